This design comes from an exercise in tuning for small area, a short achievable clock period and few clock cycles on the open sky130 flow, not from production work.
Where RTL was checked, it was by simulation tests only, not by an equivalence proof against the original.
Runs are listed by start time; runs that overlapped did not see each other's results, and the first one shown may already differ from the original design.
Not every run is shown, and edits may drop behaviour that the tests do not exercise.
For runs 5 to 8, 11 and 12, only the layout was checked, not whether the RTL still works.

==> flow/design.v <==
module w25n_txn_engine (
    input  wire        clk,
    input  wire        rst,
    input  wire        start,
    input  wire [31:0] hdr,
    input  wire [2:0]  hlen,
    input  wire [31:0] plen,
    input  wire        psrc_din,
    input  wire        pdst_dout,
    output reg         done,
    output reg         err,
    output reg  [23:0] cap,
    input  wire        din_valid,
    output wire        din_ready,
    input  wire [7:0]  din_data,
    output reg         dout_valid,
    output reg  [7:0]  dout_data,
    output reg         bus_valid,
    output reg  [7:0]  bus_tx,
    output reg         bus_last,
    input  wire        bus_ready,
    input  wire [7:0]  bus_rx,
    input  wire        bus_err
);
    localparam E_IDLE = 2'd0;
    localparam E_LOAD = 2'd1;
    localparam E_SEND = 2'd2;
    reg [1:0]  es;
    reg [31:0] hdr_r;
    reg [2:0]  hlen_r;
    reg [2:0]  hidx;
    reg [31:0] pcnt;
    reg        psrc_r;
    reg        pdst_r;
    reg        in_pay;    
    wire       hdr_phase = (hidx != hlen_r);
    wire [7:0] hdr_byte  = (hidx == 3'd0) ? hdr_r[31:24] :
                           (hidx == 3'd1) ? hdr_r[23:16] :
                           (hidx == 3'd2) ? hdr_r[15:8]  : hdr_r[7:0];
    assign din_ready = (es == E_LOAD) && !hdr_phase && psrc_r;
    always @(posedge clk) begin
        if (rst) begin
            es         <= E_IDLE;
            done       <= 1'b0;
            err        <= 1'b0;
            bus_valid  <= 1'b0;
            bus_last   <= 1'b0;
            dout_valid <= 1'b0;
        end else begin
            done       <= 1'b0;
            dout_valid <= 1'b0;
            case (es)
                E_IDLE: begin
                    if (start) begin
                        hdr_r  <= hdr;
                        hlen_r <= hlen;
                        hidx   <= 3'd0;
                        pcnt   <= plen;
                        psrc_r <= psrc_din;
                        pdst_r <= pdst_dout;
                        err    <= 1'b0;
                        es     <= E_LOAD;
                    end
                end
                E_LOAD: begin
                    if (hdr_phase) begin
                        bus_tx    <= hdr_byte;
                        bus_last  <= (hidx == hlen_r - 3'd1) && (pcnt == 32'd0);
                        bus_valid <= 1'b1;
                        in_pay    <= 1'b0;
                        es        <= E_SEND;
                    end else if (!psrc_r || din_valid) begin
                        bus_tx    <= psrc_r ? din_data : 8'h00;
                        bus_last  <= (pcnt == 32'd1);
                        bus_valid <= 1'b1;
                        in_pay    <= 1'b1;
                        es        <= E_SEND;
                    end
                end
                E_SEND: begin
                    if (bus_ready) begin
                        bus_valid <= 1'b0;
                        cap       <= {cap[15:0], bus_rx};
                        if (in_pay) begin
                            pcnt <= pcnt - 32'd1;
                            if (pdst_r) begin
                                dout_valid <= 1'b1;
                                dout_data  <= bus_rx;
                            end
                        end else begin
                            hidx <= hidx + 3'd1;
                        end
                        if (bus_last) begin
                            done <= 1'b1;
                            err  <= bus_err;
                            es   <= E_IDLE;
                        end else begin
                            es   <= E_LOAD;
                        end
                    end
                end
                default: es <= E_IDLE;
            endcase
        end
    end
endmodule
module w25n_encoder (
    input  wire        clk,
    input  wire        rst,
    input  wire        req_valid,
    output wire        req_ready,
    input  wire [31:0] req_word0,
    input  wire [31:0] req_a,
    input  wire [31:0] req_b,
    input  wire        din_valid,
    output wire        din_ready,
    input  wire [7:0]  din_data,
    output wire        dout_valid,
    output wire [7:0]  dout_data,
    output reg         res_valid,
    output reg  [7:0]  res_kind,
    output reg  [31:0] res_info,
    output reg  [23:0] res_rec,
    output wire        bus_valid,
    output wire [7:0]  bus_tx,
    output wire        bus_last,
    input  wire        bus_ready,
    input  wire [7:0]  bus_rx,
    input  wire        bus_err
);
    localparam [31:0] CAPACITY  = 32'h1000_0000;   
    localparam [31:0] SCAN_END  = 32'h0001_FFC0;   
    localparam [7:0] OPC_RESET   = 8'hFF;
    localparam [7:0] OPC_JEDEC   = 8'h9F;
    localparam [7:0] OPC_RDREG   = 8'h0F;
    localparam [7:0] OPC_WRREG   = 8'h1F;
    localparam [7:0] OPC_WREN    = 8'h06;
    localparam [7:0] OPC_WRDI    = 8'h04;
    localparam [7:0] OPC_BERASE  = 8'hD8;
    localparam [7:0] OPC_LOAD    = 8'h02;
    localparam [7:0] OPC_RLOAD   = 8'h84;
    localparam [7:0] OPC_PEXEC   = 8'h10;
    localparam [7:0] OPC_PREAD   = 8'h13;
    localparam [7:0] OPC_RDATA   = 8'h03;
    localparam [7:0] OPC_PWRDN   = 8'hB9;
    localparam [7:0] SEL_SR1 = 8'hA0;
    localparam [7:0] SEL_SR3 = 8'hC0;
    localparam [7:0] RQ_RESET  = 8'h01;
    localparam [7:0] RQ_JEDEC  = 8'h02;
    localparam [7:0] RQ_WREN   = 8'h03;
    localparam [7:0] RQ_WRDI   = 8'h04;
    localparam [7:0] RQ_RDREG  = 8'h05;
    localparam [7:0] RQ_WRREG  = 8'h06;
    localparam [7:0] RQ_BERASE = 8'h07;
    localparam [7:0] RQ_PLOAD  = 8'h08;
    localparam [7:0] RQ_PLOADR = 8'h09;
    localparam [7:0] RQ_PEXEC  = 8'h0A;
    localparam [7:0] RQ_PREAD  = 8'h0B;
    localparam [7:0] RQ_RDATA  = 8'h0C;
    localparam [7:0] RQ_UNPROT = 8'h0D;
    localparam [7:0] RQ_PWRDN  = 8'h0E;
    localparam [7:0] RQ_SREAD  = 8'h20;
    localparam [7:0] RQ_SWRITE = 8'h21;
    localparam [7:0] RQ_SERASE = 8'h22;
    localparam [7:0] RQ_SCAP   = 8'h23;
    localparam [7:0] RQ_BSTAT  = 8'h24;
    localparam [7:0] RQ_SCANST = 8'h30;
    localparam [7:0] RQ_SCANNX = 8'h31;
    localparam [7:0] K_OK        = 8'h00;
    localparam [7:0] K_TRANSPORT = 8'h01;
    localparam [7:0] K_WREN      = 8'h02;
    localparam [7:0] K_WRDI      = 8'h03;
    localparam [7:0] K_ERASE     = 8'h04;
    localparam [7:0] K_PROGRAM   = 8'h05;
    localparam [7:0] K_PROTECT   = 8'h06;
    localparam [7:0] K_ALIGN     = 8'h07;
    localparam [7:0] K_BOUNDS    = 8'h08;
    localparam [7:0] K_BADREQ    = 8'h0A;
    localparam [4:0] S_IDLE     = 5'd0;
    localparam [4:0] S_DISPATCH = 5'd1;
    localparam [4:0] S_WAIT     = 5'd2;
    localparam [4:0] S_WE_CMD   = 5'd3;
    localparam [4:0] S_WE_RD    = 5'd4;
    localparam [4:0] S_WE_CHK   = 5'd5;
    localparam [4:0] S_WD_RD    = 5'd6;
    localparam [4:0] S_WD_CHK   = 5'd7;
    localparam [4:0] S_ER_CMD   = 5'd8;
    localparam [4:0] S_ER_CHK   = 5'd9;
    localparam [4:0] S_LD_CMD   = 5'd10;
    localparam [4:0] S_LD_DONE  = 5'd11;
    localparam [4:0] S_PX_CMD   = 5'd12;
    localparam [4:0] S_PX_CHK   = 5'd13;
    localparam [4:0] S_PR_CMD   = 5'd14;
    localparam [4:0] S_PR_DONE  = 5'd15;
    localparam [4:0] S_RD_DONE  = 5'd16;
    localparam [4:0] S_POLL     = 5'd17;
    localparam [4:0] S_POLL_CHK = 5'd18;
    localparam [4:0] S_MK_DONE  = 5'd19;
    localparam [4:0] S_SA_DONE  = 5'd20;
    localparam [4:0] S_SB_DONE  = 5'd21;
    localparam [4:0] S_U_WR     = 5'd22;
    localparam [4:0] S_U_RD2    = 5'd23;
    localparam [4:0] S_U_CHK    = 5'd24;
    localparam [4:0] S_REG_DONE = 5'd25;
    localparam [4:0] S_JED_DONE = 5'd26;
    localparam [4:0] S_DAT_DONE = 5'd27;
    localparam [4:0] S_OK       = 5'd28;
    reg [4:0]  st;
    reg [4:0]  st_ret;      
    reg [4:0]  poll_ret;    
    reg [31:0] word0_r;
    reg [31:0] a_r;
    reg [31:0] b_r;
    reg [31:0] cur;         
    reg [31:0] lim;         
    reg [15:0] rec_hi;      
    reg        scan_active;
    reg [31:0] scan_next;
    reg        eng_start;
    reg [31:0] eng_hdr;
    reg [2:0]  eng_hlen;
    reg [31:0] eng_plen;
    reg        eng_src;
    reg        eng_dst;
    reg        ign_err;
    wire       eng_done;
    wire       eng_err;
    wire [23:0] eng_cap;
    wire [7:0] op  = word0_r[7:0];
    wire [7:0] sel = word0_r[15:8];
    wire [7:0] val = word0_r[23:16];
    assign req_ready = (st == S_IDLE);
    w25n_txn_engine u_eng (
        .clk       (clk),
        .rst       (rst),
        .start     (eng_start),
        .hdr       (eng_hdr),
        .hlen      (eng_hlen),
        .plen      (eng_plen),
        .psrc_din  (eng_src),
        .pdst_dout (eng_dst),
        .done      (eng_done),
        .err       (eng_err),
        .cap       (eng_cap),
        .din_valid (din_valid),
        .din_ready (din_ready),
        .din_data  (din_data),
        .dout_valid(dout_valid),
        .dout_data (dout_data),
        .bus_valid (bus_valid),
        .bus_tx    (bus_tx),
        .bus_last  (bus_last),
        .bus_ready (bus_ready),
        .bus_rx    (bus_rx),
        .bus_err   (bus_err)
    );
    reg op_known;
    always @(*) begin
        case (op)
            RQ_RESET, RQ_JEDEC, RQ_WREN, RQ_WRDI, RQ_RDREG, RQ_WRREG,
            RQ_BERASE, RQ_PLOAD, RQ_PLOADR, RQ_PEXEC, RQ_PREAD, RQ_RDATA,
            RQ_UNPROT, RQ_PWRDN, RQ_SREAD, RQ_SWRITE, RQ_SERASE, RQ_SCAP,
            RQ_BSTAT, RQ_SCANST, RQ_SCANNX: op_known = 1'b1;
            default:                        op_known = 1'b0;
        endcase
    end
    wire bad_req   = !op_known || (word0_r[31:24] != 8'h00);
    wire rw_oob    = (b_r > CAPACITY) || (a_r > CAPACITY - b_r);
    wire rw_align  = (a_r[10:0] != 11'd0) || (b_r[10:0] != 11'd0);
    wire er_oob    = (a_r > b_r) || (b_r > CAPACITY);
    wire er_align  = (a_r[16:0] != 17'd0) || (b_r[16:0] != 17'd0);
    wire [7:0] snap = eng_cap[7:0];    
    task txn(input [31:0] hdr, input [2:0] hlen, input [31:0] plen,
             input src, input dst, input ign, input [4:0] ret);
        begin
            eng_start <= 1'b1;
            eng_hdr   <= hdr;
            eng_hlen  <= hlen;
            eng_plen  <= plen;
            eng_src   <= src;
            eng_dst   <= dst;
            ign_err   <= ign;
            st_ret    <= ret;
            st        <= S_WAIT;
        end
    endtask
    task finish(input [7:0] kind, input [31:0] info, input [23:0] rec);
        begin
            res_valid <= 1'b1;
            res_kind  <= kind;
            res_info  <= info;
            res_rec   <= rec;
            st        <= S_IDLE;
        end
    endtask
    always @(posedge clk) begin
        if (rst) begin
            st          <= S_IDLE;
            eng_start   <= 1'b0;
            res_valid   <= 1'b0;
            res_kind    <= 8'hFF;
            res_info    <= 32'd0;
            res_rec     <= 24'd0;
            scan_active <= 1'b0;
            scan_next   <= 32'd0;
        end else begin
            eng_start <= 1'b0;
            res_valid <= 1'b0;
            case (st)
                S_IDLE: begin
                    if (req_valid) begin
                        word0_r <= req_word0;
                        a_r     <= req_a;
                        b_r     <= req_b;
                        st      <= S_DISPATCH;
                    end
                end
                S_DISPATCH: begin
                    if (bad_req) begin
                        finish(K_BADREQ, word0_r, 24'd0);
                    end else begin
                        case (op)
                            RQ_RESET:  txn({OPC_RESET, 24'd0}, 3'd1, 32'd0, 1'b0, 1'b0, 1'b0, S_OK);
                            RQ_PWRDN:  txn({OPC_PWRDN, 24'd0}, 3'd1, 32'd0, 1'b0, 1'b0, 1'b0, S_OK);
                            RQ_JEDEC:  txn({OPC_JEDEC, 8'h00, 16'd0}, 3'd2, 32'd3, 1'b0, 1'b0, 1'b0, S_JED_DONE);
                            RQ_RDREG:  txn({OPC_RDREG, sel, 8'h00, 8'd0}, 3'd3, 32'd0, 1'b0, 1'b0, 1'b0, S_REG_DONE);
                            RQ_WRREG:  txn({OPC_WRREG, sel, val, 8'd0}, 3'd3, 32'd0, 1'b0, 1'b0, 1'b0, S_OK);
                            RQ_WREN, RQ_PLOAD, RQ_PLOADR:
                                       st <= S_WE_CMD;
                            RQ_WRDI:   txn({OPC_WRDI, 24'd0}, 3'd1, 32'd0, 1'b0, 1'b0, 1'b0, S_WD_RD);
                            RQ_BERASE: begin
                                cur <= a_r;
                                st  <= S_WE_CMD;
                            end
                            RQ_PEXEC: begin
                                cur <= a_r;
                                st  <= S_PX_CMD;
                            end
                            RQ_PREAD: begin
                                cur <= a_r;
                                st  <= S_PR_CMD;
                            end
                            RQ_RDATA:  txn({OPC_RDATA, a_r[15:0], 8'h00}, 3'd4, b_r, 1'b0, 1'b1, 1'b0, S_DAT_DONE);
                            RQ_UNPROT: txn({OPC_RDREG, SEL_SR1, 8'h00, 8'd0}, 3'd3, 32'd0, 1'b0, 1'b0, 1'b0, S_U_WR);
                            RQ_SCAP:   finish(K_OK, CAPACITY, 24'd0);
                            RQ_SCANST: begin
                                scan_active <= 1'b1;
                                scan_next   <= 32'd0;
                                finish(K_OK, 32'd0, 24'd0);
                            end
                            RQ_SCANNX: begin
                                if (!scan_active || scan_next > SCAN_END) begin
                                    scan_active <= 1'b0;
                                    finish(K_OK, 32'hFFFF_FFFF, 24'd0);
                                end else begin
                                    cur       <= scan_next;
                                    scan_next <= scan_next + 32'd64;
                                    st        <= S_PR_CMD;
                                end
                            end
                            RQ_BSTAT: begin
                                cur <= {11'd0, a_r[31:11]};
                                st  <= S_PR_CMD;
                            end
                            RQ_SREAD, RQ_SWRITE: begin
                                if (rw_oob)
                                    finish(K_BOUNDS, a_r, 24'd0);
                                else if (rw_align)
                                    finish(K_ALIGN, a_r, 24'd0);
                                else if (b_r == 32'd0)
                                    finish(K_OK, 32'd0, 24'd0);
                                else begin
                                    cur <= {11'd0, a_r[31:11]};
                                    lim <= {11'd0, b_r[31:11]};
                                    st  <= (op == RQ_SREAD) ? S_PR_CMD : S_WE_CMD;
                                end
                            end
                            RQ_SERASE: begin
                                if (er_oob)
                                    finish(K_BOUNDS, a_r, 24'd0);
                                else if (er_align)
                                    finish(K_ALIGN, a_r, 24'd0);
                                else begin
                                    cur <= {11'd0, a_r[31:11]};
                                    lim <= {11'd0, b_r[31:11]};
                                    st  <= S_WE_CMD;
                                end
                            end
                            default:   finish(K_BADREQ, word0_r, 24'd0);
                        endcase
                    end
                end
                S_WAIT: begin
                    if (eng_done) begin
                        if (eng_err && !ign_err)
                            finish(K_TRANSPORT, 32'd0, 24'd0);
                        else
                            st <= st_ret;
                    end
                end
                S_WE_CMD: txn({OPC_WREN, 24'd0}, 3'd1, 32'd0, 1'b0, 1'b0, 1'b0, S_WE_RD);
                S_WE_RD:  txn({OPC_RDREG, SEL_SR3, 8'h00, 8'd0}, 3'd3, 32'd0, 1'b0, 1'b0, 1'b0, S_WE_CHK);
                S_WE_CHK: begin
                    if (!snap[1])
                        finish(K_WREN, {24'd0, snap}, 24'd0);
                    else if (op == RQ_WREN)
                        finish(K_OK, 32'd0, 24'd0);
                    else if (op == RQ_BERASE || op == RQ_SERASE)
                        st <= S_ER_CMD;
                    else
                        st <= S_LD_CMD;
                end
                S_WD_RD:  txn({OPC_RDREG, SEL_SR3, 8'h00, 8'd0}, 3'd3, 32'd0, 1'b0, 1'b0, 1'b0, S_WD_CHK);
                S_WD_CHK: begin
                    if (snap[1])
                        finish(K_WRDI, {24'd0, snap}, 24'd0);
                    else
                        finish(K_OK, 32'd0, 24'd0);
                end
                S_ER_CMD: begin
                    poll_ret <= S_ER_CHK;
                    txn({OPC_BERASE, cur[23:0]}, 3'd4, 32'd0, 1'b0, 1'b0, 1'b0, S_POLL);
                end
                S_ER_CHK: begin
                    if (snap[2])
                        finish(K_ERASE, cur, 24'd0);
                    else if (op == RQ_SERASE && cur + 32'd64 <= lim) begin
                        cur <= cur + 32'd64;
                        st  <= S_WE_CMD;
                    end else
                        finish(K_OK, 32'd0, 24'd0);
                end
                S_LD_CMD: begin
                    if (op == RQ_SWRITE)
                        txn({OPC_LOAD, 16'h0000, 8'd0}, 3'd3, 32'd2048, 1'b1, 1'b0, 1'b0, S_PX_CMD);
                    else
                        txn({(op == RQ_PLOADR) ? OPC_RLOAD : OPC_LOAD, a_r[15:0], 8'd0},
                            3'd3, b_r, 1'b1, 1'b0, 1'b0, S_OK);
                end
                S_PX_CMD: begin
                    poll_ret <= S_PX_CHK;
                    txn({OPC_PEXEC, cur[23:0]}, 3'd4, 32'd0, 1'b0, 1'b0, 1'b0, S_POLL);
                end
                S_PX_CHK: begin
                    if (snap[3])
                        finish(K_PROGRAM, cur, 24'd0);
                    else if (op == RQ_SWRITE && lim != 32'd1) begin
                        cur <= cur + 32'd1;
                        lim <= lim - 32'd1;
                        st  <= S_WE_CMD;
                    end else
                        finish(K_OK, 32'd0, 24'd0);
                end
                S_PR_CMD: begin
                    poll_ret <= S_PR_DONE;
                    txn({OPC_PREAD, cur[23:0]}, 3'd4, 32'd0, 1'b0, 1'b0, 1'b0, S_POLL);
                end
                S_PR_DONE: begin
                    case (op)
                        RQ_SREAD:  txn({OPC_RDATA, 16'h0000, 8'h00}, 3'd4, 32'd2048, 1'b0, 1'b1, 1'b0, S_RD_DONE);
                        RQ_BSTAT:  txn({OPC_RDATA, 16'h0800, 8'h00}, 3'd4, 32'd1, 1'b0, 1'b0, 1'b0, S_MK_DONE);
                        RQ_SCANNX: txn({OPC_RDATA, 16'h0000, 8'h00}, 3'd4, 32'd2, 1'b0, 1'b0, 1'b0, S_SA_DONE);
                        default:   finish(K_OK, 32'd0, 24'd0);
                    endcase
                end
                S_RD_DONE: begin
                    if (lim != 32'd1) begin
                        cur <= cur + 32'd1;
                        lim <= lim - 32'd1;
                        st  <= S_PR_CMD;
                    end else
                        finish(K_OK, b_r, 24'd0);
                end
                S_MK_DONE: finish(K_OK, {31'd0, snap == 8'hFF}, 24'd0);
                S_SA_DONE: begin
                    rec_hi <= eng_cap[15:0];
                    txn({OPC_RDATA, 16'h0800, 8'h00}, 3'd4, 32'd1, 1'b0, 1'b0, 1'b0, S_SB_DONE);
                end
                S_SB_DONE: finish(K_OK, cur, {rec_hi, snap});
                S_POLL:     txn({OPC_RDREG, SEL_SR3, 8'h00, 8'd0}, 3'd3, 32'd0, 1'b0, 1'b0, 1'b0, S_POLL_CHK);
                S_POLL_CHK: st <= snap[0] ? S_POLL : poll_ret;
                S_U_WR:  txn({OPC_WRREG, SEL_SR1, snap & 8'h87, 8'd0}, 3'd3, 32'd0, 1'b0, 1'b0, 1'b1, S_U_RD2);
                S_U_RD2: txn({OPC_RDREG, SEL_SR1, 8'h00, 8'd0}, 3'd3, 32'd0, 1'b0, 1'b0, 1'b0, S_U_CHK);
                S_U_CHK: begin
                    if (snap[6:3] != 4'd0)
                        finish(K_PROTECT, {28'd0, snap[6:3]}, 24'd0);
                    else
                        finish(K_OK, 32'd0, 24'd0);
                end
                S_REG_DONE: finish(K_OK, {24'd0, snap}, 24'd0);
                S_JED_DONE: finish(K_OK, {7'd0, eng_cap[15:0] == 16'hAA22, eng_cap}, 24'd0);
                S_DAT_DONE: finish(K_OK, b_r, 24'd0);
                S_OK:       finish(K_OK, 32'd0, 24'd0);
                default: st <= S_IDLE;
            endcase
        end
    end
endmodule
==> flow/run.sh <==
#!/bin/bash
# synth_recipe.tcl (not shown) runs the flow's synth.tcl, then flattens the netlist and writes it again
# the make line also repeats each setting of config.mk as NAME=value (left out here)
make -C /OpenROAD-flow-scripts/flow DESIGN_CONFIG=/design/flow/config.mk WORK_HOME=/design/flow/orfs CLKGATE_MAP_FILE= SYNTH_SCRIPT=/design/flow/synth_recipe.tcl finish
==> flow/config.mk <==
export PLATFORM = sky130hd
export DESIGN_NAME = w25n_encoder
export DESIGN_NICKNAME = w25n_encoder
export VERILOG_FILES = /design/flow/design.v
export SDC_FILE = /design/flow/constraint.sdc
export NUM_CORES = 4
export LEC_CHECK = 0
export CAP_MARGIN = 20
export CORE_MARGIN = 2
export CORE_UTILIZATION = 40
export SLEW_MARGIN = 20
==> flow/constraint.sdc <==
create_clock -name core_clock -period 10.0 [get_ports {clk}]
set_input_delay 2.0000 -clock core_clock [delete_from_list [all_inputs] [get_ports {clk}]]
set_output_delay 2.0000 -clock core_clock [all_outputs]
set_load 0.01 [all_outputs]
==> summary.txt, run 1 <==
* Outcome: timing/DRC/antenna clean
* Vias per cell at 6.18
* Critical Path Fanout Max at 6
* DP HPWL at 77.6 mm
* Initial cell density of the core at 0.406
* Register area at 13100 µm²
* Post-Syn Area at 25600 µm²
* DRC viols at 0
* Top_reg_cell synth: edfxtp_1
* Die span in y at 257 µm
* Vias at 22315
* Grt total ovfl at 0
* Combined area of the multi-input logic cells at 11700 µm²
* Compound-Gate Fraction of Synth Area at 0.186
* Row cnt at 92
* Yosys cell types at 85
* Slew HR at 0.235
* Actual slew at the worst max-slew pin at 1.14 ns
* Hold buffer count at cts at 0
* Adder-cell share of the synthesized area at 0.0564
* Max cap viols at 0
* Routed len/inst at 28.6 µm
* Overall routing resource usage at 0.306
* Remaining antenna violation count at 0
* Largest net degree at the start of global routing at 71
* Die area at 66200 µm²
* CTS tree: built
* Final Skew at 0.0404 ns
* Setup Buffers After CTS at 0
* Max clock buf depth at 3
* Core area at 63200 µm²
* Hold Violations, Final at 0
* Vias in the first global route at 21214
* Crit path arrival time at 7.10 ns
* FFs w/ async S/R, synth at 0
* Startpoint types: flop
* Largest family of logic cells by synthesized area: compound AO/OA/AOI/OAI gates
* Root Buffer: clkbuf_16
* Cells after Synth at 2561
* Dpl cells at 3509
* CTS sink cnt at 469
* Clock-pin slew on the worst setup and hold paths at 0.07 ns
* Total negative slack at 0 ns
* Hold Crit Class: reg -> reg
* RSZ-0062 raised after global routing: false
* RD Place Congestion at 1.02
* Most frequent cells in the layout: edfxtp_1 (366), a21oi_1 (239), nor2_1 (230)
* Final setup viols at 0
* Synth warnings at 2
* Layout Nets at 2951
* Final wirelength at 103 mm
* Post-synthesis sequential area ratio at 0.509
* Critical Path RT at 10.26 ns
* Avg Cell Area, Syn at 10.0 µm²
* Number of cells upsized or downsized after cts at 0
* Top-level I/O count at 204
* Number of flops mapped to enable cells by yosys at 366
* Finished Layout Cells at 3612
* Die Width at 257 µm
* CP Capture Type: flop
* Tcrit/Tclk final at 0.684
* DRT Pass-1 Iters at 8
* Seq cells post-synth at 469
* XOR/XNOR share of the synthesized area at 0.0434
* Simple-gate share of the synthesized area at 0.164
* Drt first-iter violations at 3122
* Commonest non-fill, non-tap cell in the layout: edfxtp_1
* Global-route wire length before repair at 149 mm
* Tmin final at 6.84 ns
* Fillers at 5815
* Initial antenna violation count at 4
* Pins Over Slew Limit at 0
* Fraction of layout cells with a size suffix above 1 at 0.0651
* Syn-to-layout area delta at 19.0%
* PortBufs at 203
* H-tree levels at 2
* Worst-Skew Late Latency at 0.64 ns
* CP Class: reg -> reg
* CTS Buf Count at 54
* Mux cell area share after synthesis at 0.00244
* Fmax at 0.146 GHz
## layer usage
metal  track usage  vias up  routed length (µm)
met5             0        -                  12
met4         0.161        2                6100
met3        0.0565      249                9500
met2         0.474     1219               46100
met1         0.407    10840               41700
li1              -    10005                   -
## worst paths after layout
| path | slack, ns | start | cells past startpoint | end |
|---|---|---|---|---|
| worst min register to register | 0.42 | eng_src | 0 | u_eng.psrc_r |
| worst min-delay path | 0.42 | eng_src | 0 | u_eng.psrc_r |
| worst max register to register | 3.16 | b_r[0] | 17 | cur[0] |
| worst max-delay path | 3.16 | b_r[0] | 17 | cur[0] |
## per-stage QoR
stage,area (µm²),hold WS [ns],setup WS (ns),utilization
final,30500,0.417,3.16,0.483
after global routing,30500,0.427,2.77,0.483
after CTS,30500,0.411,3.06,0.483
after detailed placement,28600,0.405,3.11,0.452
after global placement,28600,0.403,3.26,0.452
after floorplan,25600,0.400,2.99,-
## worst max-delay path: stages (launching register included)
cell and delay, ns:
edfxtp_1 0.46, or4_1 0.62, nor3_1 0.29, nand2_1 0.23, nor3_1 0.58, nand3_1 0.25, nand2_1 0.17, nand3_1 0.11
xnor2_1 0.18, ha_1 0.31, nand4_1 0.18, nor4_1 0.83, nand2_1 0.15, a21boi_0 0.25, nor3_2 0.51, a21boi_1 0.14
o41a_1 0.47, nor3_1 0.74
## kinds of logic (layout without fill, tap and decap cells)
logic type	Yosys count	in the layout
xor+xnor	127	127
flops	469	469
other cells	0	1
mux	6	6
buf+inv	255	459
fa+ha+maj	116	116
compound gates	725	725
simple gates	863	863
## cell type report
cell class                 count  area share
antenna                        1   0.0000820
clock buffer                  81      0.0555
clock inverter                21     0.00836
inverter                     105      0.0129
multi-input combinational   1837       0.383
sequential                   469       0.428
tap                          846      0.0347
timing repair buffer         252      0.0784
## registers in the layout, indices dropped and copies added (netlist names), 2 cells and up, named ones only
signal / cells
res_info: 32
poll_ret: 2
u_eng.es: 2
u_eng.pcnt: 32
word0_r: 32
u_eng.bus_tx: 8
scan_next: 26
eng_hdr: 32
a_r: 32
eng_plen: 32
res_kind: 5
eng_hlen: 3
u_eng.hdr_r: 32
u_eng.hlen_r: 3
res_rec: 24
b_r: 32
st_ret: 5
st: 5
u_eng.hidx: 3
u_eng.cap: 24
lim: 32
rec_hi: 16
u_eng.dout_data: 8
cur: 32
## synthesized netlist by cell type, types with 7 or more instances
library cell | n | area, µm²
a211oi_1 | 27 | 203
a21boi_0 | 7 | 52.6
a21o_1 | 15 | 113
a21oi_1 | 242 | 1210
a221o_1 | 11 | 110
a221oi_1 | 9 | 78.8
a222oi_1 | 34 | 340
a22o_1 | 39 | 342
a22oi_1 | 59 | 443
a311oi_1 | 9 | 78.8
a31oi_1 | 14 | 87.6
and2_1 | 21 | 131
and3_1 | 23 | 144
buf_1 | 14 | 52.6
clkbuf_1 | 126 | 473
dfxtp_1 | 103 | 2060
edfxtp_1 | 366 | 11000
ha_1 | 114 | 1430
inv_1 | 105 | 394
nand2_1 | 229 | 860
nand2b_1 | 18 | 113
nand3_1 | 79 | 395
nand4_1 | 38 | 238
nor2_1 | 232 | 871
nor2b_1 | 32 | 200
nor3_1 | 73 | 365
nor4_1 | 42 | 263
nor4b_1 | 7 | 61.3
o211a_1 | 7 | 70.1
o211ai_1 | 18 | 135
o21a_1 | 7 | 52.6
o21ai_0 | 135 | 676
o221ai_1 | 11 | 96.3
o22ai_1 | 16 | 100
or3_1 | 19 | 119
or4_1 | 8 | 60.1
xnor2_1 | 90 | 788
xor2_1 | 37 | 324
Testbench counts, summed over its fixed seeds: cycles 737,382.
Power of run 1 is not shown: the default activity estimate is doubtful for this run.
==> run 2, diff against run 1 <==
==> flow/design.v (replaced) <==
module w25n_encoder (
    input  wire        clk,
    input  wire        rst,
    input  wire        req_valid,
    output wire        req_ready,
    input  wire [31:0] req_word0,
    input  wire [31:0] req_a,
    input  wire [31:0] req_b,
    input  wire        din_valid,
    output wire        din_ready,
    input  wire [7:0]  din_data,
    output reg         dout_valid,
    output wire [7:0]  dout_data,
    output reg         res_valid,
    output wire [7:0]  res_kind,
    output wire [31:0] res_info,
    output wire [23:0] res_rec,
    output reg         bus_valid,
    output reg  [7:0]  bus_tx,
    output reg         bus_last,
    input  wire        bus_ready,
    input  wire [7:0]  bus_rx,
    input  wire        bus_err
);
    localparam [4:0] T_BAD    = 5'd0;
    localparam [4:0] T_RESET  = 5'd1;
    localparam [4:0] T_JEDEC  = 5'd2;
    localparam [4:0] T_WREN   = 5'd3;
    localparam [4:0] T_WRDI   = 5'd4;
    localparam [4:0] T_RDREG  = 5'd5;
    localparam [4:0] T_WRREG  = 5'd6;
    localparam [4:0] T_BERASE = 5'd7;
    localparam [4:0] T_PLOAD  = 5'd8;
    localparam [4:0] T_PLOADR = 5'd9;
    localparam [4:0] T_PEXEC  = 5'd10;
    localparam [4:0] T_PREAD  = 5'd11;
    localparam [4:0] T_RDATA  = 5'd12;
    localparam [4:0] T_UNPROT = 5'd13;
    localparam [4:0] T_PWRDN  = 5'd14;
    localparam [4:0] T_SREAD  = 5'd16;
    localparam [4:0] T_SWRITE = 5'd17;
    localparam [4:0] T_SERASE = 5'd18;
    localparam [4:0] T_SCAP   = 5'd19;
    localparam [4:0] T_BSTAT  = 5'd20;
    localparam [4:0] T_SCANST = 5'd24;
    localparam [4:0] T_SCANNX = 5'd25;
    localparam [3:0] K_OK        = 4'h0;
    localparam [3:0] K_TRANSPORT = 4'h1;
    localparam [3:0] K_WREN      = 4'h2;
    localparam [3:0] K_WRDI      = 4'h3;
    localparam [3:0] K_ERASE     = 4'h4;
    localparam [3:0] K_PROGRAM   = 4'h5;
    localparam [3:0] K_PROTECT   = 4'h6;
    localparam [3:0] K_ALIGN     = 4'h7;
    localparam [3:0] K_BOUNDS    = 4'h8;
    localparam [3:0] K_BADREQ    = 4'hA;
    localparam [3:0] S_IDLE = 4'd0;
    localparam [3:0] S_DISP = 4'd1;    
    localparam [3:0] S_C1   = 4'd2;    
    localparam [3:0] S_SR   = 4'd3;    
    localparam [3:0] S_POLL = 4'd4;    
    localparam [3:0] S_RG   = 4'd5;    
    localparam [3:0] S_U1   = 4'd6;    
    localparam [3:0] S_U2   = 4'd7;    
    localparam [3:0] S_U3   = 4'd8;    
    localparam [3:0] S_WR   = 4'd9;    
    localparam [3:0] S_JED  = 4'd10;   
    localparam [3:0] S_ADR  = 4'd11;   
    localparam [3:0] S_LD   = 4'd12;   
    localparam [3:0] S_RD   = 4'd13;   
    localparam [3:0] S_RDM  = 4'd14;   
    reg [4:0] pd;
    always @(*) begin
        case (req_word0[7:0])
            8'h01: pd = T_RESET;
            8'h02: pd = T_JEDEC;
            8'h03: pd = T_WREN;
            8'h04: pd = T_WRDI;
            8'h05: pd = T_RDREG;
            8'h06: pd = T_WRREG;
            8'h07: pd = T_BERASE;
            8'h08: pd = T_PLOAD;
            8'h09: pd = T_PLOADR;
            8'h0A: pd = T_PEXEC;
            8'h0B: pd = T_PREAD;
            8'h0C: pd = T_RDATA;
            8'h0D: pd = T_UNPROT;
            8'h0E: pd = T_PWRDN;
            8'h20: pd = T_SREAD;
            8'h21: pd = T_SWRITE;
            8'h22: pd = T_SERASE;
            8'h23: pd = T_SCAP;
            8'h24: pd = T_BSTAT;
            8'h30: pd = T_SCANST;
            8'h31: pd = T_SCANNX;
            default: pd = T_BAD;
        endcase
        if (req_word0[31:24] != 8'h00) pd = T_BAD;
    end
    reg        pv;         
    reg [4:0]  P;          
    reg        pW;         
    reg [3:0]  st;
    reg [2:0]  hi;         
    reg        pay;        
    reg [4:0]  T;          
    reg [31:0] A;          
    reg [31:0] B;          
    reg [31:0] R;          
    reg [11:0] S;          
    reg [15:0] cap;        
    reg [7:0]  rxq;        
    reg [3:0]  kind;
    reg        ones;       
    reg        dr;         
    reg        skv;        
    reg [7:0]  skid;
    localparam [31:0] CAPACITY = 32'h1000_0000;
    wire mv   = bus_valid & bus_ready;
    wire slot = ~bus_valid | bus_ready;
    assign req_ready = (st == S_IDLE) & pv;
    assign din_ready = dr & ~skv;
    wire   take      = din_valid & dr & ~skv;
    assign dout_data = rxq;
    wire paged = (T == T_SREAD) | (T == T_SWRITE);
    wire scan  = (T == T_SCANNX);
    wire Z     = (R == 32'd0);
    wire Rnz   = ~Z;
    wire Z1    = (R[10:0] == 11'd1) & (paged | (R[31:11] == 21'd0));
    reg [2:0] hl;
    always @(*) begin
        case (st)
            S_C1:         hl = 3'd0;
            S_JED, S_RDM: hl = 3'd4;
            S_ADR:        hl = 3'd3;
            S_RD:         hl = scan ? 3'd5 : 3'd3;
            default:      hl = 3'd2;
        endcase
    end
    wire haspay = (st == S_LD) | ((st == S_RD) & ~scan);
    wire [2:0] hn = hi + 3'd1;
    reg  [7:0] nb;
    always @(*) begin
        nb = 8'h00;
        case (st)
            S_SR, S_POLL: if (hn == 3'd1) nb = 8'hC0;
            S_U1, S_U3:   if (hn == 3'd1) nb = 8'hA0;
            S_U2:         nb = (hn == 3'd1) ? 8'hA0 : (cap[15:8] & 8'h87);
            S_RG:         if (hn == 3'd1) nb = A[15:8];
            S_WR:         nb = (hn == 3'd1) ? A[15:8] : A[23:16];
            S_ADR:        nb = (hn == 3'd1) ? A[23:16] : (hn == 3'd2) ? A[15:8] : A[7:0];
            S_LD:         if (T != T_SWRITE) nb = (hn == 3'd1) ? A[15:8] : A[7:0];
            S_RD:         if (T == T_RDATA && hn[2:1] != 2'b10) nb = (hn == 3'd1) ? A[15:8] : (hn == 3'd2) ? A[7:0] : 8'h00;
            S_RDM:        if (hn == 3'd1) nb = 8'h08;
            default:      ;
        endcase
    end
    wire [7:0] c1_op = (T == T_RESET) ? 8'hFF :
                       (T == T_PWRDN) ? 8'hB9 :
                       (T == T_WRDI)  ? 8'h04 : 8'h06;
    wire [7:0] ad_op = (T == T_BERASE || T == T_SERASE) ? 8'hD8 :
                       (T == T_PEXEC  || T == T_SWRITE) ? 8'h10 : 8'h13;
    wire [7:0] ld_op = (T == T_PLOADR) ? 8'h84 : 8'h02;
    wire rw_oob  = (B > CAPACITY) || (A > CAPACITY - B);
    wire rw_al   = (A[10:0] != 11'd0) || (B[10:0] != 11'd0);
    wire er_oob  = (A > B) || (B > CAPACITY);
    wire er_al   = (A[16:0] != 17'd0) || (B[16:0] != 17'd0);
    wire more_er = (A[17:6] < B[28:17]);
    wire ld_want = (st == S_LD) &
                   ((mv & ~bus_last & (pay | (hi == 3'd2))) | (~bus_valid & pay));
    wire okk   = (kind == K_OK);
    wire selA  = (kind == K_BADREQ) | (kind == K_BOUNDS) | (kind == K_ALIGN) |
                 (kind == K_ERASE) | (kind == K_PROGRAM) | (okk & scan & ~ones);
    wire selB  = okk & ((T == T_RDATA) | (T == T_SREAD));
    wire selJ  = okk & (T == T_JEDEC);
    wire selRx = (kind == K_WREN) | (kind == K_WRDI) | (okk & (T == T_RDREG)) | selJ;
    wire selU  = (kind == K_PROTECT);
    wire selM  = okk & (T == T_BSTAT);
    wire selC  = okk & (T == T_SCAP);
    wire selO  = okk & scan & ones;
    wire selR  = okk & scan & ~ones;
    wire known = ({cap[7:0], rxq} == 16'hAA22);
    assign res_kind = {4'd0, kind};
    assign res_info = ({32{selA}} & A) | ({32{selB}} & B) | {32{selO}} |
                      {7'd0, selJ & known, {16{selJ}} & cap, {8{selRx}} & rxq} |
                      {28'd0, {4{selU}} & rxq[6:3]} |
                      {31'd0, selM & (rxq == 8'hFF)} |
                      {3'd0, selC, 28'd0};
    assign res_rec  = {24{selR}} & {cap, rxq};
    task go(input [3:0] ns, input [7:0] op, input lst);
        begin
            st        <= ns;
            hi        <= 3'd0;
            pay       <= 1'b0;
            bus_tx    <= op;
            bus_last  <= lst;
            bus_valid <= 1'b1;
        end
    endtask
    task fin(input [3:0] k);
        begin
            st        <= S_IDLE;
            bus_valid <= 1'b0;
            res_valid <= 1'b1;
            kind      <= k;
        end
    endtask
    always @(posedge clk) begin
        rxq <= bus_rx;
        P   <= pd;
        pW  <= (pd == T_BAD) | (pd == T_RDREG) | (pd == T_WRREG);
        if (mv && !(st == S_JED && bus_last) && st != S_RDM)
            cap <= {cap[7:0], bus_rx};
        if (rst) begin
            st         <= S_IDLE;
            pv         <= 1'b0;
            bus_valid  <= 1'b0;
            res_valid  <= 1'b0;
            dout_valid <= 1'b0;
            dr         <= 1'b0;
            skv        <= 1'b0;
            S          <= 12'h800;
        end else begin
            pv         <= req_valid;
            res_valid  <= 1'b0;
            dout_valid <= mv & pay & (st == S_RD);
            if (take) begin
                R <= R - 32'd1;
                if (Z1) dr <= 1'b0;
                if (!ld_want) begin
                    skid <= din_data;
                    skv  <= 1'b1;
                end
            end
            if (ld_want) begin
                pay <= 1'b1;
                if (skv) begin
                    bus_tx    <= skid;
                    bus_last  <= ~dr;
                    bus_valid <= 1'b1;
                    skv       <= 1'b0;
                end else if (take) begin
                    bus_tx    <= din_data;
                    bus_last  <= Z1;
                    bus_valid <= 1'b1;
                end else begin
                    bus_valid <= 1'b0;
                end
            end
            case (st)
                S_IDLE: begin
                    if (pv) begin
                        T  <= P;
                        A  <= pW ? req_word0 : req_a;
                        B  <= req_b;
                        st <= S_DISP;
                    end
                end
                S_DISP: begin
                    R    <= B;
                    ones <= S[11];
                    case (T)
                        T_RESET, T_PWRDN, T_WREN, T_WRDI, T_BERASE, T_PLOAD, T_PLOADR:
                                   go(S_C1, c1_op, 1'b1);
                        T_JEDEC:   go(S_JED, 8'h9F, 1'b0);
                        T_RDREG:   go(S_RG, 8'h0F, 1'b0);
                        T_WRREG:   go(S_WR, 8'h1F, 1'b0);
                        T_PEXEC:   go(S_ADR, 8'h10, 1'b0);
                        T_PREAD:   go(S_ADR, 8'h13, 1'b0);
                        T_RDATA:   go(S_RD, 8'h03, 1'b0);
                        T_UNPROT:  go(S_U1, 8'h0F, 1'b0);
                        T_SCAP:    fin(K_OK);
                        T_SCANST: begin
                            S <= 12'd0;
                            fin(K_OK);
                        end
                        T_SCANNX: begin
                            if (S[11])
                                fin(K_OK);
                            else begin
                                A <= {14'd0, S, 6'd0};
                                S <= S + 12'd1;
                                go(S_ADR, 8'h13, 1'b0);
                            end
                        end
                        T_BSTAT: begin
                            A <= {11'd0, A[31:11]};
                            go(S_ADR, 8'h13, 1'b0);
                        end
                        T_SREAD, T_SWRITE: begin
                            if (rw_oob)
                                fin(K_BOUNDS);
                            else if (rw_al)
                                fin(K_ALIGN);
                            else if (B == 32'd0)
                                fin(K_OK);
                            else begin
                                A <= {11'd0, A[31:11]};
                                if (T == T_SREAD) go(S_ADR, 8'h13, 1'b0);
                                else              go(S_C1, 8'h06, 1'b1);
                            end
                        end
                        T_SERASE: begin
                            if (er_oob)
                                fin(K_BOUNDS);
                            else if (er_al)
                                fin(K_ALIGN);
                            else begin
                                A <= {11'd0, A[31:11]};
                                go(S_C1, 8'h06, 1'b1);
                            end
                        end
                        default:   fin(K_BADREQ);
                    endcase
                end
                default: begin
                    if (mv && bus_last) begin
                        if (bus_err && st != S_U2)
                            fin(K_TRANSPORT);
                        else case (st)
                            S_C1: begin
                                if (T == T_RESET || T == T_PWRDN) fin(K_OK);
                                else go(S_SR, 8'h0F, 1'b0);
                            end
                            S_SR: begin
                                if (T == T_WRDI)       fin(bus_rx[1] ? K_WRDI : K_OK);
                                else if (!bus_rx[1])   fin(K_WREN);
                                else if (T == T_WREN)  fin(K_OK);
                                else if (T == T_BERASE || T == T_SERASE) go(S_ADR, 8'hD8, 1'b0);
                                else                   go(S_LD, ld_op, 1'b0);
                            end
                            S_ADR: go(S_POLL, 8'h0F, 1'b0);
                            S_POLL: begin
                                if (bus_rx[0])
                                    go(S_POLL, 8'h0F, 1'b0);
                                else case (T)
                                    T_BERASE: fin(bus_rx[2] ? K_ERASE : K_OK);
                                    T_SERASE: begin
                                        if (bus_rx[2]) fin(K_ERASE);
                                        else if (more_er) begin
                                            A[17:6] <= A[17:6] + 12'd1;
                                            go(S_C1, 8'h06, 1'b1);
                                        end else fin(K_OK);
                                    end
                                    T_PEXEC:  fin(bus_rx[3] ? K_PROGRAM : K_OK);
                                    T_SWRITE: begin
                                        if (bus_rx[3]) fin(K_PROGRAM);
                                        else if (Rnz) begin
                                            A[17:0] <= A[17:0] + 18'd1;
                                            go(S_C1, 8'h06, 1'b1);
                                        end else fin(K_OK);
                                    end
                                    T_PREAD:  fin(K_OK);
                                    T_BSTAT:  go(S_RDM, 8'h03, 1'b0);
                                    default:  go(S_RD, 8'h03, 1'b0);
                                endcase
                            end
                            S_LD: begin
                                if (T == T_SWRITE) go(S_ADR, 8'h10, 1'b0);
                                else fin(K_OK);
                            end
                            S_RD: begin
                                if (scan) go(S_RDM, 8'h03, 1'b0);
                                else if (T == T_SREAD && Rnz) begin
                                    A[17:0] <= A[17:0] + 18'd1;
                                    go(S_ADR, 8'h13, 1'b0);
                                end else fin(K_OK);
                            end
                            S_U1: go(S_U2, 8'h1F, 1'b0);
                            S_U2: go(S_U3, 8'h0F, 1'b0);
                            S_U3: fin((bus_rx[6:3] != 4'd0) ? K_PROTECT : K_OK);
                            default: fin(K_OK);    
                        endcase
                    end else if (mv && (st != S_LD || !(pay || hi == 3'd2))) begin
                        if (pay || (haspay && hi == hl)) begin
                            pay      <= 1'b1;
                            bus_tx   <= 8'h00;
                            bus_last <= Z1;
                            R        <= R - 32'd1;
                        end else begin
                            hi       <= hn;
                            bus_tx   <= nb;
                            bus_last <= (hn == hl) & ~(haspay & Rnz);
                            if (st == S_LD && hn == hl && Rnz) dr <= 1'b1;
                        end
                    end
                end
            endcase
        end
    end
endmodule
==> run 2 against run 1 <==
  * Still clean on timing, DRC and antenna
  * Register-to-register slack better by 0.36 ns
  * Setup slack improved by 0.098 ns
  * Synthesized cell count shrank 28%
  * Worst hold slack worse by 0.0097 ns
  * First-iteration DRC count is 35% lower
  * Critical path depth down 10
  * Via count decreased by 28%
  * Cell count decreased by 31%
  * Count of clock-buffer cells in the layout is 60 lower
  * Sequential cell count down 290
  * Highest routed layer is now met4
==> summary.txt, run 2 <==
* Grt total ovfl at 0 (unchanged)
* Final wirelength at 68.1 mm (-34%)
* Overall routing resource usage at 0.342 (+0.0357)
* Tcrit/Tclk final at 0.674 (-0.00983)
* Startpoint types: flop
* CTS Buf Count at 17 (-69%)
* Crit Reg-Reg Endpoint: A[27]
* Seq cells post-synth at 179 (-62%)
* Total negative slack at 0 ns (unchanged)
* Post-synthesis sequential area ratio at 0.330 (-0.179)
* Worst Hold Launch: P[0]
* Tmin final at 6.74 ns (-0.0983 ns)
* Avg Cell Area, Syn at 8.29 µm² (-17%)
* Yosys cell types at 100 (+18%)
* RSZ-0062 raised after global routing: false
* Number of cells upsized or downsized after cts at 0 (unchanged)
* WHS Endpoint: T[0]
* Synth warnings at 1 (-1)
* Syn-to-layout area delta at 19.5%
* Most frequent cells in the layout: nand2_1 (221), clkdlybuf4s50_1 (199), nor2_1 (167)
* Global-route wire length before repair at 98.5 mm (-34%)
* Final Skew at 0.0154 ns (-0.0250 ns)
* Remaining antenna violation count at 0 (unchanged)
* Critical Path RT at 8.00 ns (-2.26 ns)
* Largest registers: A: 32 flops, B: 32 flops, R: 32 flops
* Vias at 16157 (-28%)
* Outcome: timing/DRC/antenna clean
* Hold Crit Depth at 0 (unchanged)
* Simple-gate share of the synthesized area at 0.252 (+0.0884)
* Fmax at 0.148 GHz (+1.5%)
* Compound-Gate Fraction of Synth Area at 0.219 (+0.0333)
* Commonest non-fill, non-tap cell in the layout: nand2_1
* GR Util met2 at 0.522 (+0.0474)
* Cells on worst reg2reg path at 17 (unchanged)
* Core area at 37600 µm² (-41%)
* Met1 Use GR at 0.449 (+0.0421)
* CTS sink cnt at 179 (-62%)
* Number of flops mapped to enable cells by yosys at 143 (-61%)
* Pins Over Slew Limit at 0 (unchanged)
* RD Place Congestion at 1.04 (+1.2%)
* Final setup viols at 0 (unchanged)
* Die area at 39600 µm² (-40%)
* Top-level I/O count at 204 (unchanged)
* Hold Crit Class: reg -> reg
* Share of the synthesized area in the top cell type at 0.282 (-0.146)
* DRT Pass-1 Iters at 13 (+5)
* Clock-pin slew on the worst setup and hold paths at 0.07 ns (about the same)
* Actual slew at the worst max-slew pin at 1.18 ns (+0.0352 ns)
* Mux cell area share after synthesis at 0.0326 (+0.0302)
* Worst-Skew Late Latency at 0.47 ns (-0.17 ns)
* Critical Path Fanout Max at 32 (+26)
* CP Class: reg -> out
* Largest net degree at the start of global routing at 74 (+4.2%)
* Finished Layout Cells at 2496 (-31%)
* Largest area contributor in the netlist: edfxtp_1
* XOR/XNOR share of the synthesized area at 0.0438 (+0.000415)
* Fraction of layout cells with a size suffix above 1 at 0.0570 (-0.00809)
* Crit path arrival time at 4.74 ns (-2.36 ns)
* Die Width at 199 µm (-23%)
* Post-Syn Area at 15200 µm² (-41%)
* Hold Violations, Final at 0 (unchanged)
* Layout Nets at 2176 (-26%)
* Die span in y at 199 µm (-23%)
* Routed len/inst at 27.3 µm (-4.6%)
* Cells after Synth at 1833 (-28%)
* Top_reg_cell synth: edfxtp_1
* Row cnt at 71 (-23%)
* PortBufs at 199 (-2.0%)
* Largest family of logic cells by synthesized area: simple AND/OR/NAND/NOR gates
* GR peak layer: met2
* Flop-to-flop setup slack at 3.52 ns (+0.36 ns)
* DRC viols at 0 (unchanged)
* Max clock buf depth at 2 (-1)
* FFs w/ async S/R, synth at 0 (unchanged)
* H-tree levels at 4 (+2)
* Slew HR at 0.209 (-0.0259)
* Hold buffer count at cts at 0 (unchanged)
* Dpl cells at 2461 (-30%)
* Drt first-iter violations at 2032 (-35%)
* CP Capture Type: output pin
* Top cells by area, synth: edfxtp_1 (28%), ha_1 (7.3%), nand2_1 (5.5%)
* CTS tree: built
* Initial antenna violation count at 4 (unchanged)
* Initial cell density of the core at 0.405 (-0.00128)
* DP HPWL at 51.3 mm (-34%)
* Setup Buffers After CTS at 0 (unchanged)
* Vias in the first global route at 15066 (-29%)
* Top-count cell post-synth: nand2_1
* Max cap viols at 0 (unchanged)
* Adder-cell share of the synthesized area at 0.0733 (+0.0169)
* Vias per cell at 6.47 (+4.8%)
* Top cells by count, synth: nand2_1 (221), nor2_1 (170), edfxtp_1 (143)
* M3 GR Usage at 0.0665 (+0.00992)
* Root Buffer: clkbuf_16
* Worst r2r src: B[2]
## run 2: layout make-up
| cell class | count | area [µm²] |
|---|---|---|
| Sequential cell | 179 | 5020 |
| Tap cell | 511 | 639 |
| Inverter | 68 | 255 |
| Clock buffer | 21 | 472 |
| Antenna cell | 3 | 7.51 |
| Fill cell | 3680 | 19400 |
| Clock inverter | 11 | 87.6 |
| Multi-Input combinational cell | 1478 | 9510 |
| Timing Repair Buffer | 225 | 2190 |
## run 2: worst max-delay path by stage
stage | end | from
2_1_floorplan | A[18] | B[2]
3_3_place_gp | res_info[0] | T[3]
3_5_place_dp | res_info[4] | T[3]
4_1_cts | res_info[4] | T[3]
5_1_grt | res_info[4] | T[3]
6_report | res_info[4] | T[3]
## run 2: kinds of logic (layout without fill, tap and decap cells)
logic type	after synthesis	in the layout
buffers and inverters	179	325
multiplexers	49	49
AO/OA/AOI/OAI	492	492
XOR/XNOR	76	76
other	1	7
adder cells (fa/ha/maj)	89	89
AND/OR/NAND/NOR	768	768
flip-flops	179	179
## run 2: stage by stage
stage	setup slack (ns)	hold WS, ns	area (µm²)	util
global placement	3.34	0.388	17600	0.468
CTS	2.62	0.408	18200	0.483
global route	2.94	0.411	18200	0.483
floorplan	5.08	0.386	15200	-
detailed placement	3.13	0.392	17600	0.468
finish	3.26	0.407	18200	0.484
## run 2: worst max-delay path, stage by stage (launching register included)
cell             delay (ns)
edfxtp_1               0.85
nor2b_1                0.44
nand3_1                0.56
nor3_4                 0.86
a221o_2                0.68
a221oi_1               0.23
nand2_1                0.10
clkdlybuf4s50_1        0.54
## run 2: per-layer routing
layer	share of wire	routed length (µm)
met3	0.10	6810
met4	0.062	4210
met5	0	0
met2	0.44	29700
met1	0.40	27400
Testbench counts for the RTL of run 2, summed over its fixed seeds: cycles 366,672.
Power of run 2 is not shown: the default activity estimate is doubtful for this run.
==> run 3, diff against run 2 <==
--- a/flow/design.v
+++ b/flow/design.v
@@ -70,4 +70,5 @@
     localparam [3:0] S_RD   = 4'd13;   
     localparam [3:0] S_RDM  = 4'd14;   
+    localparam [3:0] S_CHK  = 4'd15;   
     reg [4:0] pd;
     always @(*) begin
@@ -112,5 +113,6 @@
     reg [7:0]  rxq;        
     reg [3:0]  kind;
-    reg        ones;       
+    reg [8:0]  rs;         
+    reg        ck_oob, ck_al, ck_bz;
     reg        dr;         
     reg        skv;        
@@ -169,23 +171,28 @@
     wire ld_want = (st == S_LD) &
                    ((mv & ~bus_last & (pay | (hi == 3'd2))) | (~bus_valid & pay));
-    wire okk   = (kind == K_OK);
-    wire selA  = (kind == K_BADREQ) | (kind == K_BOUNDS) | (kind == K_ALIGN) |
-                 (kind == K_ERASE) | (kind == K_PROGRAM) | (okk & scan & ~ones);
-    wire selB  = okk & ((T == T_RDATA) | (T == T_SREAD));
-    wire selJ  = okk & (T == T_JEDEC);
-    wire selRx = (kind == K_WREN) | (kind == K_WRDI) | (okk & (T == T_RDREG)) | selJ;
-    wire selU  = (kind == K_PROTECT);
-    wire selM  = okk & (T == T_BSTAT);
-    wire selC  = okk & (T == T_SCAP);
-    wire selO  = okk & scan & ones;
-    wire selR  = okk & scan & ~ones;
     wire known = ({cap[7:0], rxq} == 16'hAA22);
+    function [8:0] srcs(input [3:0] k, input [4:0] t);
+        reg okk;
+        begin
+            okk = (k == K_OK);
+            srcs[8] = (k == K_BADREQ) | (k == K_BOUNDS) | (k == K_ALIGN) |
+                      (k == K_ERASE) | (k == K_PROGRAM) | (okk & (t == T_SCANNX));
+            srcs[7] = okk & ((t == T_RDATA) | (t == T_SREAD));
+            srcs[6] = okk & (t == T_JEDEC);
+            srcs[5] = (k == K_WREN) | (k == K_WRDI) | (okk & ((t == T_RDREG) | (t == T_JEDEC)));
+            srcs[4] = (k == K_PROTECT);
+            srcs[3] = okk & (t == T_BSTAT);
+            srcs[2] = okk & (t == T_SCAP);
+            srcs[1] = 1'b0;
+            srcs[0] = okk & (t == T_SCANNX);
+        end
+    endfunction
     assign res_kind = {4'd0, kind};
-    assign res_info = ({32{selA}} & A) | ({32{selB}} & B) | {32{selO}} |
-                      {7'd0, selJ & known, {16{selJ}} & cap, {8{selRx}} & rxq} |
-                      {28'd0, {4{selU}} & rxq[6:3]} |
-                      {31'd0, selM & (rxq == 8'hFF)} |
-                      {3'd0, selC, 28'd0};
-    assign res_rec  = {24{selR}} & {cap, rxq};
+    assign res_info = ({32{rs[8]}} & A) | ({32{rs[7]}} & B) | {32{rs[1]}} |
+                      {7'd0, rs[6] & known, {16{rs[6]}} & cap, {8{rs[5]}} & rxq} |
+                      {28'd0, {4{rs[4]}} & rxq[6:3]} |
+                      {31'd0, rs[3] & (rxq == 8'hFF)} |
+                      {3'd0, rs[2], 28'd0};
+    assign res_rec  = {24{rs[0]}} & {cap, rxq};
     task go(input [3:0] ns, input [7:0] op, input lst);
         begin
@@ -204,8 +211,12 @@
             res_valid <= 1'b1;
             kind      <= k;
+            rs        <= srcs(k, T);
         end
     endtask
     always @(posedge clk) begin
         rxq <= bus_rx;
+        ck_oob <= (T == T_SERASE) ? er_oob : rw_oob;
+        ck_al  <= (T == T_SERASE) ? er_al : rw_al;
+        ck_bz  <= (T != T_SERASE) & (B == 32'd0);
         P   <= pd;
         pW  <= (pd == T_BAD) | (pd == T_RDREG) | (pd == T_WRREG);
@@ -259,5 +270,4 @@
                 S_DISP: begin
                     R    <= B;
-                    ones <= S[11];
                     case (T)
                         T_RESET, T_PWRDN, T_WREN, T_WRDI, T_BERASE, T_PLOAD, T_PLOADR:
@@ -276,6 +286,8 @@
                         end
                         T_SCANNX: begin
-                            if (S[11])
+                            if (S[11]) begin
                                 fin(K_OK);
+                                rs <= 9'b000000010;
+                            end
                             else begin
                                 A <= {14'd0, S, 6'd0};
@@ -288,30 +300,21 @@
                             go(S_ADR, 8'h13, 1'b0);
                         end
-                        T_SREAD, T_SWRITE: begin
-                            if (rw_oob)
-                                fin(K_BOUNDS);
-                            else if (rw_al)
-                                fin(K_ALIGN);
-                            else if (B == 32'd0)
-                                fin(K_OK);
-                            else begin
-                                A <= {11'd0, A[31:11]};
-                                if (T == T_SREAD) go(S_ADR, 8'h13, 1'b0);
-                                else              go(S_C1, 8'h06, 1'b1);
-                            end
-                        end
-                        T_SERASE: begin
-                            if (er_oob)
-                                fin(K_BOUNDS);
-                            else if (er_al)
-                                fin(K_ALIGN);
-                            else begin
-                                A <= {11'd0, A[31:11]};
-                                go(S_C1, 8'h06, 1'b1);
-                            end
-                        end
+                        T_SREAD, T_SWRITE, T_SERASE: st <= S_CHK;
                         default:   fin(K_BADREQ);
                     endcase
                 end
+                S_CHK: begin
+                    if (ck_oob)
+                        fin(K_BOUNDS);
+                    else if (ck_al)
+                        fin(K_ALIGN);
+                    else if (ck_bz)
+                        fin(K_OK);
+                    else begin
+                        A <= {11'd0, A[31:11]};
+                        if (T == T_SREAD) go(S_ADR, 8'h13, 1'b0);
+                        else              go(S_C1, 8'h06, 1'b1);
+                    end
+                end
                 default: begin
                     if (mv && bus_last) begin
==> run 3 against run 2 <==
  * Highest routed layer unchanged
  * Synthesized area grew 2.6%
  * Cell count grew 0.40%
  * Count of clock-buffer cells in the layout shrank 2
  * Via count grew 0.58%
  * Clock skew grew 0.0026 ns
  * Critical endpoint is now res_info[24]
==> summary.txt, run 3 <==
* Vias per cell at 6.48 (+0.18%)
* Max clock buf depth at 2 (unchanged)
* Fraction of layout cells with a size suffix above 1 at 0.0624 (+0.00536)
* Most frequent cells in the layout: clkdlybuf4s50_1 (199), nand2_1 (163), nor2_1 (163)
* Outcome: timing/DRC/antenna clean
* Hold Crit Class: reg -> reg
* Top-count cell post-synth: nor2_1
* DRT Pass-1 Iters at 6 (-7)
* Startpoint types: flop
* Initial antenna violation count at 0 (-4)
* Number of flops mapped to enable cells by yosys at 151 (+5.6%)
* Crit path arrival time at 2.91 ns (-1.83 ns)
* Top-level I/O count at 204 (unchanged)
* FFs w/ async S/R, synth at 0 (unchanged)
* Total negative slack at 0 ns (unchanged)
* Remaining antenna violation count at 0 (unchanged)
* Core area at 38600 µm² (+2.6%)
* Crit-path cells: nand2_1, nor4_1, nand4_1, nand2_1, clkdlybuf4s50_1
* CP Capture Type: output pin
* Actual slew at the worst max-slew pin at 1.10 ns (-0.0792 ns)
* Cells after Synth at 1837 (+0.22%)
* RD Place Congestion at 0.990 (-4.4%)
* Number of cells upsized or downsized after cts at 0 (unchanged)
* Top_reg_cell synth: edfxtp_1
* Drt first-iter violations at 2429 (+20%)
* Worst-Skew Late Latency at 0.48 ns (about the same)
* Dpl cells at 2473 (+0.49%)
* Seq cells post-synth at 190 (+6.1%)
* Tcrit/Tclk final at 0.491 (-0.183)
* Most common cell on crit path: nand2_1
* Routed len/inst at 26.5 µm (-2.9%)
* Row cnt at 72 (+1.4%)
* CTS tree: built
* Initial cell density of the core at 0.405 (about the same)
* Die Width at 201 µm (+1.3%)
* Syn-to-layout area delta at 19.5% (about the same)
* Largest net degree at the start of global routing at 47 (-36%)
* Slew HR at 0.267 (+0.0581)
* RSZ-0062 raised after global routing: false
* Top cells by area, synth: edfxtp_1 (29%), ha_1 (7.2%), dfxtp_1 (5.0%)
* CTS sink cnt at 190 (+6.1%)
* Vias at 16251 (+0.58%)
* DRC viols at 0 (unchanged)
* Yosys cell types at 93 (-7.0%)
* Post-synthesis sequential area ratio at 0.341 (+0.0108)
* Overall routing resource usage at 0.321 (-0.0207)
* Final instance area at 18600 µm² (+2.6%)
* Fmax at 0.204 GHz (+37%)
* Final setup viols at 0 (unchanged)
* Diode count at 0 (-3)
* Share of the synthesized area in the top cell type at 0.291 (+0.00820)
* Tmin final at 4.91 ns (-1.83 ns)
* PortBufs at 199 (unchanged)
* Clock-pin slew on the worst setup and hold paths at 0.08 ns (about the same)
* CP max stage delay at 0.95 ns (+0.09 ns)
* Max cap viols at 0 (unchanged)
* Finished Layout Cells at 2506 (+0.40%)
* Setup Buffers After CTS at 0 (unchanged)
* Critical Path Fanout Max at 16 (-50%)
* DP HPWL at 50.5 mm (-1.7%)
* Die span in y at 201 µm (+1.3%)
* Critical Path RT at 8.00 ns (about the same)
* Largest area contributor in the netlist: edfxtp_1
* Final Skew at 0.0180 ns (+0.00257 ns)
* Final wirelength at 66.4 mm (-2.5%)
* Hold Violations, Final at 0 (unchanged)
* DP Area at 18100 µm² (+2.7%)
* Final core occ at 0.483 (about the same)
* Root Buffer: clkbuf_16
* Pins Over Slew Limit at 0 (unchanged)
* Grt total ovfl at 0 (unchanged)
* Critical-path top delay cell: edfxtp_1
* Vias in the first global route at 15376 (+2.1%)
* H-tree levels at 4 (unchanged)
* Hold buffer count at cts at 0 (unchanged)
* Die area at 40600 µm² (+2.6%)
* CTS Buf Count at 17 (unchanged)
* Largest registers: A: 32 flops, B: 32 flops, R: 32 flops
* Avg Cell Area, Syn at 8.49 µm² (+2.4%)
* Commonest non-fill, non-tap cell in the layout: clkdlybuf4s50_1
* Top cells by count, synth: nor2_1 (164), nand2_1 (163), edfxtp_1 (151)
* Synth warnings at 1 (unchanged)
* Global-route wire length before repair at 97.9 mm (-0.65%)
* CP Class: reg -> out
* Layout Nets at 2183 (+0.32%)
* Post-Syn Area at 15600 µm² (+2.6%)
[run 3: cell count changes in the layout (fill, tap and decap cells not counted), sizes merged, moves of 14 or more]
| cell | delta |
|---|---|
| a221oi | -14 |
| a222oi | +15 |
| a22oi | +35 |
| a221o | -14 |
| nor3 | -14 |
| and3 | -15 |
| o21ai | +36 |
| a21oi | +15 |
| mux2i | -23 |
| nand2 | -59 |
| nand3 | -14 |
[run 3: area by class of cell]
cell class	count	area [µm²]
multi-input combinational	1467	9630
fill	3852	19900
inverter	65	244
clock buffer	19	433
tap	518	648
clock inverter	13	121
sequential	190	5320
timing repair buffer	234	2250
[run 3: kinds of logic (layout without fill, tap and decap cells)]
logic type / Yosys count / in the layout / share of synthesized area
simple gates: 640 / 640 / 0.203
compound gates: 598 / 598 / 0.257
flops: 190 / 190 / 0.341
buf+inv: 183 / 331 / 0.0464
xor+xnor: 98 / 98 / 0.0550
fa+ha+maj: 90 / 90 / 0.0722
mux: 37 / 37 / 0.0249
other cells: 1 / 4 / 0.000240
[run 3: path summary, 6_finish.rpt]
check             start           end  slack (ns)  depth (start not counted)
setup / recovery  rs[6]  res_info[24]        5.09                          5
hold / removal     P[2]          T[2]        0.40                          0
setup reg to reg   B[2]        ck_oob        5.11                         15
hold reg to reg    P[2]          T[2]        0.40                          0
[run 3: worst max-delay path, delay by kind of cell (launching register included)]
family | cells | cell delay (ns)
buffers and inverters | 1 | 0.55
flip-flops | 1 | 0.95
AND/OR/NAND/NOR | 4 | 0.91
[run 3: metal layers]
layer | share of wire | up-vias | track usage
li1 | - | 7267 | -
met1 | 0.42 | 7886 | 0.440
met3 | 0.090 | 168 | 0.0601
met2 | 0.44 | 930 | 0.492
met5 | 0 | - | 0
met4 | 0.043 | 0 | 0.142
[run 3: per-stage QoR]
| stage | setup WS [ns] | hold WS, ns |
|---|---|---|
| 2_1_floorplan | 5.28 | 0.386 |
| 3_3_place_gp | 5.09 | 0.392 |
| 3_5_place_dp | 5.10 | 0.389 |
| 4_1_cts | 5.09 | 0.400 |
| 5_1_grt | 4.84 | 0.411 |
| 6_report | 5.09 | 0.399 |
Testbench counts for the RTL of run 3, summed over its fixed seeds: cycles 366,842.
Power of run 3 is not shown: the default activity estimate is doubtful for this run.
==> run 4, diff against run 3 <==
--- a/flow/config.mk
+++ b/flow/config.mk
@@ -9,3 +9,4 @@
 export CORE_MARGIN = 2
 export CORE_UTILIZATION = 40
+export SETUP_SLACK_MARGIN = 5
 export SLEW_MARGIN = 20
==> run 4 against run 3 <==
  * Via count down 0.54%
  * Critical path type unchanged
  * Register-to-register slack improved by 0.28 ns
  * Cell count unchanged
  * Count of clock-buffer cells in the layout stayed put
  * Die area unchanged
  * Synthesized cell count did not move
  * Worst hold slack is essentially flat
  * Sequential share of layout area barely moved
  * Global-route usage is the same
  * Largest cell class unchanged
  * Wire length barely moved
==> summary.txt, run 4 <==
* Actual slew at the worst max-slew pin at 1.08 ns (-0.0142 ns)
* Yosys cell types at 93 (unchanged)
* RD Place Congestion at 0.990 (unchanged)
* Total negative slack at 0 ns (unchanged)
* Most common cell on crit path: nand2_1
* Top_reg_cell synth: edfxtp_1
* Initial cell density of the core at 0.405 (unchanged)
* DRT Pass-1 Iters at 9 (+3)
* Commonest non-fill, non-tap cell in the layout: clkdlybuf4s50_1
* Seq cells post-synth at 190 (unchanged)
* Die span in y at 201 µm (unchanged)
* Layout Nets at 2183 (unchanged)
* Core area at 38600 µm² (unchanged)
* Die Width at 201 µm (unchanged)
* Dpl cells at 2473 (unchanged)
* Pre-CTS setup slack at 5.10 ns (unchanged)
* PortBufs at 199 (unchanged)
* Top-count cell post-synth: nor2_1
* Syn-to-layout area delta at 19.6% (about the same)
* Fillers at 3852 (unchanged)
* Setup Buffers After CTS at 0 (unchanged)
* H-tree levels at 4 (unchanged)
* Avg Cell Area, Syn at 8.49 µm² (unchanged)
* Post-synthesis sequential area ratio at 0.341 (unchanged)
* Pins Over Slew Limit at 0 (unchanged)
* CP max stage delay at 0.93 ns (-0.02 ns)
* Remaining antenna violation count at 0 (unchanged)
* Critical-path top delay cell: edfxtp_1
* Grt total ovfl at 0 (unchanged)
* Vias in the first global route at 15376 (unchanged)
* Hold Crit Class: reg -> reg
* Crit path arrival time at 2.89 ns (-0.02 ns)
* Final wirelength at 66.4 mm (about the same)
* Final Skew at 0.0180 ns (-0.0000332 ns)
* Top-level I/O count at 204 (unchanged)
* Hold Violations, Final at 0 (unchanged)
* Cells after Synth at 1837 (unchanged)
* Crit-path cells: nand2_1, nor4_1, nand4_1, nand2_1, clkdlybuf4s50_1
* DP HPWL at 50.5 mm (unchanged)
* Top cells by area, synth: edfxtp_1 (29%), ha_1 (7.2%), dfxtp_1 (5.0%)
* WP buf/inv at 1 (unchanged)
* Final WS setup at 5.11 ns (+0.0244 ns)
* Worst-Skew Late Latency at 0.48 ns (about the same)
* Drt first-iter violations at 2398 (-1.3%)
* Top cells by count, synth: nor2_1 (164), nand2_1 (163), edfxtp_1 (151)
* Root Buffer: clkbuf_16
* Share of the synthesized area in the top cell type at 0.291 (unchanged)
* Final setup viols at 0 (unchanged)
* CTS tree: built
* Tcrit/Tclk final at 0.489 (-0.00244)
* Largest registers: A: 32 flops, B: 32 flops, R: 32 flops
* Clock-pin slew on the worst setup and hold paths at 0.08 ns (about the same)
* Post-Syn Area at 15600 µm² (unchanged)
* Tmin final at 4.89 ns (-0.0244 ns)
* Initial antenna violation count at 0 (unchanged)
* Outcome: timing/DRC/antenna clean
* Max cap viols at 0 (unchanged)
* Largest area contributor in the netlist: edfxtp_1
* Fraction of layout cells with a size suffix above 1 at 0.0634 (+0.00101)
* Slew HR at 0.277 (+0.00944)
* Synth warnings at 1 (unchanged)
* Critical Path Fanout Max at 16 (unchanged)
* Max clock buf depth at 2 (unchanged)
* Overall routing resource usage at 0.321 (unchanged)
* Global-route wire length before repair at 97.9 mm (unchanged)
* Row cnt at 72 (unchanged)
* Largest net degree at the start of global routing at 47 (unchanged)
* CP Capture Type: output pin
* Number of flops mapped to enable cells by yosys at 151 (unchanged)
* Crit-path leading delay family: flip-flops
* Most frequent cells in the layout: clkdlybuf4s50_1 (199), nor2_1 (163), nand2_1 (162)
* CTS sink cnt at 190 (unchanged)
* DRC viols at 0 (unchanged)
* Final core occ at 0.484 (about the same)
* CP Class: reg -> out
* Vias per cell at 6.45 (-0.54%)
* RSZ-0062 raised after global routing: false
* Vias at 16163 (-0.54%)
* Die area at 40600 µm² (unchanged)
* Critical Path RT at 8.00 ns (about the same)
* Fmax at 0.205 GHz (+0.50%)
* Finished Layout Cells at 2506 (unchanged)
* FFs w/ async S/R, synth at 0 (unchanged)
* Diode count at 0 (unchanged)
* Startpoint types: flop
* Routed len/inst at 26.5 µm (about the same)
* CTS Buf Count at 17 (unchanged)
run 4: cell counts after synthesis:
Identical to the previous run, type by type.
run 4: path summary, 6_finish.rpt:
check	from	to	slack (ns)	cells past startpoint
worst max-delay path	rs[6]	res_info[24]	5.11	5
worst min-delay path	P[2]	T[2]	0.40	0
worst max register to register	B[2]	ck_oob	5.39	15
worst min register to register	P[2]	T[2]	0.40	0
run 4: final cells by class:
type / count / area (µm²) / area share
multi-input cells: 1467 / 9640 / 0.517
repair buffers: 234 / 2250 / 0.121
inverters: 65 / 244 / 0.0131
clock inverters: 13 / 121 / 0.00651
clock buffers: 19 / 433 / 0.0232
flip-flops and latches: 190 / 5320 / 0.285
well taps: 518 / 648 / 0.0348
run 4: logic make-up (layout without fill, tap and decap cells):
logic type	Yosys count	in the layout	synth area share
mux	37	37	0.0249
flops	190	190	0.341
simple gates	640	640	0.203
other cells	1	4	0.000240
xor+xnor	98	98	0.0550
buf+inv	183	331	0.0464
fa+ha+maj	90	90	0.0722
compound gates	598	598	0.257
run 4: stage by stage:
| stage | cell area, µm² | hold WS, ns |
|---|---|---|
| 5_1_grt | 18600 | 0.411 |
| 3_5_place_dp | 18100 | 0.389 |
| 3_3_place_gp | 18100 | 0.392 |
| 6_report | 18600 | 0.400 |
| 2_1_floorplan | 15600 | 0.386 |
| 4_1_cts | 18600 | 0.400 |
run 4: what timing repair did:
action,in CTS,in global routing
resized for setup,0,2
hold endpoints to repair,0,0
endpoints found under the setup margin,0,8
hold buffers,0,0
run 4: routing by layer:
layer  vias up  share of wire  global-route usage  routed length [µm]
met5         -              0                   0                   0
met1      7780           0.42               0.440               28000
met4         0          0.043               0.142                2870
met2       955           0.44               0.492               29400
li1       7272              -                   -                   -
met3       156          0.092              0.0601                6080
Power of run 4 is not shown: the default activity estimate is doubtful for this run.
==> run 5, diff against run 4 <==
==> flow/design.v (replaced) <==
module w25n_encoder (
    input  wire        clk,
    input  wire        rst,
    input  wire        req_valid,
    output wire        req_ready,
    input  wire [31:0] req_word0,
    input  wire [31:0] req_a,
    input  wire [31:0] req_b,
    input  wire        din_valid,
    output wire        din_ready,
    input  wire [7:0]  din_data,
    output reg         dout_valid,
    output wire [7:0]  dout_data,
    output reg         res_valid,
    output wire [7:0]  res_kind,
    output wire [31:0] res_info,
    output wire [23:0] res_rec,
    output reg         bus_valid,
    output reg  [7:0]  bus_tx,
    output reg         bus_last,
    input  wire        bus_ready,
    input  wire [7:0]  bus_rx,
    input  wire        bus_err
);
    localparam [4:0] T_BAD    = 5'd0;
    localparam [4:0] T_RESET  = 5'd1;
    localparam [4:0] T_JEDEC  = 5'd2;
    localparam [4:0] T_WREN   = 5'd3;
    localparam [4:0] T_WRDI   = 5'd4;
    localparam [4:0] T_RDREG  = 5'd5;
    localparam [4:0] T_WRREG  = 5'd6;
    localparam [4:0] T_BERASE = 5'd7;
    localparam [4:0] T_PLOAD  = 5'd8;
    localparam [4:0] T_PLOADR = 5'd9;
    localparam [4:0] T_PEXEC  = 5'd10;
    localparam [4:0] T_PREAD  = 5'd11;
    localparam [4:0] T_RDATA  = 5'd12;
    localparam [4:0] T_UNPROT = 5'd13;
    localparam [4:0] T_PWRDN  = 5'd14;
    localparam [4:0] T_SREAD  = 5'd16;
    localparam [4:0] T_SWRITE = 5'd17;
    localparam [4:0] T_SERASE = 5'd18;
    localparam [4:0] T_SCAP   = 5'd19;
    localparam [4:0] T_BSTAT  = 5'd20;
    localparam [4:0] T_SCANST = 5'd24;
    localparam [4:0] T_SCANNX = 5'd25;
    localparam [3:0] K_OK        = 4'h0;
    localparam [3:0] K_TRANSPORT = 4'h1;
    localparam [3:0] K_WREN      = 4'h2;
    localparam [3:0] K_WRDI      = 4'h3;
    localparam [3:0] K_ERASE     = 4'h4;
    localparam [3:0] K_PROGRAM   = 4'h5;
    localparam [3:0] K_PROTECT   = 4'h6;
    localparam [3:0] K_ALIGN     = 4'h7;
    localparam [3:0] K_BOUNDS    = 4'h8;
    localparam [3:0] K_BADREQ    = 4'hA;
    localparam [3:0] S_IDLE = 4'd0;
    localparam [3:0] S_DISP = 4'd1;    
    localparam [3:0] S_C1   = 4'd2;    
    localparam [3:0] S_SR   = 4'd3;    
    localparam [3:0] S_POLL = 4'd4;    
    localparam [3:0] S_RG   = 4'd5;    
    localparam [3:0] S_U1   = 4'd6;    
    localparam [3:0] S_U2   = 4'd7;    
    localparam [3:0] S_U3   = 4'd8;    
    localparam [3:0] S_WR   = 4'd9;    
    localparam [3:0] S_JED  = 4'd10;   
    localparam [3:0] S_ADR  = 4'd11;   
    localparam [3:0] S_LD   = 4'd12;   
    localparam [3:0] S_RD   = 4'd13;   
    localparam [3:0] S_RDM  = 4'd14;   
    localparam [3:0] S_CHK  = 4'd15;   
    reg [4:0] pd;
    always @(*) begin
        case (req_word0[7:0])
            8'h01: pd = T_RESET;
            8'h02: pd = T_JEDEC;
            8'h03: pd = T_WREN;
            8'h04: pd = T_WRDI;
            8'h05: pd = T_RDREG;
            8'h06: pd = T_WRREG;
            8'h07: pd = T_BERASE;
            8'h08: pd = T_PLOAD;
            8'h09: pd = T_PLOADR;
            8'h0A: pd = T_PEXEC;
            8'h0B: pd = T_PREAD;
            8'h0C: pd = T_RDATA;
            8'h0D: pd = T_UNPROT;
            8'h0E: pd = T_PWRDN;
            8'h20: pd = T_SREAD;
            8'h21: pd = T_SWRITE;
            8'h22: pd = T_SERASE;
            8'h23: pd = T_SCAP;
            8'h24: pd = T_BSTAT;
            8'h30: pd = T_SCANST;
            8'h31: pd = T_SCANNX;
            default: pd = T_BAD;
        endcase
        if (req_word0[31:24] != 8'h00) pd = T_BAD;
    end
    reg        pv;         
    reg [4:0]  P;          
    reg        pW;         
    reg [3:0]  st;
    reg [2:0]  hi;         
    reg        pay;        
    reg [4:0]  T;          
    reg [31:0] A;          
    reg [31:0] B;          
    reg [31:0] R;          
    reg [11:0] S;          
    reg [15:0] cap;        
    reg [7:0]  rxq;        
    reg [3:0]  kind;
    reg [8:0]  rs;         
    reg        ck_oob, ck_al, ck_bz;
    reg        adv;        
    reg        dr;         
    reg        skv;        
    reg [7:0]  skid;
    localparam [31:0] CAPACITY = 32'h1000_0000;
    wire mv   = bus_valid & bus_ready;
    wire slot = ~bus_valid | bus_ready;
    assign req_ready = (st == S_IDLE) & pv;
    assign din_ready = dr & ~skv;
    wire   take      = din_valid & dr & ~skv;
    assign dout_data = rxq;
    wire paged = (T == T_SREAD) | (T == T_SWRITE);
    wire scan  = (T == T_SCANNX);
    wire Z     = (R == 32'd0);
    wire Rnz   = ~Z;
    wire Z1    = (R[10:0] == 11'd1) & (paged | (R[31:11] == 21'd0));
    reg [2:0] hl;
    always @(*) begin
        case (st)
            S_C1:         hl = 3'd0;
            S_JED, S_RDM: hl = 3'd4;
            S_ADR:        hl = 3'd3;
            S_RD:         hl = scan ? 3'd5 : 3'd3;
            default:      hl = 3'd2;
        endcase
    end
    wire haspay = (st == S_LD) | ((st == S_RD) & ~scan);
    wire [2:0] hn = hi + 3'd1;
    reg  [7:0] nb;
    always @(*) begin
        nb = 8'h00;
        case (st)
            S_SR, S_POLL: if (hn == 3'd1) nb = 8'hC0;
            S_U1, S_U3:   if (hn == 3'd1) nb = 8'hA0;
            S_U2:         nb = (hn == 3'd1) ? 8'hA0 : (cap[15:8] & 8'h87);
            S_RG:         if (hn == 3'd1) nb = A[15:8];
            S_WR:         nb = (hn == 3'd1) ? A[15:8] : A[23:16];
            S_ADR:        nb = (hn == 3'd1) ? A[23:16] : (hn == 3'd2) ? A[15:8] : A[7:0];
            S_LD:         if (T != T_SWRITE) nb = (hn == 3'd1) ? A[15:8] : A[7:0];
            S_RD:         if (T == T_RDATA && hn[2:1] != 2'b10) nb = (hn == 3'd1) ? A[15:8] : (hn == 3'd2) ? A[7:0] : 8'h00;
            S_RDM:        if (hn == 3'd1) nb = 8'h08;
            default:      ;
        endcase
    end
    wire [7:0] c1_op = (T == T_RESET) ? 8'hFF :
                       (T == T_PWRDN) ? 8'hB9 :
                       (T == T_WRDI)  ? 8'h04 : 8'h06;
    wire [7:0] ad_op = (T == T_BERASE || T == T_SERASE) ? 8'hD8 :
                       (T == T_PEXEC  || T == T_SWRITE) ? 8'h10 : 8'h13;
    wire [7:0] ld_op = (T == T_PLOADR) ? 8'h84 : 8'h02;
    wire rw_oob  = (B > CAPACITY) || (A > CAPACITY - B);
    wire rw_al   = (A[10:0] != 11'd0) || (B[10:0] != 11'd0);
    wire er_oob  = (A > B) || (B > CAPACITY);
    wire er_al   = (A[16:0] != 17'd0) || (B[16:0] != 17'd0);
    wire more_er = (A[17:6] < B[28:17]);
    wire ld_want = (st == S_LD) &
                   ((mv & ~bus_last & (pay | (hi == 3'd2))) | (~bus_valid & pay));
    wire known = ({cap[7:0], rxq} == 16'hAA22);
    function [8:0] srcs(input [3:0] k, input [4:0] t);
        reg okk;
        begin
            okk = (k == K_OK);
            srcs[8] = (k == K_BADREQ) | (k == K_BOUNDS) | (k == K_ALIGN) |
                      (k == K_ERASE) | (k == K_PROGRAM) | (okk & (t == T_SCANNX));
            srcs[7] = okk & ((t == T_RDATA) | (t == T_SREAD));
            srcs[6] = okk & (t == T_JEDEC);
            srcs[5] = (k == K_WREN) | (k == K_WRDI) | (okk & ((t == T_RDREG) | (t == T_JEDEC)));
            srcs[4] = (k == K_PROTECT);
            srcs[3] = okk & (t == T_BSTAT);
            srcs[2] = okk & (t == T_SCAP);
            srcs[1] = 1'b0;
            srcs[0] = okk & (t == T_SCANNX);
        end
    endfunction
    assign res_kind = {4'd0, kind};
    assign res_info = ({32{rs[8]}} & A) | ({32{rs[7]}} & B) | {32{rs[1]}} |
                      {7'd0, rs[6] & known, {16{rs[6]}} & cap, {8{rs[5]}} & rxq} |
                      {28'd0, {4{rs[4]}} & rxq[6:3]} |
                      {31'd0, rs[3] & (rxq == 8'hFF)} |
                      {3'd0, rs[2], 28'd0};
    assign res_rec  = {24{rs[0]}} & {cap, rxq};
    reg [3:0] rk;
    always @(*) begin
        rk = K_OK;
        case (st)
            S_DISP: if (T == T_BAD) rk = K_BADREQ;
            S_CHK:  rk = ck_oob ? K_BOUNDS : ck_al ? K_ALIGN : K_OK;
            S_SR: begin
                if (T == T_WRDI) begin
                    if (bus_rx[1]) rk = K_WRDI;
                end else if (!bus_rx[1]) rk = K_WREN;
            end
            S_POLL: begin
                if (!bus_rx[0]) begin
                    if (bus_rx[2] && (T == T_BERASE || T == T_SERASE)) rk = K_ERASE;
                    if (bus_rx[3] && (T == T_PEXEC  || T == T_SWRITE)) rk = K_PROGRAM;
                end
            end
            S_U3: if (bus_rx[6:3] != 4'd0) rk = K_PROTECT;
            default: ;
        endcase
        if (bus_err && st != S_IDLE && st != S_DISP && st != S_CHK && st != S_U2)
            rk = K_TRANSPORT;
    end
    task go(input [3:0] ns, input [7:0] op, input lst);
        begin
            st        <= ns;
            hi        <= 3'd0;
            pay       <= 1'b0;
            bus_tx    <= op;
            bus_last  <= lst;
            bus_valid <= 1'b1;
        end
    endtask
    task fin;
        begin
            st        <= S_IDLE;
            bus_valid <= 1'b0;
            res_valid <= 1'b1;
        end
    endtask
    always @(posedge clk) begin
        rxq    <= bus_rx;
        ck_oob <= (T == T_SERASE) ? er_oob : rw_oob;
        ck_al  <= (T == T_SERASE) ? er_al : rw_al;
        ck_bz  <= (T != T_SERASE) & (B == 32'd0);
        P      <= pd;
        pW     <= (pd == T_BAD) | (pd == T_RDREG) | (pd == T_WRREG);
        pv     <= req_valid;
        if (mv && !(st == S_JED && bus_last) && st != S_RDM)
            cap <= {cap[7:0], bus_rx};
        if (st != S_IDLE) begin
            kind <= rk;
            rs   <= (st == S_DISP && scan && S[11]) ? 9'b000000010 : srcs(rk, T);
        end
        res_valid  <= 1'b0;
        dout_valid <= mv & pay & (st == S_RD);
        if (take) begin
            R <= R - 32'd1;
            if (Z1) dr <= 1'b0;
            if (!ld_want) begin
                skid <= din_data;
                skv  <= 1'b1;
            end
        end
        if (ld_want) begin
            pay <= 1'b1;
            if (skv) begin
                bus_tx    <= skid;
                bus_last  <= ~dr;
                bus_valid <= 1'b1;
                skv       <= 1'b0;
            end else if (take) begin
                bus_tx    <= din_data;
                bus_last  <= Z1;
                bus_valid <= 1'b1;
            end else begin
                bus_valid <= 1'b0;
            end
        end
        case (st)
            S_IDLE: begin
                if (pv) begin
                    T  <= P;
                    A  <= pW ? req_word0 : req_a;
                    B  <= req_b;
                    st <= S_DISP;
                end
            end
            S_DISP: begin
                R   <= B;
                adv <= 1'b0;
                case (T)
                    T_RESET, T_PWRDN, T_WREN, T_WRDI, T_BERASE, T_PLOAD, T_PLOADR:
                               go(S_C1, c1_op, 1'b1);
                    T_JEDEC:   go(S_JED, 8'h9F, 1'b0);
                    T_RDREG:   go(S_RG, 8'h0F, 1'b0);
                    T_WRREG:   go(S_WR, 8'h1F, 1'b0);
                    T_PEXEC:   go(S_ADR, 8'h10, 1'b0);
                    T_PREAD:   go(S_ADR, 8'h13, 1'b0);
                    T_RDATA:   go(S_RD, 8'h03, 1'b0);
                    T_UNPROT:  go(S_U1, 8'h0F, 1'b0);
                    T_SCANST: begin
                        S <= 12'd0;
                        fin;
                    end
                    T_SCANNX: begin
                        if (S[11])
                            fin;
                        else begin
                            A <= {14'd0, S, 6'd0};
                            S <= S + 12'd1;
                            go(S_ADR, 8'h13, 1'b0);
                        end
                    end
                    T_BSTAT: begin
                        A <= {11'd0, A[31:11]};
                        go(S_ADR, 8'h13, 1'b0);
                    end
                    T_SREAD, T_SWRITE, T_SERASE: st <= S_CHK;
                    default:   fin;    
                endcase
            end
            S_CHK: begin
                if (ck_oob || ck_al || ck_bz)
                    fin;
                else begin
                    A <= {11'd0, A[31:11]};
                    if (T == T_SREAD) go(S_ADR, 8'h13, 1'b0);
                    else              go(S_C1, 8'h06, 1'b1);
                end
            end
            default: begin
                if (mv && bus_last) begin
                    if (st == S_C1) begin
                        adv <= 1'b1;
                        if (adv) A[17:0] <= A[17:0] + ((T == T_SERASE) ? 18'd64 : 18'd1);
                    end
                    if (st == S_RD && T == T_SREAD)
                        A[17:0] <= A[17:0] + 18'd1;
                    if (rk != K_OK)
                        fin;
                    else case (st)
                        S_C1: begin
                            if (T == T_RESET || T == T_PWRDN) fin;
                            else go(S_SR, 8'h0F, 1'b0);
                        end
                        S_SR: begin
                            if (T == T_WRDI || T == T_WREN) fin;
                            else if (T == T_BERASE || T == T_SERASE) go(S_ADR, 8'hD8, 1'b0);
                            else go(S_LD, ld_op, 1'b0);
                        end
                        S_ADR: go(S_POLL, 8'h0F, 1'b0);
                        S_POLL: begin
                            if (bus_rx[0])
                                go(S_POLL, 8'h0F, 1'b0);
                            else case (T)
                                T_SERASE: if (more_er) go(S_C1, 8'h06, 1'b1); else fin;
                                T_SWRITE: if (Rnz) go(S_C1, 8'h06, 1'b1); else fin;
                                T_BSTAT:  go(S_RDM, 8'h03, 1'b0);
                                T_SREAD, T_SCANNX: go(S_RD, 8'h03, 1'b0);
                                default:  fin;    
                            endcase
                        end
                        S_LD: begin
                            if (T == T_SWRITE) go(S_ADR, 8'h10, 1'b0);
                            else fin;
                        end
                        S_RD: begin
                            if (scan) go(S_RDM, 8'h03, 1'b0);
                            else if (T == T_SREAD && Rnz) go(S_ADR, 8'h13, 1'b0);
                            else fin;
                        end
                        S_U1: go(S_U2, 8'h1F, 1'b0);
                        S_U2: go(S_U3, 8'h0F, 1'b0);
                        default: fin;    
                    endcase
                end else if (mv && (st != S_LD || !(pay || hi == 3'd2))) begin
                    if (pay || (haspay && hi == hl)) begin
                        pay      <= 1'b1;
                        bus_tx   <= 8'h00;
                        bus_last <= Z1;
                        R        <= R - 32'd1;
                    end else begin
                        hi       <= hn;
                        bus_tx   <= nb;
                        bus_last <= (hn == hl) & ~(haspay & Rnz);
                        if (st == S_LD && hn == hl && Rnz) dr <= 1'b1;
                    end
                end
            end
        endcase
        if (rst) begin
            st         <= S_IDLE;
            pv         <= 1'b0;
            bus_valid  <= 1'b0;
            res_valid  <= 1'b0;
            dout_valid <= 1'b0;
            dr         <= 1'b0;
            skv        <= 1'b0;
            S          <= 12'h800;
        end
    end
endmodule
==> run 5 against run 4 <==
  * Still clean
  * Synthesized area fell by 6.2%
  * Non-clock buffer count fell by 1
  * Worst hold slack improved by 0.0050 ns
  * Via count fell by 6.0%
  * Global-route usage rose by 0.052 points
  * Clock skew fell by 0.0027 ns
  * Core utilization rose by 0.27 points
  * Count of clock-buffer cells in the layout rose by 4
  * Register-to-register slack improved by 0.14 ns
  * Fmax rose by 0.50%
  * Critical endpoint unchanged
==> summary.txt, run 5 <==
* Worst-Skew Late Latency at 0.47 ns (about the same)
* H-tree levels at 4 (unchanged)
* CTS tree: built
* Post-Syn Area at 14600 µm² (-6.2%)
* Number of cells upsized or downsized after cts at 0 (unchanged)
* Final wirelength at 62.4 mm (-5.9%)
* RSZ-0062 raised after global routing: false
* Hold slack at 0.405 ns (+0.00495 ns)
* Flop-to-flop setup slack at 5.53 ns (+0.14 ns)
* Yosys cell types at 95 (+2.2%)
* CP Capture Type: output pin
* Max clock buf depth at 2 (unchanged)
* Final Skew at 0.0153 ns (-0.00265 ns)
* DP HPWL at 47.3 mm (-6.2%)
* Grt total ovfl at 0 (unchanged)
* Slew HR at 0.278 (+0.00154)
* Layout Nets at 2079 (-4.8%)
* Worst Hold Launch: P[0]
* Drt first-iter violations at 1886 (-21%)
* Row cnt at 70 (-2.8%)
* Remaining antenna violation count at 0 (unchanged)
* Number of flops mapped to enable cells by yosys at 110 (-27%)
* Critical-path top delay cell: edfxtp_1
* DRT Pass-1 Iters at 6 (-3)
* Routed met1 length at 26.7 mm (-4.5%)
* Largest area contributor in the netlist: edfxtp_1
* Cells on worst reg2reg path at 16 (+1)
* Hold buffer count at cts at 0 (unchanged)
* Tmin final at 4.86 ns (-0.0245 ns)
* Die area at 38100 µm² (-6.1%)
* Fraction of layout cells with a size suffix above 1 at 0.0620 (-0.00134)
* Total negative slack at 0 ns (unchanged)
* Core area at 36300 µm² (-5.7%)
* Top-count cell post-synth: nand2_1
* Cells after Synth at 1731 (-5.8%)
* Met3 WL at 5.71 mm (-6.2%)
* Top cells by count, synth: nand2_1 (157), nor2_1 (154), a21oi_1 (139)
* CTS Buf Count at 17 (unchanged)
* Fillers at 3572 (-7.3%)
* Outcome: timing/DRC/antenna clean
* Avg Cell Area, Syn at 8.45 µm² (-0.44%)
* Share of the synthesized area in the top cell type at 0.226 (-0.0650)
* Critical Path RT at 8.00 ns (about the same)
* Top_reg_cell synth: edfxtp_1
* Tcrit/Tclk final at 0.486 (-0.00245)
* Pins Over Slew Limit at 0 (unchanged)
* CTS sink cnt at 191 (+0.53%)
* FFs w/ async S/R, synth at 0 (unchanged)
* Crit-path cells: nand2_1, nor4_1, nand4_1, nand2_1, clkdlybuf4s50_1
* Global-route wire length before repair at 91.5 mm (-6.5%)
* DRC viols at 0 (unchanged)
* Post-synthesis sequential area ratio at 0.337 (-0.00421)
* DR WL met2 at 27.9 mm (-5.2%)
* Root Buffer: clkbuf_16
* Die Width at 195 µm (-3.1%)
* Most frequent cells in the layout: clkdlybuf4s50_1 (199), nand2_1 (157), nor2_1 (154)
* Initial cell density of the core at 0.403 (-0.00195)
* Synth warnings at 1 (unchanged)
* Vias in the first global route at 14241 (-7.4%)
* Commonest non-fill, non-tap cell in the layout: clkdlybuf4s50_1
* WP buf/inv at 1 (unchanged)
* PortBufs at 199 (unchanged)
* Startpoint types: flop
* Vias at 15187 (-6.0%)
* Setup Buffers After CTS at 0 (unchanged)
* CP Class: reg -> out
* Final core occ at 0.486 (+0.00269)
* Max cap viols at 0 (unchanged)
* Hold Crit Class: reg -> reg
* Crit Reg-Reg Endpoint: ck_oob
* Largest net degree at the start of global routing at 49 (+4.3%)
* Hold Crit Depth at 0 (unchanged)
* Largest registers: A: 32 flops, B: 32 flops, R: 32 flops
* Hold Violations, Final at 0 (unchanged)
* Die span in y at 195 µm (-3.1%)
* Seq cells post-synth at 191 (+0.53%)
* Routed len/inst at 26.5 µm (about the same)
* Crit-path leading delay family: simple AND/OR/NAND/NOR gates
* DR top layer: met4
* Worst r2r src: B[17]
* WHS Endpoint: T[0]
* Final setup viols at 0 (unchanged)
* Top-level I/O count at 204 (unchanged)
* CP max stage delay at 0.86 ns (-0.07 ns)
* Actual slew at the worst max-slew pin at 1.08 ns (-0.00880 ns)
* Crit path arrival time at 2.86 ns (-0.03 ns)
* RD Place Congestion at 0.978 (-1.3%)
* Most common cell on crit path: nand2_1
* Critical Path Fanout Max at 16 (unchanged)
* Vias per cell at 6.45 (about the same)
* Initial antenna violation count at 2 (+2)
* Overall routing resource usage at 0.321 (+0.000519)
* Syn-to-layout area delta at 20.8%
* Clock-pin slew on the worst setup and hold paths at 0.08 ns (about the same)
* Top cells by area, synth: edfxtp_1 (23%), dfxtp_1 (11%), ha_1 (7.5%)
* Fmax at 0.206 GHz (+0.50%)
run 5: cell families (layout without fill, tap and decap cells):
group	Yosys count	count (layout)	synth area share
fa+ha+maj	88	88	0.0752
other cells	1	5	0.000256
flops	191	191	0.337
buf+inv	169	321	0.0475
xor+xnor	65	65	0.0389
mux	35	35	0.0254
compound gates	536	536	0.248
simple gates	646	646	0.228
run 5: worst register-to-register path: stages, from the launching register on:
cell,delay (ns)
edfxtp_1,0.53
or4_1,0.65
nor4_1,0.50
and4_1,0.37
nand2_4,0.08
nor4_4,0.22
a21o_1,0.19
and3_1,0.17
xnor2_1,0.08
ha_1,0.30
nand4_1,0.12
nor2_1,0.16
nand3_1,0.16
nor3_1,0.48
o31a_1,0.22
o21ai_0,0.09
nand3b_1,0.09
run 5: layout make-up:
class                      count  area, µm²  share of cell area
timing repair buffer         233       2250               0.128
clock buffer                  23        504              0.0285
sequential                   191       4920               0.279
inverter                      56        210              0.0119
clock inverter                 9        118             0.00665
tap                          468        586              0.0331
antenna                        1       2.50            0.000142
multi-input combinational   1374       9080               0.514
run 5: routing by layer:
layer	GRT usage	vias to the layer above
li1	-	6887
met1	0.441	7385
met2	0.509	800
met3	0.0622	115
met4	0.105	0
met5	0	-
run 5: worst max path at each step:
stage,from,end,slack (ns),cells past startpoint
4_1_cts,bus_rx[3],hi[0],5.00,8
5_1_grt,bus_rx[3],hi[2],5.10,8
3_5_place_dp,bus_rx[3],hi[1],4.50,8
2_1_floorplan,bus_ready,A[0],5.39,4
6_report,rs[6],res_info[24],5.14,5
3_3_place_gp,bus_rx[3],hi[1],4.56,8
run 5: through the flow:
| step | std cells | setup slack (ns) | cell area, µm² |
|---|---|---|---|
| floorplan | 1734 | 5.39 | 14600 |
| global placement | 2321 | 4.56 | 17000 |
| detailed placement | 2322 | 4.50 | 17000 |
| CTS | 2354 | 5.00 | 17600 |
| global route | 2354 | 5.10 | 17700 |
| finish | 2355 | 5.14 | 17700 |
Power of run 5 is not shown: the default activity estimate is doubtful for this run.
==> run 6, diff against run 5 <==
--- a/flow/config.mk
+++ b/flow/config.mk
@@ -6,7 +6,7 @@
 export NUM_CORES = 4
 export LEC_CHECK = 0
-export CAP_MARGIN = 20
+export CAP_MARGIN = 70
 export CORE_MARGIN = 2
 export CORE_UTILIZATION = 40
 export SETUP_SLACK_MARGIN = 5
-export SLEW_MARGIN = 20
+export SLEW_MARGIN = 70
==> run 6 against run 5 <==
  * Still clean
  * Synthesized cell count unchanged
  * Die area unchanged
  * Count of clock-buffer cells in the layout decreased by 3
==> summary.txt, run 6 <==
* Outcome: timing/DRC/antenna clean
* Seq cells post-synth at 191 (unchanged)
* Pins Over Slew Limit at 0 (unchanged)
* Die area at 38100 µm² (unchanged)
* Crit-path leading delay family: compound AO/OA/AOI/OAI gates
* Commonest non-fill, non-tap cell in the layout: clkdlybuf4s50_1
* FFs w/ async S/R, synth at 0 (unchanged)
* H-tree levels at 4 (unchanged)
* Pre-CTS setup slack at 4.63 ns (+0.129 ns)
* Routed len/inst at 26.1 µm (-1.6%)
* Critical-path top delay cell: or4_1
* Die Width at 195 µm (unchanged)
* Setup Buffers After CTS at 0 (unchanged)
* Critical Path Fanout Max at 5 (-11)
* Final Skew at 0.0134 ns (-0.00186 ns)
* Vias at 15298 (+0.73%)
* Post-Syn Area at 14600 µm² (unchanged)
* Most common cell on crit path: a311oi_2
* Max cap viols at 0 (unchanged)
* Total negative slack at 0 ns (unchanged)
* Diode count at 0 (-1)
* Root Buffer: clkbuf_16
* Largest area contributor in the netlist: edfxtp_1
* Largest net degree at the start of global routing at 49 (unchanged)
* DP HPWL at 48.2 mm (+1.8%)
* Final wirelength at 62.4 mm (about the same)
* Simple-gate share of the synthesized area at 0.228 (unchanged)
* XOR/XNOR share of the synthesized area at 0.0389 (unchanged)
* Hold slack at 0.405 ns (+0.000627 ns)
* Top cells by count, synth: nand2_1 (157), nor2_1 (154), a21oi_1 (139)
* Final instance area at 18300 µm² (+3.6%)
* Die span in y at 195 µm (unchanged)
* CP max stage delay at 0.70 ns (-0.16 ns)
* Mux cell area share after synthesis at 0.0254 (unchanged)
* PortBufs at 199 (unchanged)
* Share of the synthesized area in the top cell type at 0.226 (unchanged)
* Top-level I/O count at 204 (unchanged)
* WP buf/inv at 1 (unchanged)
* Number of flops mapped to enable cells by yosys at 110 (unchanged)
* Compound-Gate Fraction of Synth Area at 0.248 (unchanged)
* Core area at 36300 µm² (unchanged)
* Top cells by area, synth: edfxtp_1 (23%), dfxtp_1 (11%), ha_1 (7.5%)
* DRT Pass-1 Iters at 7 (+1)
* Final setup viols at 0 (unchanged)
* Drt first-iter violations at 1752 (-7.1%)
* Syn-to-layout area delta at 25.1%
* Yosys cell types at 95 (unchanged)
* Grt total ovfl at 0 (unchanged)
* Startpoint types: input port
* Fmax at 0.208 GHz (+1.0%)
* Adder-cell share of the synthesized area at 0.0752 (unchanged)
* Post-synthesis sequential area ratio at 0.337 (unchanged)
* CTS tree: built
* Synth warnings at 1 (unchanged)
* CP Capture Type: flop
* Worst-Skew Late Latency at 0.48 ns (about the same)
* DRC viols at 0 (unchanged)
* Largest registers: A: 32 flops, B: 32 flops, R: 32 flops
* Largest family of logic cells by synthesized area: compound AO/OA/AOI/OAI gates
* Remaining antenna violation count at 0 (unchanged)
* Vias in the first global route at 14346 (+0.74%)
* Tmin final at 4.81 ns (-0.0492 ns)
* Clock-pin slew on the worst setup and hold paths at 0.07 ns (about the same)
* Critical Path RT at 10.15 ns (+2.15 ns)
* Tcrit/Tclk final at 0.481 (-0.00492)
* Number of cells upsized or downsized after cts at 0 (unchanged)
* Avg Cell Area, Syn at 8.45 µm² (unchanged)
* Cells after Synth at 1731 (unchanged)
* Hold Violations, Final at 0 (unchanged)
* Max clock buf depth at 2 (unchanged)
* Layout Nets at 2118 (+1.9%)
* Most frequent cells in the layout: clkdlybuf4s50_1 (197), nand2_1 (154), nor2_1 (148)
* CTS Buf Count at 17 (unchanged)
* Initial antenna violation count at 1 (-1)
* Crit-path cells: clkdlybuf4s50_1, or4_1, a32o_1, a311oi_2, a21oi_1, nor3_2, o2111ai_1, a311oi_2
* Hold Crit Class: reg -> reg
* Row cnt at 70 (unchanged)
* Top_reg_cell synth: edfxtp_1
* Hold buffer count at cts at 0 (unchanged)
* CTS sink cnt at 191 (unchanged)
* Fraction of layout cells with a size suffix above 1 at 0.115 (+0.0533)
* Final WS setup at 5.19 ns (+0.0492 ns)
* DP Area at 17600 µm² (+3.4%)
* Initial cell density of the core at 0.403 (unchanged)
* Global-route wire length before repair at 91.9 mm (+0.42%)
* Vias per cell at 6.39 (-0.87%)
* Overall routing resource usage at 0.322 (+0.000776)
* RSZ-0062 raised after global routing: false
* Crit path arrival time at 4.96 ns (+2.10 ns)
* Top-count cell post-synth: nand2_1
* RD Place Congestion at 0.978 (unchanged)
* CP Class: in -> reg
-- run 6: metal layers --
| metal | track usage | vias to the layer above | share of wire |
|---|---|---|---|
| li1 | - | 6968 | - |
| met1 | 0.444 | 7404 | 0.43 |
| met2 | 0.506 | 794 | 0.45 |
| met3 | 0.0544 | 130 | 0.085 |
| met4 | 0.120 | 2 | 0.035 |
| met5 | 0 | - | 0.00021 |
-- run 6: logic make-up (layout without fill, tap and decap cells) --
| kind of cell | Yosys count | in the layout |
|---|---|---|
| DFF | 191 | 191 |
| buffers and inverters | 169 | 360 |
| xor gates and xnor gates | 65 | 65 |
| and+or+nand+nor | 646 | 646 |
| other | 1 | 4 |
| AOI/OAI and AO/OA | 536 | 536 |
| adders and majority gates | 88 | 88 |
| muxes | 35 | 35 |
-- run 6: worst paths after layout --
kind	slack, ns	endpoint	cells past startpoint	start
max	5.19	hi[2]	8	bus_rx[3]
min	0.41	T[1]	0	P[1]
max reg2reg	5.73	ck_oob	13	B[5]
min reg2reg	0.41	T[1]	0	P[1]
-- run 6: stage by stage --
stage	instances	utilization
floorplan	1734	-
global placement	2321	0.468
detailed placement	2354	0.484
CTS	2386	0.500
global route	2393	0.504
finish	2393	0.504
-- run 6: area by class of cell --
| type | instances | area, µm² |
|---|---|---|
| clock buffer | 20 | 468 |
| timing repair buffer | 272 | 2500 |
| multi-input combinational | 1374 | 9500 |
| fill | 3511 | 18000 |
| tap | 468 | 586 |
| clock inverter | 12 | 97.6 |
| inverter | 56 | 219 |
| sequential | 191 | 4930 |
Power of run 6 is not shown: the default activity estimate is doubtful for this run.
==> run 7, diff against run 6 <==
--- a/flow/design.v
+++ b/flow/design.v
@@ -114,5 +114,5 @@
     reg [3:0]  kind;
     reg [8:0]  rs;         
-    reg        ck_oob, ck_al, ck_bz;
+    reg        cy, nz;     
     reg        adv;        
     reg        dr;         
@@ -165,8 +165,20 @@
                        (T == T_PEXEC  || T == T_SWRITE) ? 8'h10 : 8'h13;
     wire [7:0] ld_op = (T == T_PLOADR) ? 8'h84 : 8'h02;
-    wire rw_oob  = (B > CAPACITY) || (A > CAPACITY - B);
-    wire rw_al   = (A[10:0] != 11'd0) || (B[10:0] != 11'd0);
-    wire er_oob  = (A > B) || (B > CAPACITY);
-    wire er_al   = (A[16:0] != 17'd0) || (B[16:0] != 17'd0);
+    wire       ser   = (T == T_SERASE);
+    wire [7:0] ca    = (hi[1:0] == 2'd0) ? A[7:0]   : (hi[1:0] == 2'd1) ? A[15:8] :
+                       (hi[1:0] == 2'd2) ? A[23:16] : A[31:24];
+    wire [7:0] cb    = (hi[1:0] == 2'd0) ? B[7:0]   : (hi[1:0] == 2'd1) ? B[15:8] :
+                       (hi[1:0] == 2'd2) ? B[23:16] : B[31:24];
+    wire [8:0] csum  = {1'b0, ca} + {1'b0, cb ^ {8{ser}}} + {8'd0, cy};
+    wire       nz_n  = nz | (csum[7:0] != 8'd0);           
+    wire       b_gt_cap = (B[31:29] != 3'd0) || (B[28] && (B[27:0] != 28'd0));
+    wire       rw_oob = csum[8] | (csum[7:5] != 3'd0) |
+                        (csum[4] & (nz | (csum[3:0] != 4'd0)));
+    wire       er_oob = csum[8] | b_gt_cap;
+    wire       ck_oob = ser ? er_oob : rw_oob;
+    wire       ck_al  = ser ? ((A[16:0] != 17'd0) || (B[16:0] != 17'd0))
+                            : ((A[10:0] != 11'd0) || (B[10:0] != 11'd0));
+    wire       ck_bz  = ~ser & (B == 32'd0);
+    wire       ck_end = (hi[1:0] == 2'd3);
     wire more_er = (A[17:6] < B[28:17]);
     wire ld_want = (st == S_LD) &
@@ -201,5 +213,5 @@
         case (st)
             S_DISP: if (T == T_BAD) rk = K_BADREQ;
-            S_CHK:  rk = ck_oob ? K_BOUNDS : ck_al ? K_ALIGN : K_OK;
+            S_CHK:  rk = (ck_end & ck_oob) ? K_BOUNDS : (ck_end & ck_al) ? K_ALIGN : K_OK;
             S_SR: begin
                 if (T == T_WRDI) begin
@@ -236,9 +248,13 @@
         end
     endtask
+    wire r_dec = take | ((st == S_RD) & ~scan & mv & ~bus_last & (pay | (hi == 3'd3)));
+    always @(posedge clk) begin
+        if (st == S_DISP)
+            R <= B;
+        else if (r_dec)
+            R <= R - 32'd1;
+    end
     always @(posedge clk) begin
         rxq    <= bus_rx;
-        ck_oob <= (T == T_SERASE) ? er_oob : rw_oob;
-        ck_al  <= (T == T_SERASE) ? er_al : rw_al;
-        ck_bz  <= (T != T_SERASE) & (B == 32'd0);
         P      <= pd;
         pW     <= (pd == T_BAD) | (pd == T_RDREG) | (pd == T_WRREG);
@@ -253,5 +269,4 @@
         dout_valid <= mv & pay & (st == S_RD);
         if (take) begin
-            R <= R - 32'd1;
             if (Z1) dr <= 1'b0;
             if (!ld_want) begin
@@ -285,5 +300,4 @@
             end
             S_DISP: begin
-                R   <= B;
                 adv <= 1'b0;
                 case (T)
@@ -314,10 +328,20 @@
                         go(S_ADR, 8'h13, 1'b0);
                     end
-                    T_SREAD, T_SWRITE, T_SERASE: st <= S_CHK;
+                    T_SREAD, T_SWRITE, T_SERASE: begin
+                        hi <= 3'd0;
+                        cy <= 1'b0;
+                        nz <= 1'b0;
+                        st <= S_CHK;
+                    end
                     default:   fin;    
                 endcase
             end
             S_CHK: begin
-                if (ck_oob || ck_al || ck_bz)
+                hi <= hn;
+                cy <= csum[8];
+                nz <= nz_n;
+                if (!ck_end)
+                    ;
+                else if (ck_oob || ck_al || ck_bz)
                     fin;
                 else begin
@@ -377,5 +401,4 @@
                         bus_tx   <= 8'h00;
                         bus_last <= Z1;
-                        R        <= R - 32'd1;
                     end else begin
                         hi       <= hn;
==> flow/flow/run.sh (new file) <==
#!/bin/bash
# Own layout flow: the standard flow, with a stronger setup-repair target
# (a larger slack margin) for the steps after synthesis. Synthesis is the
# standard one, unchanged. Each tool's output goes to its own log here.
set -euo pipefail
MARGIN=$(cat flow/margin.txt)
PORTBUF=$(cat flow/portbuf.txt 2>/dev/null || true)

# 1. standard synthesis, unchanged
bash standard.sh synth > synth.log 2>&1

# 2. the rest of the standard flow with the larger margin
sed -e "s/SETUP_SLACK_MARGIN=[^ ]*/SETUP_SLACK_MARGIN=${MARGIN}/" standard.sh > layout.sh
grep -q "SETUP_SLACK_MARGIN=${MARGIN}" layout.sh
if [[ -n "$PORTBUF" ]]; then
  export BUFFER_PORTS_ARGS="-buffer_cell ${PORTBUF}"
fi
bash layout.sh finish > layout.log 2>&1
test -f out/final.def
==> flow/flow/margin.txt (new file) <==
6.5
==> flow/standard.sh (new file) <==
#!/bin/bash
# synth_recipe.tcl (not shown) runs the flow's synth.tcl, then flattens the netlist and writes it again
# the make line also repeats each setting of config.mk as NAME=value (left out here)
make -C /OpenROAD-flow-scripts/flow DESIGN_CONFIG=/design/flow/config.mk WORK_HOME=/design/flow/orfs CLKGATE_MAP_FILE= SYNTH_SCRIPT=/design/flow/synth_recipe.tcl "${@:-finish}"
--- a/flow/config.mk
+++ b/flow/config.mk
@@ -6,7 +6,7 @@
 export NUM_CORES = 4
 export LEC_CHECK = 0
-export CAP_MARGIN = 70
+export CAP_MARGIN = 20
 export CORE_MARGIN = 2
 export CORE_UTILIZATION = 40
 export SETUP_SLACK_MARGIN = 5
-export SLEW_MARGIN = 70
+export SLEW_MARGIN = 20
removed: flow/run.sh
==> run 7 against run 6 <==
  * Final area up 4.5%
  * Sequential cell count down 1
  * Global-route usage up 3.0 points
  * Wire length up 5.6%
  * Worst hold slack better by 0.00087 ns
  * Non-clock buffer count up 70
  * Synthesized area down 3.8%
  * Sequential share of layout area up 0.68 points
  * Core utilization up 4.9 points
  * Via count up 0.52%
  * Setup slack better by 0.47 ns
  * Critical endpoint is now bus_tx[4]
  * Largest cell class unchanged
==> summary.txt, run 7 <==
* Slew HR at 0.238
* Max clock buf depth at 2 (unchanged)
* Drt first-iter violations at 1821 (+3.9%)
* PortBufs at 199 (unchanged)
* Startpoint types: flop
* Hold buffer count at cts at 0 (unchanged)
* CTS sink cnt at 190 (-0.52%)
* WP buf/inv at 6 (+5)
* Remaining antenna violation count at 0 (unchanged)
* Share of the synthesized area in the top cell type at 0.307 (+0.0815)
* Critical Path Fanout Max at 11 (+6)
* Outcome: timing/DRC/antenna clean
* Tmin final at 4.35 ns (-0.467 ns)
* Die area at 36700 µm² (-3.7%)
* Top-level I/O count at 204 (unchanged)
* CTS tree: built
* CP Class: reg -> reg
* Actual slew at the worst max-slew pin at 1.14 ns
* Avg Cell Area, Syn at 8.38 µm² (-0.89%)
* Finished Layout Cells at 2391 (-0.084%)
* Syn-to-layout area delta at 35.9%
* Worst-Skew Late Latency at 0.47 ns (about the same)
* CP max stage delay at 0.42 ns (-0.28 ns)
* Top-count cell post-synth: nand2_1
* Crit-path cells: inv_2, ha_4, buf_12, mux2i_1, nor2_1, a21oi_1, o21ai_0, xnor2_1, ha_1, inv_1, nor3_1, a221oi_1, o2111ai_2, o31a_1, buf_4, buf_6, nor3b_4, buf_6, mux2i_2, o21ai_1
* Number of flops mapped to enable cells by yosys at 144 (+31%)
* RD Place Congestion at 1.00 (+2.6%)
* Overall routing resource usage at 0.352 (+0.0302)
* Top cells by count, synth: nand2_1 (178), nor2_1 (174), edfxtp_1 (144)
* CTS Buf Count at 17 (unchanged)
* Grt total ovfl at 0 (unchanged)
* Crit-path leading delay family: compound AO/OA/AOI/OAI gates
* Synth warnings at 1 (unchanged)
* Pins Over Slew Limit at 0 (unchanged)
* Max cap viols at 0 (unchanged)
* Row cnt at 68 (-2.9%)
* RSZ-0062 raised after global routing: true
* Largest net degree at the start of global routing at 64 (+31%)
* Post-synthesis sequential area ratio at 0.373 (+0.0361)
* CP Capture Type: flop
* Vias in the first global route at 14379 (+0.23%)
* DRT Pass-1 Iters at 9 (+2)
* Cells after Synth at 1680 (-2.9%)
* Post-Syn Area at 14100 µm² (-3.8%)
* Crit path arrival time at 4.69 ns (-0.27 ns)
* Largest registers: A: 32 flops, B: 32 flops, R: 32 flops
* Global-route wire length before repair at 94.6 mm (+2.9%)
* DRC viols at 0 (unchanged)
* Hold Crit Class: reg -> reg
* Fraction of layout cells with a size suffix above 1 at 0.236 (+0.121)
* Vias at 15378 (+0.52%)
* FFs w/ async S/R, synth at 0 (unchanged)
* Die Width at 192 µm (-1.9%)
* Initial antenna violation count at 2 (+1)
* Largest area contributor in the netlist: edfxtp_1
* Dpl cells at 2235 (-5.1%)
* Critical-path top delay cell: edfxtp_1
* Seq cells post-synth at 190 (-0.52%)
* Final Skew at 0.0130 ns (-0.000399 ns)
* Layout Nets at 2073 (-2.1%)
* Commonest non-fill, non-tap cell in the layout: nand2_1
* Fmax at 0.230 GHz (+11%)
* Top cells by area, synth: edfxtp_1 (31%), dfxtp_1 (6.5%), a21oi_1 (5.1%)
* Initial cell density of the core at 0.406 (+0.00387)
* Die span in y at 192 µm (-1.9%)
* Clock-pin slew on the worst setup and hold paths at 0.08 ns (about the same)
* Core area at 34600 µm² (-4.7%)
* Fillers at 3224 (-8.2%)
* H-tree levels at 4 (unchanged)
* Root Buffer: clkbuf_16
* Most frequent cells in the layout: nand2_1 (169), nor2_1 (166), edfxtp_1 (144)
* Vias per cell at 6.43 (+0.61%)
* Total negative slack at 0 ns (unchanged)
* Routed len/inst at 27.6 µm (+5.7%)
* Tcrit/Tclk final at 0.435 (-0.0467)
* Yosys cell types at 93 (-2.1%)
* Final wirelength at 65.9 mm (+5.6%)
* Top_reg_cell synth: edfxtp_1
* Critical Path RT at 10.34 ns (+0.19 ns)
* Most common cell on crit path: buf_6
* Hold Violations, Final at 0 (unchanged)
* DP HPWL at 45.3 mm (-6.1%)
* Final setup viols at 0 (unchanged)
run 7: cell types whose count changed after synthesis, sizes merged, moves of 15 or more:
| cell | before | now |
|---|---|---|
| ha | 88 | 32 |
| o21ai | 107 | 127 |
| nand4 | 32 | 17 |
| dfxtp | 81 | 46 |
| a311o | 15 | 0 |
| clkbuf | 77 | 96 |
| edfxtp | 110 | 144 |
| mux2i | 18 | 37 |
| nor2 | 157 | 176 |
| a31oi | 16 | 34 |
| nand2 | 158 | 178 |
run 7: layout make-up:
type                    instances  area, µm²  share of cell area
repair buffers                342       3380               0.177
well taps                     455        569              0.0298
multi-input cells            1318       9080               0.475
flip-flops and latches        190       5280               0.276
inverters                      52        195              0.0102
diodes                          2       5.00            0.000262
clock inverters                13        145             0.00759
clock buffers                  19        475              0.0249
run 7: cell families (layout without fill, tap and decap cells):
| kind of cell | count (synthesis) | count (layout) | synth area share |
|---|---|---|---|
| adders and majority gates | 34 | 34 | 0.0313 |
| AOI/OAI and AO/OA | 506 | 506 | 0.234 |
| muxes | 57 | 57 | 0.0423 |
| buffers and inverters | 177 | 426 | 0.0499 |
| DFF | 190 | 190 | 0.373 |
| other | 1 | 6 | 0.000266 |
| and+or+nand+nor | 654 | 656 | 0.231 |
| xor gates and xnor gates | 61 | 61 | 0.0380 |
run 7: per-stage QoR:
step / utilization / setup WS [ns] / hold WS [ns] / cell area, µm²
4_1_cts: 0.536 / 5.87 / 0.407 / 18500
3_3_place_gp: 0.476 / 4.75 / 0.390 / 16500
5_1_grt: 0.552 / 5.59 / 0.414 / 19100
6_report: 0.552 / 5.65 / 0.406 / 19100
3_5_place_dp: 0.476 / 4.65 / 0.391 / 16500
2_1_floorplan: - / 5.77 / 0.386 / 14300
run 7: layer usage:
metal / up-vias / routed length, µm / GRT usage / share of wire
li1: 6771 / - / - / -
met3: 203 / 7240 / 0.0819 / 0.11
met5: - / 0 / 0 / 0
met1: 7381 / 26900 / 0.476 / 0.41
met4: 0 / 3360 / 0.164 / 0.051
met2: 1023 / 28400 / 0.533 / 0.43
run 7: timing repair:
item	CTS	global route
endpoints found under the setup margin	146	114
resized for setup	399	100
setup buffers	88	22
cloned	9	2
pin swaps	51	53
run 7: worst reg2reg max path, delay by kind of cell (launching register included):
family | cells | cell delay, ns
AO/OA/AOI/OAI | 6 | 1.43
buffers and inverters | 6 | 0.87
adder cells (fa/ha/maj) | 2 | 0.58
multiplexers | 2 | 0.43
flip-flops | 1 | 0.42
AND/OR/NAND/NOR | 3 | 0.32
XOR/XNOR | 1 | 0.16
run 7: path summary, 6_finish.rpt:
check	from	to	slack [ns]	cells past startpoint
worst max-delay path	hi[0]	bus_tx[4]	5.65	20
worst min-delay path	P[2]	T[2]	0.41	0
worst max register to register	hi[0]	bus_tx[4]	5.65	20
worst min register to register	P[2]	T[2]	0.41	0
Power of run 7 is not shown: the default activity estimate is doubtful for this run.
==> run 8, diff against run 7 <==
==> flow/flow/portbuf.txt (new file) <==
sky130_fd_sc_hd__buf_2
==> run 8 against run 7 <==
  * Still clean on timing, DRC and antenna
  * Synthesized cell count unchanged
  * Global-route usage down 1.5 points
  * Critical path depth unchanged
  * Largest cell class unchanged
==> summary.txt, run 8 <==
* Simple-gate share of the synthesized area at 0.231 (unchanged)
* Max cap viols at 0 (unchanged)
* Hold buffer count at cts at 0 (unchanged)
* Share of the synthesized area in the top cell type at 0.307 (unchanged)
* DP HPWL at 44.1 mm (-2.4%)
* Adder-cell share of the synthesized area at 0.0313 (unchanged)
* Max clock buf depth at 2 (unchanged)
* Tmin final at 4.20 ns (-0.149 ns)
* Largest registers: A: 32 flops, B: 32 flops, R: 32 flops
* Top cells by area, synth: edfxtp_1 (31%), dfxtp_1 (6.5%), a21oi_1 (5.1%)
* CTS sink cnt at 190 (unchanged)
* Worst-Skew Late Latency at 0.48 ns (about the same)
* Synth warnings at 1 (unchanged)
* Critical Path RT at 10.17 ns (-0.17 ns)
* CP Capture Type: flop
* Hold Crit Class: reg -> reg
* DRT Pass-1 Iters at 10 (+1)
* Most frequent cells in the layout: buf_2 (194), nand2_1 (170), nor2_1 (169)
* CTS Buf Count at 17 (unchanged)
* Number of flops mapped to enable cells by yosys at 144 (unchanged)
* Compound-Gate Fraction of Synth Area at 0.234 (unchanged)
* H-tree levels at 4 (unchanged)
* Root Buffer: clkbuf_16
* Die Width at 192 µm (unchanged)
* Vias in the first global route at 14118 (-1.8%)
* Startpoint types: flop
* Hold Violations, Final at 0 (unchanged)
* Avg Cell Area, Syn at 8.38 µm² (unchanged)
* Final Skew at 0.0209 ns (+0.00784 ns)
* Routed len/inst at 26.7 µm (-3.2%)
* XOR/XNOR share of the synthesized area at 0.0380 (unchanged)
* Vias per cell at 6.43 (about the same)
* Initial antenna violation count at 0 (-2)
* Drt first-iter violations at 2055 (+13%)
* Seq cells post-synth at 190 (unchanged)
* Post-synthesis sequential area ratio at 0.373 (unchanged)
* FFs w/ async S/R, synth at 0 (unchanged)
* Largest net degree at the start of global routing at 64 (unchanged)
* Outcome: timing/DRC/antenna clean
* Global-route wire length before repair at 91.5 mm (-3.4%)
* Diode count at 0 (-2)
* Initial cell density of the core at 0.406 (unchanged)
* Top_reg_cell synth: edfxtp_1
* Mux cell area share after synthesis at 0.0423 (unchanged)
* Top cells by count, synth: nand2_1 (178), nor2_1 (174), edfxtp_1 (144)
* Cells after Synth at 1680 (unchanged)
* Actual slew at the worst max-slew pin at 1.11 ns (-0.0334 ns)
* CP Class: reg -> reg
* Die span in y at 192 µm (unchanged)
* Row cnt at 68 (unchanged)
* Final wirelength at 63.3 mm (-4.0%)
* Layout Nets at 2055 (-0.87%)
* Remaining antenna violation count at 0 (unchanged)
* Grt total ovfl at 0 (unchanged)
* Total negative slack at 0 ns (unchanged)
* Fraction of layout cells with a size suffix above 1 at 0.284 (+0.0481)
* Slew HR at 0.257 (+0.0195)
* Commonest non-fill, non-tap cell in the layout: buf_2
* DRC viols at 0 (unchanged)
* Final setup viols at 0 (unchanged)
* Largest area contributor in the netlist: edfxtp_1
* RSZ-0062 raised after global routing: true
* Pins Over Slew Limit at 0 (unchanged)
* Post-Syn Area at 14100 µm² (unchanged)
* Top-level I/O count at 204 (unchanged)
* Critical Path Fanout Max at 18 (+7)
* Tcrit/Tclk final at 0.420 (-0.0149)
* Overall routing resource usage at 0.337 (-0.0149)
* Yosys cell types at 93 (unchanged)
* PortBufs at 199 (unchanged)
* CTS tree: built
* Vias at 15254 (-0.81%)
* Fmax at 0.238 GHz (+3.6%)
* Core area at 34600 µm² (unchanged)
* Crit path arrival time at 4.37 ns (-0.32 ns)
* Top-count cell post-synth: nand2_1
* Syn-to-layout area delta at 28.3%
* RD Place Congestion at 1.01 (+0.81%)
* Largest family of logic cells by synthesized area: compound AO/OA/AOI/OAI gates
* Die area at 36700 µm² (unchanged)
* Clock-pin slew on the worst setup and hold paths at 0.09 ns (about the same)
run 8: cell families (layout without fill, tap and decap cells):
logic type,count (synthesis),count (layout)
xor+xnor,61,61
other cells,1,4
fa+ha+maj,34,34
buf+inv,177,408
compound gates,506,506
flops,190,190
mux,57,57
simple gates,654,656
run 8: stage by stage:
step	cell area [µm²]	setup slack, ns	hold WS, ns	cells	utilization
2_1_floorplan	14300	5.77	0.386	1683	-
3_3_place_gp	15500	4.80	0.395	2234	0.447
3_5_place_dp	15500	4.64	0.395	2234	0.447
4_1_cts	17400	5.83	0.414	2336	0.503
5_1_grt	18100	5.63	0.417	2371	0.521
6_report	18100	5.80	0.409	2371	0.521
run 8: per-layer routing:
metal,GRT usage,wire length [µm],part of all wire,vias to the layer above
met4,0.172,3470,0.055,0
met1,0.458,25200,0.40,7313
met2,0.513,27900,0.44,1027
met5,0,0,0,-
li1,-,-,-,6731
met3,0.0621,6690,0.11,183
run 8: cell type report:
type                    instances  area (µm²)
flip-flops and latches        190        5260
fillers                      3278       16600
repair buffers                324        2400
clock inverters                15         216
multi-input cells            1318        8990
inverters                      52         195
clock buffers                  17         425
well taps                     455         569
run 8: what timing repair did:
item                                    4_1_cts  5_1_grt
resized for setup                           143       48
endpoints found under the setup margin      135      100
pin swaps                                    51       49
cloned                                        6        5
setup buffers                                64       29
endpoints found under the hold margin         0        0
run 8: worst max-delay path, cell delays in order, from the launching register on:
cell and delay (ns):
edfxtp_1 0.47, ha_4 0.22, buf_6 0.13, mux2i_1 0.11, nor2_1 0.13, a21oi_1 0.06
nor2_1 0.14, a21oi_2 0.05, fa_2 0.38, inv_2 0.06, fa_2 0.41, nand2b_4 0.17
nor4b_4 0.20, mux2_4 0.20, nor2_4 0.04, o31a_1 0.34, nor2_4 0.21, buf_6 0.14
a21oi_2 0.06, o21ai_4 0.17, buf_12 0.18
run 8: final timing paths:
| path | slack, ns | cells past startpoint | start | endpoint |
|---|---|---|---|---|
| worst max-delay path | 5.80 | 20 | hi[1] | A[7] |
| worst min-delay path | 0.41 | 0 | P[3] | T[3] |
| worst max register to register | 5.80 | 20 | hi[1] | A[7] |
| worst min register to register | 0.41 | 0 | P[3] | T[3] |
Power of run 8 is not shown: the default activity estimate is doubtful for this run.
==> run 9, diff against run 8 <==
==> flow/design.v (replaced) <==
module w25n_encoder (
    input  wire        clk,
    input  wire        rst,
    input  wire        req_valid,
    output wire        req_ready,
    input  wire [31:0] req_word0,
    input  wire [31:0] req_a,
    input  wire [31:0] req_b,
    input  wire        din_valid,
    output wire        din_ready,
    input  wire [7:0]  din_data,
    output reg         dout_valid,
    output wire [7:0]  dout_data,
    output reg         res_valid,
    output wire [7:0]  res_kind,
    output wire [31:0] res_info,
    output wire [23:0] res_rec,
    output reg         bus_valid,
    output reg  [7:0]  bus_tx,
    output reg         bus_last,
    input  wire        bus_ready,
    input  wire [7:0]  bus_rx,
    input  wire        bus_err
);
    localparam [4:0] T_BAD    = 5'd0;
    localparam [4:0] T_RESET  = 5'd1;
    localparam [4:0] T_JEDEC  = 5'd2;
    localparam [4:0] T_WREN   = 5'd3;
    localparam [4:0] T_WRDI   = 5'd4;
    localparam [4:0] T_RDREG  = 5'd5;
    localparam [4:0] T_WRREG  = 5'd6;
    localparam [4:0] T_BERASE = 5'd7;
    localparam [4:0] T_PLOAD  = 5'd8;
    localparam [4:0] T_PLOADR = 5'd9;
    localparam [4:0] T_PEXEC  = 5'd10;
    localparam [4:0] T_PREAD  = 5'd11;
    localparam [4:0] T_RDATA  = 5'd12;
    localparam [4:0] T_UNPROT = 5'd13;
    localparam [4:0] T_PWRDN  = 5'd14;
    localparam [4:0] T_SREAD  = 5'd16;
    localparam [4:0] T_SWRITE = 5'd17;
    localparam [4:0] T_SERASE = 5'd18;
    localparam [4:0] T_SCAP   = 5'd19;
    localparam [4:0] T_BSTAT  = 5'd20;
    localparam [4:0] T_SCANST = 5'd24;
    localparam [4:0] T_SCANNX = 5'd25;
    localparam [3:0] K_OK        = 4'h0;
    localparam [3:0] K_TRANSPORT = 4'h1;
    localparam [3:0] K_WREN      = 4'h2;
    localparam [3:0] K_WRDI      = 4'h3;
    localparam [3:0] K_ERASE     = 4'h4;
    localparam [3:0] K_PROGRAM   = 4'h5;
    localparam [3:0] K_PROTECT   = 4'h6;
    localparam [3:0] K_ALIGN     = 4'h7;
    localparam [3:0] K_BOUNDS    = 4'h8;
    localparam [3:0] K_BADREQ    = 4'hA;
    localparam [3:0] S_IDLE = 4'd0;
    localparam [3:0] S_DISP = 4'd1;    
    localparam [3:0] S_C1   = 4'd2;    
    localparam [3:0] S_SR   = 4'd3;    
    localparam [3:0] S_POLL = 4'd4;    
    localparam [3:0] S_RG   = 4'd5;    
    localparam [3:0] S_U1   = 4'd6;    
    localparam [3:0] S_U2   = 4'd7;    
    localparam [3:0] S_U3   = 4'd8;    
    localparam [3:0] S_WR   = 4'd9;    
    localparam [3:0] S_JED  = 4'd10;   
    localparam [3:0] S_ADR  = 4'd11;   
    localparam [3:0] S_LD   = 4'd12;   
    localparam [3:0] S_RD   = 4'd13;   
    localparam [3:0] S_RDM  = 4'd14;   
    localparam [3:0] S_CHK  = 4'd15;   
    reg [4:0] pd;
    always @(*) begin
        case (req_word0[7:0])
            8'h01: pd = T_RESET;
            8'h02: pd = T_JEDEC;
            8'h03: pd = T_WREN;
            8'h04: pd = T_WRDI;
            8'h05: pd = T_RDREG;
            8'h06: pd = T_WRREG;
            8'h07: pd = T_BERASE;
            8'h08: pd = T_PLOAD;
            8'h09: pd = T_PLOADR;
            8'h0A: pd = T_PEXEC;
            8'h0B: pd = T_PREAD;
            8'h0C: pd = T_RDATA;
            8'h0D: pd = T_UNPROT;
            8'h0E: pd = T_PWRDN;
            8'h20: pd = T_SREAD;
            8'h21: pd = T_SWRITE;
            8'h22: pd = T_SERASE;
            8'h23: pd = T_SCAP;
            8'h24: pd = T_BSTAT;
            8'h30: pd = T_SCANST;
            8'h31: pd = T_SCANNX;
            default: pd = T_BAD;
        endcase
        if (req_word0[31:24] != 8'h00) pd = T_BAD;
    end
    reg        pv;         
    reg [4:0]  P;          
    reg        pW;         
    reg [3:0]  st;
    reg [2:0]  hi;         
    reg        pay;        
    reg [4:0]  T;          
    reg [31:0] A;          
    reg [31:0] B;          
    reg [31:0] R;          
    reg [11:0] S;          
    reg [7:0]  rxq;        
    reg        known;      
    reg        rxff;       
    reg [3:0]  kind;
    reg [8:0]  rs;         
    reg        cy, nz, zb; 
    reg        adv;        
    reg        dr;         
    reg        skv;        
    localparam [31:0] CAPACITY = 32'h1000_0000;
    wire mv    = bus_valid & bus_ready;       
    wire slot  = ~bus_valid | bus_ready;      
    wire tlast = bus_valid & bus_last;        
    wire tend  = mv & bus_last;
    assign req_ready = (st == S_IDLE) & pv;
    assign din_ready = dr & ~skv;
    wire   take      = din_valid & dr & ~skv;
    assign dout_data = rxq;
    wire paged = (T == T_SREAD) | (T == T_SWRITE);
    wire scan  = (T == T_SCANNX);
    wire Z     = (R == 32'd0);
    wire Rnz   = ~Z;
    wire Z1    = (R[10:0] == 11'd1) & (paged | (R[31:11] == 21'd0));
    reg [2:0] hl;
    always @(*) begin
        case (st)
            S_C1:         hl = 3'd0;
            S_JED, S_RDM: hl = 3'd4;
            S_ADR:        hl = 3'd3;
            S_RD:         hl = scan ? 3'd5 : 3'd3;
            default:      hl = 3'd2;
        endcase
    end
    wire haspay = (st == S_LD) | ((st == S_RD) & ~scan);
    wire topay  = pay | (haspay & (hi == hl));         
    wire ldp    = (st == S_LD) & (pay | (hi == 3'd2));  
    wire fill   = slot & ldp & ~tlast;                  
    wire [2:0] hn = hi + 3'd1;
    reg  [7:0] nb;
    always @(*) begin
        nb = 8'h00;
        case (st)
            S_SR, S_POLL: if (hn == 3'd1) nb = 8'hC0;
            S_U1, S_U3:   if (hn == 3'd1) nb = 8'hA0;
            S_U2:         nb = (hn == 3'd1) ? 8'hA0 : (B[7:0] & 8'h87);
            S_RG:         if (hn == 3'd1) nb = A[15:8];
            S_WR:         nb = (hn == 3'd1) ? A[15:8] : A[23:16];
            S_ADR:        nb = (hn == 3'd1) ? A[23:16] : (hn == 3'd2) ? A[15:8] : A[7:0];
            S_LD:         if (T != T_SWRITE) nb = (hn == 3'd1) ? A[15:8] : A[7:0];
            S_RD:         if (T == T_RDATA && hn[2:1] != 2'b10) nb = (hn == 3'd1) ? A[15:8] : (hn == 3'd2) ? A[7:0] : 8'h00;
            S_RDM:        if (hn == 3'd1) nb = 8'h08;
            default:      ;
        endcase
    end
    wire [7:0] c1_op = (T == T_RESET) ? 8'hFF :
                       (T == T_PWRDN) ? 8'hB9 :
                       (T == T_WRDI)  ? 8'h04 : 8'h06;
    wire [7:0] ld_op = (T == T_PLOADR) ? 8'h84 : 8'h02;
    wire       ser   = (T == T_SERASE);
    wire [7:0] ca    = (hi[1:0] == 2'd0) ? A[7:0]   : (hi[1:0] == 2'd1) ? A[15:8] :
                       (hi[1:0] == 2'd2) ? A[23:16] : A[31:24];
    wire [7:0] cb    = (hi[1:0] == 2'd0) ? B[7:0]   : (hi[1:0] == 2'd1) ? B[15:8] :
                       (hi[1:0] == 2'd2) ? B[23:16] : B[31:24];
    wire [8:0] csum  = {1'b0, ca} + {1'b0, cb ^ {8{ser}}} + {8'd0, cy};
    wire       b_gt_cap = (B[31:29] != 3'd0) || (B[28] && (B[27:0] != 28'd0));
    wire       rw_oob = csum[8] | (csum[7:5] != 3'd0) |
                        (csum[4] & (nz | (csum[3:0] != 4'd0)));
    wire       er_oob = csum[8] | b_gt_cap;
    wire       ck_oob = ser ? er_oob : rw_oob;
    wire       ck_al  = ser ? ((A[16:0] != 17'd0) || (B[16:0] != 17'd0))
                            : ((A[10:0] != 11'd0) || (B[10:0] != 11'd0));
    wire       ck_bz  = ~ser & (B == 32'd0);
    wire       ck_dec = (hi == 3'd4);
    wire       ckfail = cy | nz | zb;
    wire more_er = (A[17:6] < B[28:17]);
    reg [3:0] fs;
    reg [7:0] fop;
    always @(*) begin
        fs  = S_IDLE;
        fop = 8'h0F;
        case (T)
            T_RESET, T_PWRDN, T_WREN, T_WRDI, T_BERASE, T_PLOAD, T_PLOADR:
                       begin fs = S_C1;  fop = c1_op; end
            T_JEDEC:   begin fs = S_JED; fop = 8'h9F; end
            T_RDREG:   begin fs = S_RG;  fop = 8'h0F; end
            T_WRREG:   begin fs = S_WR;  fop = 8'h1F; end
            T_PEXEC:   begin fs = S_ADR; fop = 8'h10; end
            T_PREAD, T_BSTAT:
                       begin fs = S_ADR; fop = 8'h13; end
            T_RDATA:   begin fs = S_RD;  fop = 8'h03; end
            T_UNPROT:  begin fs = S_U1;  fop = 8'h0F; end
            T_SCANNX:  if (!S[11]) begin fs = S_ADR; fop = 8'h13; end
            T_SREAD, T_SWRITE, T_SERASE:
                       fs = S_CHK;
            default:   ;    
        endcase
    end
    reg [3:0] ns;
    reg [7:0] nop;
    always @(*) begin
        ns  = S_IDLE;
        nop = 8'h0F;
        case (st)
            S_C1:   if (T != T_RESET && T != T_PWRDN) ns = S_SR;
            S_SR: begin
                if (T == T_BERASE || T == T_SERASE) begin ns = S_ADR; nop = 8'hD8; end
                else if (T == T_PLOAD || T == T_PLOADR || T == T_SWRITE) begin ns = S_LD; nop = ld_op; end
            end
            S_ADR:  ns = S_POLL;
            S_POLL: begin
                if (bus_rx[0]) ns = S_POLL;
                else case (T)
                    T_SERASE: if (more_er) begin ns = S_C1; nop = 8'h06; end
                    T_SWRITE: if (Rnz)     begin ns = S_C1; nop = 8'h06; end
                    T_BSTAT:  begin ns = S_RDM; nop = 8'h03; end
                    T_SREAD, T_SCANNX: begin ns = S_RD; nop = 8'h03; end
                    default:  ;
                endcase
            end
            S_LD:   if (T == T_SWRITE) begin ns = S_ADR; nop = 8'h10; end
            S_RD: begin
                if (scan) begin ns = S_RDM; nop = 8'h03; end
                else if (T == T_SREAD && Rnz) begin ns = S_ADR; nop = 8'h13; end
            end
            S_U1:   begin ns = S_U2; nop = 8'h1F; end
            S_U2:   ns = S_U3;
            default: ;
        endcase
    end
    reg [3:0] rk;
    always @(*) begin
        rk = K_OK;
        case (st)
            S_DISP: if (T == T_BAD) rk = K_BADREQ;
            S_CHK:  rk = cy ? K_BOUNDS : nz ? K_ALIGN : K_OK;
            S_SR: begin
                if (T == T_WRDI) begin
                    if (bus_rx[1]) rk = K_WRDI;
                end else if (!bus_rx[1]) rk = K_WREN;
            end
            S_POLL: begin
                if (!bus_rx[0]) begin
                    if (bus_rx[2] && (T == T_BERASE || T == T_SERASE)) rk = K_ERASE;
                    if (bus_rx[3] && (T == T_PEXEC  || T == T_SWRITE)) rk = K_PROGRAM;
                end
            end
            S_U3: if (bus_rx[6:3] != 4'd0) rk = K_PROTECT;
            default: ;
        endcase
        if (bus_err && st != S_IDLE && st != S_DISP && st != S_CHK && st != S_U2)
            rk = K_TRANSPORT;
    end
    wire tok = (rk == K_OK);
    function [8:0] srcs(input [3:0] k, input [4:0] t);
        reg okk;
        begin
            okk = (k == K_OK);
            srcs[8] = (k == K_BADREQ) | (k == K_BOUNDS) | (k == K_ALIGN) |
                      (k == K_ERASE) | (k == K_PROGRAM) | (okk & (t == T_SCANNX));
            srcs[7] = okk & ((t == T_RDATA) | (t == T_SREAD));
            srcs[6] = okk & (t == T_JEDEC);
            srcs[5] = (k == K_WREN) | (k == K_WRDI) | (okk & ((t == T_RDREG) | (t == T_JEDEC)));
            srcs[4] = (k == K_PROTECT);
            srcs[3] = okk & (t == T_BSTAT);
            srcs[2] = okk & (t == T_SCAP);
            srcs[1] = 1'b0;
            srcs[0] = okk & (t == T_SCANNX);
        end
    endfunction
    assign res_kind = {4'd0, kind};
    assign res_info = ({32{rs[8]}} & A) | ({32{rs[7]}} & B) | {32{rs[1]}} |
                      {7'd0, rs[6] & known, {16{rs[6]}} & B[15:0], {8{rs[5]}} & rxq} |
                      {28'd0, {4{rs[4]}} & rxq[6:3]} |
                      {31'd0, rs[3] & rxff} |
                      {3'd0, rs[2], 28'd0};
    assign res_rec  = {24{rs[0]}} & {B[15:0], rxq};
    wire acc = (st == S_IDLE) & pv;
    always @(posedge clk) begin
        rxq   <= bus_rx;
        known <= ({B[7:0], bus_rx} == 16'hAA22);
        rxff  <= (bus_rx == 8'hFF);
        P     <= pd;
        pW    <= (pd == T_BAD) | (pd == T_RDREG) | (pd == T_WRREG);
        pv    <= req_valid;
        if (st != S_IDLE) begin
            kind <= rk;
            rs   <= (st == S_DISP && scan && S[11]) ? 9'b000000010 : srcs(rk, T);
        end
        res_valid  <= ((st == S_DISP) & (fs == S_IDLE)) |
                      ((st == S_CHK) & ck_dec & ckfail) |
                      (tend & (~tok | (ns == S_IDLE)));
        dout_valid <= mv & pay & (st == S_RD);
        case (st)
            S_IDLE:  if (pv) st <= S_DISP;
            S_DISP:  st <= fs;
            S_CHK:   if (ck_dec) st <= ckfail ? S_IDLE : (T == T_SREAD) ? S_ADR : S_C1;
            default: if (tend) st <= tok ? ns : S_IDLE;
        endcase
        if (st == S_DISP || st == S_CHK || mv)
            hi <= (st == S_DISP || (st == S_CHK && ck_dec) || (mv && bus_last)) ? 3'd0 : hn;
        if (st == S_DISP || st == S_CHK || mv)
            pay <= (st != S_DISP) && (st != S_CHK) && !bus_last && topay;
        if (slot) begin
            if (st == S_DISP) begin
                bus_tx    <= fop;
                bus_last  <= (fs == S_C1);
                bus_valid <= (fs != S_IDLE) && (fs != S_CHK);
            end else if (st == S_CHK) begin
                bus_tx    <= (T == T_SREAD) ? 8'h13 : 8'h06;
                bus_last  <= (T != T_SREAD);
                bus_valid <= ck_dec & ~ckfail;
            end else if (tlast) begin
                bus_tx    <= nop;
                bus_last  <= (ns == S_C1);
                bus_valid <= tok & (ns != S_IDLE);
            end else if (ldp) begin
                bus_tx    <= skv ? B[7:0] : din_data;
                bus_last  <= skv ? ~dr : Z1;
                bus_valid <= skv | take;
            end else if (topay) begin
                bus_tx    <= 8'h00;
                bus_last  <= Z1;
                bus_valid <= (st != S_IDLE);
            end else begin
                bus_tx    <= nb;
                bus_last  <= (hn == hl) & ~(haspay & Rnz);
                bus_valid <= (st != S_IDLE);
            end
        end
        if (mv && st == S_LD && !pay && hi == 3'd1 && Rnz)
            dr <= 1'b1;
        else if (take && Z1)
            dr <= 1'b0;
        if (fill && skv)
            skv <= 1'b0;
        else if (take && !fill)
            skv <= 1'b1;
        if (st == S_DISP)
            R <= B;
        else if (take || (mv && st == S_RD && !scan && !bus_last && topay))
            R <= R - 32'd1;
        if (acc)
            B <= req_b;
        else if (take && !fill)
            B[7:0] <= din_data;
        else if (mv && ((st == S_JED && !bus_last) || (st == S_RD && scan) || st == S_U1))
            B[15:0] <= {B[7:0], bus_rx};
        if (acc)
            A <= pW ? req_word0 : req_a;
        else if (st == S_DISP && scan && !S[11])
            A <= {14'd0, S, 6'd0};
        else if ((st == S_DISP && T == T_BSTAT) || (st == S_CHK && ck_dec && !ckfail))
            A <= {11'd0, A[31:11]};
        else if (tend && ((st == S_C1 && adv) || (st == S_RD && T == T_SREAD)))
            A[17:0] <= A[17:0] + (ser ? 18'd64 : 18'd1);
        if (st == S_DISP) begin
            if (T == T_SCANST) S <= 12'd0;
            else if (scan && !S[11]) S <= S + 12'd1;
        end
        if (st == S_DISP)
            adv <= 1'b0;
        else if (tend && st == S_C1)
            adv <= 1'b1;
        if (acc)
            T <= P;
        if (st == S_DISP) begin
            cy <= 1'b0;
            nz <= 1'b0;
        end else if (st == S_CHK && !ck_dec) begin
            if (hi[1:0] == 2'd3) begin
                cy <= ck_oob;
                nz <= ck_al;
                zb <= ck_bz;
            end else begin
                cy <= csum[8];
                nz <= nz | (csum[7:0] != 8'd0);
            end
        end
        if (rst) begin
            st         <= S_IDLE;
            pv         <= 1'b0;
            bus_valid  <= 1'b0;
            res_valid  <= 1'b0;
            dout_valid <= 1'b0;
            dr         <= 1'b0;
            skv        <= 1'b0;
            S          <= 12'h800;
        end
    end
endmodule
==> flow/run.sh (new file) <==
#!/bin/bash
# synth_recipe.tcl (not shown) runs the flow's synth.tcl, then flattens the netlist and writes it again
# the make line also repeats each setting of config.mk as NAME=value (left out here)
make -C /OpenROAD-flow-scripts/flow DESIGN_CONFIG=/design/flow/config.mk WORK_HOME=/design/flow/orfs CLKGATE_MAP_FILE= SYNTH_SCRIPT=/design/flow/synth_recipe.tcl finish
removed: flow/flow/run.sh
removed: flow/flow/margin.txt
removed: flow/flow/portbuf.txt
removed: flow/standard.sh
==> run 9 against run 8 <==
  * Setup slack got worse by 0.69 ns
  * Worst hold slack got worse by 0.0046 ns
  * First-iteration DRC count decreased by 19%
  * Clock skew decreased by 0.0035 ns
  * Fmax decreased by 14%
  * Core utilization decreased by 2.7 points
  * Cell count decreased by 13%
  * Register-to-register slack got worse by 0.33 ns
  * Sequential share of layout area increased by 1.1 points
  * Wire length decreased by 19%
==> summary.txt, run 9 <==
* Core area at 31300 µm² (-9.6%)
* Dpl cells at 2039 (-8.7%)
* Vias in the first global route at 12156 (-14%)
* Clock-pin slew on the worst setup and hold paths at 0.07 ns (-0.02 ns)
* RD Place Congestion at 0.969 (-4.2%)
* Overall routing resource usage at 0.304 (-0.0336)
* Top cells by count, synth: nand2_1 (201), o21ai_0 (134), edfxtp_1 (128)
* Number of flops mapped to enable cells by yosys at 128 (-11%)
* Diode count at 0 (unchanged)
* Post-synthesis sequential area ratio at 0.369 (-0.00381)
* Top-count cell post-synth: nand2_1
* Commonest non-fill, non-tap cell in the layout: nand2_1
* Remaining antenna violation count at 0 (unchanged)
* Vias at 12993 (-15%)
* Hold buffer count at cts at 0 (unchanged)
* Hold Violations, Final at 0 (unchanged)
* Final wirelength at 51.1 mm (-19%)
* Layout Nets at 1807 (-12%)
* Tcrit/Tclk final at 0.489 (+0.0694)
* Cells after Synth at 1530 (-8.9%)
* CP Capture Type: output pin
* Largest net degree at the start of global routing at 71 (+11%)
* Startpoint types: flop
* Post-Syn Area at 12600 µm² (-10%)
* Initial cell density of the core at 0.404 (-0.00257)
* CTS sink cnt at 169 (-11%)
* Worst-Skew Late Latency at 0.45 ns (-0.03 ns)
* Initial antenna violation count at 0 (unchanged)
* Outcome: timing/DRC/antenna clean
* FFs w/ async S/R, synth at 0 (unchanged)
* DP HPWL at 37.3 mm (-16%)
* Tmin final at 4.89 ns (+0.694 ns)
* Most frequent cells in the layout: nand2_1 (201), clkdlybuf4s50_1 (199), o21ai_0 (133)
* Die area at 33100 µm² (-9.9%)
* Die Width at 182 µm (-5.1%)
* CP Class: reg -> out
* Critical Path Fanout Max at 38 (+20)
* Top_reg_cell synth: edfxtp_1
* Finished Layout Cells at 2071 (-13%)
* Crit path arrival time at 2.89 ns (-1.48 ns)
* Yosys cell types at 78 (-16%)
* Syn-to-layout area delta at 22.3%
* Die span in y at 182 µm (-5.1%)
* Largest registers: A: 32 flops, B: 32 flops, R: 32 flops
* CTS Buf Count at 17 (unchanged)
* H-tree levels at 4 (unchanged)
* CTS tree: built
* Avg Cell Area, Syn at 8.27 µm² (-1.3%)
* Synth warnings at 1 (unchanged)
* Pins Over Slew Limit at 0 (unchanged)
* Total negative slack at 0 ns (unchanged)
* Top-level I/O count at 204 (unchanged)
* Hold Crit Class: reg -> reg
* Routed len/inst at 24.7 µm (-7.5%)
* DRT Pass-1 Iters at 6 (-4)
* PortBufs at 199 (unchanged)
* Crit path launch: st[0]
* Fmax at 0.204 GHz (-14%)
* Top cells by area, synth: edfxtp_1 (30%), dfxtp_1 (6.5%), nand2_1 (6.0%)
* Max clock buf depth at 2 (unchanged)
* Grt total ovfl at 0 (unchanged)
* Vias per cell at 6.27 (-2.5%)
* Final Skew at 0.0174 ns (-0.00346 ns)
* Share of the synthesized area in the top cell type at 0.304 (-0.00328)
* Final setup viols at 0 (unchanged)
* DRC viols at 0 (unchanged)
* Root Buffer: clkbuf_16
* Seq cells post-synth at 169 (-11%)
* Slew HR at 0.236 (-0.0218)
* Fraction of layout cells with a size suffix above 1 at 0.0479 (-0.237)
* Worst r2r src: hi[0]
* Worst Hold Launch: P[1]
* Global-route wire length before repair at 75.7 mm (-17%)
* Largest area contributor in the netlist: edfxtp_1
* Drt first-iter violations at 1662 (-19%)
* Setup Buffers After CTS at 0 (-100%)
* Critical Path RT at 8.00 ns (-2.17 ns)
* RSZ-0062 raised after global routing: false
* Fillers at 2976 (-9.2%)
* Row cnt at 65 (-4.4%)
* Actual slew at the worst max-slew pin at 1.15 ns (+0.0367 ns)
* Max cap viols at 0 (unchanged)
[run 9: changes by cell type after synthesis, moves of 17 or more]
cell and delta:
inv_1 -17, a21oi_1 -26, mux2i_1 +32, nand2_1 +23
mux2_2 -18, nor2_1 -48, a31oi_1 -23
[run 9: timing repair]
item | CTS | global route
endpoints found under the setup margin | 0 | 2
endpoints found under the hold margin | 0 | 0
gates resized for setup | 0 | 2
[run 9: logic make-up after synthesis]
logic type / after synthesis / share of synthesized area
fa+ha+maj: 33 / 0.0338
buf+inv: 156 / 0.0482
mux: 71 / 0.0564
compound gates: 441 / 0.221
flops: 169 / 0.369
simple gates: 595 / 0.227
xor+xnor: 64 / 0.0443
other cells: 1 / 0.000297
[run 9: stage by stage]
step                hold WS [ns]  instance area (µm²)  worst slack (ns)  utilization
finish                     0.405                15500              5.11        0.494
global placement           0.388                14900              5.05        0.476
CTS                        0.405                15400              5.04        0.493
global route               0.412                15500              5.05        0.494
floorplan                  0.386                12700              5.54            -
detailed placement         0.389                14900              5.04        0.476
[run 9: path summary, 6_finish.rpt]
kind	to	slack (ns)	cells past startpoint
hold reg to reg	T[1]	0.40	0
setup reg to reg	cy	5.47	18
hold / removal	T[1]	0.40	0
setup / recovery	req_ready	5.11	5
[run 9: layout make-up]
| type | instances | area (µm²) | area share |
|---|---|---|---|
| Multi-Input combinational cell | 1208 | 7430 | 0.480 |
| Sequential cell | 169 | 4670 | 0.302 |
| Timing Repair Buffer | 225 | 2190 | 0.141 |
| Tap cell | 402 | 503 | 0.0325 |
| Clock buffer | 19 | 433 | 0.0280 |
| Inverter | 35 | 131 | 0.00849 |
| Clock inverter | 13 | 116 | 0.00752 |
[run 9: critical path, cell delays in order, from the launching register on]
cell,delay (ns)
dfxtp_1,1.08
nor4_2,0.19
nand2_1,0.13
buf_4,0.40
inv_2,0.12
clkdlybuf4s50_1,0.50
[run 9: per-layer routing]
| metal | vias to the layer above | part of all wire | track usage |
|---|---|---|---|
| met4 | 0 | 0.034 | 0.106 |
| met2 | 833 | 0.43 | 0.465 |
| met5 | - | 0 | 0 |
| li1 | 5909 | - | - |
| met1 | 6129 | 0.42 | 0.423 |
| met3 | 122 | 0.11 | 0.0680 |
Testbench counts for the RTL of run 9, summed over its fixed seeds: cycles 367,522.
Power of run 9 is not shown: the default activity estimate is doubtful for this run.
==> run 10, diff against run 9 <==
==> flow/flow/run.sh (new file) <==
#!/bin/bash
# Own layout flow: the standard flow, with a stronger setup-repair target
# (a larger slack margin) for the steps after synthesis. Synthesis is the
# standard one, unchanged. Each tool's output goes to its own log here.
set -euo pipefail
MARGIN=$(cat flow/margin.txt)
PORTBUF=$(cat flow/portbuf.txt 2>/dev/null || true)

# 1. standard synthesis, unchanged
bash standard.sh synth > synth.log 2>&1

# 2. the rest of the standard flow with the larger margin
sed -e "s/SETUP_SLACK_MARGIN=[^ ]*/SETUP_SLACK_MARGIN=${MARGIN}/" standard.sh > layout.sh
grep -q "SETUP_SLACK_MARGIN=${MARGIN}" layout.sh
if [[ -n "$PORTBUF" ]]; then
  export BUFFER_PORTS_ARGS="-buffer_cell ${PORTBUF}"
fi
bash layout.sh finish > layout.log 2>&1
test -f out/final.def
==> flow/flow/margin.txt (new file) <==
6.5
==> flow/flow/portbuf.txt (new file) <==
sky130_fd_sc_hd__buf_2
==> flow/standard.sh (new file) <==
#!/bin/bash
# synth_recipe.tcl (not shown) runs the flow's synth.tcl, then flattens the netlist and writes it again
# the make line also repeats each setting of config.mk as NAME=value (left out here)
make -C /OpenROAD-flow-scripts/flow DESIGN_CONFIG=/design/flow/config.mk WORK_HOME=/design/flow/orfs CLKGATE_MAP_FILE= SYNTH_SCRIPT=/design/flow/synth_recipe.tcl "${@:-finish}"
removed: flow/run.sh
==> run 10 against run 9 <==
  * Cell count up 5.0%
  * Worst hold slack worse by 0.0063 ns
  * Setup slack better by 1.1 ns
  * Sequential share of layout area down 1.4 points
  * Non-clock buffer count up 101
  * Register-to-register slack better by 0.83 ns
  * Wire length up 9.6%
  * Sequential cell count unchanged
  * Global-route usage up 2.5 points
  * Critical path depth down 2
  * Clock skew down 0.0041 ns
  * Critical path type unchanged
  * Critical endpoint is now res_info[2]
==> summary.txt, run 10 <==
* Tcrit/Tclk final at 0.377 (-0.112)
* Total negative slack at 0 ns (unchanged)
* Routed len/inst at 25.8 µm (+4.3%)
* Top_reg_cell synth: edfxtp_1
* Flop-to-flop setup slack at 6.30 ns (+0.83 ns)
* Critical Path Fanout Max at 2 (-95%)
* WP buf/inv at 1 (-2)
* Actual slew at the worst max-slew pin at 0.932 ns (-0.214 ns)
* DP HPWL at 37.3 mm (about the same)
* Worst-Skew Late Latency at 0.46 ns (about the same)
* Crit. path cell count at 3 (-2)
* Crit-path leading delay family: flip-flops
* CTS Buf Count at 17 (unchanged)
* Final wirelength at 56.0 mm (+9.6%)
* Critical Path RT at 8.00 ns (about the same)
* CTS tree: built
* Syn-to-layout area delta at 28.7%
* Register area at 4680 µm² (+0.21%)
* Fraction of layout cells with a size suffix above 1 at 0.270 (+0.222)
* Startpoint types: flop
* Top-level I/O count at 204 (unchanged)
* Die area at 33100 µm² (unchanged)
* Vias at 13798 (+6.2%)
* Largest area contributor in the netlist: edfxtp_1
* Global-route wire length before repair at 81.1 mm (+7.2%)
* Top cells by area, synth: edfxtp_1 (30%), dfxtp_1 (6.5%), nand2_1 (6.0%)
* Max clock buf depth at 2 (unchanged)
* Avg Cell Area, Syn at 8.27 µm² (unchanged)
* Top cells by count, synth: nand2_1 (201), o21ai_0 (134), edfxtp_1 (128)
* Final Skew at 0.0134 ns (-0.00407 ns)
* Initial cell density of the core at 0.404 (unchanged)
* Row cnt at 65 (unchanged)
* Grt total ovfl at 0 (unchanged)
* H-tree levels at 4 (unchanged)
* Commonest non-fill, non-tap cell in the layout: nand2_1
* Crit Reg-Reg Endpoint: cy
* Seq cells post-synth at 169 (unchanged)
* CP max stage delay at 0.51 ns (-0.57 ns)
* Hold Crit Class: reg -> reg
* FFs w/ async S/R, synth at 0 (unchanged)
* Die Width at 182 µm (unchanged)
* Overall routing resource usage at 0.329 (+0.0254)
* Share of the synthesized area in the top cell type at 0.304 (unchanged)
* Worst r2r src: hi[0]
* Hold buffer count at cts at 0 (unchanged)
* Fmax at 0.265 GHz (+30%)
* PortBufs at 199 (unchanged)
* Core area at 31300 µm² (unchanged)
* Vias per cell at 6.34 (+1.1%)
* Fillers at 2913 (-2.1%)
* Final setup viols at 0 (unchanged)
* Hold Violations, Final at 0 (unchanged)
* Number of flops mapped to enable cells by yosys at 128 (unchanged)
* Die span in y at 182 µm (unchanged)
* Synth warnings at 1 (unchanged)
* Cells after Synth at 1530 (unchanged)
* Largest net degree at the start of global routing at 71 (unchanged)
* RD Place Congestion at 0.924 (-4.7%)
* Post-Syn Area at 12600 µm² (unchanged)
* CP Capture Type: output pin
* Pins Over Slew Limit at 0 (unchanged)
* Most frequent cells in the layout: nand2_1 (195), buf_2 (190), o21ai_0 (130)
* Vias in the first global route at 12663 (+4.2%)
* Layout Nets at 1910 (+5.7%)
* Tmin final at 3.77 ns (-1.12 ns)
* Clock-pin slew on the worst setup and hold paths at 0.08 ns (about the same)
* Drt first-iter violations at 1898 (+14%)
* Crit-path cells: a222oi_1, nand2_1, buf_2
* CTS sink cnt at 169 (unchanged)
* Crit path arrival time at 1.77 ns (-1.12 ns)
* Cells on worst reg2reg path at 18 (unchanged)
* DRC viols at 0 (unchanged)
* Critical-path top delay cell: edfxtp_1
* Outcome: timing/DRC/antenna clean
* Root Buffer: clkbuf_16
* Yosys cell types at 78 (unchanged)
* Top-count cell post-synth: nand2_1
* Crit path to: res_info[2]
* Remaining antenna violation count at 0 (unchanged)
* DRT Pass-1 Iters at 6 (unchanged)
* Post-synthesis sequential area ratio at 0.369 (unchanged)
* Combined area of the multi-input logic cells at 7940 µm² (+6.8%)
* Slew HR at 0.378 (+0.143)
* Max cap viols at 0 (unchanged)
* RSZ-0062 raised after global routing: true
* Largest registers: A: 32 flops, B: 32 flops, R: 32 flops
* Initial antenna violation count at 3 (+3)
* Crit path launch: B[2]
* CP Class: reg -> out
[run 10: how the worst min path moves through the flow]
stage,cells past startpoint,from,endpoint
after floorplan,0,P[0],T[0]
after global placement,0,P[1],T[1]
after detailed placement,0,P[2],T[2]
after CTS,0,P[2],T[2]
after global routing,0,P[2],T[2]
final,0,P[2],T[2]
[run 10: timing repair]
action,CTS,global route
cloned,7,3
resized for setup,104,76
setup buffers,64,34
endpoints found under the setup margin,118,63
pin swaps,58,60
[run 10: cells by family (layout without fill, tap and decap cells)]
logic type                 after synthesis  in the layout  share of synthesized area
other                                    1              5                   0.000297
xor gates and xnor gates                64             64                     0.0443
adders and majority gates               33             33                     0.0338
and+or+nand+nor                        595            595                      0.227
AOI/OAI and AO/OA                      441            441                      0.221
muxes                                   71             71                     0.0564
buffers and inverters                  156            395                     0.0482
DFF                                    169            169                      0.369
[run 10: layout make-up]
cell class / count / area share
flip-flops and latches: 169 / 0.287
clock buffers: 19 / 0.0280
clock inverters: 13 / 0.00700
diodes: 1 / 0.000154
multi-input cells: 1208 / 0.488
inverters: 35 / 0.00969
repair buffers: 326 / 0.147
repair inverters: 2 / 0.00200
well taps: 402 / 0.0309
[run 10: per-layer routing]
metal / vias up / GRT usage / part of all wire
met1: 6548 / 0.447 / 0.40
met3: 160 / 0.0770 / 0.12
met5: - / 0 / 0.00029
li1: 6133 / - / -
met2: 955 / 0.500 / 0.43
met4: 2 / 0.144 / 0.045
[run 10: worst reg2reg max path, delay by kind of cell (launching register included)]
family                   cells  cell delay (ns)
flip-flops                   1             0.42
XOR/XNOR                     1             0.16
multiplexers                 1             0.24
AO/OA/AOI/OAI                8             1.31
adder cells (fa/ha/maj)      3             0.91
buffers and inverters        2             0.21
AND/OR/NAND/NOR              3             0.33
[run 10: stage by stage]
stage           util  cell area [µm²]  hold WS [ns]  instances  setup WS (ns)
2_1_floorplan      -            12800         0.386       1533           6.06
3_3_place_gp   0.445            13900         0.391       2034           5.45
3_5_place_dp   0.445            13900         0.392       2034           5.41
4_1_cts        0.499            15600         0.402       2137           6.19
5_1_grt        0.520            16300         0.411       2174           6.09
6_report       0.520            16300         0.398       2175           6.23
Power of run 10 is not shown: the default activity estimate is doubtful for this run.
==> run 11, diff against run 10 <==
--- a/flow/design.v
+++ b/flow/design.v
@@ -114,5 +114,7 @@
     reg        rxff;       
     reg [3:0]  kind;
-    reg [8:0]  rs;         
+    reg [6:0]  rs;         
+    reg        fz;         
+    reg        errq;       
     reg        cy, nz, zb; 
     reg        adv;        
@@ -169,18 +171,26 @@
     wire [7:0] ld_op = (T == T_PLOADR) ? 8'h84 : 8'h02;
     wire       ser   = (T == T_SERASE);
-    wire [7:0] ca    = (hi[1:0] == 2'd0) ? A[7:0]   : (hi[1:0] == 2'd1) ? A[15:8] :
-                       (hi[1:0] == 2'd2) ? A[23:16] : A[31:24];
-    wire [7:0] cb    = (hi[1:0] == 2'd0) ? B[7:0]   : (hi[1:0] == 2'd1) ? B[15:8] :
-                       (hi[1:0] == 2'd2) ? B[23:16] : B[31:24];
-    wire [8:0] csum  = {1'b0, ca} + {1'b0, cb ^ {8{ser}}} + {8'd0, cy};
+    reg  [3:0] ca, cb;
+    always @(*) begin
+        case (hi)
+            3'd0: begin ca = A[3:0];   cb = B[3:0];   end
+            3'd1: begin ca = A[7:4];   cb = B[7:4];   end
+            3'd2: begin ca = A[11:8];  cb = B[11:8];  end
+            3'd3: begin ca = A[15:12]; cb = B[15:12]; end
+            3'd4: begin ca = A[19:16]; cb = B[19:16]; end
+            3'd5: begin ca = A[23:20]; cb = B[23:20]; end
+            3'd6: begin ca = A[27:24]; cb = B[27:24]; end
+            default: begin ca = A[31:28]; cb = B[31:28]; end
+        endcase
+    end
+    wire [4:0] csum  = {1'b0, ca} + {1'b0, cb ^ {4{ser}}} + {4'd0, cy};
     wire       b_gt_cap = (B[31:29] != 3'd0) || (B[28] && (B[27:0] != 28'd0));
-    wire       rw_oob = csum[8] | (csum[7:5] != 3'd0) |
-                        (csum[4] & (nz | (csum[3:0] != 4'd0)));
-    wire       er_oob = csum[8] | b_gt_cap;
+    wire       rw_oob = csum[4] | (csum[3:1] != 3'd0) | (csum[0] & nz);
+    wire       er_oob = csum[4] | b_gt_cap;
     wire       ck_oob = ser ? er_oob : rw_oob;
     wire       ck_al  = ser ? ((A[16:0] != 17'd0) || (B[16:0] != 17'd0))
                             : ((A[10:0] != 11'd0) || (B[10:0] != 11'd0));
     wire       ck_bz  = ~ser & (B == 32'd0);
-    wire       ck_dec = (hi == 3'd4);
+    wire       ck_dec = pay;
     wire       ckfail = cy | nz | zb;
     wire more_er = (A[17:6] < B[28:17]);
@@ -239,4 +249,10 @@
         endcase
     end
+    wire intx = (st != S_IDLE) && (st != S_DISP) && (st != S_CHK);
+    wire stop = (bus_err && st != S_U2) ||
+                (st == S_SR && T != T_WRDI && !bus_rx[1]) ||
+                (st == S_POLL && !bus_rx[0] &&
+                 ((bus_rx[2] && (T == T_BERASE || T == T_SERASE)) ||
+                  (bus_rx[3] && (T == T_PEXEC  || T == T_SWRITE))));
     reg [3:0] rk;
     always @(*) begin
@@ -247,48 +263,44 @@
             S_SR: begin
                 if (T == T_WRDI) begin
-                    if (bus_rx[1]) rk = K_WRDI;
-                end else if (!bus_rx[1]) rk = K_WREN;
+                    if (rxq[1]) rk = K_WRDI;
+                end else if (!rxq[1]) rk = K_WREN;
             end
             S_POLL: begin
-                if (!bus_rx[0]) begin
-                    if (bus_rx[2] && (T == T_BERASE || T == T_SERASE)) rk = K_ERASE;
-                    if (bus_rx[3] && (T == T_PEXEC  || T == T_SWRITE)) rk = K_PROGRAM;
-                end
+                if (rxq[2] && (T == T_BERASE || T == T_SERASE)) rk = K_ERASE;
+                if (rxq[3] && (T == T_PEXEC  || T == T_SWRITE)) rk = K_PROGRAM;
             end
-            S_U3: if (bus_rx[6:3] != 4'd0) rk = K_PROTECT;
+            S_U3: if (rxq[6:3] != 4'd0) rk = K_PROTECT;
             default: ;
         endcase
-        if (bus_err && st != S_IDLE && st != S_DISP && st != S_CHK && st != S_U2)
+        if (errq && intx && st != S_U2)
             rk = K_TRANSPORT;
     end
-    wire tok = (rk == K_OK);
-    function [8:0] srcs(input [3:0] k, input [4:0] t);
+    function [6:0] srcs(input [3:0] k, input [4:0] t);
         reg okk;
         begin
             okk = (k == K_OK);
-            srcs[8] = (k == K_BADREQ) | (k == K_BOUNDS) | (k == K_ALIGN) |
-                      (k == K_ERASE) | (k == K_PROGRAM) | (okk & (t == T_SCANNX));
-            srcs[7] = okk & ((t == T_RDATA) | (t == T_SREAD));
-            srcs[6] = okk & (t == T_JEDEC);
-            srcs[5] = (k == K_WREN) | (k == K_WRDI) | (okk & ((t == T_RDREG) | (t == T_JEDEC)));
-            srcs[4] = (k == K_PROTECT);
-            srcs[3] = okk & (t == T_BSTAT);
-            srcs[2] = okk & (t == T_SCAP);
-            srcs[1] = 1'b0;
+            srcs[6] = (k == K_BADREQ) | (k == K_BOUNDS) | (k == K_ALIGN) |
+                      (k == K_ERASE) | (k == K_PROGRAM) | (okk & ((t == T_SCANNX) | (t == T_SCAP)));
+            srcs[5] = okk & ((t == T_RDATA) | (t == T_SREAD));
+            srcs[4] = okk & (t == T_JEDEC);
+            srcs[3] = (k == K_WREN) | (k == K_WRDI) | (okk & ((t == T_RDREG) | (t == T_JEDEC)));
+            srcs[2] = (k == K_PROTECT);
+            srcs[1] = okk & (t == T_BSTAT);
             srcs[0] = okk & (t == T_SCANNX);
         end
     endfunction
     assign res_kind = {4'd0, kind};
-    assign res_info = ({32{rs[8]}} & A) | ({32{rs[7]}} & B) | {32{rs[1]}} |
-                      {7'd0, rs[6] & known, {16{rs[6]}} & B[15:0], {8{rs[5]}} & rxq} |
-                      {28'd0, {4{rs[4]}} & rxq[6:3]} |
-                      {31'd0, rs[3] & rxff} |
-                      {3'd0, rs[2], 28'd0};
+    assign res_info = ({32{rs[6]}} & A) | ({32{rs[5]}} & B) |
+                      {7'd0, rs[4] & known, {16{rs[4]}} & B[15:0], {8{rs[3]}} & rxq} |
+                      {28'd0, {4{rs[2]}} & rxq[6:3]} |
+                      {31'd0, rs[1] & rxff};
     assign res_rec  = {24{rs[0]}} & {B[15:0], rxq};
     wire acc = (st == S_IDLE) & pv;
     always @(posedge clk) begin
-        rxq   <= bus_rx;
-        known <= ({B[7:0], bus_rx} == 16'hAA22);
-        rxff  <= (bus_rx == 8'hFF);
+        if (mv)
+            rxq <= bus_rx;
+        errq  <= bus_err;
+        known <= ({B[7:0], rxq} == 16'hAA22);
+        rxff  <= (rxq == 8'hFF);
         P     <= pd;
         pW    <= (pd == T_BAD) | (pd == T_RDREG) | (pd == T_WRREG);
@@ -296,9 +308,10 @@
         if (st != S_IDLE) begin
             kind <= rk;
-            rs   <= (st == S_DISP && scan && S[11]) ? 9'b000000010 : srcs(rk, T);
+            rs   <= srcs(rk, T) & {6'b111111, ~(st == S_DISP && S[11])};
         end
         res_valid  <= ((st == S_DISP) & (fs == S_IDLE)) |
                       ((st == S_CHK) & ck_dec & ckfail) |
-                      (tend & (~tok | (ns == S_IDLE)));
+                      fz;
+        fz         <= tend & (stop | (ns == S_IDLE));
         dout_valid <= mv & pay & (st == S_RD);
         case (st)
@@ -306,10 +319,13 @@
             S_DISP:  st <= fs;
             S_CHK:   if (ck_dec) st <= ckfail ? S_IDLE : (T == T_SREAD) ? S_ADR : S_C1;
-            default: if (tend) st <= tok ? ns : S_IDLE;
+            default: begin
+                if (fz) st <= S_IDLE;
+                else if (tend && !stop && ns != S_IDLE) st <= ns;
+            end
         endcase
         if (st == S_DISP || st == S_CHK || mv)
             hi <= (st == S_DISP || (st == S_CHK && ck_dec) || (mv && bus_last)) ? 3'd0 : hn;
         if (st == S_DISP || st == S_CHK || mv)
-            pay <= (st != S_DISP) && (st != S_CHK) && !bus_last && topay;
+            pay <= (st == S_CHK) ? (hi == 3'd7 && !ck_dec) : (st != S_DISP) && !bus_last && topay;
         if (slot) begin
             if (st == S_DISP) begin
@@ -324,5 +340,5 @@
                 bus_tx    <= nop;
                 bus_last  <= (ns == S_C1);
-                bus_valid <= tok & (ns != S_IDLE);
+                bus_valid <= ~stop & (ns != S_IDLE);
             end else if (ldp) begin
                 bus_tx    <= skv ? B[7:0] : din_data;
@@ -332,9 +348,9 @@
                 bus_tx    <= 8'h00;
                 bus_last  <= Z1;
-                bus_valid <= (st != S_IDLE);
+                bus_valid <= ~fz & (st != S_IDLE);
             end else begin
                 bus_tx    <= nb;
                 bus_last  <= (hn == hl) & ~(haspay & Rnz);
-                bus_valid <= (st != S_IDLE);
+                bus_valid <= ~fz & (st != S_IDLE);
             end
         end
@@ -359,6 +375,8 @@
         if (acc)
             A <= pW ? req_word0 : req_a;
-        else if (st == S_DISP && scan && !S[11])
-            A <= {14'd0, S, 6'd0};
+        else if (st == S_DISP && scan)
+            A <= S[11] ? 32'hFFFF_FFFF : {14'd0, S, 6'd0};
+        else if (st == S_DISP && T == T_SCAP)
+            A <= CAPACITY;
         else if ((st == S_DISP && T == T_BSTAT) || (st == S_CHK && ck_dec && !ckfail))
             A <= {11'd0, A[31:11]};
@@ -379,11 +397,11 @@
             nz <= 1'b0;
         end else if (st == S_CHK && !ck_dec) begin
-            if (hi[1:0] == 2'd3) begin
+            if (hi == 3'd7) begin
                 cy <= ck_oob;
                 nz <= ck_al;
                 zb <= ck_bz;
             end else begin
-                cy <= csum[8];
-                nz <= nz | (csum[7:0] != 8'd0);
+                cy <= csum[4];
+                nz <= nz | (csum[3:0] != 4'd0);
             end
         end
@@ -394,4 +412,5 @@
             res_valid  <= 1'b0;
             dout_valid <= 1'b0;
+            fz         <= 1'b0;
             dr         <= 1'b0;
             skv        <= 1'b0;
==> run 11 against run 10 <==
  * Synthesized area shrank 0.58%
  * Still clean on timing, DRC and antenna
  * Highest routed layer is now met4
  * Final area shrank 6.5%
  * Core utilization shrank 2.5 points
  * Sequential cell count is the same
  * Critical path depth grew 1
==> summary.txt, run 11 <==
* FFs w/ async S/R, synth at 0 (unchanged)
* Hold slack at 0.408 ns (+0.00984 ns)
* Die Width at 181 µm (-0.29%)
* Cells after Synth at 1475 (-3.6%)
* Layout Nets at 1818 (-4.8%)
* Final wirelength at 51.9 mm (-7.4%)
* Die area at 32900 µm² (-0.57%)
* Largest area contributor in the netlist: edfxtp_1
* Vias per cell at 6.31 (-0.50%)
* Fmax at 0.262 GHz (-1.2%)
* Routed len/inst at 24.9 µm (-3.2%)
* CP Capture Type: output pin
* Die span in y at 181 µm (-0.29%)
* Top_reg_cell synth: edfxtp_1
* Largest registers: A: 32 flops, B: 32 flops, R: 32 flops
* Crit path arrival time at 1.82 ns (+0.05 ns)
* Post-synthesis sequential area ratio at 0.376 (+0.00694)
* Overall routing resource usage at 0.305 (-0.0242)
* Grt total ovfl at 0 (unchanged)
* Total negative slack at 0 ns (unchanged)
* Yosys cell types at 92 (+18%)
* Core area at 30700 µm² (-1.8%)
* Pins Over Slew Limit at 0 (unchanged)
* Outcome: timing/DRC/antenna clean
* Share of the synthesized area in the top cell type at 0.320 (+0.0161)
* RD Place Congestion at 0.959 (+3.8%)
* Final Skew at 0.0150 ns (+0.00168 ns)
* Post-Syn Area at 12600 µm² (-0.58%)
* H-tree levels at 4 (unchanged)
* Tcrit/Tclk final at 0.382 (+0.00454)
* DRC viols at 0 (unchanged)
* Hold Violations, Final at 0 (unchanged)
* Vias at 13129 (-4.8%)
* Top-level I/O count at 204 (unchanged)
* Synth warnings at 1 (unchanged)
* Drt first-iter violations at 2188 (+15%)
* Fraction of layout cells with a size suffix above 1 at 0.238 (-0.0321)
* Critical Path Fanout Max at 32 (+30)
* Number of flops mapped to enable cells by yosys at 134 (+4.7%)
* Initial cell density of the core at 0.409 (+0.00498)
* Seq cells post-synth at 169 (unchanged)
* DP HPWL at 35.9 mm (-3.6%)
* Startpoint types: flop
* Top cells by area, synth: edfxtp_1 (32%), dfxtp_1 (5.6%), nand2_1 (5.3%)
* DP Area at 13800 µm² (-0.82%)
* Final setup viols at 0 (unchanged)
* Largest net degree at the start of global routing at 74 (+4.2%)
* Top-count cell post-synth: nand2_1
* Most frequent cells in the layout: buf_2 (198), nand2_1 (176), edfxtp_1 (134)
* CTS tree: built
* Top cells by count, synth: nand2_1 (178), edfxtp_1 (134), o21ai_0 (118)
* Global-route wire length before repair at 75.3 mm (-7.2%)
* Vias in the first global route at 12007 (-5.2%)
* Syn-to-layout area delta at 21.0%
* CTS sink cnt at 169 (unchanged)
* Final instance area at 15200 µm² (-6.5%)
* Worst-Skew Late Latency at 0.46 ns (about the same)
* Initial antenna violation count at 0 (-3)
* CP Class: reg -> out
* Tmin final at 3.82 ns (+0.0454 ns)
* Hold Crit Class: reg -> reg
* Root Buffer: clkbuf_16
* Row cnt at 64 (-1.5%)
* Clock-pin slew on the worst setup and hold paths at 0.07 ns (about the same)
* Actual slew at the worst max-slew pin at 0.917 ns (-0.0154 ns)
* Max cap viols at 0 (unchanged)
* Commonest non-fill, non-tap cell in the layout: buf_2
* PortBufs at 199 (unchanged)
* Slew HR at 0.389 (+0.0103)
* DRT Pass-1 Iters at 12 (+6)
* CTS Buf Count at 17 (unchanged)
* Avg Cell Area, Syn at 8.52 µm² (+3.1%)
* Remaining antenna violation count at 0 (unchanged)
* Max clock buf depth at 2 (unchanged)
* Critical Path RT at 8.00 ns (about the same)
* RSZ-0062 raised after global routing: true
run 11: through the flow:
stage	worst slack, ns	util	std cells
floorplan	6.27	-	1478
global placement	5.90	0.449	1976
detailed placement	5.84	0.449	1976
CTS	6.27	0.485	2057
global route	6.14	0.495	2079
finish	6.18	0.495	2080
run 11: worst max-delay path: stages (launching register included):
cell and delay (ns):
edfxtp_1 0.42, buf_12 0.19, a222oi_1 0.49, inv_1 0.10
buf_2 0.16
run 11: repair_timing:
item                       in CTS  in global routing
setup endpoints to repair     128                 81
gates resized for setup        31                 23
pin swaps                      18                 11
gates cloned                    0                  2
hold buffers                    0                  0
setup buffers                  49                 20
run 11: path summary, 6_finish.rpt:
check | from | endpoint | slack, ns | depth (start not counted)
min reg2reg | P[3] | T[3] | 0.41 | 0
max | rs[6] | res_info[24] | 6.18 | 4
max reg2reg | hi[0] | cy | 6.38 | 16
min | P[3] | T[3] | 0.41 | 0
run 11: final cells by class:
| class | count | area, µm² |
|---|---|---|
| flip-flops and latches | 169 | 4730 |
| clock inverters | 15 | 163 |
| clock buffers | 17 | 425 |
| inverters | 62 | 259 |
| repair buffers | 288 | 1760 |
| fillers | 3024 | 15500 |
| well taps | 396 | 495 |
| diodes | 1 | 2.50 |
| multi-input cells | 1132 | 7380 |
run 11: logic make-up after synthesis:
| family | share of synthesized area |
|---|---|
| buffers and inverters | 0.0555 |
| AOI/OAI and AO/OA | 0.232 |
| adders and majority gates | 0.0310 |
| xor gates and xnor gates | 0.0383 |
| DFF | 0.376 |
| and+or+nand+nor | 0.227 |
| muxes | 0.0398 |
| other | 0.000298 |
run 11: routing by layer:
metal | GRT usage | part of all wire
met1 | 0.411 | 0.41
met3 | 0.0810 | 0.12
met5 | 0 | 0
met2 | 0.473 | 0.44
met4 | 0.105 | 0.037
Power of run 11 is not shown: the default activity estimate is doubtful for this run.
==> run 12, diff against run 11 <==
--- a/flow/config.mk
+++ b/flow/config.mk
@@ -11,2 +11,3 @@
 export SETUP_SLACK_MARGIN = 5
 export SLEW_MARGIN = 20
+export TNS_END_PERCENT = 0
==> run 12 against run 11 <==
  * Via count is 2.7% lower
  * Sequential cell count unchanged
  * Worst hold slack got worse by 0.0025 ns
  * Critical path depth stayed put
  * Clock skew is 0.0027 ns lower
  * Highest routed layer unchanged
==> summary.txt, run 12 <==
* Largest net degree at the start of global routing at 59 (-20%)
* Most frequent cells in the layout: buf_2 (200), nand2_1 (177), edfxtp_1 (134)
* Cells on worst reg2reg path at 15 (-1)
* Worst Hold Launch: P[0]
* Commonest non-fill, non-tap cell in the layout: buf_2
* Synth warnings at 1 (unchanged)
* Post-Syn Area at 12600 µm² (unchanged)
* Drt first-iter violations at 1976 (-9.7%)
* Seq cells post-synth at 169 (unchanged)
* Die span in y at 181 µm (unchanged)
* CTS tree: built
* Final instance area at 14700 µm² (-3.1%)
* Fillers at 3031 (+0.23%)
* Routed len/inst at 24.3 µm (-2.4%)
* Slew HR at 0.358 (-0.0309)
* Remaining antenna violation count at 0 (unchanged)
* Outcome: timing/DRC/antenna clean
* PortBufs at 199 (unchanged)
* H-tree levels at 4 (unchanged)
* Max clock buf depth at 2 (unchanged)
* Post-synthesis sequential area ratio at 0.376 (unchanged)
* Critical Path Fanout Max at 16 (-50%)
* Pins Over Slew Limit at 0 (unchanged)
* FFs w/ async S/R, synth at 0 (unchanged)
* Diode count at 0 (-1)
* RSZ-0062 raised after global routing: true
* Overall routing resource usage at 0.297 (-0.00810)
* Core area at 30700 µm² (unchanged)
* Global-route wire length before repair at 73.8 mm (-2.0%)
* Root Buffer: clkbuf_16
* Worst-Skew Late Latency at 0.45 ns (about the same)
* Number of flops mapped to enable cells by yosys at 134 (unchanged)
* Tcrit/Tclk final at 0.377 (-0.00480)
* DRC viols at 0 (unchanged)
* CTS sink cnt at 169 (unchanged)
* Avg Cell Area, Syn at 8.52 µm² (unchanged)
* Hold Crit Class: reg -> reg
* Crit path arrival time at 1.77 ns (-0.05 ns)
* Yosys cell types at 92 (unchanged)
* Critical Path RT at 8.00 ns (about the same)
* Fraction of layout cells with a size suffix above 1 at 0.209 (-0.0291)
* Largest area contributor in the netlist: edfxtp_1
* Flop-to-flop setup slack at 6.30 ns (-0.08 ns)
* Worst r2r src: hi[0]
* Final Skew at 0.0123 ns (-0.00274 ns)
* Final setup viols at 0 (unchanged)
* DRT Pass-1 Iters at 9 (-3)
* DP Area at 13800 µm² (-0.24%)
* CTS Buf Count at 17 (unchanged)
* Register area at 4730 µm² (about the same)
* Vias per cell at 6.27 (-0.63%)
* Final wirelength at 49.5 mm (-4.5%)
* Initial cell density of the core at 0.409 (unchanged)
* CP Capture Type: output pin
* Vias in the first global route at 11832 (-1.5%)
* Layout Nets at 1775 (-2.4%)
* Hold slack at 0.406 ns (-0.00248 ns)
* Tmin final at 3.77 ns (-0.0480 ns)
* Top-count cell post-synth: nand2_1
* Die Width at 181 µm (unchanged)
* Grt total ovfl at 0 (unchanged)
* Top-level I/O count at 204 (unchanged)
* Combined area of the multi-input logic cells at 7300 µm² (-1.1%)
* Max cap viols at 0 (unchanged)
* Clock-pin slew on the worst setup and hold paths at 0.07 ns (about the same)
* Hold Violations, Final at 0 (unchanged)
* Startpoint types: flop
* Top_reg_cell synth: edfxtp_1
* Top cells by count, synth: nand2_1 (178), edfxtp_1 (134), o21ai_0 (118)
* Hold Crit Depth at 0 (unchanged)
* WHS Endpoint: T[0]
* Vias at 12770 (-2.7%)
* Total negative slack at 0 ns (unchanged)
* Row cnt at 64 (unchanged)
* CP Class: reg -> out
* Die area at 32900 µm² (unchanged)
* Cells after Synth at 1475 (unchanged)
* Crit Reg-Reg Endpoint: cy
* Top cells by area, synth: edfxtp_1 (32%), dfxtp_1 (5.6%), nand2_1 (5.3%)
* Hold buffer count at cts at 0 (unchanged)
* Syn-to-layout area delta at 17.2%
* RD Place Congestion at 0.950 (-0.95%)
* Share of the synthesized area in the top cell type at 0.320 (unchanged)
* Fmax at 0.265 GHz (+1.3%)
* Actual slew at the worst max-slew pin at 0.960 ns (+0.0428 ns)
* Crit path launch: rs[5]
* Largest registers: A: 32 flops, B: 32 flops, R: 32 flops
* Initial antenna violation count at 0 (unchanged)
* DP HPWL at 35.8 mm (-0.53%)
==> run 12: metrics by stage <==
step | instances | worst slack, ns | util
2_1_floorplan | 1478 | 6.22 | -
5_1_grt | 2036 | 6.18 | 0.479
6_report | 2036 | 6.23 | 0.479
3_5_place_dp | 1974 | 5.71 | 0.448
3_3_place_gp | 1974 | 5.71 | 0.448
4_1_cts | 2029 | 6.28 | 0.475
==> run 12: what timing repair did <==
item,in CTS,in global routing
pin swaps,5,8
gates resized for setup,21,13
setup endpoints to repair,126,121
cloned,1,0
setup buffers,22,7
==> run 12: final cells by class <==
class	instances	share of cell area
well taps	396	0.0336
clock inverters	13	0.00815
inverters	62	0.0166
flip-flops and latches	169	0.321
repair buffers	246	0.0958
clock buffers	19	0.0294
multi-input cells	1131	0.495
==> run 12: routing by layer <==
metal,global-route usage,wire [µm],vias to the layer above,share of wire
li1,-,-,5831,-
met5,0,0,-,0
met3,0.0675,5080,109,0.10
met2,0.456,21800,817,0.44
met1,0.407,21000,6013,0.42
met4,0.113,1710,0,0.035
==> run 12: cell families (layout without fill, tap and decap cells) <==
| group | count (synthesis) | in the layout | share of synthesized area |
|---|---|---|---|
| buf+inv | 178 | 340 | 0.0555 |
| xor+xnor | 55 | 55 | 0.0383 |
| flops | 169 | 169 | 0.376 |
| fa+ha+maj | 30 | 30 | 0.0310 |
| compound gates | 437 | 437 | 0.232 |
| other cells | 1 | 4 | 0.000298 |
| simple gates | 556 | 556 | 0.227 |
| mux | 49 | 49 | 0.0398 |
==> run 12: how the worst max path moves through the flow <==
stage / end / slack (ns)
final: res_info[8] / 6.23
after global routing: cy / 6.18
after CTS: res_info[24] / 6.28
after detailed placement: cy / 5.71
after global placement: cy / 5.71
after floorplan: cy / 6.22
==> run 12: worst max-delay path, stage by stage, from the launching register on <==
cell	delay (ns)
edfxtp_1	0.40
buf_4	0.22
a222oi_1	0.42
inv_1	0.12
buf_2	0.16
Power of run 12 is not shown: the default activity estimate is doubtful for this run.
==> run 13, diff against run 12 <==
--- a/flow/design.v
+++ b/flow/design.v
@@ -111,14 +111,15 @@
     reg [11:0] S;          
     reg [7:0]  rxq;        
-    reg        known;      
-    reg        rxff;       
     reg [3:0]  kind;
-    reg [6:0]  rs;         
+    reg        rsr;        
     reg        fz;         
     reg        errq;       
-    reg        cy, nz, zb; 
+    reg        cy, nz;     
+    reg        al, zb;     
     reg        adv;        
     reg        dr;         
     reg        skv;        
+    reg        dry;        
+    reg        idle;       
     localparam [31:0] CAPACITY = 32'h1000_0000;
     wire mv    = bus_valid & bus_ready;       
@@ -126,7 +127,7 @@
     wire tlast = bus_valid & bus_last;        
     wire tend  = mv & bus_last;
-    assign req_ready = (st == S_IDLE) & pv;
-    assign din_ready = dr & ~skv;
-    wire   take      = din_valid & dr & ~skv;
+    assign req_ready = idle & pv;
+    assign din_ready = dry;
+    wire   take      = din_valid & dry;
     assign dout_data = rxq;
     wire paged = (T == T_SREAD) | (T == T_SWRITE);
@@ -186,12 +187,9 @@
     wire [4:0] csum  = {1'b0, ca} + {1'b0, cb ^ {4{ser}}} + {4'd0, cy};
     wire       b_gt_cap = (B[31:29] != 3'd0) || (B[28] && (B[27:0] != 28'd0));
-    wire       rw_oob = csum[4] | (csum[3:1] != 3'd0) | (csum[0] & nz);
-    wire       er_oob = csum[4] | b_gt_cap;
-    wire       ck_oob = ser ? er_oob : rw_oob;
     wire       ck_al  = ser ? ((A[16:0] != 17'd0) || (B[16:0] != 17'd0))
                             : ((A[10:0] != 11'd0) || (B[10:0] != 11'd0));
     wire       ck_bz  = ~ser & (B == 32'd0);
     wire       ck_dec = pay;
-    wire       ckfail = cy | nz | zb;
+    wire       ckfail = cy | nz | al | zb;
     wire more_er = (A[17:6] < B[28:17]);
     reg [3:0] fs;
@@ -260,5 +258,5 @@
         case (st)
             S_DISP: if (T == T_BAD) rk = K_BADREQ;
-            S_CHK:  rk = cy ? K_BOUNDS : nz ? K_ALIGN : K_OK;
+            S_CHK:  rk = (cy | nz) ? K_BOUNDS : al ? K_ALIGN : K_OK;
             S_SR: begin
                 if (T == T_WRDI) begin
@@ -276,31 +274,29 @@
             rk = K_TRANSPORT;
     end
-    function [6:0] srcs(input [3:0] k, input [4:0] t);
-        reg okk;
-        begin
-            okk = (k == K_OK);
-            srcs[6] = (k == K_BADREQ) | (k == K_BOUNDS) | (k == K_ALIGN) |
-                      (k == K_ERASE) | (k == K_PROGRAM) | (okk & ((t == T_SCANNX) | (t == T_SCAP)));
-            srcs[5] = okk & ((t == T_RDATA) | (t == T_SREAD));
-            srcs[4] = okk & (t == T_JEDEC);
-            srcs[3] = (k == K_WREN) | (k == K_WRDI) | (okk & ((t == T_RDREG) | (t == T_JEDEC)));
-            srcs[2] = (k == K_PROTECT);
-            srcs[1] = okk & (t == T_BSTAT);
-            srcs[0] = okk & (t == T_SCANNX);
-        end
-    endfunction
+    wire okr   = (rk == K_OK);
+    wire keepA = (rk == K_BADREQ) | (rk == K_BOUNDS) | (rk == K_ALIGN) |
+                 (rk == K_ERASE) | (rk == K_PROGRAM) | (okr & (scan | (T == T_SCAP)));
+    wire selB  = okr & ((T == T_RDATA) | (T == T_SREAD));
+    wire selJ  = okr & (T == T_JEDEC);
+    wire selRx = (rk == K_WREN) | (rk == K_WRDI) | (okr & (T == T_RDREG));
+    wire selU  = (rk == K_PROTECT);
+    wire selM  = okr & (T == T_BSTAT);
+    wire [31:0] infov = keepA ? A :
+                        ({32{selB}} & B) |
+                        {7'd0, selJ & ({B[7:0], rxq} == 16'hAA22), {16{selJ}} & B[15:0], {8{selJ | selRx}} & rxq} |
+                        {28'd0, {4{selU}} & rxq[6:3]} |
+                        {31'd0, selM & (rxq == 8'hFF)};
+    wire rload = ((st == S_DISP) & (fs == S_IDLE)) | ((st == S_CHK) & ck_dec & ckfail) | fz;
     assign res_kind = {4'd0, kind};
-    assign res_info = ({32{rs[6]}} & A) | ({32{rs[5]}} & B) |
-                      {7'd0, rs[4] & known, {16{rs[4]}} & B[15:0], {8{rs[3]}} & rxq} |
-                      {28'd0, {4{rs[2]}} & rxq[6:3]} |
-                      {31'd0, rs[1] & rxff};
-    assign res_rec  = {24{rs[0]}} & {B[15:0], rxq};
+    assign res_info = A;
+    assign res_rec  = {24{rsr}} & {B[15:0], rxq};
     wire acc = (st == S_IDLE) & pv;
+    wire dr_n  = (mv && st == S_LD && !pay && hi == 3'd1 && Rnz) ? 1'b1 :
+                 (take && Z1) ? 1'b0 : dr;
+    wire skv_n = (fill && skv) ? 1'b0 : (take && !fill) ? 1'b1 : skv;
     always @(posedge clk) begin
         if (mv)
             rxq <= bus_rx;
         errq  <= bus_err;
-        known <= ({B[7:0], rxq} == 16'hAA22);
-        rxff  <= (rxq == 8'hFF);
         P     <= pd;
         pW    <= (pd == T_BAD) | (pd == T_RDREG) | (pd == T_WRREG);
@@ -308,5 +304,5 @@
         if (st != S_IDLE) begin
             kind <= rk;
-            rs   <= srcs(rk, T) & {6'b111111, ~(st == S_DISP && S[11])};
+            rsr  <= okr & scan & ~(st == S_DISP && S[11]);
         end
         res_valid  <= ((st == S_DISP) & (fs == S_IDLE)) |
@@ -355,12 +351,9 @@
             end
         end
-        if (mv && st == S_LD && !pay && hi == 3'd1 && Rnz)
-            dr <= 1'b1;
-        else if (take && Z1)
-            dr <= 1'b0;
-        if (fill && skv)
-            skv <= 1'b0;
-        else if (take && !fill)
-            skv <= 1'b1;
+        dr   <= dr_n;
+        skv  <= skv_n;
+        dry  <= dr_n & ~skv_n;
+        idle <= ((st == S_IDLE) & ~pv) | ((st == S_DISP) & (fs == S_IDLE)) |
+                ((st == S_CHK) & ck_dec & ckfail) | fz;
         if (st == S_DISP)
             R <= B;
@@ -383,4 +376,6 @@
         else if (tend && ((st == S_C1 && adv) || (st == S_RD && T == T_SREAD)))
             A[17:0] <= A[17:0] + (ser ? 18'd64 : 18'd1);
+        else if (rload)
+            A <= infov;
         if (st == S_DISP) begin
             if (T == T_SCANST) S <= 12'd0;
@@ -398,6 +393,7 @@
         end else if (st == S_CHK && !ck_dec) begin
             if (hi == 3'd7) begin
-                cy <= ck_oob;
-                nz <= ck_al;
+                cy <= csum[4] | (ser ? b_gt_cap : (csum[3:1] != 3'd0));
+                nz <= ~ser & csum[0] & nz;
+                al <= ck_al;
                 zb <= ck_bz;
             end else begin
@@ -415,4 +411,6 @@
             dr         <= 1'b0;
             skv        <= 1'b0;
+            dry        <= 1'b0;
+            idle       <= 1'b1;
             S          <= 12'h800;
         end
==> run 13 against run 12 <==
  * Worst hold slack better by 0.00055 ns
  * Critical path depth down 2
  * First-iteration DRC count up 4.9%
  * Sequential cell count down 5
  * Wire length up 7.6%
  * Highest routed layer unchanged
  * Largest cell class unchanged
  * Global-route usage up 2.1 points
  * Clock skew up 0.0013 ns
  * Via count up 3.6%
  * Non-clock buffer count down 10
  * Die area down 0.96%
==> summary.txt, run 13 <==
* Outcome: timing/DRC/antenna clean
* Share of the synthesized area in the top cell type at 0.311 (-0.00888)
* Final setup viols at 0 (unchanged)
* Combined area of the multi-input logic cells at 7470 µm² (+2.4%)
* Vias in the first global route at 12388 (+4.7%)
* Row cnt at 64 (unchanged)
* Drt first-iter violations at 2073 (+4.9%)
* Yosys cell types at 83 (-9.8%)
* Cells after Synth at 1468 (-0.47%)
* Final Skew at 0.0136 ns (+0.00134 ns)
* Post-Syn Area at 12400 µm² (-0.99%)
* Layout Nets at 1765 (-0.56%)
* Crit path arrival time at 1.68 ns (-0.09 ns)
* Diode count at 0 (unchanged)
* Fmax at 0.271 GHz (+2.3%)
* Tcrit/Tclk final at 0.368 (-0.00851)
* Top-count cell post-synth: nand2_1
* Startpoint types: flop
* Die area at 32600 µm² (-0.96%)
* RD Place Congestion at 0.967 (+1.8%)
* Die Width at 180 µm (-0.48%)
* Final wirelength at 53.3 mm (+7.6%)
* Clock-pin slew on the worst setup and hold paths at 0.07 ns (about the same)
* Overall routing resource usage at 0.318 (+0.0207)
* PortBufs at 199 (unchanged)
* XOR/XNOR share of the synthesized area at 0.0450 (+0.00671)
* Slew HR at 0.324 (-0.0342)
* Top cells by count, synth: nand2_1 (167), edfxtp_1 (129), nor2_1 (129)
* Avg Cell Area, Syn at 8.48 µm² (-0.51%)
* Actual slew at the worst max-slew pin at 1.01 ns (+0.0481 ns)
* Vias per cell at 6.53 (+4.1%)
* Hold Violations, Final at 0 (unchanged)
* DRT Pass-1 Iters at 10 (+1)
* H-tree levels at 4 (unchanged)
* Top_reg_cell synth: edfxtp_1
* Simple-gate share of the synthesized area at 0.228 (+0.000750)
* Worst-Skew Late Latency at 0.46 ns (about the same)
* Largest family of logic cells by synthesized area: compound AO/OA/AOI/OAI gates
* Grt total ovfl at 0 (unchanged)
* Critical Path Fanout Max at 9 (-7)
* CTS tree: built
* Max cap viols at 0 (unchanged)
* CP Class: reg -> out
* Synth warnings at 1 (unchanged)
* Number of flops mapped to enable cells by yosys at 129 (-3.7%)
* Seq cells post-synth at 164 (-3.0%)
* Global-route wire length before repair at 78.6 mm (+6.6%)
* RSZ-0062 raised after global routing: true
* DRC viols at 0 (unchanged)
* DP HPWL at 39.0 mm (+9.2%)
* Die span in y at 180 µm (-0.48%)
* Max clock buf depth at 2 (unchanged)
* Tmin final at 3.68 ns (-0.0851 ns)
* Most frequent cells in the layout: buf_2 (199), nand2_1 (165), edfxtp_1 (129)
* CTS Buf Count at 17 (unchanged)
* Post-synthesis sequential area ratio at 0.367 (-0.00832)
* Critical Path RT at 8.00 ns (about the same)
* Vias at 13230 (+3.6%)
* Pins Over Slew Limit at 0 (unchanged)
* Root Buffer: clkbuf_16
* Cells on worst reg2reg path at 10 (-5)
* Adder-cell share of the synthesized area at 0.0304 (-0.000696)
* Total negative slack at 0 ns (unchanged)
* Syn-to-layout area delta at 16.8%
* FFs w/ async S/R, synth at 0 (unchanged)
* Compound-Gate Fraction of Synth Area at 0.238 (+0.00533)
* Mux cell area share after synthesis at 0.0459 (+0.00612)
* Remaining antenna violation count at 0 (unchanged)
* Hold buffer count at cts at 0 (unchanged)
* Final instance area at 14500 µm² (-1.4%)
* Largest registers: A: 32 flops, B: 32 flops, R: 32 flops
* Commonest non-fill, non-tap cell in the layout: buf_2
* Fraction of layout cells with a size suffix above 1 at 0.205 (-0.00436)
* DP Area at 13800 µm² (about the same)
* Initial cell density of the core at 0.407 (-0.00191)
* Flop-to-flop setup slack at 6.36 ns (+0.06 ns)
* Routed len/inst at 26.3 µm (+8.0%)
* Core area at 30600 µm² (-0.52%)
* Final core occ at 0.475 (-0.00404)
* Register area at 4580 µm² (-3.3%)
* Largest area contributor in the netlist: edfxtp_1
* Hold Crit Class: reg -> reg
* Largest net degree at the start of global routing at 59 (unchanged)
* Hold Crit Depth at 0 (unchanged)
* Fillers at 3043 (+0.40%)
* CP Capture Type: output pin
* Top-level I/O count at 204 (unchanged)
* CTS sink cnt at 164 (-3.0%)
* Top cells by area, synth: edfxtp_1 (31%), dfxtp_1 (5.6%), nand2_1 (5.0%)
* Initial antenna violation count at 0 (unchanged)
[run 13: changes by cell type after synthesis, moves of 12 or more]
cell / before / now
a221oi_1: 10 / 38
nor2_1: 101 / 129
inv_1: 59 / 35
a222oi_1: 34 / 11
nor2b_1: 38 / 17
nor4_1: 19 / 32
a211oi_1: 29 / 17
[run 13: final timing paths]
| kind | start | endpoint |
|---|---|---|
| max reg2reg | R[0] | st[1] |
| max | B[5] | res_rec[13] |
| min | P[1] | T[1] |
| min reg2reg | P[1] | T[1] |
[run 13: final cells by class]
cell class                      count  area share
Inverter                           39      0.0103
Multi-Input combinational cell   1160       0.514
Clock inverter                     14     0.00904
Sequential cell                   164       0.315
Clock buffer                       18      0.0295
Timing Repair Buffer              236      0.0882
Tap cell                          396      0.0341
[run 13: logic make-up after synthesis]
family          Yosys count
flops                   164
simple gates            564
buf+inv                 147
fa+ha+maj                29
mux                      54
compound gates          445
other cells               1
xor+xnor                 64
[run 13: worst max-delay path, stage by stage, from the launching register on]
cell      delay, ns
edfxtp_1       0.88
and2_1         0.22
buf_2          0.12
[run 13: stage by stage]
step	setup WS [ns]	std cells	hold WS [ns]
floorplan	6.35	1471	0.386
global placement	5.83	1986	0.389
detailed placement	5.77	1986	0.389
CTS	6.28	2021	0.407
global route	6.24	2027	0.428
finish	6.32	2027	0.406
[run 13: layer usage]
metal / share of wire / up-vias / wire length (µm) / global-route usage
met5: 0 / - / 0 / 0
met4: 0.045 / 0 / 2400 / 0.125
met3: 0.11 / 183 / 5840 / 0.0610
met2: 0.45 / 928 / 23900 / 0.493
met1: 0.40 / 6266 / 21200 / 0.437
li1: - / 5853 / - / -
[run 13: repair_timing]
item                                    CTS  global route
endpoints found under the setup margin  149           157
cloned                                    0             0
setup buffers                             3             5
resized for setup                        16            19
endpoints found under the hold margin     0             0
pin swaps                                 2             3
Testbench counts for the RTL of run 13, summed over its fixed seeds: cycles 368,569.
Power of run 13 is not shown: the default activity estimate is doubtful for this run.
==> run 14, diff against run 13 <==
--- a/flow/design.v
+++ b/flow/design.v
@@ -106,4 +106,6 @@
     reg        pay;        
     reg [4:0]  T;          
+    reg        ser;        
+    reg        Rz;         
     reg [31:0] A;          
     reg [31:0] B;          
@@ -133,6 +135,5 @@
     wire paged = (T == T_SREAD) | (T == T_SWRITE);
     wire scan  = (T == T_SCANNX);
-    wire Z     = (R == 32'd0);
-    wire Rnz   = ~Z;
+    wire Rnz   = ~Rz;
     wire Z1    = (R[10:0] == 11'd1) & (paged | (R[31:11] == 21'd0));
     reg [2:0] hl;
@@ -171,5 +172,4 @@
                        (T == T_WRDI)  ? 8'h04 : 8'h06;
     wire [7:0] ld_op = (T == T_PLOADR) ? 8'h84 : 8'h02;
-    wire       ser   = (T == T_SERASE);
     reg  [3:0] ca, cb;
     always @(*) begin
@@ -292,4 +292,5 @@
     assign res_rec  = {24{rsr}} & {B[15:0], rxq};
     wire acc = (st == S_IDLE) & pv;
+    wire r_dec = take | (mv & (st == S_RD) & ~scan & ~bus_last & topay);
     wire dr_n  = (mv && st == S_LD && !pay && hi == 3'd1 && Rnz) ? 1'b1 :
                  (take && Z1) ? 1'b0 : dr;
@@ -357,6 +358,10 @@
                 ((st == S_CHK) & ck_dec & ckfail) | fz;
         if (st == S_DISP)
+            Rz <= (B == 32'd0);
+        else if (r_dec)
+            Rz <= (R == 32'd1);
+        if (st == S_DISP)
             R <= B;
-        else if (take || (mv && st == S_RD && !scan && !bus_last && topay))
+        else if (r_dec)
             R <= R - 32'd1;
         if (acc)
@@ -388,4 +393,6 @@
         if (acc)
             T <= P;
+        if (acc)
+            ser <= (P == T_SERASE);
         if (st == S_DISP) begin
             cy <= 1'b0;
==> run 14 against run 13 <==
  * Clock skew increased by 0.0031 ns
  * Synthesized area grew 1.1%
  * Sequential share of layout area increased by 0.33 points
  * Final area increased by 0.46%
  * Critical path depth shrank 1
  * Critical endpoint is now res_info[13]
  * Register-to-register slack gained 0.10 ns
  * First-iteration DRC count fell by 16%
  * Largest cell class unchanged
==> summary.txt, run 14 <==
* Outcome: timing/DRC/antenna clean
* Max cap viols at 0 (unchanged)
* Final WS setup at 6.44 ns (+0.123 ns)
* FFs w/ async S/R, synth at 0 (unchanged)
* Max clock buf depth at 2 (unchanged)
* Largest registers: A: 32 flops, B: 32 flops, R: 32 flops
* Die area at 32900 µm² (+1.0%)
* Vias in the first global route at 12229 (-1.3%)
* CP max stage delay at 0.85 ns (-0.03 ns)
* Hold Crit Class: reg -> reg
* Simple-gate share of the synthesized area at 0.234 (+0.00637)
* Hold Violations, Final at 0 (unchanged)
* Critical Path Fanout Max at 12 (+3)
* Commonest non-fill, non-tap cell in the layout: buf_2
* Actual slew at the worst max-slew pin at 1.14 ns (+0.127 ns)
* Overall routing resource usage at 0.310 (-0.00727)
* Combined area of the multi-input logic cells at 7490 µm² (+0.25%)
* Final core occ at 0.475 (about the same)
* DRC viols at 0 (unchanged)
* XOR/XNOR share of the synthesized area at 0.0376 (-0.00743)
* Largest net degree at the start of global routing at 74 (+25%)
* Final wirelength at 52.8 mm (-1.0%)
* PortBufs at 199 (unchanged)
* Drt first-iter violations at 1740 (-16%)
* WP buf/inv at 1 (unchanged)
* Post-Syn Area at 12600 µm² (+1.1%)
* Top cells by count, synth: nand2_1 (171), edfxtp_1 (131), o21ai_0 (115)
* Crit path arrival time at 1.56 ns (-0.12 ns)
* WHS Endpoint: T[4]
* H-tree levels at 4 (unchanged)
* Startpoint types: flop
* Avg Cell Area, Syn at 8.44 µm² (-0.44%)
* Compound-Gate Fraction of Synth Area at 0.232 (-0.00537)
* Pins Over Slew Limit at 0 (unchanged)
* Vias at 13293 (+0.48%)
* Crit Reg-Reg Endpoint: bus_tx[0]
* Top-count cell post-synth: nand2_1
* Tcrit/Tclk final at 0.356 (-0.0123)
* Pre-CTS setup slack at 5.81 ns (+0.0372 ns)
* Core area at 30700 µm² (+0.52%)
* Cells after Synth at 1490 (+1.5%)
* CTS Buf Count at 17 (unchanged)
* Flop-to-flop setup slack at 6.46 ns (+0.10 ns)
* Die Width at 181 µm (+0.51%)
* Final Skew at 0.0168 ns (+0.00315 ns)
* Top cells by area, synth: edfxtp_1 (31%), dfxtp_1 (5.6%), nand2_1 (5.1%)
* Worst-Skew Late Latency at 0.45 ns (about the same)
* CP Capture Type: output pin
* Fillers at 3059 (+0.53%)
* Initial cell density of the core at 0.409 (+0.00215)
* Seq cells post-synth at 166 (+1.2%)
* Fraction of layout cells with a size suffix above 1 at 0.193 (-0.0120)
* Largest family of logic cells by synthesized area: simple AND/OR/NAND/NOR gates
* Layout Nets at 1768 (+0.17%)
* Total negative slack at 0 ns (unchanged)
* Critical Path RT at 8.00 ns (about the same)
* Crit-path cells: buf_2
* Final instance area at 14600 µm² (+0.46%)
* Crit-path leading delay family: flip-flops
* CTS tree: built
* Cells on worst reg2reg path at 8 (-2)
* RSZ-0062 raised after global routing: true
* Global-route wire length before repair at 77.2 mm (-1.8%)
* Share of the synthesized area in the top cell type at 0.313 (+0.00152)
* Tmin final at 3.56 ns (-0.123 ns)
* DP Area at 13700 µm² (-0.21%)
* Worst r2r src: A[13]
* DP HPWL at 38.7 mm (-0.96%)
* RD Place Congestion at 0.977 (+1.1%)
* Initial antenna violation count at 0 (unchanged)
* Die span in y at 181 µm (+0.51%)
* Adder-cell share of the synthesized area at 0.0300 (-0.000317)
* Mux cell area share after synthesis at 0.0461 (+0.000217)
* CP Class: reg -> out
* Clock-pin slew on the worst setup and hold paths at 0.08 ns (about the same)
* Final setup viols at 0 (unchanged)
* Grt total ovfl at 0 (unchanged)
* Worst Hold Launch: P[4]
* Register area at 4640 µm² (+1.5%)
* Post-synthesis sequential area ratio at 0.368 (+0.000937)
* Syn-to-layout area delta at 16.1%
* Remaining antenna violation count at 0 (unchanged)
* Root Buffer: clkbuf_16
* Fmax at 0.281 GHz (+3.4%)
* Routed len/inst at 26.0 µm (-1.1%)
* Most frequent cells in the layout: buf_2 (199), nand2_1 (170), edfxtp_1 (131)
* Hold buffer count at cts at 0 (unchanged)
* Critical-path top delay cell: edfxtp_1
* Top_reg_cell synth: edfxtp_1
* Diode count at 0 (unchanged)
* Top-level I/O count at 204 (unchanged)
* Synth warnings at 1 (unchanged)
* Largest area contributor in the netlist: edfxtp_1
* Yosys cell types at 87 (+4.8%)
* Crit path launch: A[13]
* Number of flops mapped to enable cells by yosys at 131 (+1.6%)
* Vias per cell at 6.55 (+0.33%)
* DRT Pass-1 Iters at 6 (-4)
* Row cnt at 64 (unchanged)
* CTS sink cnt at 166 (+1.2%)
* Slew HR at 0.233 (-0.0911)
* Hold Crit Depth at 0 (unchanged)
[run 14: cell count changes after synthesis, moves of 12 or more]
cell and delta:
a21oi_1 -14, nor2_1 -17, nor4_1 -12, nor3_1 +29, xor2_1 -15, nand3_1 +14
[run 14: cell type report]
type                       count  share of cell area
sequential                   166               0.318
tap                          396              0.0339
multi-input combinational   1168               0.513
clock inverter                15              0.0111
timing repair buffer         227              0.0842
inverter                      41              0.0105
clock buffer                  17              0.0291
[run 14: cell families (layout without fill, tap and decap cells)]
family | after synthesis | count (layout)
AO/OA/AOI/OAI | 436 | 436
buffers and inverters | 160 | 300
flip-flops | 166 | 166
multiplexers | 57 | 57
adder cells (fa/ha/maj) | 29 | 29
XOR/XNOR | 54 | 54
AND/OR/NAND/NOR | 587 | 588
other | 1 | 4
[run 14: repair_timing]
action	CTS	global route
hold endpoints to repair	0	0
pin swaps	1	5
setup buffers	4	8
gates resized for setup	9	30
setup endpoints to repair	138	146
gates cloned	0	1
[run 14: stage by stage]
stage	cells	hold WS, ns
2_1_floorplan	1493	0.401
4_1_cts	2021	0.422
3_3_place_gp	1985	0.410
6_report	2030	0.416
3_5_place_dp	1985	0.411
5_1_grt	2030	0.437
[run 14: worst max-delay path by stage]
stage               slack [ns]      endpoint  cells past startpoint
finish                    6.44  res_info[13]                      1
global route              6.42            cy                     14
CTS                       6.33         st[1]                      8
detailed placement        5.81         B[14]                      6
global placement          5.84         B[14]                      6
floorplan                 6.34         B[10]                      5
[run 14: routing by layer]
| metal | vias to the layer above | global-route usage | part of all wire |
|---|---|---|---|
| li1 | 5899 | - | - |
| met1 | 6284 | 0.440 | 0.42 |
| met4 | 0 | 0.126 | 0.036 |
| met2 | 986 | 0.464 | 0.43 |
| met3 | 124 | 0.0587 | 0.12 |
| met5 | - | 0 | 0 |
Testbench counts for the RTL of run 14, summed over its fixed seeds: cycles 368,569.
Power of run 14 is not shown: the default activity estimate is doubtful for this run.
==> run 15, diff against run 14 <==
==> flow/flow/margin.txt (replaced) <==
7.0
==> run 15 against run 14 <==
  * Global-route usage rose by 1.1 points
  * Sequential share of layout area shrank 1.2 points
  * Core utilization increased by 1.8 points
  * Critical path depth rose by 7
  * Count of clock-buffer cells in the layout grew 1
  * Die area is the same
  * Synthesized cell count unchanged
  * First-iteration DRC count increased by 22%
  * Cell count rose by 2.5%
  * Register-to-register slack better by 0.09 ns
  * Sequential cell count unchanged
  * Still clean on timing, DRC and antenna
==> summary.txt, run 15 <==
* RSZ-0062 raised after global routing: true
* Remaining antenna violation count at 0 (unchanged)
* Global-route wire length before repair at 79.1 mm (+2.4%)
* Total negative slack at 0 ns (unchanged)
* XOR/XNOR share of the synthesized area at 0.0376 (unchanged)
* DRC viols at 0 (unchanged)
* Top cells by area, synth: edfxtp_1 (31%), dfxtp_1 (5.6%), nand2_1 (5.1%)
* Final wirelength at 55.0 mm (+4.2%)
* Slew HR at 0.323 (+0.0901)
* Number of flops mapped to enable cells by yosys at 131 (unchanged)
* Hold buffer count at cts at 0 (unchanged)
* Compound-Gate Fraction of Synth Area at 0.232 (unchanged)
* FFs w/ async S/R, synth at 0 (unchanged)
* Synth warnings at 1 (unchanged)
* Yosys cell types at 87 (unchanged)
* Drt first-iter violations at 2124 (+22%)
* Top-count cell post-synth: nand2_1
* Max clock buf depth at 2 (unchanged)
* Critical Path Fanout Max at 6 (-6)
* Initial antenna violation count at 0 (unchanged)
* Outcome: timing/DRC/antenna clean
* CTS Buf Count at 17 (unchanged)
* Largest registers: A: 32 flops, B: 32 flops, R: 32 flops
* Final instance area at 15100 µm² (+3.7%)
* Post-Syn Area at 12600 µm² (unchanged)
* Hold Crit Class: reg -> reg
* Critical Path RT at 10.37 ns (+2.37 ns)
* Vias per cell at 6.53 (-0.27%)
* Simple-gate share of the synthesized area at 0.234 (unchanged)
* DP Area at 13800 µm² (+0.37%)
* Largest area contributor in the netlist: edfxtp_1
* Row cnt at 64 (unchanged)
* Cells after Synth at 1490 (unchanged)
* CP Capture Type: flop
* Adder-cell share of the synthesized area at 0.0300 (unchanged)
* Overall routing resource usage at 0.322 (+0.0113)
* CTS sink cnt at 166 (unchanged)
* Fraction of layout cells with a size suffix above 1 at 0.226 (+0.0335)
* Mux cell area share after synthesis at 0.0461 (unchanged)
* CTS tree: built
* Hold Violations, Final at 0 (unchanged)
* Syn-to-layout area delta at 20.4%
* Die Width at 181 µm (unchanged)
* Vias at 13583 (+2.2%)
* Met1 Use GR at 0.443 (+0.00263)
* Diode count at 0 (unchanged)
* Fmax at 0.290 GHz (+3.2%)
* Actual slew at the worst max-slew pin at 1.00 ns (-0.133 ns)
* Routed len/inst at 26.4 µm (+1.7%)
* Die span in y at 181 µm (unchanged)
* PortBufs at 199 (unchanged)
* Grt total ovfl at 0 (unchanged)
* Seq cells post-synth at 166 (unchanged)
* M3 GR Usage at 0.0681 (+0.00947)
* RD Place Congestion at 0.989 (+1.3%)
* Vias in the first global route at 12411 (+1.5%)
* DRT Pass-1 Iters at 6 (unchanged)
* Crit path arrival time at 3.82 ns (+2.26 ns)
* Final setup viols at 0 (unchanged)
* Startpoint types: input port
* Top-level I/O count at 204 (unchanged)
* GR peak layer: met2
* Tmin final at 3.45 ns (-0.109 ns)
* Worst-Skew Late Latency at 0.46 ns (about the same)
* GR Util met2 at 0.483 (+0.0195)
* Core area at 30700 µm² (unchanged)
* Tcrit/Tclk final at 0.345 (-0.0109)
* Most frequent cells in the layout: buf_2 (198), nand2_1 (168), edfxtp_1 (131)
* Post-synthesis sequential area ratio at 0.368 (unchanged)
* Avg Cell Area, Syn at 8.44 µm² (unchanged)
* Final Skew at 0.0154 ns (-0.00136 ns)
* Top_reg_cell synth: edfxtp_1
* Top cells by count, synth: nand2_1 (171), edfxtp_1 (131), o21ai_0 (115)
* H-tree levels at 4 (unchanged)
* Pins Over Slew Limit at 0 (unchanged)
* Dpl cells at 1985 (unchanged)
* Largest family of logic cells by synthesized area: simple AND/OR/NAND/NOR gates
* Share of the synthesized area in the top cell type at 0.313 (unchanged)
* Die area at 32900 µm² (unchanged)
* Commonest non-fill, non-tap cell in the layout: buf_2
* Initial cell density of the core at 0.409 (unchanged)
* Max cap viols at 0 (unchanged)
* Clock-pin slew on the worst setup and hold paths at 0.08 ns (about the same)
* Layout Nets at 1818 (+2.8%)
* Largest net degree at the start of global routing at 75 (+1.4%)
* DP HPWL at 38.9 mm (+0.65%)
* CP Class: in -> reg
* Finished Layout Cells at 2080 (+2.5%)
* Root Buffer: clkbuf_16
==> run 15: cell count changes in the layout (fill, tap and decap cells not counted), moves of 3 or more <==
| cell | delta |
|---|---|
| a221oi_1 | -4 |
| inv_2 | +3 |
| o21ai_1 | +3 |
| a221oi_2 | +4 |
| inv_1 | -3 |
| bufinv_16 | +3 |
| buf_6 | +3 |
| clkinvlp_4 | +3 |
| buf_4 | +45 |
| nor3_1 | -3 |
| clkinv_4 | -4 |
==> run 15: worst paths after layout <==
path | from | end | slack (ns) | cells after the start
setup / recovery | bus_rx[0] | st[0] | 6.55 | 8
hold / removal | P[1] | T[1] | 0.44 | 0
setup reg to reg | T[1] | st[0] | 6.55 | 9
hold reg to reg | P[1] | T[1] | 0.44 | 0
==> run 15: stage by stage <==
stage               hold WS [ns]   util  setup slack [ns]
floorplan                  0.401      -              6.60
global placement           0.408  0.448              6.01
detailed placement         0.421  0.448              5.93
CTS                        0.437  0.484              6.63
global route               0.445  0.493              6.50
finish                     0.437  0.493              6.55
==> run 15: kinds of logic (layout without fill, tap and decap cells) <==
group,count (synthesis),in the layout
muxes,57,57
and+or+nand+nor,587,590
DFF,166,166
buffers and inverters,160,348
other,1,4
adders and majority gates,29,29
xor gates and xnor gates,54,54
AOI/OAI and AO/OA,436,436
==> run 15: per-layer routing <==
metal | share of wire | vias up
met5 | 0 | -
met4 | 0.045 | 0
met3 | 0.12 | 160
met2 | 0.43 | 1039
met1 | 0.41 | 6387
li1 | - | 5997
==> run 15: area by class of cell <==
cell class / count / area [µm²]
sequential: 166 / 4640
fill: 3040 / 15600
multi-input combinational: 1170 / 7630
inverter: 41 / 154
clock buffer: 18 / 429
tap: 396 / 495
clock inverter: 14 / 193
timing repair buffer: 275 / 1610
==> run 15: what timing repair did <==
action	4_1_cts	5_1_grt
resized for setup	24	37
setup buffers	49	11
endpoints found under the setup margin	241	244
gates cloned	1	2
pin swaps	1	21
==> run 15: critical path: stages <==
cell,delay (ns)
buf_6,0.12
nor3_4,0.26
o21ai_1,0.13
nand3b_1,0.21
nor3_4,0.08
a211o_1,0.35
a211o_4,0.39
a221oi_2,0.28
Power of run 15 is not shown: the default activity estimate is doubtful for this run.
==> run 16, diff against run 15 <==
==> flow/flow/margin.txt (replaced) <==
6.5
--- a/flow/config.mk
+++ b/flow/config.mk
@@ -8,5 +8,5 @@
 export CAP_MARGIN = 20
 export CORE_MARGIN = 2
-export CORE_UTILIZATION = 40
+export CORE_UTILIZATION = 50
 export SETUP_SLACK_MARGIN = 5
 export SLEW_MARGIN = 20
==> run 16 against run 15 <==
  * Still clean
  * Worst hold slack better by 0.0059 ns
  * Die area down 20%
  * Via count down 2.6%
  * Clock skew up 0.0016 ns
  * Setup slack worse by 0.11 ns
  * Critical path type is now reg -> out
  * Critical endpoint is now res_rec[11]
  * Largest cell class unchanged
==> summary.txt, run 16 <==
* Initial antenna violation count at 0 (unchanged)
* Yosys cell types at 87 (unchanged)
* Top cells by area, synth: edfxtp_1 (31%), dfxtp_1 (5.6%), nand2_1 (5.1%)
* Seq cells post-synth at 166 (unchanged)
* Final wirelength at 50.6 mm (-7.9%)
* Vias per cell at 6.73 (+3.1%)
* RSZ-0062 raised after global routing: true
* Routed len/inst at 25.8 µm (-2.6%)
* WP buf/inv at 1 (unchanged)
* Core area at 25000 µm² (-19%)
* CTS sink cnt at 166 (unchanged)
* Outcome: timing/DRC/antenna clean
* Overall routing resource usage at 0.376 (+0.0547)
* Root Buffer: clkbuf_16
* Pins Over Slew Limit at 0 (unchanged)
* Vias at 13224 (-2.6%)
* Post-Syn Area at 12600 µm² (unchanged)
* Worst-Skew Late Latency at 0.44 ns (-0.02 ns)
* Max cap viols at 0 (unchanged)
* FFs w/ async S/R, synth at 0 (unchanged)
* CTS tree: built
* RD Place Congestion at 1.03 (+3.8%)
* Met1 Use GR at 0.523 (+0.0802)
* Vias in the first global route at 12079 (-2.7%)
* Drt first-iter violations at 1987 (-6.5%)
* Post-synthesis sequential area ratio at 0.368 (unchanged)
* Top cells by count, synth: nand2_1 (171), edfxtp_1 (131), o21ai_0 (115)
* Initial cell density of the core at 0.504 (+0.0948)
* Commonest non-fill, non-tap cell in the layout: buf_2
* Largest area contributor in the netlist: edfxtp_1
* Number of flops mapped to enable cells by yosys at 131 (unchanged)
* PortBufs at 199 (unchanged)
* H-tree levels at 4 (unchanged)
* Avg Cell Area, Syn at 8.44 µm² (unchanged)
* Critical Path RT at 8.00 ns (-2.37 ns)
* Largest net degree at the start of global routing at 75 (unchanged)
* Row cnt at 58 (-9.4%)
* CP max stage delay at 0.79 ns (+0.40 ns)
* Hold Violations, Final at 0 (unchanged)
* Hold Crit Class: reg -> reg
* Slew HR at 0.189 (-0.134)
* Crit-path cells: and2_1, buf_2
* Tcrit/Tclk final at 0.357 (+0.0113)
* CTS Buf Count at 17 (unchanged)
* DP HPWL at 37.0 mm (-5.0%)
* M3 GR Usage at 0.0851 (+0.0169)
* Final setup viols at 0 (unchanged)
* Top-level I/O count at 204 (unchanged)
* Share of the synthesized area in the top cell type at 0.313 (unchanged)
* Actual slew at the worst max-slew pin at 1.20 ns (+0.198 ns)
* Tmin final at 3.57 ns (+0.113 ns)
* Fillers at 2318 (-24%)
* Remaining antenna violation count at 0 (unchanged)
* Hold buffer count at cts at 0 (unchanged)
* Max clock buf depth at 2 (unchanged)
* Crit path arrival time at 1.57 ns (-2.25 ns)
* Critical-path top delay cell: edfxtp_1
* Fraction of layout cells with a size suffix above 1 at 0.188 (-0.0385)
* Critical Path Fanout Max at 9 (+3)
* GR Util met2 at 0.565 (+0.0820)
* Crit-path leading delay family: flip-flops
* Die Width at 163 µm (-10%)
* Synth warnings at 1 (unchanged)
* Final core occ at 0.579 (+0.0868)
* Largest registers: A: 32 flops, B: 32 flops, R: 32 flops
* Cells after Synth at 1490 (unchanged)
* CP Capture Type: output pin
* Die area at 26400 µm² (-20%)
* Fmax at 0.280 GHz (-3.2%)
* CP Class: reg -> out
* Clock-pin slew on the worst setup and hold paths at 0.07 ns (about the same)
* DRT Pass-1 Iters at 7 (+1)
* Final Skew at 0.0170 ns (+0.00157 ns)
* Die span in y at 163 µm (-10%)
* Diode count at 0 (unchanged)
* Layout Nets at 1769 (-2.7%)
* Top-count cell post-synth: nand2_1
* Most frequent cells in the layout: buf_2 (199), nand2_1 (170), edfxtp_1 (131)
* Global-route wire length before repair at 74.3 mm (-6.1%)
* DRC viols at 0 (unchanged)
* GR peak layer: met2
* Total negative slack at 0 ns (unchanged)
* Syn-to-layout area delta at 15.0%
* Grt total ovfl at 0 (unchanged)
* Startpoint types: flop
* Top_reg_cell synth: edfxtp_1
[run 16: cell counts after synthesis]
No cell type changed its count.
[run 16: logic make-up after synthesis]
| logic type | share of synthesized area |
|---|---|
| compound gates | 0.232 |
| fa+ha+maj | 0.0300 |
| flops | 0.368 |
| buf+inv | 0.0512 |
| mux | 0.0461 |
| other cells | 0.000298 |
| simple gates | 0.234 |
| xor+xnor | 0.0376 |
[run 16: worst paths after layout]
| kind | from | end | slack, ns | cells past startpoint |
|---|---|---|---|---|
| worst max-delay path | B[3] | res_rec[11] | 6.43 | 2 |
| worst min-delay path | P[2] | T[2] | 0.44 | 0 |
| worst max register to register | st[2] | A[2] | 6.44 | 8 |
| worst min register to register | P[2] | T[2] | 0.44 | 0 |
[run 16: final cells by class]
class                      count  area (µm²)  share of cell area
multi-input combinational   1168        7460               0.515
sequential                   166        4640               0.320
timing repair buffer         228        1220              0.0844
clock buffer                  21         483              0.0334
tap                          330         413              0.0285
inverter                      41         154              0.0106
clock inverter                11         103             0.00709
[run 16: repair_timing]
item | in CTS | in global routing
gates resized for setup | 6 | 22
endpoints found under the hold margin | 0 | 0
setup endpoints to repair | 42 | 134
pin swaps | 2 | 3
setup buffers | 6 | 4
cloned | 0 | 1
[run 16: through the flow]
stage / hold slack, ns / std cells / instance area, µm² / setup slack [ns]
final: 0.442 / 1965 / 14500 / 6.43
after global routing: 0.461 / 1965 / 14500 / 6.37
after CTS: 0.446 / 1960 / 14300 / 6.38
after detailed placement: 0.428 / 1922 / 13700 / 5.83
after global placement: 0.415 / 1922 / 13700 / 5.88
after floorplan: 0.401 / 1493 / 12600 / 6.34
[run 16: metal layers]
layer,up-vias,routed length [µm]
li1,5888,-
met2,1005,21600
met3,143,6370
met1,6188,20400
met5,-,0
met4,0,2200
Power of run 16 is not shown: the default activity estimate is doubtful for this run.
==> run 17, diff against run 16 <==
==> flow/flow/portbuf.txt (replaced) <==
sky130_fd_sc_hd__buf_1
--- a/flow/config.mk
+++ b/flow/config.mk
@@ -8,5 +8,6 @@
 export CAP_MARGIN = 20
 export CORE_MARGIN = 2
-export CORE_UTILIZATION = 50
+export CORE_UTILIZATION = 40
+export CTS_BUF_LIST = sky130_fd_sc_hd__clkbuf_4 sky130_fd_sc_hd__clkbuf_8
 export SETUP_SLACK_MARGIN = 5
 export SLEW_MARGIN = 20
==> run 17 against run 16 <==
  * Clock skew increased by 0.0068 ns
  * Still clean
  * Global-route usage decreased by 7.3 points
  * Register-to-register slack got worse by 0.06 ns
  * Largest cell class unchanged
  * Critical endpoint is now res_rec[15]
  * Wire length increased by 1.4%
  * Sequential cell count unchanged
  * Worst hold slack got worse by 0.012 ns
==> summary.txt, run 17 <==
* Worst r2r src: T[0]
* FFs w/ async S/R, synth at 0 (unchanged)
* Top cells by area, synth: edfxtp_1 (31%), dfxtp_1 (5.6%), nand2_1 (5.1%)
* Final setup viols at 0 (unchanged)
* Largest family of logic cells by synthesized area: simple AND/OR/NAND/NOR gates
* Max clock buf depth at 2 (unchanged)
* Commonest non-fill, non-tap cell in the layout: buf_1
* Actual slew at the worst max-slew pin at 1.19 ns (-0.0108 ns)
* Core area at 30700 µm² (+23%)
* Top cells by count, synth: nand2_1 (171), edfxtp_1 (131), o21ai_0 (115)
* Outcome: timing/DRC/antenna clean
* Flop-to-flop setup slack at 6.38 ns (-0.06 ns)
* Tcrit/Tclk final at 0.363 (+0.00665)
* CTS Buf Count at 17 (unchanged)
* Die span in y at 181 µm (+12%)
* Critical-path top delay cell: edfxtp_1
* DRC viols at 0 (unchanged)
* Remaining antenna violation count at 0 (unchanged)
* Slew HR at 0.187 (-0.00202)
* Simple-gate share of the synthesized area at 0.234 (unchanged)
* Drt first-iter violations at 2104 (+5.9%)
* Most frequent cells in the layout: buf_1 (199), nand2_1 (171), edfxtp_1 (131)
* Root Buffer: clkbuf_8
* Largest registers: A: 32 flops, B: 32 flops, R: 32 flops
* Yosys cell types at 87 (unchanged)
* DP HPWL at 37.8 mm (+2.2%)
* DRT Pass-1 Iters at 19 (+12)
* Global-route wire length before repair at 76.2 mm (+2.6%)
* Number of flops mapped to enable cells by yosys at 131 (unchanged)
* Pins Over Slew Limit at 0 (unchanged)
* Adder-cell share of the synthesized area at 0.0300 (unchanged)
* Hold buffer count at cts at 0 (unchanged)
* Initial cell density of the core at 0.409 (-0.0948)
* RSZ-0062 raised after global routing: true
* Row cnt at 64 (+10%)
* Dpl cells at 1990 (+3.5%)
* Startpoint types: flop
* Avg Cell Area, Syn at 8.44 µm² (unchanged)
* Seq cells post-synth at 166 (unchanged)
* Cells after Synth at 1490 (unchanged)
* CP Capture Type: output pin
* Hold Violations, Final at 0 (unchanged)
* Layout Nets at 1767 (-0.11%)
* Initial antenna violation count at 0 (unchanged)
* Fmax at 0.275 GHz (-1.8%)
* Critical Path RT at 8.00 ns (about the same)
* Critical Path Fanout Max at 10 (+1)
* Final wirelength at 51.3 mm (+1.4%)
* Overall routing resource usage at 0.304 (-0.0726)
* Vias in the first global route at 12085 (+0.050%)
* CTS sink cnt at 166 (unchanged)
* Mux cell area share after synthesis at 0.0461 (unchanged)
* Fraction of layout cells with a size suffix above 1 at 0.0625 (-0.125)
* Max cap viols at 0 (unchanged)
* Post-synthesis sequential area ratio at 0.368 (unchanged)
* CP Class: reg -> out
* Die area at 32900 µm² (+24%)
* Top_reg_cell synth: edfxtp_1
* Cells on worst reg2reg path at 9 (+1)
* Compound-Gate Fraction of Synth Area at 0.232 (unchanged)
* Routed met1 length at 22.0 mm (+7.9%)
* Routed len/inst at 25.3 µm (-1.8%)
* PortBufs at 199 (unchanged)
* Die Width at 181 µm (+12%)
* Met3 WL at 5.35 mm (-16%)
* DR top layer: met4
* CTS tree: built
* Crit-path cells: and2_1, buf_1
* Vias per cell at 6.51 (-3.3%)
* Share of the synthesized area in the top cell type at 0.313 (unchanged)
* Tmin final at 3.63 ns (+0.0665 ns)
* Diode count at 0 (unchanged)
* DR WL met2 at 22.1 mm (+2.2%)
* H-tree levels at 4 (unchanged)
* Crit path launch: B[7]
* Top-level I/O count at 204 (unchanged)
* Syn-to-layout area delta at 11.7%
* Finished Layout Cells at 2029 (+3.3%)
* Crit path to: res_rec[15]
* Clock-pin slew on the worst setup and hold paths at 0.11 ns (+0.04 ns)
* Largest net degree at the start of global routing at 75 (unchanged)
* Top-count cell post-synth: nand2_1
* Synth warnings at 1 (unchanged)
* XOR/XNOR share of the synthesized area at 0.0376 (unchanged)
* Final Skew at 0.0238 ns (+0.00680 ns)
* CP max stage delay at 0.77 ns (-0.02 ns)
* Grt total ovfl at 0 (unchanged)
* Crit Reg-Reg Endpoint: bus_tx[2]
* Vias at 13202 (-0.17%)
* Hold Crit Class: reg -> reg
* Total negative slack at 0 ns (unchanged)
* Crit path arrival time at 1.63 ns (+0.06 ns)
* Worst-Skew Late Latency at 0.49 ns (+0.05 ns)
* Post-Syn Area at 12600 µm² (unchanged)
* Largest area contributor in the netlist: edfxtp_1
* RD Place Congestion at 0.962 (-6.4%)
==> run 17: per-layer routing <==
| metal | up-vias | global-route usage |
|---|---|---|
| met1 | 6280 | 0.434 |
| li1 | 5876 | - |
| met5 | - | 0 |
| met2 | 945 | 0.458 |
| met4 | 0 | 0.119 |
| met3 | 101 | 0.0504 |
==> run 17: area by class of cell <==
class | instances | area [µm²]
fill | 3117 | 16700
clock inverter | 14 | 180
clock buffer | 18 | 248
multi-input combinational | 1167 | 7370
tap | 396 | 495
inverter | 41 | 154
timing repair buffer | 227 | 961
sequential | 166 | 4640
==> run 17: what timing repair did <==
| item | CTS | global route |
|---|---|---|
| setup buffers | 3 | 4 |
| endpoints found under the setup margin | 75 | 126 |
| pin swaps | 0 | 3 |
| gates resized for setup | 5 | 10 |
| hold endpoints to repair | 0 | 0 |
==> run 17: logic make-up after synthesis <==
logic type,after synthesis
simple gates,587
compound gates,436
flops,166
buf+inv,160
mux,57
xor+xnor,54
fa+ha+maj,29
other cells,1
==> run 17: worst min-delay path by stage <==
stage / to / startpoint / cells past startpoint
finish: T[4] / P[4] / 0
floorplan: T[4] / P[4] / 0
global placement: T[2] / P[2] / 0
CTS: T[4] / P[4] / 0
detailed placement: T[4] / P[4] / 0
global route: T[4] / P[4] / 0
==> run 17: through the flow <==
stage | hold slack, ns | util | setup WS, ns | area, µm²
final | 0.431 | 0.457 | 6.37 | 14000
after global routing | 0.459 | 0.457 | 6.23 | 14000
after CTS | 0.429 | 0.455 | 6.28 | 14000
after detailed placement | 0.419 | 0.440 | 5.78 | 13500
after global placement | 0.416 | 0.440 | 5.87 | 13500
after floorplan | 0.401 | - | 6.34 | 12600
==> run 17: worst max-delay path, delay by kind of cell (launching register included) <==
family | cells | cell delay [ns]
AND/OR/NAND/NOR | 1 | 0.22
flip-flops | 1 | 0.77
buffers and inverters | 1 | 0.15
Power of run 17 is not shown: the default activity estimate is doubtful for this run.
==> run 18, diff against run 17 <==
--- a/flow/config.mk
+++ b/flow/config.mk
@@ -6,9 +6,9 @@
 export NUM_CORES = 4
 export LEC_CHECK = 0
-export CAP_MARGIN = 20
+export CAP_MARGIN = 10
 export CORE_MARGIN = 2
 export CORE_UTILIZATION = 40
 export CTS_BUF_LIST = sky130_fd_sc_hd__clkbuf_4 sky130_fd_sc_hd__clkbuf_8
 export SETUP_SLACK_MARGIN = 5
-export SLEW_MARGIN = 20
+export SLEW_MARGIN = 10
 export TNS_END_PERCENT = 0
==> run 18 against run 17 <==
  * Still clean on timing, DRC and antenna
  * Cell count did not move
  * Register-to-register slack barely moved
  * Fmax did not move
  * Count of clock-buffer cells in the layout stayed put
  * Setup slack is the same
  * Sequential share of layout area did not move
  * Sequential cell count did not move
  * Core utilization stayed put
  * Critical path depth is the same
  * Via count unchanged
  * Non-clock buffer count is the same
  * Die area stayed put
  * Critical endpoint unchanged
  * Largest cell class unchanged
==> summary.txt, run 18 <==
* DRC viols at 0 (unchanged)
* CTS sink cnt at 166 (unchanged)
* Vias at 13202 (unchanged)
* Top-level I/O count at 204 (unchanged)
* Top cells by area, synth: edfxtp_1 (31%), dfxtp_1 (5.6%), nand2_1 (5.1%)
* Crit path arrival time at 1.63 ns (about the same)
* Pins Over Slew Limit at 0 (unchanged)
* Hold Crit Class: reg -> reg
* Clock-pin slew on the worst setup and hold paths at 0.11 ns (about the same)
* DRT Pass-1 Iters at 19 (unchanged)
* Vias per cell at 6.51 (unchanged)
* Vias in the first global route at 12085 (unchanged)
* CTS Buf Count at 17 (unchanged)
* H-tree levels at 4 (unchanged)
* Commonest non-fill, non-tap cell in the layout: buf_1
* Row cnt at 64 (unchanged)
* CP max stage delay at 0.77 ns (about the same)
* Critical-path top delay cell: edfxtp_1
* Slew HR at 0.187 (unchanged)
* Top cells by count, synth: nand2_1 (171), edfxtp_1 (131), o21ai_0 (115)
* Core area at 30700 µm² (unchanged)
* Largest net degree at the start of global routing at 75 (unchanged)
* Yosys cell types at 87 (unchanged)
* Max cap viols at 0 (unchanged)
* Critical Path Fanout Max at 10 (unchanged)
* DP HPWL at 37.8 mm (unchanged)
* Largest registers: A: 32 flops, B: 32 flops, R: 32 flops
* Tmin final at 3.63 ns (unchanged)
* RD Place Congestion at 0.962 (unchanged)
* Crit-path cells: and2_1, buf_1
* Die area at 32900 µm² (unchanged)
* FFs w/ async S/R, synth at 0 (unchanged)
* WP buf/inv at 1 (unchanged)
* Syn-to-layout area delta at 11.7% (unchanged)
* Final wirelength at 51.3 mm (unchanged)
* Pre-CTS setup slack at 5.78 ns (unchanged)
* Critical Path RT at 8.00 ns (about the same)
* Final setup viols at 0 (unchanged)
* CP Class: reg -> out
* Synth warnings at 1 (unchanged)
* Post-synthesis sequential area ratio at 0.368 (unchanged)
* Avg Cell Area, Syn at 8.44 µm² (unchanged)
* RSZ-0062 raised after global routing: true
* Final core occ at 0.457 (unchanged)
* Fmax at 0.275 GHz (unchanged)
* Overall routing resource usage at 0.304 (unchanged)
* CTS tree: built
* Seq cells post-synth at 166 (unchanged)
* PortBufs at 199 (unchanged)
* Initial antenna violation count at 0 (unchanged)
* Global-route wire length before repair at 76.2 mm (unchanged)
* Routed len/inst at 25.3 µm (unchanged)
* Startpoint types: flop
* Hold buffer count at cts at 0 (unchanged)
* Final WS setup at 6.37 ns (unchanged)
* Diode count at 0 (unchanged)
* Die Width at 181 µm (unchanged)
* Largest area contributor in the netlist: edfxtp_1
* Crit-path leading delay family: flip-flops
* Number of flops mapped to enable cells by yosys at 131 (unchanged)
* Most frequent cells in the layout: buf_1 (199), nand2_1 (171), edfxtp_1 (131)
* Grt total ovfl at 0 (unchanged)
* Cells after Synth at 1490 (unchanged)
* Die span in y at 181 µm (unchanged)
* Layout Nets at 1767 (unchanged)
* Actual slew at the worst max-slew pin at 1.19 ns (unchanged)
* Initial cell density of the core at 0.409 (unchanged)
* Outcome: timing/DRC/antenna clean
* Hold Violations, Final at 0 (unchanged)
* Top_reg_cell synth: edfxtp_1
* Drt first-iter violations at 2104 (unchanged)
* Tcrit/Tclk final at 0.363 (unchanged)
* Post-Syn Area at 12600 µm² (unchanged)
* Remaining antenna violation count at 0 (unchanged)
* Top-count cell post-synth: nand2_1
* Share of the synthesized area in the top cell type at 0.313 (unchanged)
* Fraction of layout cells with a size suffix above 1 at 0.0625 (unchanged)
* Root Buffer: clkbuf_8
* Final Skew at 0.0238 ns (unchanged)
* Max clock buf depth at 2 (unchanged)
* CP Capture Type: output pin
* Total negative slack at 0 ns (unchanged)
* Worst-Skew Late Latency at 0.49 ns (about the same)
-- run 18: final cells by class --
cell class | instances | area (µm²)
tap | 396 | 495
multi-input combinational | 1167 | 7370
clock inverter | 14 | 180
sequential | 166 | 4640
fill | 3117 | 16700
clock buffer | 18 | 248
timing repair buffer | 227 | 961
inverter | 41 | 154
-- run 18: through the flow --
| step | instance area [µm²] | hold slack (ns) | std cells |
|---|---|---|---|
| after floorplan | 12600 | 0.401 | 1493 |
| after global placement | 13500 | 0.416 | 1990 |
| after detailed placement | 13500 | 0.419 | 1990 |
| after CTS | 14000 | 0.429 | 2025 |
| after global routing | 14000 | 0.459 | 2029 |
| final | 14000 | 0.431 | 2029 |
-- run 18: worst paths after layout --
check             from           to  slack, ns  cells after the start
hold reg to reg   P[4]         T[4]       0.43                      0
hold / removal    P[4]         T[4]       0.43                      0
setup / recovery  B[7]  res_rec[15]       6.37                      2
setup reg to reg  T[0]    bus_tx[2]       6.38                      9
-- run 18: cell families after synthesis --
kind of cell             count (synthesis)  share of synthesized area
flip-flops                             166                      0.368
other                                    1                   0.000298
adder cells (fa/ha/maj)                 29                     0.0300
multiplexers                            57                     0.0461
buffers and inverters                  160                     0.0512
AO/OA/AOI/OAI                          436                      0.232
AND/OR/NAND/NOR                        587                      0.234
XOR/XNOR                                54                     0.0376
-- run 18: routing by layer --
layer	track usage	part of all wire	vias up
met4	0.119	0.036	0
met3	0.0504	0.10	101
met5	0	0	-
met2	0.458	0.43	945
li1	-	-	5876
met1	0.434	0.43	6280
-- run 18: worst register-to-register path, stage by stage, from the launching register on --
cell and delay [ns]:
edfxtp_1 0.33, buf_4 0.38, nor2b_1 0.24, nand2_1 0.26
o311a_1 0.37, o31ai_1 0.51, a311o_1 0.45, nor3_1 0.15
o21ai_0 0.38, o221ai_1 0.27
-- run 18: timing repair --
action,4_1_cts,5_1_grt
pin swaps,0,3
gates resized for setup,5,10
setup endpoints to repair,75,126
setup buffers,3,4
Power of run 18 is not shown: the default activity estimate is doubtful for this run.

==> static timing again, ports no longer ideal <==
The results above use ideal ports. As a check the final layouts listed here were re-extracted and re-timed, cells and wires unchanged.
Step 1, drivers: a clkbuf_16 drives clk and a buf_2 each remaining input, both assumed.
Step 2, shift: input delay + t, output delay - t, t = (earliest + latest rising clock arrival at the registers) / 2. This alone moves slack from input paths to output paths.
a / b / c = no drivers / after step 1 / after step 2; a / b = the first two.
run | t, ns | slack for setup (ns) | cell pins on the clock port's net
run 1 | 0.692 | 3.161 / 3.161 / 3.161 | 1
run 2 | 0.517 | 3.259 / 3.204 / 3.525 | 1
run 3 | 0.530 | 5.087 / 5.026 / 4.999 | 1
run 4 | 0.530 | 5.111 / 5.050 / 5.036 | 1
run 5 | 0.520 | 5.136 / 5.080 / 4.716 | 1
run 6 | 0.525 | 5.185 / 5.150 / 4.693 | 1
run 7 | 0.522 | 5.652 / 5.652 / 5.600 | 1
run 8 | 0.520 | 5.801 / 5.801 / 5.390 | 1
run 9 | 0.492 | 5.107 / 5.057 / 4.931 | 1
run 10 | 0.500 | 6.228 / 6.177 / 5.781 | 1
run 11 | 0.502 | 6.183 / 6.131 / 6.190 | 1
run 12 | 0.492 | 6.231 / 6.178 / 6.013 | 1
run 13 | 0.505 | 6.316 / 6.264 / 5.966 | 1
run 14 | 0.502 | 6.439 / 6.383 / 6.049 | 1
run 15 | 0.505 | 6.548 / 6.543 / 6.065 | 1
run 16 | 0.484 | 6.435 / 6.384 / 6.116 | 1
run 17 | 0.532 | 6.368 / 6.319 / 5.896 | 1
run 18 | 0.532 | 6.368 / 6.319 / 5.896 | 1
After both steps setup and hold are still met in every run listed. The setup slack of run 6, which loses most, moves by -0.035 ns with the drivers and by -0.492 ns with both steps.
